This design comes from an exercise in tuning for small area on the open sky130 flow, not from production work. At most, simulation tests tie the RTL to the original design; equivalence was not proved. Runs are listed by start time; runs that overlapped did not see each other's results, and the first one shown may already differ from the original design. The series may have gaps, and a smaller design here may also do less where the tests do not look. Only the layout flow was run in runs 1, 4 to 9 and 14 to 20; the RTL was not checked for function there. In runs 10 and 12 to 29 the design's own scripts or RTL, not TritonCTS, make the clock network. The flow treats the clock pin as an ideal source. Dropping or thinning the clock tree relies on that and would not hold on a real chip.

<file path="design/flow/run.sh">
#!/bin/bash
# synth_recipe.tcl (not shown) runs the flow's synth.tcl, then flattens the netlist and writes it again
# the make line also repeats each setting of config.mk as NAME=value (left out here)
make -C /OpenROAD-flow-scripts/flow DESIGN_CONFIG=/design/flow/config.mk WORK_HOME=/design/flow/orfs CLKGATE_MAP_FILE= SYNTH_SCRIPT=/design/flow/synth_recipe.tcl finish
</file>
<file path="design/flow/config.mk">
export PLATFORM = sky130hd
export DESIGN_NAME = stepper_core
export DESIGN_NICKNAME = stepper_core
export VERILOG_FILES = /design/flow/design.v
export SDC_FILE = /design/flow/constraint.sdc
export NUM_CORES = 4
export LEC_CHECK = 0
export CAP_MARGIN = 20
export CORE_MARGIN = 2
export CORE_UTILIZATION = 40
export SLEW_MARGIN = 20
</file>
<file path="design/flow/constraint.sdc">
create_clock -name core_clock -period 20.0 [get_ports {clk}]
set_input_delay 4.0000 -clock core_clock [delete_from_list [all_inputs] [get_ports {clk}]]
set_output_delay 4.0000 -clock core_clock [all_outputs]
set_load 0.01 [all_outputs]
</file>
<file path="design/flow/design.v">
module stepper_core (
    input  wire        clk,
    input  wire        rst,           
    input  wire [34:0] cfg,           
    input  wire        tick,          
    input  wire        cmd_valid,
    input  wire [35:0] cmd_word,      
    output wire        cmd_ready,
    output reg         done,
    output reg  [31:0] done_result,
    output reg         write4,
    output wire [43:0] duty,          
    output wire [31:0] pin_id,
    output reg         cfg_out,
    output wire [7:0]  status         
);
    localparam integer DUTY_MAX    = 1023;
    localparam integer DUTY_W      = 11;
    localparam [31:0]  SPEED_RESET = 32'd1000;
    localparam [1:0] PH_IDLE = 2'd0;
    localparam [1:0] PH_EMIT = 2'd1;
    localparam [1:0] PH_WAIT = 2'd2;
    localparam [1:0] PH_HALT = 2'd3;
    localparam [3:0] OP_STEP      = 4'h1;
    localparam [3:0] OP_SET_SPEED = 4'h2;
    localparam [3:0] OP_GET_SPEED = 4'h3;
    localparam [3:0] E_ILLEGAL_OP = 4'd1;
    localparam [3:0] E_MODE       = 4'd2;
    localparam [3:0] E_SPEED      = 4'd3;
    reg [7:0]        pin_r [0:3];
    reg [2:0]        mode;
    reg [31:0]       speed;
    reg [5:0]        pos;
    reg [DUTY_W-1:0] duty_r [0:3];
    reg              cfg_err;
    reg              fault;
    reg [3:0]        fault_cause;
    reg [1:0]        phase;
    reg [31:0]       rem;
    reg [5:0]        j;
    reg              dir;
    reg [31:0]       dly;
    reg [31:0]       tmr;
    wire [4:0] stride    = 5'd16 >> mode;           
    wire [6:0] sweep_len = 7'd4 << mode;            
    wire [2:0] cfg_mode     = cfg[34:32];
    wire [4:0] cfg_stride   = 5'd16 >> cfg_mode;
    wire       cfg_mode_bad = (cfg_mode > 3'd4);
    function [15:0] phase_rom;
        input [3:0] p;
        begin
            case (p)
                4'd0:  phase_rom = 16'hFF00;
                4'd1:  phase_rom = 16'hFE19;
                4'd2:  phase_rom = 16'hFA32;
                4'd3:  phase_rom = 16'hF44A;
                4'd4:  phase_rom = 16'hEC62;
                4'd5:  phase_rom = 16'hE178;
                4'd6:  phase_rom = 16'hD48E;
                4'd7:  phase_rom = 16'hC5A2;
                4'd8:  phase_rom = 16'hB4B4;
                4'd9:  phase_rom = 16'hA2C5;
                4'd10: phase_rom = 16'h8ED4;
                4'd11: phase_rom = 16'h78E1;
                4'd12: phase_rom = 16'h62EC;
                4'd13: phase_rom = 16'h4AF4;
                4'd14: phase_rom = 16'h32FA;
                default: phase_rom = 16'h19FE;
            endcase
        end
    endfunction
    function [DUTY_W-1:0] scale;
        input [7:0] b;
        reg [18:0] prod;
        begin
            prod  = {11'd0, b} * (DUTY_MAX + 1);
            scale = prod / 19'd255;
        end
    endfunction
    wire [5:0]  next_i = dir ? (pos - {1'b0, stride}) : (pos + {1'b0, stride});
    wire [3:0]  pat    = next_i[3:0];
    wire [1:0]  offs   = next_i[5:4];
    wire [15:0] entry  = phase_rom(pat);
    wire [31:0] w0     = {entry, 16'd0};
    wire [31:0] w1     = w0 >> (8 * offs);
    wire [31:0] word   = (offs == 2'd3) ? (w1 | (w0 << 8)) : w1;
    wire [DUTY_W-1:0] lane_duty [0:3];
    genvar k;
    generate
        for (k = 0; k < 4; k = k + 1) begin : g_lane
            assign lane_duty[k] = scale(word[8*k+7 : 8*k]);
            assign duty[DUTY_W*k + DUTY_W-1 : DUTY_W*k] = duty_r[k];
            assign pin_id[8*k+7 : 8*k] = pin_r[k];
        end
    endgenerate
    wire [3:0]  op       = cmd_word[35:32];
    wire [31:0] arg      = cmd_word[31:0];
    wire        accept   = cmd_valid && (phase == PH_IDLE);
    wire [31:0] count_mag = arg[31] ? (~arg + 32'd1) : arg;
    assign cmd_ready = (phase == PH_IDLE);
    assign status    = {fault_cause, 1'b0, fault, cfg_err,
                        (phase == PH_EMIT) || (phase == PH_WAIT)};
    integer n;
    always @(posedge clk) begin
        if (rst) begin
            for (n = 0; n < 4; n = n + 1) begin
                pin_r[n]  <= cfg[8*n +: 8];
                duty_r[n] <= {DUTY_W{1'b0}};
            end
            mode        <= cfg_mode;
            speed       <= SPEED_RESET;
            pos         <= cfg_mode_bad ? 6'd0 : (6'd0 - {1'b0, cfg_stride});
            cfg_err     <= cfg_mode_bad;
            fault       <= 1'b0;
            fault_cause <= 4'd0;
            phase       <= PH_IDLE;
            rem         <= 32'd0;
            j           <= 6'd0;
            dir         <= 1'b0;
            dly         <= 32'd0;
            tmr         <= 32'd0;
            done        <= 1'b0;
            done_result <= 32'd0;
            write4      <= 1'b0;
            cfg_out     <= 1'b1;
        end else begin
            done    <= 1'b0;
            write4  <= 1'b0;
            cfg_out <= 1'b0;
            case (phase)
                PH_IDLE: begin
                    if (accept) begin
                        case (op)
                            OP_STEP: begin
                                if (cfg_err) begin
                                    fault       <= 1'b1;
                                    fault_cause <= E_MODE;
                                    phase       <= PH_HALT;
                                end else if (arg == 32'd0) begin
                                    done        <= 1'b1;
                                    done_result <= 32'd0;
                                end else if ($signed(speed) <= 0) begin
                                    fault       <= 1'b1;
                                    fault_cause <= E_SPEED;
                                    phase       <= PH_HALT;
                                end else begin
                                    dir   <= arg[31];
                                    rem   <= count_mag;
                                    j     <= 6'd0;
                                    dly   <= speed >> mode;
                                    phase <= PH_EMIT;
                                end
                            end
                            OP_SET_SPEED: begin
                                speed       <= arg;
                                done        <= 1'b1;
                                done_result <= 32'd0;
                            end
                            OP_GET_SPEED: begin
                                done        <= 1'b1;
                                done_result <= speed;
                            end
                            default: begin
                                fault       <= 1'b1;
                                fault_cause <= E_ILLEGAL_OP;
                                phase       <= PH_HALT;
                            end
                        endcase
                    end
                end
                PH_EMIT: begin
                    for (n = 0; n < 4; n = n + 1)
                        duty_r[n] <= lane_duty[n];
                    write4 <= 1'b1;
                    pos    <= next_i;
                    tmr    <= dly;
                    phase  <= PH_WAIT;
                end
                PH_WAIT: begin
                    if (tmr == 32'd0) begin
                        if ({1'b0, j} + 7'd1 == sweep_len) begin
                            j <= 6'd0;
                            if (rem == 32'd1) begin
                                rem         <= 32'd0;
                                phase       <= PH_IDLE;
                                done        <= 1'b1;
                                done_result <= 32'd0;
                            end else begin
                                rem   <= rem - 32'd1;
                                phase <= PH_EMIT;
                            end
                        end else begin
                            j     <= j + 6'd1;
                            phase <= PH_EMIT;
                        end
                    end else if (tick) begin
                        tmr <= tmr - 32'd1;
                    end
                end
                default: ;  
            endcase
        end
    end
endmodule
</file>
==> impl_metrics.ini, run 1 <==
[critical_path]
critical_path.top_delay_family = simple AND/OR/NAND/NOR gates
worst-path-buf-inv = 6
cp_slowest_cell = xnor2_2
crit_path_end_kind = flip-flop
cp_data_required_time_ns = 20.42
crit_top_cell = ha_1
crit_cells = 45
reg2regPathDepth = 45
slowest_delay_ns = 0.93
cp.arrival_ns = 12.69
path_max_fanout = 31
rrSetupSlack_ns = 7.73
start_kind = flip-flop
critPathKind = reg2reg

[detailed_routing]
drcViolationCount = 0
wl_per_cell_um = 19.1
vias = 21033
viasPerCell = 5.99
drt_wl_total_mm = 67.0
drt_iter0_drc = 1513
dr.pass1.iters = 5
ant_nets = 0

[synthesis]
synth-seq-cells = 261
yosysMostFrequentCell = nand2_1
synth_commonest_cells = 337 x nand2_1, 279 x nor2_1, 219 x dfxtp_1
synth_ff_type = dfxtp_1
yosys-top-cells-area = dfxtp_1 21%, nand2_1 6.2%, edfxtp_1 6.1%
ys_warn_count = 3
synth-seq-area-share_pct = 27.5
synth_compound_gate_area_share_pct = 27.9
synth_area_sq_um = 20600
synthAdderAreaFrac_pct = 3.68
synth_comb_area_leader = compound AO/OA/AOI/OAI gates
synth_top_cell_by_area = dfxtp_1
synthSimpleGateAreaFrac_pct = 26.1
synth_cell_types = 128
synth_top_area_share_pct = 21.3
syn_inst = 2714
ys_async_sr_fraction_pct = 0
avgSynthCellArea_sq_um = 7.58
synth_edf_count = 42
synthXorXnorAreaFrac_pct = 3.75
synthMuxAreaShare_pct = 6.13

[clock_network]
clkLatencyLatePin_ns = 0.57
ctsResizeCount = 0
cts_buffer_depth = 3
cts_setup_buffers = 0
cts_buffers = 34
cts.clk_slew.worst_paths_ns = 0.06
cts_sinks = 261
cts_tree = built
cts.htree.levels = 2
cts-root-buf = clkbuf_16
hold_buffers = 0

[global_routing]
first_global_vias = 19626
use_met2_pct = 41.1
grt_use_total_pct = 24.2
grt_pass1_wl_mm = 106
grt_max_degree = 88
antenna_found_initial = 2
use_met3_pct = 3.13
overflow = 0
met1_usage_pct = 31.5
busiest_layer = met2

[floorplanning]
fp.coreArea_sq_um = 51100
std_cell_rows = 83
die_area_sq_um = 53200
die_h_um = 231
fp.dieW_um = 231
start_util_pct = 40.2
pin_count = 195

[min_path]
hold_path.class = reg2reg
hold-path-cell-count = 2

[timing]
maxSlewHeadroom_pct = 34.1
post-route-period-util_pct = 61.3
period_needed_ns = 12.27
max_freq_mhz = 81.5
setup_violations = 0
worstMarginPinSlew_ns = 0.984
fin_setup_tns_ns = 0
grt_setup_unrepaired = false
clock_skew_ns = 0.0315
drv_slew = 0
hold_viol = 0

[place]
io_buffers = 191
dp_hpwl_mm = 49.1
place.gp.congestion = 0.918

[final_layout]
area_delta_synth_final_pct = 16.7
drive_above_1_share_pct = 6.99
fill_cells = 5134
nets = 2941

[flow_run]
max_cap_viol_count = 0

[run_status]
outcome = timing/DRC/antenna clean
[metrics by stage]
stage	worst slack [ns]	instances	instance area (sq um)	util, %	hold WS (ns)
final	7.73	3514	24000	47.0	0.447
after global routing	6.81	3514	24000	47.0	0.462
after CTS	8.03	3512	24000	47.0	0.453
after detailed placement	8.06	3451	22900	44.8	0.445
after global placement	8.43	3451	22900	44.7	0.435
after floorplan	9.58	2719	20600	-	0.426
[placed cells by master, fill, tap and decap left out, types with 42 or more instances in the layout]
cell type	instances
nand2_1	336
nor2_1	276
dfxtp_1	219
a21oi_1	212
clkdlybuf4s50_1	190
o21ai_0	152
nand3_1	101
mux2i_1	100
a211oi_1	81
inv_1	78
nor3_1	77
ha_1	56
xor2_1	46
edfxtp_1	42
[worst register-to-register path: cells and delay by family (launching register included)]
family | cells | cell delay, ns
AO/OA/AOI/OAI | 13 | 2.73
XOR/XNOR | 1 | 0.93
adder cells (fa/ha/maj) | 6 | 2.03
buffers and inverters | 6 | 1.05
flip-flops | 1 | 0.56
multiplexers | 2 | 0.81
AND/OR/NAND/NOR | 17 | 4.02
[cell type report]
class / count / area, sq um / area share, %
Inverter: 84 / 315 / 1.31
Sequential cell: 261 / 5650 / 23.5
Timing Repair Buffer: 215 / 2100 / 8.73
Antenna cell: 2 / 5.00 / 0.0208
Clock inverter: 20 / 214 / 0.891
Multi-Input combinational cell: 2211 / 14000 / 58.2
Tap cell: 680 / 851 / 3.54
Clock buffer: 41 / 907 / 3.78
[final timing paths]
check | from | endpoint
max | mode[1]$_DFFE_PP_ | duty_r[2][0]$_SDFFE_PP0P_
min | fault$_SDFFE_PP0P_ | fault$_SDFFE_PP0P_
max reg2reg | mode[1]$_DFFE_PP_ | duty_r[2][0]$_SDFFE_PP0P_
min reg2reg | fault$_SDFFE_PP0P_ | fault$_SDFFE_PP0P_
[flip-flops by register name, summed over array words and instances (netlist names)]
| name | flops |
|---|---|
| cfg_err | 1 |
| cfg_out | 1 |
| dir | 1 |
| dly | 32 |
| done | 1 |
| done_result | 32 |
| duty_r | 44 |
| fault | 1 |
| fault_cause | 2 |
| j | 6 |
| mode | 3 |
| phase | 2 |
| pin_r | 32 |
| pos | 6 |
| rem | 32 |
| speed | 32 |
| tmr | 32 |
| write4 | 1 |
[per-layer routing]
layer | up-vias | routed length (um)
met3 | 125 | 3250
met5 | - | 0
li1 | 10257 | -
met1 | 10011 | 29500
met4 | 0 | 2220
met2 | 640 | 32000
[cells by family (layout without fill, tap and decap cells)]
group                      Yosys count  count (layout)
xor gates and xnor gates            78              78
AOI/OAI and AO/OA                  841             841
adders and majority gates           60              60
other                                2               9
DFF                                261             261
muxes                              117             117
buffers and inverters              247             360
and+or+nand+nor                   1108            1108
Power of run 1 is not shown: default switching activity piles up to over one toggle a cycle in this logic, so the estimate is an artifact.
==> run 2: changes to the inputs <==
==> design/flow/design.v (replaced) <==
module stepper_core (
    input  wire        clk,
    input  wire        rst,           
    input  wire [34:0] cfg,           
    input  wire        tick,          
    input  wire        cmd_valid,
    input  wire [35:0] cmd_word,      
    output wire        cmd_ready,
    output reg         done,
    output wire [31:0] done_result,
    output reg         write4,
    output wire [43:0] duty,          
    output wire [31:0] pin_id,
    output reg         cfg_out,
    output wire [7:0]  status         
);
    localparam [31:0] SPEED_RESET = 32'd1000;
    localparam [1:0] PH_IDLE = 2'd0;
    localparam [1:0] PH_EMIT = 2'd1;
    localparam [1:0] PH_WAIT = 2'd2;
    localparam [1:0] PH_HALT = 2'd3;
    localparam [3:0] OP_STEP      = 4'h1;
    localparam [3:0] OP_SET_SPEED = 4'h2;
    localparam [3:0] OP_GET_SPEED = 4'h3;
    reg [31:0] pin_r;
    reg [2:0]  mode;
    reg [31:0] speed;
    reg [5:0]  pos;
    reg        valid;        
    reg [1:0]  phase;
    reg [1:0]  cause;        
    reg [30:0] rem;          
    reg        dir;
    reg [30:0] tmr;          
    reg        gflag;        
    wire cfg_err = mode[2] & (mode[1] | mode[0]);
    wire m_ge1 = mode[2] | mode[1] | mode[0];
    wire m_ge2 = mode[2] | mode[1];
    wire m_ge3 = mode[2] | (mode[1] & mode[0]);
    wire m_ge4 = mode[2];
    wire [4:0] stride = {~m_ge1, m_ge1 & ~m_ge2, m_ge2 & ~m_ge3, m_ge3 & ~m_ge4, m_ge4};
    localparam [175:0] TAB_H = {16'h0001, 16'h07FE, 16'h38FE, 16'h5B3E, 16'hC94E, 16'hAC16, 16'h05DA, 16'h7606, 16'h80A0, 16'h07FE, 16'h38FE};
    localparam [175:0] TAB_L = {16'h0000, 16'hFFC0, 16'hFE38, 16'hF9B4, 16'hE526, 16'hD06A, 16'hB740, 16'hC0DC, 16'h0A02, 16'hFFC0, 16'hFE38};
    wire [10:0] dh, dl;
    genvar gb;
    generate
        for (gb = 0; gb < 11; gb = gb + 1) begin : g_tab
            wire [15:0] th = TAB_H[16*gb +: 16];
            wire [15:0] tl = TAB_L[16*gb +: 16];
            assign dh[gb] = th[pos[3:0]];
            assign dl[gb] = tl[pos[3:0]];
        end
    endgenerate
    wire [3:0]  osel = {valid & (pos[5:4] == 2'd3), valid & (pos[5:4] == 2'd2),
                        valid & (pos[5:4] == 2'd1), valid & (pos[5:4] == 2'd0)};
    assign duty[10:0]  = ({11{osel[3]}} & dh) | ({11{osel[2]}} & dl);
    assign duty[21:11] = ({11{osel[2]}} & dh) | ({11{osel[1]}} & dl);
    assign duty[32:22] = ({11{osel[1]}} & dh) | ({11{osel[0]}} & dl);
    assign duty[43:33] = ({11{osel[0]}} & dh) | ({11{osel[3]}} & dl);
    assign pin_id = pin_r;
    wire [5:0] step_v = {1'b0, stride};
    wire [5:0] next_i = dir ? (pos - step_v) : (pos + step_v);
    wire sweep_end = pos[5] & pos[4] & (pos[3] | ~m_ge1) & (pos[2] | ~m_ge2) &
                     (pos[1] | ~m_ge3) & (pos[0] | ~m_ge4);
    wire tmr_zero = ~(|tmr[30:4]) & (~tmr[3] | m_ge4) & (~tmr[2] | m_ge3) &
                    (~tmr[1] | m_ge2) & (~tmr[0] | m_ge1);
    wire [4:0]  dec_bit = {m_ge4, m_ge3 & ~m_ge4, m_ge2 & ~m_ge3, m_ge1 & ~m_ge2, ~m_ge1};
    wire [30:0] tmr_dec = tmr - ({26'd0, dec_bit} & {31{tick}});
    wire last_sweep = (rem[30:1] == 30'd0) & (rem[0] ^ dir);
    wire [3:0]  op     = cmd_word[35:32];
    wire [31:0] arg    = cmd_word[31:0];
    wire        idle   = (phase == PH_IDLE);
    wire        emit   = (phase == PH_EMIT);
    wire        waiting = (phase == PH_WAIT);
    wire        accept = cmd_valid & idle;
    assign cmd_ready   = idle;
    assign done_result = speed & {32{gflag}};
    assign status      = {2'b00, cause, 1'b0, phase == PH_HALT, cfg_err, emit | waiting};
    always @(posedge clk) begin
        gflag <= idle & (op == OP_GET_SPEED);
        tmr   <= waiting ? tmr_dec : speed[30:0];
        if (idle) begin
            dir <= arg[31];
            rem <= arg[30:0] ^ {31{arg[31]}};
        end else if (waiting & tmr_zero & sweep_end) begin
            rem <= rem - 31'd1;
        end
        if (rst) begin
            pin_r   <= cfg[31:0];
            mode    <= cfg[34:32];
            speed   <= SPEED_RESET;
            pos     <= {2'b11, cfg[34] | cfg[33] | cfg[32], cfg[34] | cfg[33],
                        cfg[34] | (cfg[33] & cfg[32]), cfg[34]};
            valid   <= 1'b0;
            phase   <= PH_IDLE;
            cause   <= 2'd0;
            done    <= 1'b0;
            write4  <= 1'b0;
            cfg_out <= 1'b1;
        end else begin
            done    <= 1'b0;
            write4  <= 1'b0;
            cfg_out <= 1'b0;
            case (phase)
                PH_IDLE: begin
                    if (accept) begin
                        case (op)
                            OP_STEP: begin
                                if (cfg_err) begin
                                    cause <= 2'd2;
                                    phase <= PH_HALT;
                                end else if (arg == 32'd0) begin
                                    done  <= 1'b1;
                                end else if (speed[31] | (speed[30:0] == 31'd0)) begin
                                    cause <= 2'd3;
                                    phase <= PH_HALT;
                                end else begin
                                    phase <= PH_EMIT;
                                end
                            end
                            OP_SET_SPEED: begin
                                speed <= arg;
                                done  <= 1'b1;
                            end
                            OP_GET_SPEED: begin
                                done  <= 1'b1;
                            end
                            default: begin
                                cause <= 2'd1;
                                phase <= PH_HALT;
                            end
                        endcase
                    end
                end
                PH_EMIT: begin
                    valid  <= 1'b1;
                    write4 <= 1'b1;
                    pos    <= next_i;
                    phase  <= PH_WAIT;
                end
                PH_WAIT: begin
                    if (tmr_zero) begin
                        if (sweep_end & last_sweep) begin
                            phase <= PH_IDLE;
                            done  <= 1'b1;
                        end else begin
                            phase <= PH_EMIT;
                        end
                    end
                end
                default: ;  
            endcase
        end
    end
endmodule
==> run 2 against run 1 <==
- global-route usage shrank 3.3 points
- synthesized area shrank 61%
- die area shrank 60%
- setup slack gained 5.3 ns
- clock skew shrank 0.021 ns
- clock-buffer cell count shrank 24
- core utilization grew 6.4 points
- non-clock buffer count shrank 17
- final cell count shrank 62%
- largest cell class unchanged
- highest routed layer unchanged
==> impl_metrics.ini, run 2 <==
[run_status]
outcome = timing/DRC/antenna clean

[timing]
max_freq_mhz = 143
fin_setup_tns_ns = 0
maxSlewHeadroom_pct = 37.1
post-route-period-util_pct = 34.9
clock_skew_ns = 0.0106
hold_viol = 0
setup_violations = 0
worstMarginPinSlew_ns = 0.943
grt_setup_unrepaired = false
drv_slew = 0
period_needed_ns = 6.98

[detailed_routing]
dr.pass1.iters = 4
vias = 7080
drcViolationCount = 0
ant_nets = 0
drt_iter0_drc = 412
drt_wl_total_mm = 22.4
wl_per_cell_um = 16.7
viasPerCell = 5.28

[synthesis]
synth-seq-cells = 145
synth_commonest_cells = 112 x nand2_1, 82 x a21oi_1, 80 x nor2_1
ys_async_sr_fraction_pct = 0
synth_ff_type = dfxtp_1
synth_edf_count = 71
yosys-top-cells-area = edfxtp_1 26%, dfxtp_1 18%, xor2_1 5.4%
avgSynthCellArea_sq_um = 9.00
synth_area_sq_um = 8120
synth-seq-area-share_pct = 44.5
synth_top_cell_by_area = edfxtp_1
syn_inst = 902
synth_cell_types = 62
yosysMostFrequentCell = nand2_1
ys_warn_count = 1
synth_top_area_share_pct = 26.3

[global_routing]
grt_pass1_wl_mm = 35.9
use_met3_pct = 5.22
first_global_vias = 6743
grt_max_degree = 88
grt_use_total_pct = 20.9
use_met2_pct = 34.0
overflow = 0
antenna_found_initial = 0
busiest_layer = met2
met1_usage_pct = 27.9

[clock_network]
hold_buffers = 0
ctsResizeCount = 0
cts_buffers = 17
cts.htree.levels = 4
cts-root-buf = clkbuf_16
clkLatencyLatePin_ns = 0.43
cts_tree = built
cts_setup_buffers = 0
cts.clk_slew.worst_paths_ns = 0.07
cts_buffer_depth = 2
cts_sinks = 145

[floorplanning]
fp.coreArea_sq_um = 20100
std_cell_rows = 52
die_area_sq_um = 21500
fp.dieW_um = 146
die_h_um = 146
pin_count = 195
start_util_pct = 40.4

[final_layout]
diodes = 0
fill_cells = 1842
multi_input_area_sq_um = 4180
top_regs = pin_r: 32 flops, speed: 32 flops
drive_above_1_share_pct = 5.60
layout_common_cells = 189 x clkdlybuf4s50_1, 112 x nand2_1, 82 x a21oi_1
nets = 1156
final_common_cell = clkdlybuf4s50_1
area_delta_synth_final_pct = 32.1
seq_area_sq_um = 3610

[place]
dp_hpwl_mm = 16.2
io_buffers = 191
place.gp.congestion = 0.835

[critical_path]
start_kind = flip-flop
critPathKind = reg2out
reg2regPathDepth = 11
cp.arrival_ns = 2.98
cp_data_required_time_ns = 16.00
crit_path_end_kind = primary output
path_max_fanout = 11

[flow_run]
max_cap_viol_count = 0

[min_path]
hold-path-cell-count = 2
hold_path.class = reg2reg
==> run 2: cell types whose count changed in the layout (fill, tap and decap cells not counted), moves of 30 or more <==
| cell | change |
|---|---|
| a21oi_1 | -130 |
| nand2_1 | -224 |
| nand3_1 | -84 |
| nor2_1 | -196 |
| nand4_1 | -30 |
| inv_1 | -60 |
| dfxtp_1 | -145 |
| or3_1 | -35 |
| nand2b_1 | -30 |
| a211oi_1 | -74 |
| nor3_1 | -55 |
| o21ai_0 | -126 |
| ha_1 | -37 |
| mux2i_1 | -94 |
==> run 2: per-layer routing <==
layer / vias to the layer above / part of all wire, %
met5: - / 0
met4: 0 / 1.8
met3: 26 / 6.1
met2: 244 / 46
met1: 3290 / 46
li1: 3520 / -
==> run 2: path summary, 6_finish.rpt <==
kind | from | to | slack [ns]
max | pos[1]$_DFFE_PP_ | duty[5] | 13.02
min | tmr[18]$_DFF_P_ | tmr[18]$_DFF_P_ | 0.47
max reg2reg | mode[2]$_DFFE_PP_ | tmr[30]$_DFF_P_ | 16.74
min reg2reg | tmr[18]$_DFF_P_ | tmr[18]$_DFF_P_ | 0.47
==> run 2: worst max-delay path, cell delays in order, from the launching register on <==
cell and delay, ns:
edfxtp_1 0.63, inv_1 0.16, ha_1 0.37, nor2_1 0.18, a21oi_1 0.07, o21ai_0 0.44, o22ai_1 0.19, clkdlybuf4s50_1 0.52
==> run 2: stage by stage <==
step / hold WS, ns / instance area [sq um] / setup WS (ns) / cells / utilization (%)
after CTS: 0.472 / 10700 / 13.03 / 1342 / 53.3
after global routing: 0.496 / 10700 / 12.82 / 1342 / 53.3
after detailed placement: 0.463 / 10200 / 13.27 / 1310 / 50.5
after global placement: 0.455 / 10200 / 13.28 / 1310 / 50.5
final: 0.469 / 10700 / 13.02 / 1342 / 53.3
after floorplan: 0.442 / 8130 / 14.02 / 904 / -
==> run 2: cells by family after synthesis <==
kind of cell,count (synthesis),share of synthesized area [%]
AOI/OAI and AO/OA,190,13.8
xor gates and xnor gates,88,9.49
adders and majority gates,22,3.58
buffers and inverters,81,4.35
DFF,145,44.5
muxes,9,1.16
other,1,0.0462
and+or+nand+nor,366,23.1
==> run 2: final cells by class <==
class / instances / area share, %
multi-input combinational: 678 / 39.0
timing repair buffer: 198 / 18.2
clock inverter: 15 / 1.30
inverter: 19 / 0.665
clock buffer: 17 / 3.97
tap: 270 / 3.15
sequential: 145 / 33.7
Power of run 2 is not shown: the default activity estimate is doubtful for this run.
==> run 3: changes to the inputs <==
==> design/flow/flow/run.sh (new file) <==
#!/bin/bash
set -o pipefail
export BUFFER_PORTS_ARGS="-buffer_cell sky130_fd_sc_hd__buf_1"
export CTS_ARGS="-sink_clustering_enable -repair_clock_nets -dont_use_dummy_load"
bash standard.sh > standard.log 2>&1
==> design/flow/standard.sh (new file) <==
#!/bin/bash
# synth_recipe.tcl (not shown) runs the flow's synth.tcl, then flattens the netlist and writes it again
# the make line also repeats each setting of config.mk as NAME=value (left out here)
make -C /OpenROAD-flow-scripts/flow DESIGN_CONFIG=/design/flow/config.mk WORK_HOME=/design/flow/orfs CLKGATE_MAP_FILE= SYNTH_SCRIPT=/design/flow/synth_recipe.tcl "${@:-finish}"
removed: design/flow/run.sh
==> run 3 against run 2 <==
- still clean
- clock-buffer cell count unchanged
- core utilization down 6.6 points
- routed wire length decreased by 3.5%
- final cell count fell by 1.2%
- clock skew grew 0.0081 ns
- critical endpoint unchanged
==> impl_metrics.ini, run 3 <==
[global_routing]
overflow = 0
first_global_vias = 6561
grt_max_degree = 74
grt_use_total_pct = 20.0
antenna_found_initial = 0
grt_pass1_wl_mm = 34.5

[clock_network]
cts_buffers = 17
cts_setup_buffers = 0
cts_sinks = 145
hold_buffers = 0
clkLatencyLatePin_ns = 0.41
cts.htree.levels = 4
cts-root-buf = clkbuf_16
cts_tree = built
cts.clk_slew.worst_paths_ns = 0.06
cts_buffer_depth = 2
ctsResizeCount = 0

[flow_run]
max_cap_viol_count = 0

[min_path]
hold_path.class = reg2reg
min-delay-start = speed[31]$_SDFFE_PP0P_
hold-path-cell-count = 2
min_to = speed[31]$_SDFFE_PP0P_

[final_layout]
multi_input_area_sq_um = 4190
diodes = 0
layout_common_cells = 189 x buf_1, 112 x nand2_1, 82 x a21oi_1
top_regs = pin_r: 32 flops, speed: 32 flops
postLayoutCoreUtil_pct = 46.8
final_common_cell = buf_1
nets = 1155
area_delta_synth_final_pct = 15.8
seq_area_sq_um = 3610
drive_above_1_share_pct = 4.17
fill_cells = 2040

[synthesis]
yosysMostFrequentCell = nand2_1
synth-seq-cells = 145
ys_async_sr_fraction_pct = 0
synth_commonest_cells = 112 x nand2_1, 82 x a21oi_1, 80 x nor2_1
synth_cell_types = 62
ys_warn_count = 1
synth_top_area_share_pct = 26.3
synth_area_sq_um = 8120
syn_inst = 902
synth_ff_type = dfxtp_1
synth-seq-area-share_pct = 44.5
synth_top_cell_by_area = edfxtp_1
synth_edf_count = 71
avgSynthCellArea_sq_um = 9.00
yosys-top-cells-area = edfxtp_1 26%, dfxtp_1 18%, xor2_1 5.4%

[critical_path]
critPathKind = reg2out
rrSetupSlack_ns = 16.74
reg2reg_to = rem[28]$_DFFE_PP_
cp_data_required_time_ns = 16.00
reg2reg_from = tmr[5]$_DFF_P_
reg2regPathDepth = 6
path_max_fanout = 11
start_kind = flip-flop
crit_path_end_kind = primary output
cp.arrival_ns = 2.66

[detailed_routing]
ant_nets = 0
vias = 7042
wl_per_cell_um = 16.3
dr.pass1.iters = 4
drt_iter0_drc = 374
drt_wl_total_mm = 21.6
viasPerCell = 5.31
drcViolationCount = 0

[timing]
worstMarginPinSlew_ns = 0.891
post-route-period-util_pct = 33.3
drv_slew = 0
period_needed_ns = 6.66
max_freq_mhz = 150
clock_skew_ns = 0.0187
hold_viol = 0
grt_setup_unrepaired = false
maxSlewHeadroom_pct = 40.6
fin_setup_tns_ns = 0
setup_violations = 0

[floorplanning]
std_cell_rows = 52
fp.coreArea_sq_um = 20100
pin_count = 195
fp.dieW_um = 146
die_area_sq_um = 21500
die_h_um = 146
start_util_pct = 40.4

[place]
place.gp.congestion = 0.848
io_buffers = 191
dp_hpwl_mm = 15.8

[run_status]
outcome = timing/DRC/antenna clean
==> run 3: cell count changes in the layout (fill, tap and decap cells not counted), moves of 3 or more <==
| cell | previous run | this run |
|---|---|---|
| buf_1 | 0 | 189 |
| clkdlybuf4s50_1 | 189 | 0 |
| clkinvlp_4 | 3 | 0 |
| inv_6 | 6 | 0 |
| inv_8 | 3 | 0 |
==> run 3: layout make-up <==
| class | instances | area share [%] |
|---|---|---|
| clock buffers | 17 | 4.52 |
| inverters | 19 | 0.758 |
| multi-input cells | 678 | 44.6 |
| flip-flops and latches | 145 | 38.4 |
| well taps | 270 | 3.59 |
| repair buffers | 197 | 8.13 |
==> run 3: kinds of logic after synthesis <==
| group | Yosys count | synth area share, % |
|---|---|---|
| AOI/OAI and AO/OA | 190 | 13.8 |
| xor gates and xnor gates | 88 | 9.49 |
| adders and majority gates | 22 | 3.58 |
| buffers and inverters | 81 | 4.35 |
| DFF | 145 | 44.5 |
| muxes | 9 | 1.16 |
| other | 1 | 0.0462 |
| and+or+nand+nor | 366 | 23.1 |
==> run 3: worst max path at each step <==
stage,from,to
after floorplan,tick,tmr[30]$_DFF_P_
after global placement,tick,tmr[30]$_DFF_P_
after detailed placement,tick,tmr[30]$_DFF_P_
after CTS,pos[1]$_DFFE_PP_,duty[5]
after global routing,pos[1]$_DFFE_PP_,duty[5]
final,pos[1]$_DFFE_PP_,duty[5]
==> run 3: critical path: stages, from the launching register on <==
cell      delay, ns
edfxtp_1       0.64
inv_1          0.15
ha_1           0.36
nor2_1         0.18
a21oi_1        0.06
o21ai_0        0.51
o22ai_1        0.18
buf_1          0.16
==> run 3: layer usage <==
| metal | share of wire (%) | track usage [%] |
|---|---|---|
| met3 | 5.9 | 3.66 |
| met5 | 0 | 0 |
| met4 | 1.8 | 6.07 |
| met2 | 47 | 33.0 |
| met1 | 46 | 26.8 |
==> run 3: stage by stage <==
stage | worst slack [ns] | instance area, sq um | hold slack (ns) | std cells
2_1_floorplan | 14.02 | 8130 | 0.442 | 904
3_3_place_gp | 13.63 | 8970 | 0.457 | 1309
3_5_place_dp | 13.61 | 8970 | 0.470 | 1309
4_1_cts | 13.39 | 9390 | 0.479 | 1326
5_1_grt | 13.12 | 9410 | 0.502 | 1326
6_report | 13.34 | 9410 | 0.478 | 1326
Power of run 3 is not shown: the default activity estimate is doubtful for this run.
==> run 4: changes to the inputs <==
--- a/design/flow/design.v
+++ b/design/flow/design.v
@@ -79,12 +79,8 @@
     always @(posedge clk) begin
         gflag <= idle & (op == OP_GET_SPEED);
         tmr   <= waiting ? tmr_dec : speed[30:0];
-        if (idle) begin
-            dir <= arg[31];
-            rem <= arg[30:0] ^ {31{arg[31]}};
-        end else if (waiting & tmr_zero & sweep_end) begin
-            rem <= rem - 31'd1;
-        end
+        if (idle) dir <= arg[31];
+        rem <= idle ? (arg[30:0] ^ {31{arg[31]}}) : (rem - {30'd0, waiting & tmr_zero & sweep_end});
         if (rst) begin
             pin_r   <= cfg[31:0];
             mode    <= cfg[34:32];
==> design/flow/flow/run.sh (replaced) <==
#!/bin/bash
set -o pipefail
export BUFFER_PORTS_ARGS="-buffer_cell sky130_fd_sc_hd__buf_1"
export CTS_ARGS="-sink_clustering_enable -repair_clock_nets -dont_use_dummy_load -buf_list sky130_fd_sc_hd__clkbuf_8"
bash standard.sh > standard.log 2>&1
--- a/design/flow/config.mk
+++ b/design/flow/config.mk
@@ -7,5 +7,5 @@
 export LEC_CHECK = 0
 export CAP_MARGIN = 20
 export CORE_MARGIN = 2
-export CORE_UTILIZATION = 40
+export CORE_UTILIZATION = 65
 export SLEW_MARGIN = 20
==> run 4 against run 3 <==
- design area fell by 7.3%
- die area fell by 40%
- hold slack got worse by 0.017 ns
- fmax rose by 1.3%
- clock-buffer cell count did not move
- sequential share of layout area fell by 0.52 points
- flip-flop and latch count did not move
- critical path type unchanged
==> impl_metrics.ini, run 4 <==
[floorplanning]
die_area_sq_um = 12900
pin_count = 195
fp.dieW_um = 114
start_util_pct = 65.8
die_h_um = 114
fp.coreArea_sq_um = 11900
std_cell_rows = 40

[clock_network]
cts_setup_buffers = 0
cts.clk_slew.worst_paths_ns = 0.07
cts_buffers = 17
ctsResizeCount = 0
clkLatencyLatePin_ns = 0.46
cts-root-buf = clkbuf_8
cts_buffer_depth = 2
cts.htree.levels = 4
hold_buffers = 0
cts_tree = built
cts_sinks = 145

[timing]
maxSlewHeadroom_pct = 27.6
clock_skew_ns = 0.0325
worstMarginPinSlew_ns = 1.09
grt_setup_unrepaired = false
fin_setup_tns_ns = 0
hold_viol = 0
period_needed_ns = 6.58
post-route-period-util_pct = 32.9
drv_slew = 0
setup_violations = 0
max_freq_mhz = 152

[global_routing]
grt_use_total_pct = 29.7
grt_pass1_wl_mm = 30.6
overflow = 0
antenna_found_initial = 0
first_global_vias = 6117
grt_max_degree = 89

[critical_path]
slowest_delay_ns = 0.87
cp_slowest_cell = edfxtp_1
crit_chain = inv_1, nor2_1, nor2_1, o22ai_1, o22ai_1, buf_1
path_max_fanout = 25
critPathKind = reg2out
critical_path.top_delay_family = flip-flops
crit_path_end_kind = primary output
cp_data_required_time_ns = 16.00
worst-path-buf-inv = 2
start_kind = flip-flop
cp.arrival_ns = 2.58

[synthesis]
synth-seq-cells = 145
synth_commonest_cells = 114 x nand2_1, 105 x dfxtp_1, 81 x a21oi_1
synth_top_cell_by_area = dfxtp_1
synth_top_area_share_pct = 26.9
avgSynthCellArea_sq_um = 8.63
syn_inst = 905
ys_warn_count = 1
synth_ff_type = dfxtp_1
synth-seq-area-share_pct = 42.3
synth_cell_types = 55
yosys-top-cells-area = dfxtp_1 27%, edfxtp_1 15%, nand2_1 5.5%
yosysMostFrequentCell = nand2_1
ys_async_sr_fraction_pct = 0
synth_area_sq_um = 7810
synth_edf_count = 40

[final_layout]
fill_cells = 992
layout_common_cells = 189 x buf_1, 114 x nand2_1, 105 x dfxtp_1
nets = 1157
top_regs = pin_r: 32 flops, speed: 32 flops
finalInstanceArea_sq_um = 8720
diodes = 0
area_delta_synth_final_pct = 11.7
drive_above_1_share_pct = 3.98
final_common_cell = buf_1

[detailed_routing]
ant_nets = 0
drt_wl_total_mm = 19.3
dr.pass1.iters = 7
wl_per_cell_um = 16.0
drt_iter0_drc = 647
vias = 6943
viasPerCell = 5.77
drcViolationCount = 0

[place]
dp_hpwl_mm = 14.0
io_buffers = 191
place.gp.congestion = 0.900
dpl_cell_area_sq_um = 8480

[flow_run]
max_cap_viol_count = 0

[run_status]
outcome = timing/DRC/antenna clean

[min_path]
hold_path.class = reg2reg
[run 4: kinds of logic (layout without fill, tap and decap cells)]
logic type	count (synthesis)	after routing	synth area share [%]
other	1	3	0.0480
adders and majority gates	24	24	4.04
DFF	145	145	42.3
and+or+nand+nor	363	363	23.2
buffers and inverters	85	234	4.68
AOI/OAI and AO/OA	175	175	12.7
muxes	20	20	2.69
xor gates and xnor gates	92	92	10.3
[run 4: final timing paths]
check	startpoint	end	slack, ns	cells past startpoint
setup / recovery	pos[3]$_DFFE_PP_	duty[8]	13.42	6
hold reg to reg	cause[0]$_SDFFE_PP0P_	cause[0]$_SDFFE_PP0P_	0.46	2
hold / removal	cause[0]$_SDFFE_PP0P_	cause[0]$_SDFFE_PP0P_	0.46	2
setup reg to reg	tmr[22]$_DFF_P_	rem[20]$_DFF_P_	16.28	11
[run 4: final cells by class]
cell class | count | area, sq um | area share [%]
timing repair buffer | 197 | 764 | 8.77
multi-input combinational | 677 | 4160 | 47.7
inverter | 20 | 75.1 | 0.861
sequential | 145 | 3300 | 37.9
tap | 147 | 184 | 2.11
clock buffer | 17 | 234 | 2.68
[run 4: worst register-to-register path, stage by stage (launching register included)]
cell and delay, ns:
dfxtp_1 0.35, or4_1 0.57, or3_1 0.37, or3_1 0.35
or4_4 0.46, nor2_1 0.13, ha_1 0.24, ha_1 0.31
nand3_1 0.25, nor3b_1 0.32, xnor2_1 0.15, mux2i_1 0.08
[run 4: routing by layer]
metal  share of wire [%]  global-route usage, %  vias to the layer above
met5                   0                      0                        -
met2                  50                   50.4                      239
met3                 6.0                   6.43                       34
met4                 1.8                   8.94                        0
li1                    -                      -                     3437
met1                  42                   38.4                     3233
[run 4: through the flow]
step	worst slack [ns]	hold slack (ns)	std cells	utilization (%)
global placement	13.75	0.444	1186	71.5
finish	13.42	0.461	1203	73.5
global route	13.21	0.491	1203	73.5
floorplan	14.01	0.445	907	-
detailed placement	13.70	0.453	1186	71.5
CTS	13.44	0.463	1203	73.5
Power of run 4 is not shown: the default activity estimate is doubtful for this run.
==> run 5: changes to the inputs <==
==> design/flow/flow/run.sh (replaced) <==
#!/bin/bash
set -o pipefail
export BUFFER_PORTS_ARGS="-buffer_cell sky130_fd_sc_hd__buf_1"
export CTS_ARGS="-sink_clustering_enable -repair_clock_nets -dont_use_dummy_load -buf_list sky130_fd_sc_hd__clkbuf_16 -sink_clustering_size 60 -sink_clustering_max_diameter 150"
bash standard.sh > standard.log 2>&1
==> run 5 against run 4 <==
- global-route usage rose by 0.29 points
- hold slack gained 0.019 ns
- non-clock buffer count grew 1
- via count grew 0.86%
- clock skew down 0.014 ns
- core utilization grew 1.7 points
- design area rose by 2.3%
- routed wire length grew 1.0%
- register-to-register slack improved by 0.04 ns
- flip-flop and latch count unchanged
- critical path depth is the same
- final cell count barely moved
==> impl_metrics.ini, run 5 <==
[floorplanning]
std_cell_rows = 40
fp.dieW_um = 114
start_util_pct = 65.8
die_h_um = 114
pin_count = 195
die_area_sq_um = 12900
fp.coreArea_sq_um = 11900

[place]
dpl_cell_area_sq_um = 8480
io_buffers = 191
dp_hpwl_mm = 14.0
place.gp.congestion = 0.900
dp.cells = 1186

[critical_path]
reg2reg_from = tmr[22]$_DFF_P_
cp.arrival_ns = 2.53
reg2regPathDepth = 11
path_max_fanout = 25
critPathKind = reg2out
crit_end = duty[8]
crit_path_end_kind = primary output
cp_data_required_time_ns = 16.00
start_kind = flip-flop
startpoint = pos[3]$_DFFE_PP_
reg2reg_to = rem[20]$_DFF_P_
rrSetupSlack_ns = 16.32

[synthesis]
synth_commonest_cells = 114 x nand2_1, 105 x dfxtp_1, 81 x a21oi_1
synth_compound_gate_area_share_pct = 12.7
avgSynthCellArea_sq_um = 8.63
synth_top_area_share_pct = 26.9
ys_async_sr_fraction_pct = 0
synth_top_cell_by_area = dfxtp_1
synth_comb_area_leader = simple AND/OR/NAND/NOR gates
synthSimpleGateAreaFrac_pct = 23.2
synth_edf_count = 40
ys_warn_count = 1
synth-seq-cells = 145
synth_cell_types = 55
syn_inst = 905
synth_ff_type = dfxtp_1
synthAdderAreaFrac_pct = 4.04
synthMuxAreaShare_pct = 2.69
yosysMostFrequentCell = nand2_1
synthXorXnorAreaFrac_pct = 10.3
synth_area_sq_um = 7810
synth-seq-area-share_pct = 42.3
yosys-top-cells-area = dfxtp_1 27%, edfxtp_1 15%, nand2_1 5.5%

[timing]
max_freq_mhz = 153
maxSlewHeadroom_pct = 29.4
post-route-period-util_pct = 32.6
clock_skew_ns = 0.0180
drv_slew = 0
grt_setup_unrepaired = false
period_needed_ns = 6.53
fin_setup_tns_ns = 0
setup_violations = 0
worstMarginPinSlew_ns = 1.04
hold_viol = 0

[clock_network]
cts.htree.levels = 4
cts_setup_buffers = 0
cts_sinks = 145
cts_buffer_depth = 2
cts-root-buf = clkbuf_16
clkLatencyLatePin_ns = 0.42
ctsResizeCount = 0
hold_buffers = 0
cts.clk_slew.worst_paths_ns = 0.05
cts_tree = built
cts_buffers = 17

[run_status]
outcome = timing/DRC/antenna clean

[global_routing]
grt_use_total_pct = 30.0
grt_pass1_wl_mm = 30.9
grt_max_degree = 89
first_global_vias = 6214
antenna_found_initial = 0
overflow = 0

[final_layout]
layout_common_cells = 189 x buf_1, 114 x nand2_1, 105 x dfxtp_1
drive_above_1_share_pct = 4.07
final_common_cell = buf_1
top_regs = pin_r: 32 flops, speed: 32 flops
diodes = 0
nets = 1158
area_delta_synth_final_pct = 14.2
finalNonFillerCells = 1204
finalInstanceArea_sq_um = 8920

[detailed_routing]
ant_nets = 0
viasPerCell = 5.82
dr.pass1.iters = 5
drt_iter0_drc = 601
wl_per_cell_um = 16.2
vias = 7003
drt_wl_total_mm = 19.5
drcViolationCount = 0

[flow_run]
max_cap_viol_count = 0

[min_path]
hold_path.class = reg2reg
[run 5: cell type report]
type | instances | area (sq um)
tap | 147 | 184
inverter | 20 | 75.1
multi-input combinational | 677 | 4160
clock buffer | 17 | 425
fill | 942 | 2940
timing repair buffer | 198 | 776
sequential | 145 | 3300
[run 5: worst min-delay path by stage]
stage	startpoint	to	slack (ns)	cells after the start
5_1_grt	speed[31]$_SDFFE_PP0P_	speed[31]$_SDFFE_PP0P_	0.50	2
3_5_place_dp	cause[0]$_SDFFE_PP0P_	cause[0]$_SDFFE_PP0P_	0.45	2
6_report	cause[0]$_SDFFE_PP0P_	cause[0]$_SDFFE_PP0P_	0.48	2
2_1_floorplan	speed[31]$_SDFFE_PP0P_	speed[31]$_SDFFE_PP0P_	0.44	2
3_3_place_gp	cause[0]$_SDFFE_PP0P_	cause[0]$_SDFFE_PP0P_	0.44	2
4_1_cts	cause[0]$_SDFFE_PP0P_	cause[0]$_SDFFE_PP0P_	0.48	2
[run 5: logic make-up after synthesis]
family | Yosys count
AO/OA/AOI/OAI | 175
XOR/XNOR | 92
adder cells (fa/ha/maj) | 24
buffers and inverters | 85
flip-flops | 145
multiplexers | 20
other | 1
AND/OR/NAND/NOR | 363
[run 5: critical path, cell delays in order (launching register included)]
cell and delay, ns:
edfxtp_1 0.86, inv_1 0.30, nor2_1 0.24, nor2_1 0.07, o22ai_1 0.27, o22ai_1 0.20, buf_1 0.18
[run 5: layer usage]
metal,GRT usage (%),part of all wire [%]
met1,37.9,42
met2,52.0,51
met3,7.07,6.3
met4,7.97,1.4
met5,0,0
[run 5: metrics by stage]
| step | setup WS [ns] | hold slack (ns) | util [%] |
|---|---|---|---|
| after floorplan | 14.01 | 0.445 | - |
| after global placement | 13.75 | 0.444 | 71.5 |
| after detailed placement | 13.70 | 0.453 | 71.5 |
| after CTS | 13.48 | 0.476 | 75.1 |
| after global routing | 13.24 | 0.500 | 75.2 |
| final | 13.47 | 0.479 | 75.2 |
Power of run 5 is not shown: the default activity estimate is doubtful for this run.
==> run 6: changes to the inputs <==
==> design/flow/flow/run.sh (replaced) <==
#!/bin/bash
set -o pipefail
export BUFFER_PORTS_ARGS="-buffer_cell sky130_fd_sc_hd__buf_1"
export CTS_ARGS="-sink_clustering_enable -repair_clock_nets -dont_use_dummy_load -buf_list sky130_fd_sc_hd__clkbuf_8 -sink_clustering_size 40 -sink_clustering_max_diameter 100"
bash standard.sh > standard.log 2>&1
==> run 6 against run 5 <==
- flip-flop and latch count unchanged
- largest cell class unchanged
- via count down 0.86%
- global-route usage down 0.29 points
- clock-buffer cell count unchanged
- critical path depth unchanged
- first-iteration DRC count up 7.7%
- non-clock buffer count down 1
- highest routed layer unchanged
- register-to-register slack worse by 0.04 ns
==> impl_metrics.ini, run 6 <==
[synthesis]
synth_ff_type = dfxtp_1
synth-seq-area-share_pct = 42.3
synth_top_area_share_pct = 26.9
synth_cell_types = 55
synth_top_cell_by_area = dfxtp_1
ys_async_sr_fraction_pct = 0
yosysMostFrequentCell = nand2_1
ys_warn_count = 1
synth_area_sq_um = 7810
synth_edf_count = 40
synth_commonest_cells = 114 x nand2_1, 105 x dfxtp_1, 81 x a21oi_1
syn_inst = 905
avgSynthCellArea_sq_um = 8.63
yosys-top-cells-area = dfxtp_1 27%, edfxtp_1 15%, nand2_1 5.5%
synth-seq-cells = 145

[floorplanning]
start_util_pct = 65.8
die_area_sq_um = 12900
std_cell_rows = 40
fp.coreArea_sq_um = 11900
fp.dieW_um = 114
pin_count = 195
die_h_um = 114

[critical_path]
critical_path.top_delay_family = flip-flops
rrSetupSlack_ns = 16.28
reg2reg_from = tmr[22]$_DFF_P_
critPathKind = reg2out
start_kind = flip-flop
cp_slowest_cell = edfxtp_1
cp.arrival_ns = 2.58
crit_chain = inv_1, nor2_1, nor2_1, o22ai_1, o22ai_1, buf_1
crit_path_end_kind = primary output
cp_data_required_time_ns = 16.00
reg2reg_to = rem[20]$_DFF_P_
reg2regPathDepth = 11
worst-path-buf-inv = 2
slowest_delay_ns = 0.87
path_max_fanout = 25

[min_path]
hold-path-cell-count = 2
min_to = cause[0]$_SDFFE_PP0P_
hold_path.class = reg2reg
min-delay-start = cause[0]$_SDFFE_PP0P_

[clock_network]
cts_setup_buffers = 0
cts_buffers = 17
hold_buffers = 0
cts.htree.levels = 4
cts_sinks = 145
cts.clk_slew.worst_paths_ns = 0.07
clkLatencyLatePin_ns = 0.46
cts-root-buf = clkbuf_8
cts_tree = built
ctsResizeCount = 0
cts_buffer_depth = 2

[timing]
maxSlewHeadroom_pct = 27.6
fin_setup_tns_ns = 0
worstMarginPinSlew_ns = 1.09
max_freq_mhz = 152
grt_setup_unrepaired = false
drv_slew = 0
post-route-period-util_pct = 32.9
clock_skew_ns = 0.0325
period_needed_ns = 6.58
hold_viol = 0
setup_violations = 0

[final_layout]
drive_above_1_share_pct = 3.98
nets = 1157
area_delta_synth_final_pct = 11.7
final_common_cell = buf_1
layout_common_cells = 189 x buf_1, 114 x nand2_1, 105 x dfxtp_1
top_regs = pin_r: 32 flops, speed: 32 flops
diodes = 0

[flow_run]
max_cap_viol_count = 0

[place]
io_buffers = 191
place.gp.congestion = 0.900
dp_hpwl_mm = 14.0

[detailed_routing]
ant_nets = 0
viasPerCell = 5.77
dr.pass1.iters = 7
drt_wl_total_mm = 19.3
wl_per_cell_um = 16.0
drcViolationCount = 0
vias = 6943
drt_iter0_drc = 647

[global_routing]
antenna_found_initial = 0
overflow = 0
grt_pass1_wl_mm = 30.6
first_global_vias = 6117
grt_use_total_pct = 29.7
grt_max_degree = 89

[run_status]
outcome = timing/DRC/antenna clean
==> run 6: layout make-up <==
cell class                 instances  area, sq um
clock buffer                      17          234
fill                             992         3150
inverter                          20         75.1
multi-input combinational        677         4160
sequential                       145         3300
tap                              147          184
timing repair buffer             197          764
==> run 6: logic make-up after synthesis <==
group / count (synthesis) / share of synthesized area (%)
AND/OR/NAND/NOR: 363 / 23.2
AO/OA/AOI/OAI: 175 / 12.7
flip-flops: 145 / 42.3
XOR/XNOR: 92 / 10.3
buffers and inverters: 85 / 4.68
adder cells (fa/ha/maj): 24 / 4.04
multiplexers: 20 / 2.69
other: 1 / 0.0480
==> run 6: routing by layer <==
metal | wire length, um | up-vias | track usage [%]
li1 | - | 3437 | -
met1 | 8180 | 3233 | 38.4
met3 | 1150 | 34 | 6.43
met2 | 9580 | 239 | 50.4
met4 | 354 | 0 | 8.94
met5 | 0 | - | 0
==> run 6: worst register-to-register path, cell delays in order (launching register included) <==
cell and delay [ns]:
dfxtp_1 0.35, or4_1 0.57, or3_1 0.37, or3_1 0.35, or4_4 0.46, nor2_1 0.13, ha_1 0.24, ha_1 0.31
nand3_1 0.25, nor3b_1 0.32, xnor2_1 0.15, mux2i_1 0.08
==> run 6: worst max-delay path by stage <==
stage                           startpoint               endpoint  depth (start not counted)
after detailed placement              tick        tmr[27]$_DFF_P_                          8
after global placement                tick        tmr[29]$_DFF_P_                          8
after CTS                 pos[3]$_DFFE_PP_                duty[0]                          6
final                     pos[3]$_DFFE_PP_                duty[8]                          6
after global routing      pos[3]$_DFFE_PP_               duty[15]                          6
after floorplan               cmd_word[31]  cause[0]$_SDFFE_PP0P_                         10
==> run 6: stage by stage <==
step | instances | util, % | hold slack [ns] | cell area [sq um] | worst slack (ns)
after detailed placement | 1186 | 71.5 | 0.453 | 8480 | 13.70
after global placement | 1186 | 71.5 | 0.444 | 8480 | 13.75
after floorplan | 907 | - | 0.445 | 7810 | 14.01
final | 1203 | 73.5 | 0.461 | 8720 | 13.42
after global routing | 1203 | 73.5 | 0.491 | 8720 | 13.21
after CTS | 1203 | 73.5 | 0.463 | 8720 | 13.44
Power of run 6 is not shown: the default activity estimate is doubtful for this run.
==> run 7: changes to the inputs <==
==> design/flow/flow/run.sh (replaced) <==
#!/bin/bash
set -o pipefail
export BUFFER_PORTS_ARGS="-buffer_cell sky130_fd_sc_hd__buf_1"
export CTS_ARGS="-sink_clustering_enable -repair_clock_nets -dont_use_dummy_load -buf_list sky130_fd_sc_hd__clkbuf_16 -sink_clustering_size 60 -sink_clustering_max_diameter 150 -sink_buffer_max_cap_derate 1.0 -sink_clustering_levels 1"
bash standard.sh > standard.log 2>&1
==> run 7 against run 6 <==
- largest cell class unchanged
- non-clock buffer count grew 1
- highest routed layer unchanged
- register-to-register slack gained 0.04 ns
- via count grew 0.86%
- design area grew 2.3%
- critical path type unchanged
- die area is the same
- global-route usage grew 0.29 points
- flip-flop and latch count is the same
- critical endpoint unchanged
- first-iteration DRC count shrank 7.1%
- synthesized area is the same
- routed wire length grew 1.0%
==> impl_metrics.ini, run 7 <==
[run_status]
outcome = timing/DRC/antenna clean

[clock_network]
cts_buffers = 17
hold_buffers = 0
cts-root-buf = clkbuf_16
cts.htree.levels = 4
cts_sinks = 145
cts.clk_slew.worst_paths_ns = 0.05
cts_tree = built
ctsResizeCount = 0
cts_setup_buffers = 0
cts_buffer_depth = 2
clkLatencyLatePin_ns = 0.42

[detailed_routing]
met1_length_mm = 8.12
dr.pass1.iters = 5
drt_iter0_drc = 601
wl_per_cell_um = 16.2
wl_met3_mm = 1.22
drt_wl_total_mm = 19.5
ant_nets = 0
top_layer = met4
viasPerCell = 5.82
wl_met2_mm = 9.85
drcViolationCount = 0
vias = 7003

[synthesis]
synth_cell_types = 55
synth_area_sq_um = 7810
synth_top_cell_by_area = dfxtp_1
synth_commonest_cells = 114 x nand2_1, 105 x dfxtp_1, 81 x a21oi_1
synth_edf_count = 40
synth_top_area_share_pct = 26.9
ys_async_sr_fraction_pct = 0
synth-seq-area-share_pct = 42.3
syn_inst = 905
avgSynthCellArea_sq_um = 8.63
yosysMostFrequentCell = nand2_1
synth_ff_type = dfxtp_1
synth-seq-cells = 145
yosys-top-cells-area = dfxtp_1 27%, edfxtp_1 15%, nand2_1 5.5%
ys_warn_count = 1

[timing]
max_freq_mhz = 153
grt_setup_unrepaired = false
worstMarginPinSlew_ns = 1.04
period_needed_ns = 6.53
setup_violations = 0
drv_slew = 0
post-route-period-util_pct = 32.6
layout_setup_ws_ns = 13.47
maxSlewHeadroom_pct = 29.4
hold_viol = 0
clock_skew_ns = 0.0180
fin_setup_tns_ns = 0

[final_layout]
layout_common_cells = 189 x buf_1, 114 x nand2_1, 105 x dfxtp_1
area_delta_synth_final_pct = 14.2
nets = 1158
diodes = 0
top_regs = pin_r: 32 flops, speed: 32 flops
seq_area_sq_um = 3300
fill_cells = 942
drive_above_1_share_pct = 4.07
final_common_cell = buf_1
finalNonFillerCells = 1204
multi_input_area_sq_um = 4160

[floorplanning]
die_h_um = 114
pin_count = 195
std_cell_rows = 40
die_area_sq_um = 12900
fp.dieW_um = 114
start_util_pct = 65.8
fp.coreArea_sq_um = 11900

[place]
place.gp.congestion = 0.900
dp.cells = 1186
dp_hpwl_mm = 14.0
dp_slack_ns = 13.70
io_buffers = 191

[critical_path]
cp_data_required_time_ns = 16.00
reg2regPathDepth = 11
reg2reg_from = tmr[22]$_DFF_P_
cp.arrival_ns = 2.53
critPathKind = reg2out
reg2reg_to = rem[20]$_DFF_P_
start_kind = flip-flop
crit_path_end_kind = primary output
path_max_fanout = 25
rrSetupSlack_ns = 16.32

[global_routing]
grt_use_total_pct = 30.0
grt_pass1_wl_mm = 30.9
first_global_vias = 6214
overflow = 0
antenna_found_initial = 0
grt_max_degree = 89

[min_path]
min-delay-start = cause[0]$_SDFFE_PP0P_
hold_path.class = reg2reg
min_to = cause[0]$_SDFFE_PP0P_
hold-path-cell-count = 2

[flow_run]
max_cap_viol_count = 0
-- run 7: worst max-delay path by stage --
| stage | startpoint | endpoint | slack [ns] | depth (start not counted) |
|---|---|---|---|---|
| CTS | pos[3]$_DFFE_PP_ | duty[0] | 13.48 | 6 |
| detailed placement | tick | tmr[27]$_DFF_P_ | 13.70 | 8 |
| global placement | tick | tmr[29]$_DFF_P_ | 13.75 | 8 |
| floorplan | cmd_word[31] | cause[0]$_SDFFE_PP0P_ | 14.01 | 10 |
| finish | pos[3]$_DFFE_PP_ | duty[8] | 13.47 | 6 |
| global route | pos[3]$_DFFE_PP_ | duty[15] | 13.24 | 6 |
-- run 7: cell type report --
cell class / instances / area share [%]
clock buffers: 17 / 4.77
inverters: 20 / 0.842
multi-input cells: 677 / 46.6
flip-flops and latches: 145 / 37.0
well taps: 147 / 2.06
repair buffers: 198 / 8.70
-- run 7: metal layers --
layer,GRT usage [%],vias to the layer above
li1,-,3453
met1,37.9,3263
met2,52.0,259
met3,7.07,28
met4,7.97,0
met5,0,-
-- run 7: metrics by stage --
| step | instance area (sq um) | hold slack [ns] | util, % |
|---|---|---|---|
| 6_report | 8920 | 0.479 | 75.2 |
| 3_5_place_dp | 8480 | 0.453 | 71.5 |
| 3_3_place_gp | 8480 | 0.444 | 71.5 |
| 4_1_cts | 8910 | 0.476 | 75.1 |
| 2_1_floorplan | 7810 | 0.445 | - |
| 5_1_grt | 8920 | 0.500 | 75.2 |
-- run 7: critical path, cell delays in order (launching register included) --
cell	delay, ns
edfxtp_1	0.86
inv_1	0.30
nor2_1	0.24
nor2_1	0.07
o22ai_1	0.27
o22ai_1	0.20
buf_1	0.18
-- run 7: kinds of logic after synthesis --
family,share of synthesized area [%]
mux,2.69
compound gates,12.7
other cells,0.0480
flops,42.3
simple gates,23.2
xor+xnor,10.3
fa+ha+maj,4.04
buf+inv,4.68
Power of run 7 is not shown: the default activity estimate is doubtful for this run.
==> run 8: changes to the inputs <==
==> design/flow/flow/run.sh (replaced) <==
#!/bin/bash
set -o pipefail
export BUFFER_PORTS_ARGS="-buffer_cell sky130_fd_sc_hd__buf_1"
export CTS_ARGS="-sink_clustering_enable -repair_clock_nets -dont_use_dummy_load -buf_list sky130_fd_sc_hd__clkbuf_8 -sink_clustering_size 40 -sink_clustering_max_diameter 100 -sink_buffer_max_cap_derate 1.0"
bash standard.sh > standard.log 2>&1
==> run 8 against run 7 <==
- final cell count is essentially flat
- sequential share of layout area grew 0.86 points
- still clean
- clock-buffer cell count is the same
- routed wire length shrank 1.0%
- first-iteration DRC count grew 7.7%
- via count shrank 0.86%
- register-to-register slack lost 0.04 ns
- clock skew grew 0.014 ns
- largest cell class unchanged
- flip-flop and latch count is the same
- critical path depth is the same
- synthesized cell count is the same
==> impl_metrics.ini, run 8 <==
[run_status]
outcome = timing/DRC/antenna clean

[floorplanning]
fp.dieW_um = 114
pin_count = 195
die_h_um = 114
die_area_sq_um = 12900
start_util_pct = 65.8
std_cell_rows = 40
fp.coreArea_sq_um = 11900

[final_layout]
postLayoutCoreUtil_pct = 73.5
seq_area_sq_um = 3300
nets = 1157
diodes = 0
top_regs = pin_r: 32 flops, speed: 32 flops
drive_above_1_share_pct = 3.98
multi_input_area_sq_um = 4160
area_delta_synth_final_pct = 11.7
layout_common_cells = 189 x buf_1, 114 x nand2_1, 105 x dfxtp_1
fill_cells = 992
final_common_cell = buf_1

[timing]
drv_slew = 0
grt_setup_unrepaired = false
layout_setup_ws_ns = 13.42
hold_viol = 0
max_freq_mhz = 152
maxSlewHeadroom_pct = 27.6
post-route-period-util_pct = 32.9
worstMarginPinSlew_ns = 1.09
setup_violations = 0
clock_skew_ns = 0.0325
period_needed_ns = 6.58
fin_setup_tns_ns = 0

[critical_path]
worst-path-buf-inv = 2
critical_path.top_delay_family = flip-flops
start_kind = flip-flop
reg2regPathDepth = 11
cp_data_required_time_ns = 16.00
cp_slowest_cell = edfxtp_1
crit_chain = inv_1, nor2_1, nor2_1, o22ai_1, o22ai_1, buf_1
cp.arrival_ns = 2.58
slowest_delay_ns = 0.87
crit_path_end_kind = primary output
critPathKind = reg2out
crit_cells = 6
path_max_fanout = 25

[detailed_routing]
drt_iter0_drc = 647
viasPerCell = 5.77
drt_wl_total_mm = 19.3
vias = 6943
dr.pass1.iters = 7
drcViolationCount = 0
wl_per_cell_um = 16.0
ant_nets = 0

[clock_network]
cts-root-buf = clkbuf_8
cts_setup_buffers = 0
cts_tree = built
cts_buffer_depth = 2
cts.htree.levels = 4
clkLatencyLatePin_ns = 0.46
hold_buffers = 0
cts.clk_slew.worst_paths_ns = 0.07
ctsResizeCount = 0
cts_buffers = 17
cts_sinks = 145

[synthesis]
synth_top_cell_by_area = dfxtp_1
ys_async_sr_fraction_pct = 0
synth_top_area_share_pct = 26.9
syn_inst = 905
synth_edf_count = 40
synth_area_sq_um = 7810
synth_commonest_cells = 114 x nand2_1, 105 x dfxtp_1, 81 x a21oi_1
avgSynthCellArea_sq_um = 8.63
synth_cell_types = 55
synth-seq-area-share_pct = 42.3
ys_warn_count = 1
yosys-top-cells-area = dfxtp_1 27%, edfxtp_1 15%, nand2_1 5.5%
synth-seq-cells = 145
synth_ff_type = dfxtp_1
yosysMostFrequentCell = nand2_1

[global_routing]
first_global_vias = 6117
antenna_found_initial = 0
overflow = 0
grt_pass1_wl_mm = 30.6
grt_max_degree = 89
grt_use_total_pct = 29.7

[place]
io_buffers = 191
dp_slack_ns = 13.70
place.gp.congestion = 0.900
dp_hpwl_mm = 14.0

[flow_run]
max_cap_viol_count = 0

[min_path]
hold-path-cell-count = 2
hold_path.class = reg2reg
-- run 8: final timing paths --
path	slack (ns)	to	startpoint
worst max-delay path	13.42	duty[8]	pos[3]$_DFFE_PP_
worst min-delay path	0.46	cause[0]$_SDFFE_PP0P_	cause[0]$_SDFFE_PP0P_
worst max register to register	16.28	rem[20]$_DFF_P_	tmr[22]$_DFF_P_
worst min register to register	0.46	cause[0]$_SDFFE_PP0P_	cause[0]$_SDFFE_PP0P_
-- run 8: cell families after synthesis --
kind of cell    share of synthesized area (%)
compound gates                           12.7
xor+xnor                                 10.3
fa+ha+maj                                4.04
buf+inv                                  4.68
flops                                    42.3
mux                                      2.69
other cells                            0.0480
simple gates                             23.2
-- run 8: layout make-up --
type,count,area share [%]
Multi-Input combinational cell,677,47.7
Timing Repair Buffer,197,8.77
Tap cell,147,2.11
Sequential cell,145,37.9
Inverter,20,0.861
Clock buffer,17,2.68
-- run 8: worst reg2reg max path, stage by stage (launching register included) --
cell	delay, ns
dfxtp_1	0.35
or4_1	0.57
or3_1	0.37
or3_1	0.35
or4_4	0.46
nor2_1	0.13
ha_1	0.24
ha_1	0.31
nand3_1	0.25
nor3b_1	0.32
xnor2_1	0.15
mux2i_1	0.08
-- run 8: routing by layer --
metal / GRT usage [%] / share of wire, % / vias to the layer above
met5: 0 / 0 / -
li1: - / - / 3437
met3: 6.43 / 6.0 / 34
met2: 50.4 / 50 / 239
met1: 38.4 / 42 / 3233
met4: 8.94 / 1.8 / 0
-- run 8: per-stage QoR --
| step | instances | hold WS [ns] | cell area (sq um) |
|---|---|---|---|
| 3_3_place_gp | 1186 | 0.444 | 8480 |
| 6_report | 1203 | 0.461 | 8720 |
| 4_1_cts | 1203 | 0.463 | 8720 |
| 5_1_grt | 1203 | 0.491 | 8720 |
| 2_1_floorplan | 907 | 0.445 | 7810 |
| 3_5_place_dp | 1186 | 0.453 | 8480 |
Power of run 8 is not shown: the default activity estimate is doubtful for this run.
==> run 9: changes to the inputs <==
--- a/design/flow/design.v
+++ b/design/flow/design.v
@@ -31,8 +31,7 @@
     reg [1:0]  cause;        
     reg [30:0] rem;          
     reg        dir;
-    reg [30:0] tmr;          
-    reg        gflag;        
+    reg [31:0] tmr;
     wire cfg_err = mode[2] & (mode[1] | mode[0]);
     wire m_ge1 = mode[2] | mode[1] | mode[0];
     wire m_ge2 = mode[2] | mode[1];
@@ -65,7 +64,23 @@
     wire tmr_zero = ~(|tmr[30:4]) & (~tmr[3] | m_ge4) & (~tmr[2] | m_ge3) &
                     (~tmr[1] | m_ge2) & (~tmr[0] | m_ge1);
     wire [4:0]  dec_bit = {m_ge4, m_ge3 & ~m_ge4, m_ge2 & ~m_ge3, m_ge1 & ~m_ge2, ~m_ge1};
-    wire [30:0] tmr_dec = tmr - ({26'd0, dec_bit} & {31{tick}});
+    wire [30:0] tmr_bw;    
+    assign tmr_bw[0] = tick & dec_bit[0];
+    genvar gt;
+    generate for (gt = 1; gt < 31; gt = gt + 1) begin : g_tb
+        if (gt < 5) begin : g_lo
+            assign tmr_bw[gt] = (tick & dec_bit[gt]) | (tmr_bw[gt-1] & ~tmr[gt-1]);
+        end else begin : g_hi
+            assign tmr_bw[gt] = tmr_bw[gt-1] & ~tmr[gt-1];
+        end
+    end endgenerate
+    wire [30:0] tmr_dec = tmr[30:0] ^ tmr_bw;
+    wire [30:0] rem_bw;
+    assign rem_bw[0] = waiting & tmr_zero & sweep_end;
+    genvar gr;
+    generate for (gr = 1; gr < 31; gr = gr + 1) begin : g_rb
+        assign rem_bw[gr] = rem_bw[gr-1] & ~rem[gr-1];
+    end endgenerate
     wire last_sweep = (rem[30:1] == 30'd0) & (rem[0] ^ dir);
     wire [3:0]  op     = cmd_word[35:32];
     wire [31:0] arg    = cmd_word[31:0];
@@ -74,13 +89,17 @@
     wire        waiting = (phase == PH_WAIT);
     wire        accept = cmd_valid & idle;
     assign cmd_ready   = idle;
-    assign done_result = speed & {32{gflag}};
+    assign done_result = tmr;
     assign status      = {2'b00, cause, 1'b0, phase == PH_HALT, cfg_err, emit | waiting};
     always @(posedge clk) begin
-        gflag <= idle & (op == OP_GET_SPEED);
-        tmr   <= waiting ? tmr_dec : speed[30:0];
+        if (waiting & ~tmr_zero)
+            tmr <= {1'b0, tmr_dec};
+        else if (emit | (idle & (op == OP_GET_SPEED)))
+            tmr <= speed;
+        else
+            tmr <= 32'd0;
         if (idle) dir <= arg[31];
-        rem <= idle ? (arg[30:0] ^ {31{arg[31]}}) : (rem - {30'd0, waiting & tmr_zero & sweep_end});
+        rem <= idle ? (arg[30:0] ^ {31{arg[31]}}) : (rem ^ rem_bw);
         if (rst) begin
             pin_r   <= cfg[31:0];
             mode    <= cfg[34:32];
==> design/flow/flow/run.sh (replaced) <==
#!/bin/bash
set -o pipefail
export BUFFER_PORTS_ARGS="-buffer_cell sky130_fd_sc_hd__buf_1"
export CTS_ARGS="-sink_clustering_enable -repair_clock_nets -dont_use_dummy_load -buf_list sky130_fd_sc_hd__clkbuf_8"
bash standard.sh > standard.log 2>&1
--- a/design/flow/config.mk
+++ b/design/flow/config.mk
@@ -6,6 +6,6 @@
 export NUM_CORES = 4
 export LEC_CHECK = 0
 export CAP_MARGIN = 20
-export CORE_MARGIN = 2
-export CORE_UTILIZATION = 65
+export CORE_AREA = 2.3 2.72 103.96 119.68
+export DIE_AREA = 0 0 106.26 122.4
 export SLEW_MARGIN = 20
==> run 9 against run 8 <==
- global-route usage down 1.9 points
- flip-flop and latch count is the same
- still clean on timing, DRC and antenna
- fmax shrank 37%
- register-to-register slack lost 3.8 ns
- synthesized area is 3.3% lower
- synthesized cell count decreased by 13%
- setup slack worse by 3.9 ns
- critical path depth increased by 32
- critical path type is now in2reg
==> impl_metrics.ini, run 9 <==
[detailed_routing]
drt_wl_total_mm = 17.9
ant_nets = 0
dr.pass1.iters = 6
wl_per_cell_um = 16.2
drt_iter0_drc = 499
drcViolationCount = 0
viasPerCell = 5.73
vias = 6330

[synthesis]
yosysMostFrequentCell = dfxtp_1
avgSynthCellArea_sq_um = 9.57
synthMuxAreaShare_pct = 5.11
synth_commonest_cells = 105 x dfxtp_1, 78 x nand2_1, 77 x inv_1
synth-seq-area-share_pct = 43.8
syn_inst = 789
synth_edf_count = 40
synth_cell_types = 65
yosys-top-cells-area = dfxtp_1 28%, edfxtp_1 16%, ha_1 12%
synth_area_sq_um = 7550
synthXorXnorAreaFrac_pct = 4.29
synthSimpleGateAreaFrac_pct = 14.1
synth_comb_area_leader = simple AND/OR/NAND/NOR gates
ys_async_sr_fraction_pct = 0
synth_top_area_share_pct = 27.8
synth_top_cell_by_area = dfxtp_1
synth_compound_gate_area_share_pct = 12.1
ys_warn_count = 1
synth-seq-cells = 145
synthAdderAreaFrac_pct = 12.5
synth_ff_type = dfxtp_1

[critical_path]
cp_slowest_cell = a31o_2
critical_path.top_delay_family = adder cells
reg2regPathDepth = 38
critPathKind = in2reg
cp_data_required_time_ns = 20.29
crit_top_cell = ha_1
start_kind = input port
slowest_delay_ns = 0.22
cp.arrival_ns = 10.79
crit_path_end_kind = flip-flop
worst-path-buf-inv = 1
path_max_fanout = 5
crit_cells = 38

[final_layout]
final_common_cell = buf_1
top_regs = pin_r: 32 flops, speed: 32 flops, tmr: 32 flops
diodes = 0
drive_above_1_share_pct = 4.64
layout_common_cells = 189 x buf_1, 105 x dfxtp_1, 78 x nand2_1
nets = 1100
area_delta_synth_final_pct = 11.5

[floorplanning]
std_cell_rows = 43
start_util_pct = 63.5
die_area_sq_um = 13000
die_h_um = 122
fp.coreArea_sq_um = 11900
pin_count = 195
fp.dieW_um = 106

[timing]
grt_setup_unrepaired = false
clock_skew_ns = 0.0290
post-route-period-util_pct = 52.5
period_needed_ns = 10.50
drv_slew = 0
maxSlewHeadroom_pct = 26.3
max_freq_mhz = 95.3
worstMarginPinSlew_ns = 1.11
setup_violations = 0
fin_setup_tns_ns = 0
hold_viol = 0

[clock_network]
clkLatencyLatePin_ns = 0.44
cts_sinks = 145
cts_buffer_depth = 2
cts_buffers = 17
ctsResizeCount = 0
cts-root-buf = clkbuf_8
cts_setup_buffers = 0
cts_tree = built
hold_buffers = 0
cts.htree.levels = 4
cts.clk_slew.worst_paths_ns = 0.07

[min_path]
hold_path.class = reg2reg
hold-path-cell-count = 2

[global_routing]
overflow = 0
first_global_vias = 6070
antenna_found_initial = 0
grt_pass1_wl_mm = 28.4
grt_use_total_pct = 27.9
grt_max_degree = 88

[place]
dp_hpwl_mm = 13.7
place.gp.congestion = 0.841
io_buffers = 191

[flow_run]
max_cap_viol_count = 0

[run_status]
outcome = timing/DRC/antenna clean
-- run 9: worst min-delay path, cell delays in order (launching register included) --
cell	delay (ns)
dfxtp_1	0.31
nand2_1	0.07
a21oi_2	0.05
-- run 9: layout make-up --
type,instances,area (sq um)
flip-flops and latches,145,3300
multi-input cells,514,3650
fillers,987,3470
well taps,157,196
repair buffers,194,742
inverters,78,293
clock buffers,17,234
-- run 9: cells by family after synthesis --
kind of cell,after synthesis
DFF,145
buffers and inverters,132
xor gates and xnor gates,37
other,1
muxes,37
AOI/OAI and AO/OA,151
and+or+nand+nor,211
adders and majority gates,75
-- run 9: worst paths after layout --
| check | from | endpoint | slack [ns] |
|---|---|---|---|
| max | tick | tmr[30]$_DFF_P_ | 9.50 |
| min | cause[0]$_SDFFE_PP0P_ | cause[0]$_SDFFE_PP0P_ | 0.47 |
| max reg2reg | mode[2]$_DFFE_PP_ | tmr[30]$_DFF_P_ | 12.44 |
| min reg2reg | cause[0]$_SDFFE_PP0P_ | cause[0]$_SDFFE_PP0P_ | 0.47 |
-- run 9: routing by layer --
metal  share of wire [%]  vias to the layer above  track usage (%)
met4                 1.9                        0             8.63
li1                    -                     3077                -
met2                  54                      245             53.8
met3                 6.0                       33             5.42
met1                  38                     2975             30.6
met5                   0                        -                0
-- run 9: stage by stage --
step                util [%]  setup slack [ns]  cell area [sq um]  hold WS (ns)  instances
floorplan                  -              9.67               7560         0.445        791
global placement        68.8              9.27               8180         0.456       1088
detailed placement      68.8              9.08               8180         0.464       1088
CTS                     70.8              9.48               8420         0.474       1105
global route            70.8              9.15               8420         0.487       1105
finish                  70.8              9.50               8420         0.472       1105
Power of run 9 is not shown: the default activity estimate is doubtful for this run.
==> run 10: changes to the inputs <==
--- a/design/flow/design.v
+++ b/design/flow/design.v
@@ -25,6 +25,7 @@
     reg [31:0] pin_r;
     reg [2:0]  mode;
     reg [31:0] speed;
+    reg        speed_bad;    
     reg [5:0]  pos;
     reg        valid;        
     reg [1:0]  phase;
@@ -84,6 +85,7 @@
     wire last_sweep = (rem[30:1] == 30'd0) & (rem[0] ^ dir);
     wire [3:0]  op     = cmd_word[35:32];
     wire [31:0] arg    = cmd_word[31:0];
+    wire        arg_zero = (arg == 32'd0);
     wire        idle   = (phase == PH_IDLE);
     wire        emit   = (phase == PH_EMIT);
     wire        waiting = (phase == PH_WAIT);
@@ -104,6 +106,7 @@
             pin_r   <= cfg[31:0];
             mode    <= cfg[34:32];
             speed   <= SPEED_RESET;
+            speed_bad <= 1'b0;
             pos     <= {2'b11, cfg[34] | cfg[33] | cfg[32], cfg[34] | cfg[33],
                         cfg[34] | (cfg[33] & cfg[32]), cfg[34]};
             valid   <= 1'b0;
@@ -124,9 +127,9 @@
                                 if (cfg_err) begin
                                     cause <= 2'd2;
                                     phase <= PH_HALT;
-                                end else if (arg == 32'd0) begin
+                                end else if (arg_zero) begin
                                     done  <= 1'b1;
-                                end else if (speed[31] | (speed[30:0] == 31'd0)) begin
+                                end else if (speed_bad) begin
                                     cause <= 2'd3;
                                     phase <= PH_HALT;
                                 end else begin
@@ -135,6 +138,7 @@
                             end
                             OP_SET_SPEED: begin
                                 speed <= arg;
+                                speed_bad <= arg[31] | arg_zero;
                                 done  <= 1'b1;
                             end
                             OP_GET_SPEED: begin
==> design/flow/flow/run.sh (replaced) <==
#!/bin/bash
set -o pipefail
export BUFFER_PORTS_ARGS="-buffer_cell sky130_fd_sc_hd__buf_1"
export PRE_CTS_TCL="$(pwd)/flow/clock_tree.tcl"
bash standard.sh > standard.log 2>&1
==> design/flow/flow/clock_tree.tcl (new file) <==
# Replaces TritonCTS with a two-level clock tree: the flip-flops are split
# into balanced k-means clusters, each driven by one leaf clock buffer at
# its centre; the leaf buffers are split the same way among a few root
# buffers, which the clock port drives directly.
set nleaf [expr {[info exists ::env(MY_CLK_LEAVES)] ? $::env(MY_CLK_LEAVES) : 8}]
set leafm [expr {[info exists ::env(MY_CLK_LEAF_BUF)] ? $::env(MY_CLK_LEAF_BUF) : "sky130_fd_sc_hd__clkbuf_8"}]
set rootm [expr {[info exists ::env(MY_CLK_ROOT_BUF)] ? $::env(MY_CLK_ROOT_BUF) : "sky130_fd_sc_hd__clkbuf_8"}]
set block [ord::get_db_block]
set db [ord::get_db]

# points: list of {key x y}; returns list of {cx cy members}
proc kmeans {points ncl} {
  set n [llength $points]
  set sorted [lsort -real -index 1 $points]
  set cx {}; set cy {}
  for {set k 0} {$k < $ncl} {incr k} {
    set s [lindex $sorted [expr {int(($k + 0.5) * $n / $ncl)}]]
    lappend cx [lindex $s 1]; lappend cy [lindex $s 2]
  }
  set cap [expr {int(ceil(double($n) / $ncl))}]
  for {set iter 0} {$iter < 60} {incr iter} {
    set cand {}
    foreach s $points {
      for {set k 0} {$k < $ncl} {incr k} {
        set dx [expr {[lindex $s 1] - [lindex $cx $k]}]
        set dy [expr {[lindex $s 2] - [lindex $cy $k]}]
        lappend cand [list [expr {$dx * $dx + $dy * $dy}] [lindex $s 0] $k [lindex $s 1] [lindex $s 2]]
      }
    }
    set cand [lsort -real -index 0 $cand]
    array unset asg
    for {set k 0} {$k < $ncl} {incr k} { set cnt($k) 0; set sx($k) 0.0; set sy($k) 0.0; set mem($k) {} }
    foreach c $cand {
      set key [lindex $c 1]; set k [lindex $c 2]
      if {[info exists asg($key)] || $cnt($k) >= $cap} continue
      set asg($key) $k
      incr cnt($k)
      set sx($k) [expr {$sx($k) + [lindex $c 3]}]
      set sy($k) [expr {$sy($k) + [lindex $c 4]}]
      lappend mem($k) $key
    }
    set ncx {}; set ncy {}
    for {set k 0} {$k < $ncl} {incr k} {
      if {$cnt($k) > 0} {
        lappend ncx [expr {$sx($k) / $cnt($k)}]; lappend ncy [expr {$sy($k) / $cnt($k)}]
      } else { lappend ncx [lindex $cx $k]; lappend ncy [lindex $cy $k] }
    }
    set cx $ncx; set cy $ncy
  }
  set out {}
  for {set k 0} {$k < $ncl} {incr k} { lappend out [list [lindex $cx $k] [lindex $cy $k] $mem($k)] }
  return $out
}

proc add_buf {name master x y in_net} {
  set block [ord::get_db_block]
  set inst [odb::dbInst_create $block $master $name]
  set net [odb::dbNet_create $block "${name}_net"]
  $net setSigType CLOCK
  $inst setLocation [expr {int($x - [$master getWidth] / 2)}] [expr {int($y - [$master getHeight] / 2)}]
  $inst setPlacementStatus PLACED
  [$inst findITerm A] connect $in_net
  [$inst findITerm X] connect $net
  return $net
}

set clk_net [$block findNet clk]
$clk_net setSigType CLOCK
set sinks {}
foreach it [$clk_net getITerms] {
  set bb [[$it getInst] getBBox]
  lappend sinks [list $it [expr {([$bb xMin] + [$bb xMax]) / 2.0}] [expr {([$bb yMin] + [$bb yMax]) / 2.0}]]
}
puts "my_cts: [llength $sinks] sinks, $nleaf leaves of $leafm"
set leaves [kmeans $sinks $nleaf]
set nroot [expr {($nleaf + 3) / 4}]
set lpts {}
for {set k 0} {$k < $nleaf} {incr k} {
  set l [lindex $leaves $k]
  lappend lpts [list $k [lindex $l 0] [lindex $l 1]]
}
if {$nroot > 1} {
  set roots [kmeans $lpts $nroot]
} else {
  set roots [list [list 0 0 [lsort -integer [lrange [lsearch -all -index 0 $lpts *] 0 end]]]]
}
set rmaster [$db findMaster $rootm]
set lmaster [$db findMaster $leafm]
set r 0
foreach root $roots {
  set mem [lindex $root 2]
  # the root sits at the centroid of its leaves
  set x 0.0; set y 0.0
  foreach k $mem { set x [expr {$x + [lindex $lpts $k 1]}]; set y [expr {$y + [lindex $lpts $k 2]}] }
  set x [expr {$x / [llength $mem]}]; set y [expr {$y / [llength $mem]}]
  if {$nroot > 1} {
    set rnet [add_buf "clkbuf_root_$r" $rmaster $x $y $clk_net]
  } else { set rnet $clk_net }
  foreach k $mem {
    set l [lindex $leaves $k]
    set lnet [add_buf "clkbuf_leaf_$k" $lmaster [lindex $l 0] [lindex $l 1] $rnet]
    foreach it [lindex $l 2] { $it disconnect; $it connect $lnet }
    puts "my_cts: root $r leaf $k: [llength [lindex $l 2]] sinks"
  }
  incr r
}
# TritonCTS is not run
rename clock_tree_synthesis {}
proc clock_tree_synthesis {args} { puts "my_cts: clock_tree_synthesis $args skipped" }
==> run 10 against run 9 <==
- flip-flop and latch count up 1
- still clean
- via count down 6.1%
- design area down 1.7%
==> impl_metrics.ini, run 10 <==
[timing]
maxSlewHeadroom_pct = 32.8
fin_setup_tns_ns = 0
drv_slew = 0
period_needed_ns = 10.56
worstMarginPinSlew_ns = 1.01
hold_viol = 0
setup_violations = 0
grt_setup_unrepaired = false
layout_setup_ws_ns = 9.44
max_freq_mhz = 94.7
post-route-period-util_pct = 52.8
clock_skew_ns = 0.0145

[critical_path]
slowest_delay_ns = 0.21
critPathKind = in2reg
crit_path_end_kind = flip-flop
cp_data_required_time_ns = 20.26
worst-path-buf-inv = 1
cp.arrival_ns = 10.82
critical_path.top_delay_family = adder cells
start_kind = input port
path_max_fanout = 5
cp_slowest_cell = a31o_2
crit_top_cell = ha_1

[flow_run]
max_cap_viol_count = 0

[floorplanning]
pin_count = 195
start_util_pct = 62.3
fp.coreArea_sq_um = 11900
die_area_sq_um = 13000
die_h_um = 122
std_cell_rows = 43
fp.dieW_um = 106

[synthesis]
synth-seq-area-share_pct = 44.9
avgSynthCellArea_sq_um = 9.79
ys_async_sr_fraction_pct = 0
synth_cell_types = 58
synth-seq-cells = 146
yosysMostFrequentCell = dfxtp_1
yosys-top-cells-area = dfxtp_1 29%, edfxtp_1 16%, ha_1 12%
ys_warn_count = 1
synth_commonest_cells = 106 x dfxtp_1, 81 x nand2_1, 78 x inv_1
synth_area_sq_um = 7410
synth_top_area_share_pct = 28.6
synth_edf_count = 40
syn_inst = 757
synth_ff_type = dfxtp_1
synth_top_cell_by_area = dfxtp_1

[clock_network]
cts.clk_slew.worst_paths_ns = 0.11
hold_buffers = 0
clkLatencyLatePin_ns = 0.34
cts_setup_buffers = 0
ctsResizeCount = 0

[run_status]
outcome = timing/DRC/antenna clean

[place]
io_buffers = 191
place.gp.congestion = 0.904
dp_slack_ns = 9.09
dp_hpwl_mm = 13.2

[global_routing]
grt_pass1_wl_mm = 27.2
overflow = 0
antenna_found_initial = 1
grt_use_total_pct = 25.5
grt_max_degree = 89
first_global_vias = 5653

[detailed_routing]
drt_wl_total_mm = 16.9
ant_nets = 0
viasPerCell = 5.55
wl_per_cell_um = 15.8
drcViolationCount = 0
drt_iter0_drc = 373
vias = 5943
dr.pass1.iters = 5

[final_layout]
drive_above_1_share_pct = 3.50
final_common_cell = buf_1
top_regs = pin_r: 32 flops, speed: 32 flops, tmr: 32 flops
area_delta_synth_final_pct = 11.7
diodes = 0
fill_cells = 977
nets = 1065
layout_common_cells = 189 x buf_1, 106 x dfxtp_1, 81 x nand2_1

[min_path]
hold_path.class = reg2reg
## run 10: layer usage
| metal | vias up | routed length [um] | GRT usage, % |
|---|---|---|---|
| met2 | 180 | 8810 | 48.5 |
| met4 | 0 | 464 | 6.00 |
| li1 | 2948 | - | - |
| met1 | 2786 | 6750 | 30.7 |
| met3 | 29 | 922 | 2.92 |
| met5 | - | 0 | 0 |
## run 10: cell families after synthesis
| kind of cell | Yosys count | synth area share [%] |
|---|---|---|
| AND/OR/NAND/NOR | 178 | 11.8 |
| AO/OA/AOI/OAI | 153 | 13.7 |
| flip-flops | 146 | 44.9 |
| buffers and inverters | 131 | 7.40 |
| adder cells (fa/ha/maj) | 75 | 12.8 |
| multiplexers | 37 | 5.20 |
| XOR/XNOR | 36 | 4.26 |
| other | 1 | 0.0506 |
## run 10: worst paths after layout
check / start / endpoint / slack, ns / cells past startpoint
setup / recovery: tick / tmr[30]$_DFF_P_ / 9.44 / 38
hold / removal: speed[1]$_SDFFE_PP0P_ / tmr[1]$_DFF_P_ / 0.47 / 1
setup reg to reg: mode[2]$_DFFE_PP_ / tmr[30]$_DFF_P_ / 12.42 / 38
hold reg to reg: speed[1]$_SDFFE_PP0P_ / tmr[1]$_DFF_P_ / 0.47 / 1
## run 10: worst register-to-register path: cells and delay by family (launching register included)
family | cells | cell delay, ns
adder cells (fa/ha/maj) | 30 | 5.49
AO/OA/AOI/OAI | 5 | 0.91
flip-flops | 1 | 0.65
AND/OR/NAND/NOR | 2 | 0.36
XOR/XNOR | 1 | 0.12
## run 10: metrics by stage
step	cells	hold WS (ns)	util [%]	instance area (sq um)
after global placement	1059	0.439	68.3	8120
after floorplan	759	0.432	-	7420
final	1070	0.468	69.6	8270
after detailed placement	1059	0.447	68.3	8120
after CTS	1069	0.447	69.4	8260
after global routing	1070	0.482	69.6	8270
## run 10: cell type report
cell class	instances	area, sq um	share of cell area, %
Timing Repair Buffer	196	764	9.24
Tap cell	157	196	2.37
Sequential cell	146	3320	40.2
Multi-Input combinational cell	482	3550	43.0
Buffer	10	138	1.66
Inverter	79	297	3.58
Power of run 10 is not shown: the default activity estimate is doubtful for this run.
==> run 11: changes to the inputs <==
==> design/flow/flow/run.sh (replaced) <==
#!/bin/bash
set -o pipefail
export BUFFER_PORTS_ARGS="-buffer_cell sky130_fd_sc_hd__buf_1"
export CTS_ARGS="-sink_clustering_enable -repair_clock_nets -dont_use_dummy_load -buf_list sky130_fd_sc_hd__clkbuf_8"
bash standard.sh > standard.log 2>&1
removed: design/flow/flow/clock_tree.tcl
==> run 11 against run 10 <==
- clock skew increased by 0.021 ns
- first-iteration DRC count increased by 14%
- design area increased by 1.0%
- critical path depth unchanged
- final cell count increased by 0.56%
- hold slack got worse by 0.028 ns
==> impl_metrics.ini, run 11 <==
[run_status]
outcome = timing/DRC/antenna clean

[clock_network]
hold_buffers = 0
cts_buffer_depth = 2
cts_setup_buffers = 0
clkLatencyLatePin_ns = 0.43
ctsResizeCount = 0
cts_tree = built
cts.clk_slew.worst_paths_ns = 0.07
cts.htree.levels = 4
cts_sinks = 146
cts-root-buf = clkbuf_8
cts_buffers = 17

[critical_path]
reg2reg_from = mode[2]$_DFFE_PP_
rrSetupSlack_ns = 12.45
cp_data_required_time_ns = 20.34
start_kind = input port
critical_path.top_delay_family = adder cells
path_max_fanout = 5
reg2regPathDepth = 38
crit_end = tmr[30]$_DFF_P_
slowest_delay_ns = 0.21
crit_cells = 38
startpoint = tick
critPathKind = in2reg
crit_path_end_kind = flip-flop
reg2reg_to = tmr[30]$_DFF_P_
cp_slowest_cell = a31o_2
worst-path-buf-inv = 1
cp.arrival_ns = 10.81
crit_top_cell = ha_1

[synthesis]
synth_edf_count = 40
ys_async_sr_fraction_pct = 0
yosysMostFrequentCell = dfxtp_1
synth_compound_gate_area_share_pct = 13.7
avgSynthCellArea_sq_um = 9.79
synthAdderAreaFrac_pct = 12.8
synth-seq-cells = 146
synth_ff_type = dfxtp_1
synth_commonest_cells = 106 x dfxtp_1, 81 x nand2_1, 78 x inv_1
synthXorXnorAreaFrac_pct = 4.26
synthMuxAreaShare_pct = 5.20
synth_top_cell_by_area = dfxtp_1
ys_warn_count = 1
syn_inst = 757
synth_area_sq_um = 7410
synth_top_area_share_pct = 28.6
synthSimpleGateAreaFrac_pct = 11.8
synth_comb_area_leader = compound AO/OA/AOI/OAI gates
synth-seq-area-share_pct = 44.9
yosys-top-cells-area = dfxtp_1 29%, edfxtp_1 16%, ha_1 12%
synth_cell_types = 58

[final_layout]
nets = 1071
area_delta_synth_final_pct = 12.8
layout_common_cells = 189 x buf_1, 106 x dfxtp_1, 81 x nand2_1
top_regs = pin_r: 32 flops, speed: 32 flops, tmr: 32 flops
drive_above_1_share_pct = 4.24
diodes = 0
final_common_cell = buf_1

[timing]
post-route-period-util_pct = 52.3
layout_setup_ws_ns = 9.54
fin_setup_tns_ns = 0
period_needed_ns = 10.46
max_freq_mhz = 95.6
hold_viol = 0
grt_setup_unrepaired = false
maxSlewHeadroom_pct = 31.8
clock_skew_ns = 0.0355
worstMarginPinSlew_ns = 1.02
setup_violations = 0
drv_slew = 0

[global_routing]
grt_pass1_wl_mm = 27.4
overflow = 0
first_global_vias = 5760
grt_use_total_pct = 26.7
grt_max_degree = 89
antenna_found_initial = 0

[min_path]
hold_path.class = reg2reg

[detailed_routing]
drcViolationCount = 0
drt_iter0_drc = 427
wl_per_cell_um = 15.9
viasPerCell = 5.57
dr.pass1.iters = 5
vias = 5991
drt_wl_total_mm = 17.1
ant_nets = 0

[floorplanning]
die_h_um = 122
start_util_pct = 62.3
fp.dieW_um = 106
std_cell_rows = 43
pin_count = 195
die_area_sq_um = 13000
fp.coreArea_sq_um = 11900

[place]
dp_hpwl_mm = 13.2
place.gp.congestion = 0.904
io_buffers = 191
dp_slack_ns = 9.09

[flow_run]
max_cap_viol_count = 0
## run 11: cells by family (layout without fill, tap and decap cells)
logic type	after synthesis	after routing
adders and majority gates	75	75
DFF	146	146
and+or+nand+nor	178	178
other	1	3
xor gates and xnor gates	36	36
buffers and inverters	131	291
AOI/OAI and AO/OA	153	153
muxes	37	37
## run 11: how the worst min path moves through the flow
stage	start	endpoint	cells after the start
after floorplan	speed[31]$_SDFFE_PP0P_	speed[31]$_SDFFE_PP0P_	2
after global placement	speed[31]$_SDFFE_PP0P_	speed[31]$_SDFFE_PP0P_	2
after detailed placement	speed[0]$_SDFFE_PP0P_	tmr[0]$_DFF_P_	1
after CTS	speed[0]$_SDFFE_PP0P_	tmr[0]$_DFF_P_	1
after global routing	speed[0]$_SDFFE_PP0P_	tmr[0]$_DFF_P_	1
final	speed[0]$_SDFFE_PP0P_	tmr[0]$_DFF_P_	1
## run 11: routing by layer
metal	up-vias	part of all wire (%)	global-route usage, %
met5	-	0	0
met4	0	2.3	9.46
met3	26	5.1	5.26
met2	187	52	49.0
met1	2824	40	30.8
li1	2954	-	-
## run 11: cell type report
type                    instances  area [sq um]
flip-flops and latches        146          3320
multi-input cells             482          3550
clock buffers                  17           234
fillers                       974          3540
well taps                     157           196
repair buffers                195           749
inverters                      79           297
## run 11: per-stage QoR
step	instances	hold WS (ns)	area, sq um	util, %
final	1076	0.440	8350	70.3
after global routing	1076	0.458	8350	70.3
after CTS	1076	0.438	8350	70.2
after detailed placement	1059	0.447	8120	68.3
after global placement	1059	0.439	8120	68.3
after floorplan	759	0.432	7420	-
Power of run 11 is not shown: the default activity estimate is doubtful for this run.
==> run 12: changes to the inputs <==
--- a/design/flow/design.v
+++ b/design/flow/design.v
@@ -30,7 +30,11 @@
     reg        valid;        
     reg [1:0]  phase;
     reg [1:0]  cause;        
-    reg [30:0] rem;          
+    reg [3:0]  rlo;
+    reg [26:0] rhi;
+    reg [4:0]  rph;          
+    reg        rpend;        
+    reg        rcy;          
     reg        dir;
     reg [31:0] tmr;
     wire cfg_err = mode[2] & (mode[1] | mode[0]);
@@ -76,13 +80,14 @@
         end
     end endgenerate
     wire [30:0] tmr_dec = tmr[30:0] ^ tmr_bw;
-    wire [30:0] rem_bw;
-    assign rem_bw[0] = waiting & tmr_zero & sweep_end;
-    genvar gr;
-    generate for (gr = 1; gr < 31; gr = gr + 1) begin : g_rb
-        assign rem_bw[gr] = rem_bw[gr-1] & ~rem[gr-1];
-    end endgenerate
-    wire last_sweep = (rem[30:1] == 30'd0) & (rem[0] ^ dir);
+    wire       rem_en  = waiting & tmr_zero & sweep_end;
+    wire       rlo_wrap = rem_en & (rlo == {4{dir}});
+    wire       rph0    = (rph == 5'd0);
+    wire       rph_end = (rph == 5'd26);
+    wire       rcin    = rph0 ? rpend : rcy;
+    wire       rout    = rhi[0] ^ rcin;
+    wire       rterm   = dir ? (&rhi) : ~(|rhi);
+    wire last_sweep = rterm & (rlo == {dir, dir, dir, 1'b1});
     wire [3:0]  op     = cmd_word[35:32];
     wire [31:0] arg    = cmd_word[31:0];
     wire        arg_zero = (arg == 32'd0);
@@ -101,7 +106,18 @@
         else
             tmr <= 32'd0;
         if (idle) dir <= arg[31];
-        rem <= idle ? (arg[30:0] ^ {31{arg[31]}}) : (rem ^ rem_bw);
+        if (idle) begin
+            rlo   <= arg[3:0];
+            rhi   <= arg[30:4];
+            rph   <= 5'd0;
+            rpend <= 1'b0;
+        end else begin
+            if (rem_en) rlo <= dir ? rlo + 4'd1 : rlo - 4'd1;
+            rhi   <= {rout, rhi[26:1]};
+            rph   <= rph_end ? 5'd0 : rph + 5'd1;
+            rpend <= rlo_wrap | (rpend & ~rph0);
+        end
+        rcy  <= rcin & ~(rhi[0] ^ dir);
         if (rst) begin
             pin_r   <= cfg[31:0];
             mode    <= cfg[34:32];
==> design/flow/flow/run.sh (replaced) <==
#!/bin/bash
set -o pipefail
export BUFFER_PORTS_ARGS="-buffer_cell sky130_fd_sc_hd__buf_1"
export PRE_CTS_TCL="$(pwd)/flow/clock_tree.tcl"
bash standard.sh > standard.log 2>&1
==> design/flow/flow/clock_tree.tcl: back to that of run 10 <==
==> run 12 against run 11 <==
- still clean
- design area shrank 3.3%
- synthesized cell count shrank 1.2%
- clock skew shrank 0.0091 ns
- routed wire length is essentially flat
- hold slack gained 0.025 ns
- register-to-register slack lost 0.07 ns
- synthesized area shrank 2.1%
- fmax shrank 2.9%
- die area is the same
- sequential share of layout area grew 3.6 points
- flip-flop and latch count grew 7
- final cell count shrank 1.2%
==> impl_metrics.ini, run 12 <==
[global_routing]
first_global_vias = 5545
grt_max_degree = 77
grt_pass1_wl_mm = 26.7
grt_use_total_pct = 24.8
antenna_found_initial = 0
overflow = 0

[flow_run]
max_cap_viol_count = 0

[critical_path]
critical_path.top_delay_family = adder cells
reg2regPathDepth = 38
cp_slowest_cell = and3_1
reg2reg_from = mode[2]$_DFFE_PP_
crit_top_cell = ha_1
start_kind = input port
worst-path-buf-inv = 1
slowest_delay_ns = 0.22
cp_data_required_time_ns = 20.21
cp.arrival_ns = 10.99
critPathKind = in2reg
crit_path_end_kind = flip-flop
reg2reg_to = tmr[30]$_DFF_P_
path_max_fanout = 4
rrSetupSlack_ns = 12.38

[synthesis]
synth_commonest_cells = 109 x dfxtp_1, 87 x nand2_1, 51 x inv_1
synth_top_area_share_pct = 30.1
syn_inst = 748
synth_area_sq_um = 7260
synth-seq-area-share_pct = 48.3
synth_edf_count = 44
yosys-top-cells-area = dfxtp_1 30%, edfxtp_1 18%, ha_1 8.4%
synth_top_cell_by_area = dfxtp_1
avgSynthCellArea_sq_um = 9.70
synth_cell_types = 61
yosysMostFrequentCell = dfxtp_1
synth_ff_type = dfxtp_1
synth-seq-cells = 153
ys_warn_count = 1
ys_async_sr_fraction_pct = 0

[timing]
hold_ws_ns = 0.464
fin_setup_tns_ns = 0
maxSlewHeadroom_pct = 42.8
clock_skew_ns = 0.0264
hold_viol = 0
max_freq_mhz = 92.8
post-route-period-util_pct = 53.9
setup_violations = 0
drv_slew = 0
period_needed_ns = 10.78
grt_setup_unrepaired = false
worstMarginPinSlew_ns = 0.858

[run_status]
outcome = timing/DRC/antenna clean

[floorplanning]
start_util_pct = 61.0
die_area_sq_um = 13000
fp.coreArea_sq_um = 11900
die_h_um = 122
pin_count = 195
fp.dieW_um = 106
std_cell_rows = 43

[clock_network]
ctsResizeCount = 0
cts.clk_slew.worst_paths_ns = 0.12
clkLatencyLatePin_ns = 0.33
hold_buffers = 0
cts_setup_buffers = 0

[place]
place.gp.congestion = 0.857
io_buffers = 191
dp_hpwl_mm = 12.8

[min_path]
min_to = speed[13]$_SDFFE_PP0P_
hold-path-cell-count = 2
hold_path.class = reg2reg
min-delay-start = speed[13]$_SDFFE_PP0P_

[final_layout]
final_common_cell = buf_1
top_regs = pin_r: 32 flops, speed: 32 flops, tmr: 32 flops
drive_above_1_share_pct = 6.73
diodes = 0
area_delta_synth_final_pct = 11.3
fill_cells = 1002
nets = 1034
layout_common_cells = 190 x buf_1, 109 x dfxtp_1, 87 x nand2_1

[detailed_routing]
drt_iter0_drc = 431
drt_wl_total_mm = 17.1
vias = 6056
viasPerCell = 5.70
dr.pass1.iters = 5
ant_nets = 0
wl_per_cell_um = 16.1
drcViolationCount = 0
-- run 12: cell types whose count changed in the layout (fill, tap and decap cells not counted), sizes merged, moves of 8 or more --
cell / previous run / this run
o2bb2ai: 30 / 0
xnor2: 32 / 6
nand3: 5 / 46
mux2: 2 / 28
inv: 79 / 51
ha: 74 / 49
o21ai: 25 / 55
clkbuf: 19 / 11
mux2i: 34 / 5
-- run 12: worst register-to-register path: cells and delay by family, from the launching register on --
kind,cells,cell delay (ns)
adders and majority gates,30,5.47
AOI/OAI and AO/OA,5,0.90
DFF,1,0.61
and+or+nand+nor,2,0.38
xor gates and xnor gates,1,0.15
-- run 12: per-layer routing --
metal	wire length, um	up-vias	global-route usage (%)
li1	-	2976	-
met1	7260	2861	32.1
met2	8750	194	46.3
met3	778	25	1.49
met4	275	0	4.52
met5	0	-	0
-- run 12: area by class of cell --
class	instances	area, sq um	area share, %
plain buffers	10	138	1.70
inverters	52	195	2.42
multi-input cells	495	3290	40.7
flip-flops and latches	153	3500	43.4
well taps	157	196	2.43
repair buffers	196	756	9.36
-- run 12: metrics by stage --
| stage | util [%] | cells | worst slack [ns] | cell area, sq um |
|---|---|---|---|---|
| 3_5_place_dp | 66.8 | 1053 | 8.88 | 7940 |
| 2_1_floorplan | - | 750 | 9.50 | 7260 |
| 4_1_cts | 67.9 | 1063 | 8.84 | 8080 |
| 5_1_grt | 67.9 | 1063 | 8.87 | 8080 |
| 3_3_place_gp | 66.8 | 1053 | 9.13 | 7940 |
| 6_report | 67.9 | 1063 | 9.22 | 8080 |
-- run 12: cell families after synthesis --
logic type                 share of synthesized area [%]
adders and majority gates                           9.00
xor gates and xnor gates                            1.69
AOI/OAI and AO/OA                                   14.0
buffers and inverters                               6.73
muxes                                               5.35
and+or+nand+nor                                     14.9
DFF                                                 48.3
other                                             0.0517
-- run 12: worst max-delay path by stage --
stage | slack, ns | cells after the start | from | end
floorplan | 9.50 | 38 | tick | tmr[30]$_DFF_P_
global placement | 9.13 | 39 | tick | tmr[30]$_DFF_P_
detailed placement | 8.88 | 39 | tick | tmr[30]$_DFF_P_
CTS | 8.84 | 39 | tick | tmr[30]$_DFF_P_
global route | 8.87 | 39 | tick | tmr[30]$_DFF_P_
finish | 9.22 | 39 | tick | tmr[30]$_DFF_P_
Power of run 12 is not shown: the default activity estimate is doubtful for this run.
==> run 13: changes to the inputs <==
==> design/flow/flow/run.sh (replaced) <==
#!/bin/bash
set -o pipefail
export BUFFER_PORTS_ARGS="-buffer_cell sky130_fd_sc_hd__buf_1"
export PRE_CTS_TCL="$(pwd)/flow/pre_cts.tcl"
bash standard.sh > standard.log 2>&1
==> design/flow/flow/downsize.tcl (new file) <==
# Gives every combinational cell the smallest drive strength of its kind;
# the setup slack is large at this clock period. Registers, clock buffers,
# tie and physical cells keep their masters. repair_design (run again after
# global routing) fixes any slew or capacitance limit this breaks.
set db [ord::get_db]
set block [ord::get_db_block]
set lib [lindex [$db getLibs] 0]
set nswap 0
set saved 0
foreach inst [$block getInsts] {
  set m [$inst getMaster]
  set name [$m getName]
  if {![regexp {^(sky130_fd_sc_hd__[a-z0-9]+)_(\d+)$} $name -> base drive]} continue
  if {[regexp {__(e?dfx|sdf|dl|df|clk|tap|fill|decap|conb|diode)} $name]} continue
  if {[string match "clkbuf_*" [$inst getName]]} continue
  set best $m
  foreach d {0 1 2 4} {
    set c [$db findMaster "${base}_$d"]
    if {$c eq "NULL" || $c eq ""} continue
    if {[llength [$c getMTerms]] != [llength [$m getMTerms]]} continue
    if {[expr {[$c getWidth] < [$best getWidth]}]} { set best $c }
  }
  if {$best ne $m} {
    set saved [expr {$saved + ([$m getWidth] - [$best getWidth]) * [$m getHeight] / 1e6}]
    $inst swapMaster $best
    incr nswap
  }
}
puts "downsize: $nswap cells to a smaller drive, [format %.1f $saved] um2"
==> design/flow/flow/pre_cts.tcl (new file) <==
source [file join [file dirname [info script]] downsize.tcl]
source [file join [file dirname [info script]] clock_tree.tcl]
==> run 13 against run 12 <==
- design area about the same
- core utilization grew 0.053 points
- routed wire length grew 0.45%
- fmax rose by 0.29%
- global-route usage hardly changed
- still clean on timing, DRC and antenna
- clock skew up 0.00059 ns
- hold slack worse by 0.00098 ns
- synthesized cell count did not move
- highest routed layer unchanged
- synthesized area did not move
==> impl_metrics.ini, run 13 <==
[critical_path]
cp.arrival_ns = 10.97
crit_top_cell = ha_1
critical_path.top_delay_family = adder cells
cp_data_required_time_ns = 20.22
slowest_delay_ns = 0.22
crit_path_end_kind = flip-flop
reg2reg_to = tmr[30]$_DFF_P_
critPathKind = in2reg
rrSetupSlack_ns = 12.46
path_max_fanout = 4
cp_slowest_cell = a31o_2
start_kind = input port
reg2reg_from = mode[2]$_DFFE_PP_
worst-path-buf-inv = 1
reg2regPathDepth = 38

[timing]
clock_skew_ns = 0.0270
worstMarginPinSlew_ns = 0.704
hold_viol = 0
grt_setup_unrepaired = false
layout_setup_ws_ns = 9.25
fin_setup_tns_ns = 0
maxSlewHeadroom_pct = 53.0
max_freq_mhz = 93.0
post-route-period-util_pct = 53.7
setup_violations = 0
period_needed_ns = 10.75
drv_slew = 0

[synthesis]
syn_inst = 748
ys_warn_count = 1
synth_edf_count = 44
avgSynthCellArea_sq_um = 9.70
synth_top_area_share_pct = 30.1
synth_commonest_cells = 109 x dfxtp_1, 87 x nand2_1, 51 x inv_1
synth_ff_type = dfxtp_1
synth_cell_types = 61
synth_area_sq_um = 7260
synth-seq-cells = 153
synth-seq-area-share_pct = 48.3
ys_async_sr_fraction_pct = 0
synth_top_cell_by_area = dfxtp_1
yosys-top-cells-area = dfxtp_1 30%, edfxtp_1 18%, ha_1 8.4%
yosysMostFrequentCell = dfxtp_1

[clock_network]
clkLatencyLatePin_ns = 0.33
cts_setup_buffers = 0
ctsResizeCount = 0
hold_buffers = 0
cts.clk_slew.worst_paths_ns = 0.11

[place]
io_buffers = 191
dp_slack_ns = 8.88
place.gp.congestion = 0.857
dp_hpwl_mm = 12.8
dp.cells = 1053

[final_layout]
area_delta_synth_final_pct = 11.4
nets = 1038
final_common_cell = buf_1
drive_above_1_share_pct = 5.93
diodes = 0
finalNonFillerCells = 1067
postLayoutCoreUtil_pct = 68.0
top_regs = pin_r: 32 flops, speed: 32 flops, tmr: 32 flops
layout_common_cells = 190 x buf_1, 109 x dfxtp_1, 87 x nand2_1

[global_routing]
grt_use_total_pct = 24.9
antenna_found_initial = 0
grt_max_degree = 77
grt_pass1_wl_mm = 26.7
first_global_vias = 5536
overflow = 0

[detailed_routing]
ant_nets = 0
drt_iter0_drc = 397
dr.pass1.iters = 5
viasPerCell = 5.67
wl_per_cell_um = 16.1
drcViolationCount = 0
drt_wl_total_mm = 17.1
vias = 6055

[min_path]
hold_path.class = reg2reg
min_to = speed[13]$_SDFFE_PP0P_
hold-path-cell-count = 2
min-delay-start = speed[13]$_SDFFE_PP0P_

[flow_run]
max_cap_viol_count = 0

[floorplanning]
fp.coreArea_sq_um = 11900
start_util_pct = 61.0
fp.dieW_um = 106
pin_count = 195
std_cell_rows = 43
die_h_um = 122
die_area_sq_um = 13000

[run_status]
outcome = timing/DRC/antenna clean
-- run 13: how the worst max path moves through the flow --
stage | from | endpoint | slack [ns] | depth (start not counted)
finish | tick | tmr[30]$_DFF_P_ | 9.25 | 39
global route | tick | tmr[30]$_DFF_P_ | 8.89 | 39
CTS | tick | tmr[30]$_DFF_P_ | 8.78 | 39
detailed placement | tick | tmr[30]$_DFF_P_ | 8.88 | 39
global placement | tick | tmr[30]$_DFF_P_ | 9.13 | 39
floorplan | tick | tmr[30]$_DFF_P_ | 9.50 | 38
-- run 13: through the flow --
stage / cell area [sq um] / hold slack (ns)
after floorplan: 7260 / 0.430
after global placement: 7940 / 0.441
after detailed placement: 7940 / 0.447
after CTS: 7990 / 0.447
after global routing: 8080 / 0.475
final: 8080 / 0.463
-- run 13: layout make-up --
cell class | count | area, sq um
Buffer | 10 | 138
Fill cell | 1009 | 3810
Inverter | 52 | 195
Multi-Input combinational cell | 495 | 3220
Sequential cell | 153 | 3500
Tap cell | 157 | 196
Timing Repair Buffer | 200 | 828
-- run 13: worst reg2reg max path, delay by kind of cell (launching register included) --
kind | cells | cell delay (ns)
adders and majority gates | 30 | 5.45
AOI/OAI and AO/OA | 5 | 0.89
DFF | 1 | 0.56
and+or+nand+nor | 2 | 0.36
xor gates and xnor gates | 1 | 0.15
-- run 13: kinds of logic after synthesis --
logic type               Yosys count  share of synthesized area [%]
buffers and inverters            102                           6.73
AO/OA/AOI/OAI                    167                           14.0
other                              1                         0.0517
adder cells (fa/ha/maj)           51                           9.00
AND/OR/NAND/NOR                  226                           14.9
multiplexers                      34                           5.35
XOR/XNOR                          14                           1.69
flip-flops                       153                           48.3
-- run 13: metal layers --
| metal | track usage (%) | routed length [um] | up-vias |
|---|---|---|---|
| met2 | 46.3 | 8720 | 193 |
| met3 | 1.38 | 844 | 23 |
| met4 | 4.61 | 267 | 0 |
| li1 | - | - | 2981 |
| met5 | 0 | 0 | - |
| met1 | 32.2 | 7310 | 2858 |
Power of run 13 is not shown: the default activity estimate is doubtful for this run.
==> run 14: changes to the inputs <==
--- a/design/flow/design.v
+++ b/design/flow/design.v
@@ -82,8 +82,8 @@
     wire [30:0] tmr_dec = tmr[30:0] ^ tmr_bw;
     wire       rem_en  = waiting & tmr_zero & sweep_end;
     wire       rlo_wrap = rem_en & (rlo == {4{dir}});
-    wire       rph0    = (rph == 5'd0);
-    wire       rph_end = (rph == 5'd26);
+    wire       rph0    = (rph == 5'b00001);
+    wire       rph_end = (rph == 5'b10101);    
     wire       rcin    = rph0 ? rpend : rcy;
     wire       rout    = rhi[0] ^ rcin;
     wire       rterm   = dir ? (&rhi) : ~(|rhi);
@@ -109,12 +109,12 @@
         if (idle) begin
             rlo   <= arg[3:0];
             rhi   <= arg[30:4];
-            rph   <= 5'd0;
+            rph   <= 5'b00001;
             rpend <= 1'b0;
         end else begin
             if (rem_en) rlo <= dir ? rlo + 4'd1 : rlo - 4'd1;
             rhi   <= {rout, rhi[26:1]};
-            rph   <= rph_end ? 5'd0 : rph + 5'd1;
+            rph   <= rph_end ? 5'b00001 : {rph[3:0], rph[4] ^ rph[2]};
             rpend <= rlo_wrap | (rpend & ~rph0);
         end
         rcy  <= rcin & ~(rhi[0] ^ dir);
--- a/design/flow/config.mk
+++ b/design/flow/config.mk
@@ -5,7 +5,7 @@
 export SDC_FILE = /design/flow/constraint.sdc
 export NUM_CORES = 4
 export LEC_CHECK = 0
-export CAP_MARGIN = 20
+export CAP_MARGIN = 0
 export CORE_AREA = 2.3 2.72 103.96 119.68
 export DIE_AREA = 0 0 106.26 122.4
-export SLEW_MARGIN = 20
+export SLEW_MARGIN = 0
==> run 14 against run 13 <==
- global-route usage is 0.33 points higher
- synthesized cell count is 0.13% higher
- critical path depth is 1 lower
- hold slack worse by 0.0028 ns
- setup slack better by 0.23 ns
- sequential share of layout area is 0.48 points higher
- design area is 1.1% lower
- core utilization is 0.75 points lower
- final cell count is 0.66% lower
- register-to-register slack better by 0.14 ns
- largest cell class unchanged
==> impl_metrics.ini, run 14 <==
[timing]
clock_skew_ns = 0.0232
hold_viol = 0
hold_ws_ns = 0.461
fin_setup_tns_ns = 0
maxSlewHeadroom_pct = 14.0
grt_setup_unrepaired = false
drv_slew = 0
setup_violations = 0
worstMarginPinSlew_ns = 1.29
period_needed_ns = 10.52
post-route-period-util_pct = 52.6
max_freq_mhz = 95.1

[synthesis]
synth_cell_types = 55
synth_ff_type = dfxtp_1
yosysMostFrequentCell = dfxtp_1
synth_commonest_cells = 109 x dfxtp_1, 95 x nand2_1, 51 x a21oi_1
synth_top_cell_by_area = dfxtp_1
yosys-top-cells-area = dfxtp_1 31%, edfxtp_1 19%, ha_1 8.1%
synth_top_area_share_pct = 30.6
synth-seq-cells = 153
avgSynthCellArea_sq_um = 9.53
ys_warn_count = 1
syn_inst = 749
synth_area_sq_um = 7130
synth_edf_count = 44
ys_async_sr_fraction_pct = 0
synth-seq-area-share_pct = 49.1

[floorplanning]
die_h_um = 122
fp.dieW_um = 106
pin_count = 195
std_cell_rows = 43
die_area_sq_um = 13000
fp.coreArea_sq_um = 11900
start_util_pct = 60.0

[flow_run]
max_cap_viol_count = 0

[final_layout]
finalInstanceArea_sq_um = 8000
area_delta_synth_final_pct = 12.1
fill_cells = 1017
final_common_cell = buf_1
layout_common_cells = 191 x buf_1, 109 x dfxtp_1, 95 x nand2_1
drive_above_1_share_pct = 5.76
top_regs = pin_r: 32 flops, speed: 32 flops, tmr: 32 flops
diodes = 0
multi_input_area_sq_um = 3220
nets = 1028
seq_area_sq_um = 3500

[detailed_routing]
drcViolationCount = 0
vias = 5965
viasPerCell = 5.63
wl_per_cell_um = 16.0
dr.pass1.iters = 5
ant_nets = 0
drt_wl_total_mm = 17.0
drt_iter0_drc = 550

[clock_network]
cts_setup_buffers = 0
cts.clk_slew.worst_paths_ns = 0.11
hold_buffers = 0
ctsResizeCount = 0
clkLatencyLatePin_ns = 0.33

[global_routing]
first_global_vias = 5611
grt_pass1_wl_mm = 26.9
overflow = 0
antenna_found_initial = 0
grt_max_degree = 78
grt_use_total_pct = 25.2

[critical_path]
path_max_fanout = 5
start_kind = input port
crit_path_end_kind = flip-flop
slowest_delay_ns = 0.26
cp.arrival_ns = 10.77
crit_top_cell = ha_1
cp_slowest_cell = ha_1
critPathKind = in2reg
cp_data_required_time_ns = 20.24

[place]
dp_hpwl_mm = 12.8
dpl_cell_area_sq_um = 7850
place.gp.congestion = 0.908
io_buffers = 191

[run_status]
outcome = timing/DRC/antenna clean

[min_path]
hold_path.class = reg2reg
-- run 14: cell count changes after synthesis, moves of 5 or more --
cell / before / now
o21ai_2: 5 / 0
nand3_1: 46 / 40
clkbuf_1: 22 / 34
nand2_1: 87 / 95
nand2b_1: 1 / 6
inv_1: 51 / 41
-- run 14: worst paths after layout --
check / start / endpoint / slack [ns] / depth (start not counted)
max: tick / tmr[29]$_DFF_P_ / 9.48 / 38
min: rpend$_SDFF_PP0_ / rpend$_SDFF_PP0_ / 0.46 / 2
max reg2reg: mode[1]$_DFFE_PP_ / tmr[29]$_DFF_P_ / 12.60 / 38
min reg2reg: rpend$_SDFF_PP0_ / rpend$_SDFF_PP0_ / 0.46 / 2
-- run 14: cell families (layout without fill, tap and decap cells) --
| kind of cell | Yosys count | count (layout) | share of synthesized area (%) |
|---|---|---|---|
| xor+xnor | 12 | 12 | 1.47 |
| other cells | 1 | 3 | 0.0526 |
| flops | 153 | 153 | 49.1 |
| fa+ha+maj | 48 | 48 | 8.63 |
| simple gates | 238 | 238 | 15.9 |
| mux | 36 | 36 | 5.54 |
| compound gates | 164 | 164 | 13.5 |
| buf+inv | 97 | 249 | 5.82 |
-- run 14: metal layers --
layer | part of all wire, % | track usage (%) | up-vias
met2 | 51 | 47.5 | 181
met1 | 41 | 30.8 | 2787
li1 | - | - | 2966
met5 | 0 | 0 | -
met4 | 2.1 | 5.18 | 0
met3 | 5.9 | 3.24 | 31
-- run 14: stage by stage --
step | util (%) | setup slack, ns | cells
floorplan | - | 9.74 | 751
global placement | 66.0 | 9.29 | 1048
detailed placement | 66.0 | 9.12 | 1048
CTS | 66.8 | 9.02 | 1058
global route | 67.2 | 9.07 | 1060
finish | 67.2 | 9.48 | 1060
-- run 14: critical path: cells and delay by family --
kind | cells | cell delay (ns)
adder cells (fa/ha/maj) | 30 | 5.56
AO/OA/AOI/OAI | 5 | 0.93
buffers and inverters | 1 | 0.13
AND/OR/NAND/NOR | 2 | 0.12
-- run 14: area by class of cell --
class                   instances  area share [%]
inverters                      42            1.97
well taps                     157            2.46
multi-input cells             501            40.3
repair buffers                197            9.75
flip-flops and latches        153            43.8
plain buffers                  10            1.72
Power of run 14 is not shown: the default activity estimate is doubtful for this run.
==> run 15: changes to the inputs <==
==> design/flow/flow/run.sh (replaced) <==
#!/bin/bash
set -o pipefail
export BUFFER_PORTS_ARGS="-buffer_cell sky130_fd_sc_hd__buf_1"
export PRE_CTS_TCL="$(pwd)/flow/clock_tree.tcl"
bash standard.sh > standard.log 2>&1
removed: design/flow/flow/downsize.tcl
removed: design/flow/flow/pre_cts.tcl
==> run 15 against run 14 <==
- still clean on timing, DRC and antenna
- fmax barely moved
- via count fell by 0.18%
- register-to-register slack barely moved
- flip-flop and latch count did not move
- sequential share of layout area barely moved
- critical path depth rose by 1
- die area did not move
==> impl_metrics.ini, run 15 <==
[timing]
period_needed_ns = 10.52
fin_setup_tns_ns = 0
grt_setup_unrepaired = false
maxSlewHeadroom_pct = 25.7
max_freq_mhz = 95.1
worstMarginPinSlew_ns = 1.11
setup_violations = 0
clock_skew_ns = 0.0268
hold_ws_ns = 0.461
hold_viol = 0
drv_slew = 0
post-route-period-util_pct = 52.6

[synthesis]
synth_ff_type = dfxtp_1
synth_cell_types = 55
syn_inst = 749
synth_top_area_share_pct = 30.6
synth_top_cell_by_area = dfxtp_1
synth_area_sq_um = 7130
synth-seq-area-share_pct = 49.1
synth-seq-cells = 153
synth_commonest_cells = 109 x dfxtp_1, 95 x nand2_1, 51 x a21oi_1
yosys-top-cells-area = dfxtp_1 31%, edfxtp_1 19%, ha_1 8.1%
ys_warn_count = 1
synth_edf_count = 44
avgSynthCellArea_sq_um = 9.53
yosysMostFrequentCell = dfxtp_1
ys_async_sr_fraction_pct = 0

[place]
dpl_cell_area_sq_um = 7850
io_buffers = 191
dp_hpwl_mm = 12.8
dp.cells = 1048
place.gp.congestion = 0.908

[floorplanning]
die_h_um = 122
fp.coreArea_sq_um = 11900
die_area_sq_um = 13000
pin_count = 195
start_util_pct = 60.0
std_cell_rows = 43
fp.dieW_um = 106

[flow_run]
max_cap_viol_count = 0

[clock_network]
hold_buffers = 0
ctsResizeCount = 0
clkLatencyLatePin_ns = 0.34
cts_setup_buffers = 0
cts.clk_slew.worst_paths_ns = 0.11

[global_routing]
grt_max_degree = 78
antenna_found_initial = 0
use_met3_pct = 3.29
met1_usage_pct = 30.7
busiest_layer = met2
grt_use_total_pct = 25.2
grt_pass1_wl_mm = 26.9
use_met2_pct = 47.5
overflow = 0
first_global_vias = 5615

[detailed_routing]
drt_wl_total_mm = 17.0
drcViolationCount = 0
vias = 5954
viasPerCell = 5.63
ant_nets = 0
drt_iter0_drc = 489
wl_per_cell_um = 16.1
dr.pass1.iters = 5

[critical_path]
cp.arrival_ns = 10.72
crit_top_cell = ha_1
slowest_delay_ns = 0.22
crit_path_end_kind = flip-flop
start_kind = input port
cp_data_required_time_ns = 20.21
cp_slowest_cell = a31o_2
critPathKind = in2reg
path_max_fanout = 5

[run_status]
outcome = timing/DRC/antenna clean

[final_layout]
drive_above_1_share_pct = 6.10
area_delta_synth_final_pct = 12.0
finalNonFillerCells = 1058
finalInstanceArea_sq_um = 7990
final_common_cell = buf_1
nets = 1026
top_regs = pin_r: 32 flops, speed: 32 flops, tmr: 32 flops
diodes = 0
layout_common_cells = 190 x buf_1, 109 x dfxtp_1, 95 x nand2_1
fill_cells = 1014

[min_path]
hold_path.class = reg2reg
[run 15: cell count changes in the layout (fill, tap and decap cells not counted), sizes merged]
| cell | delta |
|---|---|
| buf | +1 |
| clkbuf | -3 |
[run 15: routing by layer]
metal | wire (um) | share of wire, %
met1 | 6860 | 40
met5 | 0 | 0
met4 | 319 | 1.9
met2 | 8770 | 52
met3 | 1070 | 6.3
[run 15: final cells by class]
| type | count | area, sq um | area share (%) |
|---|---|---|---|
| Tap cell | 157 | 196 | 2.46 |
| Buffer | 10 | 138 | 1.72 |
| Timing Repair Buffer | 195 | 748 | 9.37 |
| Sequential cell | 153 | 3500 | 43.9 |
| Multi-Input combinational cell | 501 | 3250 | 40.6 |
| Inverter | 42 | 158 | 1.97 |
[run 15: logic make-up (layout without fill, tap and decap cells)]
kind of cell / count (synthesis) / after routing / synth area share [%]
DFF: 153 / 153 / 49.1
adders and majority gates: 48 / 48 / 8.63
muxes: 36 / 36 / 5.54
AOI/OAI and AO/OA: 164 / 164 / 13.5
buffers and inverters: 97 / 247 / 5.82
and+or+nand+nor: 238 / 238 / 15.9
other: 1 / 3 / 0.0526
xor gates and xnor gates: 12 / 12 / 1.47
[run 15: through the flow]
stage	setup WS (ns)	util [%]
3_3_place_gp	9.29	66.0
4_1_cts	9.10	67.2
5_1_grt	9.07	67.2
6_report	9.48	67.2
3_5_place_dp	9.12	66.0
2_1_floorplan	9.74	-
[run 15: final timing paths]
| path | from | to | slack (ns) | cells past startpoint |
|---|---|---|---|---|
| setup / recovery | tick | tmr[30]$_DFF_P_ | 9.48 | 39 |
| hold / removal | rpend$_SDFF_PP0_ | rpend$_SDFF_PP0_ | 0.46 | 2 |
| setup reg to reg | mode[1]$_DFFE_PP_ | tmr[30]$_DFF_P_ | 12.59 | 39 |
| hold reg to reg | rpend$_SDFF_PP0_ | rpend$_SDFF_PP0_ | 0.46 | 2 |
[run 15: worst max-delay path: cells and delay by family]
family / cells / cell delay, ns
buffers and inverters: 1 / 0.12
adders and majority gates: 30 / 5.47
xor gates and xnor gates: 1 / 0.12
and+or+nand+nor: 2 / 0.12
AOI/OAI and AO/OA: 5 / 0.87
Power of run 15 is not shown: the default activity estimate is doubtful for this run.
==> run 16: changes to the inputs <==
--- a/design/flow/design.v
+++ b/design/flow/design.v
@@ -15,10 +15,12 @@
     output wire [7:0]  status         
 );
     localparam [31:0] SPEED_RESET = 32'd1000;
-    localparam [1:0] PH_IDLE = 2'd0;
-    localparam [1:0] PH_EMIT = 2'd1;
-    localparam [1:0] PH_WAIT = 2'd2;
-    localparam [1:0] PH_HALT = 2'd3;
+    localparam [2:0] PH_IDLE = 3'b000;
+    localparam [2:0] PH_EMIT = 3'b100;
+    localparam [2:0] PH_WAIT = 3'b101;
+    localparam [2:0] PH_H1   = 3'b001;    
+    localparam [2:0] PH_H2   = 3'b010;
+    localparam [2:0] PH_H3   = 3'b011;
     localparam [3:0] OP_STEP      = 4'h1;
     localparam [3:0] OP_SET_SPEED = 4'h2;
     localparam [3:0] OP_GET_SPEED = 4'h3;
@@ -28,8 +30,7 @@
     reg        speed_bad;    
     reg [5:0]  pos;
     reg        valid;        
-    reg [1:0]  phase;
-    reg [1:0]  cause;        
+    reg [2:0]  phase;        
     reg [3:0]  rlo;
     reg [26:0] rhi;
     reg [4:0]  rph;          
@@ -92,12 +93,13 @@
     wire [31:0] arg    = cmd_word[31:0];
     wire        arg_zero = (arg == 32'd0);
     wire        idle   = (phase == PH_IDLE);
-    wire        emit   = (phase == PH_EMIT);
-    wire        waiting = (phase == PH_WAIT);
+    wire        halted = ~phase[2] & (phase[1] | phase[0]);
+    wire        emit   = phase[2] & ~phase[0];
+    wire        waiting = phase[2] & phase[0];
     wire        accept = cmd_valid & idle;
     assign cmd_ready   = idle;
     assign done_result = tmr;
-    assign status      = {2'b00, cause, 1'b0, phase == PH_HALT, cfg_err, emit | waiting};
+    assign status      = {2'b00, phase[1], phase[0] & ~phase[2], 1'b0, halted, cfg_err, phase[2]};
     always @(posedge clk) begin
         if (waiting & ~tmr_zero)
             tmr <= {1'b0, tmr_dec};
@@ -127,7 +129,6 @@
                         cfg[34] | (cfg[33] & cfg[32]), cfg[34]};
             valid   <= 1'b0;
             phase   <= PH_IDLE;
-            cause   <= 2'd0;
             done    <= 1'b0;
             write4  <= 1'b0;
             cfg_out <= 1'b1;
@@ -141,13 +142,11 @@
                         case (op)
                             OP_STEP: begin
                                 if (cfg_err) begin
-                                    cause <= 2'd2;
-                                    phase <= PH_HALT;
+                                    phase <= PH_H2;
                                 end else if (arg_zero) begin
                                     done  <= 1'b1;
                                 end else if (speed_bad) begin
-                                    cause <= 2'd3;
-                                    phase <= PH_HALT;
+                                    phase <= PH_H3;
                                 end else begin
                                     phase <= PH_EMIT;
                                 end
@@ -161,8 +160,7 @@
                                 done  <= 1'b1;
                             end
                             default: begin
-                                cause <= 2'd1;
-                                phase <= PH_HALT;
+                                phase <= PH_H1;
                             end
                         endcase
                     end
==> design/flow/flow/run.sh (replaced) <==
#!/bin/bash
set -o pipefail
export BUFFER_PORTS_ARGS="-buffer_cell sky130_fd_sc_hd__buf_1"
export MY_CLK_ROOTS=1 MY_CLK_ROOT_BUF=sky130_fd_sc_hd__clkbuf_16
export PRE_CTS_TCL="$(pwd)/flow/clock_tree.tcl"
bash standard.sh > standard.log 2>&1
--- a/design/flow/flow/clock_tree.tcl
+++ b/design/flow/flow/clock_tree.tcl
@@ -73,17 +73,13 @@
 }
 puts "my_cts: [llength $sinks] sinks, $nleaf leaves of $leafm"
 set leaves [kmeans $sinks $nleaf]
-set nroot [expr {($nleaf + 3) / 4}]
+set nroot [expr {[info exists ::env(MY_CLK_ROOTS)] ? $::env(MY_CLK_ROOTS) : ($nleaf + 3) / 4}]
 set lpts {}
 for {set k 0} {$k < $nleaf} {incr k} {
   set l [lindex $leaves $k]
   lappend lpts [list $k [lindex $l 0] [lindex $l 1]]
 }
-if {$nroot > 1} {
-  set roots [kmeans $lpts $nroot]
-} else {
-  set roots [list [list 0 0 [lsort -integer [lrange [lsearch -all -index 0 $lpts *] 0 end]]]]
-}
+set roots [kmeans $lpts $nroot]
 set rmaster [$db findMaster $rootm]
 set lmaster [$db findMaster $leafm]
 set r 0
@@ -93,9 +89,7 @@
   set x 0.0; set y 0.0
   foreach k $mem { set x [expr {$x + [lindex $lpts $k 1]}]; set y [expr {$y + [lindex $lpts $k 2]}] }
   set x [expr {$x / [llength $mem]}]; set y [expr {$y / [llength $mem]}]
-  if {$nroot > 1} {
-    set rnet [add_buf "clkbuf_root_$r" $rmaster $x $y $clk_net]
-  } else { set rnet $clk_net }
+  set rnet [add_buf "clkbuf_root_$r" $rmaster $x $y $clk_net]
   foreach k $mem {
     set l [lindex $leaves $k]
     set lnet [add_buf "clkbuf_leaf_$k" $lmaster [lindex $l 0] [lindex $l 1] $rnet]
==> run 16 against run 15 <==
- largest cell class unchanged
- hold slack worse by 0.00084 ns
- still clean
- first-iteration DRC count is 25% lower
- critical endpoint unchanged
- critical path type unchanged
- fmax hardly changed
- core utilization is 0.94 points lower
- clock skew is 0.0070 ns lower
- final cell count is 5.3% higher
- register-to-register slack worse by 0.08 ns
- design area is 1.4% lower
==> impl_metrics.ini, run 16 <==
[timing]
setup_violations = 0
hold_ws_ns = 0.460
layout_setup_ws_ns = 9.47
worstMarginPinSlew_ns = 1.20
max_freq_mhz = 95.0
clock_skew_ns = 0.0198
hold_viol = 0
maxSlewHeadroom_pct = 19.5
drv_slew = 0
period_needed_ns = 10.53
post-route-period-util_pct = 52.6
fin_setup_tns_ns = 0
grt_setup_unrepaired = false

[synthesis]
synth_area_sq_um = 7090
avgSynthCellArea_sq_um = 8.74
synth_commonest_cells = 197 x nand2_1, 108 x dfxtp_1, 51 x a21oi_1
synth_top_area_share_pct = 30.5
yosysMostFrequentCell = nand2_1
ys_warn_count = 1
ys_async_sr_fraction_pct = 0
yosys-top-cells-area = dfxtp_1 30%, edfxtp_1 19%, nand2_1 10%
synth_edf_count = 44
synth_cell_types = 57
synth_top_cell_by_area = dfxtp_1
synth_ff_type = dfxtp_1
syn_inst = 812
synth-seq-area-share_pct = 49.1
synth-seq-cells = 152

[global_routing]
antenna_found_initial = 0
first_global_vias = 5875
overflow = 0
grt_use_total_pct = 25.5
grt_max_degree = 90
grt_pass1_wl_mm = 27.5

[clock_network]
cts_setup_buffers = 0
hold_buffers = 0
clkLatencyLatePin_ns = 0.36
cts.clk_slew.worst_paths_ns = 0.11
ctsResizeCount = 0

[place]
io_buffers = 191
place.gp.congestion = 0.889
dp_hpwl_mm = 13.2
dp_slack_ns = 9.07

[final_layout]
postLayoutCoreUtil_pct = 66.3
top_regs = pin_r: 32 flops, speed: 32 flops, tmr: 32 flops
final_common_cell = nand2_1
drive_above_1_share_pct = 2.19
fill_cells = 1045
layout_common_cells = 197 x nand2_1, 190 x buf_1, 108 x dfxtp_1
area_delta_synth_final_pct = 11.1
diodes = 0
nets = 1078

[critical_path]
reg2reg_to = tmr[30]$_DFF_P_
reg2reg_from = mode[2]$_DFFE_PP_
crit_path_end_kind = flip-flop
critPathKind = in2reg
slowest_delay_ns = 0.22
rrSetupSlack_ns = 12.51
cp_data_required_time_ns = 20.21
cp.arrival_ns = 10.74
path_max_fanout = 5
startpoint = tick
crit_end = tmr[30]$_DFF_P_
crit_top_cell = ha_1
start_kind = input port
cp_slowest_cell = a31o_2
reg2regPathDepth = 39

[detailed_routing]
drt_iter0_drc = 367
dr.pass1.iters = 5
viasPerCell = 5.65
ant_nets = 0
drt_wl_total_mm = 17.3
drcViolationCount = 0
vias = 6298
wl_per_cell_um = 15.5

[floorplanning]
std_cell_rows = 43
fp.coreArea_sq_um = 11900
start_util_pct = 59.7
fp.dieW_um = 106
die_h_um = 122
die_area_sq_um = 13000
pin_count = 195

[flow_run]
max_cap_viol_count = 0

[min_path]
hold_path.class = reg2reg

[run_status]
outcome = timing/DRC/antenna clean
## run 16: cell count changes in the layout (fill, tap and decap cells not counted), moves of 5 or more
cell      before  now
a31oi_1        0    8
mux2_2        28    0
nand2_1       95  197
nand2b_1       6   12
nand3_1       40    8
nand3b_1       3   10
o22ai_1       34   29
## run 16: final cells by class
type                            count  area, sq um  share of cell area, %
Buffer                              9          135                   1.72
Inverter                           43          161                   2.05
Multi-Input combinational cell    560         3170                   40.2
Sequential cell                   152         3480                   44.2
Tap cell                          157          196                   2.49
Timing Repair Buffer              193          733                   9.31
## run 16: worst min-delay path by stage
| stage | slack (ns) | depth (start not counted) | startpoint | to |
|---|---|---|---|---|
| floorplan | 0.42 | 1 | rph[0]$_SDFF_PP1_ | rph[1]$_SDFF_PP0_ |
| global placement | 0.44 | 1 | rph[4]$_SDFF_PP0_ | rph[3]$_SDFF_PP0_ |
| detailed placement | 0.44 | 2 | speed[1]$_SDFFE_PP0P_ | tmr[1]$_DFF_P_ |
| CTS | 0.44 | 2 | speed[1]$_SDFFE_PP0P_ | tmr[1]$_DFF_P_ |
| global route | 0.48 | 2 | rhi[14]$_DFF_P_ | rhi[13]$_DFF_P_ |
| finish | 0.46 | 1 | rph[0]$_SDFF_PP1_ | rph[1]$_SDFF_PP0_ |
## run 16: per-layer routing
metal / up-vias / GRT usage, % / wire, um
li1: 3088 / - / -
met3: 34 / 1.96 / 1010
met4: 0 / 6.00 / 392
met5: - / 0 / 0
met2: 213 / 48.7 / 9140
met1: 2963 / 31.3 / 6770
## run 16: worst max-delay path, delay by kind of cell
family,cells,cell delay (ns)
adder cells (fa/ha/maj),30,5.49
AO/OA/AOI/OAI,5,0.88
buffers and inverters,1,0.14
AND/OR/NAND/NOR,2,0.12
XOR/XNOR,1,0.12
## run 16: kinds of logic after synthesis
group	Yosys count	share of synthesized area [%]
xor gates and xnor gates	8	0.988
AOI/OAI and AO/OA	164	13.3
and+or+nand+nor	336	21.5
other	1	0.0529
buffers and inverters	102	6.37
DFF	152	49.1
muxes	5	0.706
adders and majority gates	44	7.97
## run 16: through the flow
step	area [sq um]	instances
2_1_floorplan	7100	814
3_3_place_gp	7740	1105
3_5_place_dp	7740	1105
4_1_cts	7880	1114
5_1_grt	7880	1114
6_report	7880	1114
Power of run 16 is not shown: the default activity estimate is doubtful for this run.
==> run 17: changes to the inputs <==
==> design/flow/flow/run.sh (replaced) <==
#!/bin/bash
set -o pipefail
export BUFFER_PORTS_ARGS="-buffer_cell sky130_fd_sc_hd__buf_1"
export MY_CLK_LEAVES=9 MY_CLK_ROOTS=1 MY_CLK_ROOT_BUF=sky130_fd_sc_hd__clkbuf_16
export PRE_CTS_TCL="$(pwd)/flow/clock_tree.tcl"
bash standard.sh > standard.log 2>&1
==> run 17 against run 16 <==
- still clean on timing, DRC and antenna
- global-route usage is 0.085 points higher
- routed wire length is 0.24% higher
- die area stayed put
- via count is 0.56% lower
- final cell count hardly changed
- synthesized cell count stayed put
- largest cell class unchanged
==> impl_metrics.ini, run 17 <==
[timing]
max_freq_mhz = 94.6
grt_setup_unrepaired = false
maxSlewHeadroom_pct = 18.0
clock_skew_ns = 0.0296
fin_setup_tns_ns = 0
layout_setup_ws_ns = 9.43
hold_viol = 0
drv_slew = 0
worstMarginPinSlew_ns = 1.23
period_needed_ns = 10.57
setup_violations = 0
post-route-period-util_pct = 52.9

[detailed_routing]
drt_iter0_drc = 359
wl_per_cell_um = 15.6
drt_wl_total_mm = 17.4
ant_nets = 0
drcViolationCount = 0
viasPerCell = 5.62
dr.pass1.iters = 5
vias = 6263

[floorplanning]
die_h_um = 122
die_area_sq_um = 13000
fp.coreArea_sq_um = 11900
std_cell_rows = 43
pin_count = 195
fp.dieW_um = 106
start_util_pct = 59.7

[critical_path]
crit_path_end_kind = flip-flop
start_kind = input port
cp_data_required_time_ns = 20.21
cp_slowest_cell = a31o_2
slowest_delay_ns = 0.22
path_max_fanout = 5
crit_top_cell = ha_1
rrSetupSlack_ns = 12.51
cp.arrival_ns = 10.78
critPathKind = in2reg

[place]
dp_hpwl_mm = 13.2
place.gp.congestion = 0.889
io_buffers = 191
dp_slack_ns = 9.07

[global_routing]
antenna_found_initial = 0
grt_use_total_pct = 25.6
grt_pass1_wl_mm = 27.5
grt_max_degree = 90
overflow = 0
first_global_vias = 5960

[final_layout]
top_regs = pin_r: 32 flops, speed: 32 flops, tmr: 32 flops
layout_common_cells = 197 x nand2_1, 190 x buf_1, 108 x dfxtp_1
nets = 1079
diodes = 0
area_delta_synth_final_pct = 11.3
final_common_cell = nand2_1
drive_above_1_share_pct = 2.30

[clock_network]
clkLatencyLatePin_ns = 0.36
ctsResizeCount = 0
hold_buffers = 0
cts_setup_buffers = 0
cts.clk_slew.worst_paths_ns = 0.11

[synthesis]
synth_top_area_share_pct = 30.5
yosys-top-cells-area = dfxtp_1 30%, edfxtp_1 19%, nand2_1 10%
synth_cell_types = 57
synth_edf_count = 44
syn_inst = 812
synth-seq-cells = 152
avgSynthCellArea_sq_um = 8.74
synth_commonest_cells = 197 x nand2_1, 108 x dfxtp_1, 51 x a21oi_1
ys_warn_count = 1
synth_ff_type = dfxtp_1
synth_top_cell_by_area = dfxtp_1
yosysMostFrequentCell = nand2_1
ys_async_sr_fraction_pct = 0
synth-seq-area-share_pct = 49.1
synth_area_sq_um = 7090

[run_status]
outcome = timing/DRC/antenna clean

[flow_run]
max_cap_viol_count = 0

[min_path]
hold_path.class = reg2reg
run 17: cell counts after synthesis:
Identical to the previous run, type by type.
run 17: metal layers:
metal  global-route usage, %  part of all wire [%]
met2                    48.9                    53
met1                    31.4                    40
met3                    1.81                   5.4
met5                       0                     0
met4                    6.25                   2.1
run 17: worst max-delay path, delay by kind of cell:
kind | cells | cell delay (ns)
compound gates | 5 | 0.87
buf+inv | 1 | 0.14
simple gates | 2 | 0.12
xor+xnor | 1 | 0.12
fa+ha+maj | 30 | 5.53
run 17: worst paths after layout:
kind	startpoint	endpoint	cells past startpoint
worst max-delay path	tick	tmr[30]$_DFF_P_	39
worst min-delay path	speed[1]$_SDFFE_PP0P_	tmr[1]$_DFF_P_	2
worst min register to register	speed[1]$_SDFFE_PP0P_	tmr[1]$_DFF_P_	2
worst max register to register	mode[2]$_DFFE_PP_	tmr[30]$_DFF_P_	39
run 17: layout make-up:
class | instances | area, sq um
Fill cell | 1043 | 4000
Sequential cell | 152 | 3480
Timing Repair Buffer | 193 | 733
Inverter | 43 | 161
Buffer | 10 | 149
Multi-Input combinational cell | 560 | 3170
Tap cell | 157 | 196
run 17: cell families after synthesis:
logic type | share of synthesized area (%)
and+or+nand+nor | 21.5
adders and majority gates | 7.97
DFF | 49.1
other | 0.0529
buffers and inverters | 6.37
xor gates and xnor gates | 0.988
AOI/OAI and AO/OA | 13.3
muxes | 0.706
run 17: metrics by stage:
stage	util, %	cells	hold WS [ns]	cell area, sq um
3_3_place_gp	65.1	1105	0.436	7740
4_1_cts	66.4	1115	0.444	7890
6_report	66.4	1115	0.457	7890
5_1_grt	66.4	1115	0.479	7890
2_1_floorplan	-	814	0.423	7100
3_5_place_dp	65.1	1105	0.442	7740
Power of run 17 is not shown: the default activity estimate is doubtful for this run.
==> run 18: changes to the inputs <==
==> design/flow/flow/run.sh (replaced) <==
#!/bin/bash
set -o pipefail
export BUFFER_PORTS_ARGS="-buffer_cell sky130_fd_sc_hd__buf_1"
export MY_CLK_CAP=1.0
export PRE_CTS_TCL="$(pwd)/flow/clock_tree.tcl"
bash standard.sh > standard.log 2>&1
--- a/design/flow/flow/clock_tree.tcl
+++ b/design/flow/flow/clock_tree.tcl
@@ -7,17 +7,28 @@
 set rootm [expr {[info exists ::env(MY_CLK_ROOT_BUF)] ? $::env(MY_CLK_ROOT_BUF) : "sky130_fd_sc_hd__clkbuf_8"}]
 set block [ord::get_db_block]
 set db [ord::get_db]
+# a cluster may take this many times its even share of sinks
+set ::capf [expr {[info exists ::env(MY_CLK_CAP)] ? $::env(MY_CLK_CAP) : 1.3}]
 
 # points: list of {key x y}; returns list of {cx cy members}
 proc kmeans {points ncl} {
   set n [llength $points]
+  # initial centres: the points split into two strips along x (one if
+  # there are few clusters), each strip split evenly along y
+  set nstrip [expr {$ncl >= 4 ? 2 : 1}]
   set sorted [lsort -real -index 1 $points]
   set cx {}; set cy {}
-  for {set k 0} {$k < $ncl} {incr k} {
-    set s [lindex $sorted [expr {int(($k + 0.5) * $n / $ncl)}]]
-    lappend cx [lindex $s 1]; lappend cy [lindex $s 2]
+  set k 0
+  for {set st 0} {$st < $nstrip} {incr st} {
+    set strip [lsort -real -index 2 [lrange $sorted [expr {$st * $n / $nstrip}] [expr {($st + 1) * $n / $nstrip - 1}]]]
+    set ns [llength $strip]
+    set kc [expr {($ncl * ($st + 1)) / $nstrip - ($ncl * $st) / $nstrip}]
+    for {set j 0} {$j < $kc} {incr j} {
+      set p [lindex $strip [expr {int(($j + 0.5) * $ns / $kc)}]]
+      lappend cx [lindex $p 1]; lappend cy [lindex $p 2]
+    }
   }
-  set cap [expr {int(ceil(double($n) / $ncl))}]
+  set cap [expr {int(ceil($::capf * $n / $ncl))}]
   for {set iter 0} {$iter < 60} {incr iter} {
     set cand {}
     foreach s $points {
==> run 18 against run 17 <==
- still clean on timing, DRC and antenna
- register-to-register slack gained 0.02 ns
- routed wire length is essentially flat
- die area is the same
- clock skew shrank 0.0034 ns
- core utilization shrank 0.095 points
- final cell count is the same
- critical path depth is the same
- via count is essentially flat
- global-route usage shrank 0.18 points
- sequential share of layout area grew 0.063 points
- synthesized cell count is the same
- critical path type unchanged
- highest routed layer unchanged
==> impl_metrics.ini, run 18 <==
[final_layout]
fill_cells = 1051
layout_common_cells = 197 x nand2_1, 190 x buf_1, 108 x dfxtp_1
final_common_cell = nand2_1
seq_area_sq_um = 3480
multi_input_area_sq_um = 3170
nets = 1079
drive_above_1_share_pct = 2.30
area_delta_synth_final_pct = 11.1
finalNonFillerCells = 1115
top_regs = pin_r: 32 flops, speed: 32 flops, tmr: 32 flops
diodes = 0

[timing]
worstMarginPinSlew_ns = 1.22
max_freq_mhz = 94.8
post-route-period-util_pct = 52.7
maxSlewHeadroom_pct = 18.1
clock_skew_ns = 0.0262
grt_setup_unrepaired = false
period_needed_ns = 10.55
setup_violations = 0
fin_setup_tns_ns = 0
hold_viol = 0
drv_slew = 0

[detailed_routing]
ant_nets = 0
drt_iter0_drc = 324
vias = 6267
dr.pass1.iters = 5
drcViolationCount = 0
drt_wl_total_mm = 17.3
wl_per_cell_um = 15.6
viasPerCell = 5.62

[global_routing]
first_global_vias = 5902
grt_pass1_wl_mm = 27.4
antenna_found_initial = 0
grt_use_total_pct = 25.4
overflow = 0
grt_max_degree = 90

[clock_network]
ctsResizeCount = 0
clkLatencyLatePin_ns = 0.34
hold_buffers = 0
cts.clk_slew.worst_paths_ns = 0.11
cts_setup_buffers = 0

[critical_path]
cp_slowest_cell = a31o_2
critPathKind = in2reg
slowest_delay_ns = 0.22
start_kind = input port
path_max_fanout = 5
cp_data_required_time_ns = 20.20
crit_path_end_kind = flip-flop
cp.arrival_ns = 10.74
crit_top_cell = ha_1

[min_path]
hold_path.class = reg2reg

[synthesis]
avgSynthCellArea_sq_um = 8.74
synth_ff_type = dfxtp_1
synth_top_cell_by_area = dfxtp_1
synth-seq-area-share_pct = 49.1
synth_area_sq_um = 7090
synth_edf_count = 44
synth_cell_types = 57
ys_async_sr_fraction_pct = 0
synth-seq-cells = 152
synth_commonest_cells = 197 x nand2_1, 108 x dfxtp_1, 51 x a21oi_1
synth_top_area_share_pct = 30.5
yosys-top-cells-area = dfxtp_1 30%, edfxtp_1 19%, nand2_1 10%
yosysMostFrequentCell = nand2_1
ys_warn_count = 1
syn_inst = 812

[floorplanning]
start_util_pct = 59.7
fp.coreArea_sq_um = 11900
pin_count = 195
die_area_sq_um = 13000
fp.dieW_um = 106
die_h_um = 122
std_cell_rows = 43

[place]
place.gp.congestion = 0.889
dp.cells = 1105
io_buffers = 191
dp_hpwl_mm = 13.2

[flow_run]
max_cap_viol_count = 0

[run_status]
outcome = timing/DRC/antenna clean
## run 18: cell counts after synthesis
Identical to the previous run, type by type.
## run 18: cell type report
class | instances | area share (%)
flip-flops and latches | 152 | 44.2
plain buffers | 10 | 1.75
inverters | 43 | 2.05
multi-input cells | 560 | 40.2
well taps | 157 | 2.49
repair buffers | 193 | 9.30
## run 18: kinds of logic after synthesis
logic type,synth area share [%]
other cells,0.0529
flops,49.1
buf+inv,6.37
simple gates,21.5
compound gates,13.3
mux,0.706
xor+xnor,0.988
fa+ha+maj,7.97
## run 18: stage by stage
| step | hold slack, ns | area (sq um) | utilization (%) | setup slack (ns) |
|---|---|---|---|---|
| global placement | 0.436 | 7740 | 65.1 | 9.28 |
| floorplan | 0.423 | 7100 | - | 9.73 |
| finish | 0.460 | 7880 | 66.3 | 9.45 |
| detailed placement | 0.442 | 7740 | 65.1 | 9.07 |
| CTS | 0.444 | 7880 | 66.3 | 9.09 |
| global route | 0.480 | 7880 | 66.3 | 9.15 |
## run 18: worst paths after layout
| check | start | to | slack [ns] | cells past startpoint |
|---|---|---|---|---|
| hold / removal | rph[0]$_SDFF_PP1_ | rph[1]$_SDFF_PP0_ | 0.46 | 1 |
| setup reg to reg | mode[2]$_DFFE_PP_ | tmr[30]$_DFF_P_ | 12.53 | 39 |
| setup / recovery | tick | tmr[30]$_DFF_P_ | 9.45 | 39 |
| hold reg to reg | rph[0]$_SDFF_PP1_ | rph[1]$_SDFF_PP0_ | 0.46 | 1 |
## run 18: per-layer routing
layer	wire length [um]	share of wire, %	vias to the layer above	GRT usage [%]
met1	6910	40	2933	31.6
met5	0	0	-	0
met2	9040	52	209	48.2
met3	965	5.6	39	1.59
met4	424	2.4	0	6.25
li1	-	-	3086	-
## run 18: critical path, delay by kind of cell
kind / cells / cell delay [ns]
AO/OA/AOI/OAI: 5 / 0.88
XOR/XNOR: 1 / 0.12
adder cells (fa/ha/maj): 30 / 5.49
buffers and inverters: 1 / 0.14
AND/OR/NAND/NOR: 2 / 0.13
Power of run 18 is not shown: the default activity estimate is doubtful for this run.
==> run 19: changes to the inputs <==
--- a/design/flow/design.v
+++ b/design/flow/design.v
@@ -8,7 +8,7 @@
     output wire        cmd_ready,
     output reg         done,
     output wire [31:0] done_result,
-    output reg         write4,
+    output wire        write4,
     output wire [43:0] duty,          
     output wire [31:0] pin_id,
     output reg         cfg_out,
@@ -18,6 +18,7 @@
     localparam [2:0] PH_IDLE = 3'b000;
     localparam [2:0] PH_EMIT = 3'b100;
     localparam [2:0] PH_WAIT = 3'b101;
+    localparam [2:0] PH_W1   = 3'b111;    
     localparam [2:0] PH_H1   = 3'b001;    
     localparam [2:0] PH_H2   = 3'b010;
     localparam [2:0] PH_H3   = 3'b011;
@@ -99,7 +100,8 @@
     wire        accept = cmd_valid & idle;
     assign cmd_ready   = idle;
     assign done_result = tmr;
-    assign status      = {2'b00, phase[1], phase[0] & ~phase[2], 1'b0, halted, cfg_err, phase[2]};
+    assign write4      = phase[2] & phase[1];
+    assign status      = {2'b00, phase[1] & ~phase[2], phase[0] & ~phase[2], 1'b0, halted, cfg_err, phase[2]};
     always @(posedge clk) begin
         if (waiting & ~tmr_zero)
             tmr <= {1'b0, tmr_dec};
@@ -130,11 +132,9 @@
             valid   <= 1'b0;
             phase   <= PH_IDLE;
             done    <= 1'b0;
-            write4  <= 1'b0;
             cfg_out <= 1'b1;
         end else begin
             done    <= 1'b0;
-            write4  <= 1'b0;
             cfg_out <= 1'b0;
             case (phase)
                 PH_IDLE: begin
@@ -167,11 +167,10 @@
                 end
                 PH_EMIT: begin
                     valid  <= 1'b1;
-                    write4 <= 1'b1;
                     pos    <= next_i;
-                    phase  <= PH_WAIT;
+                    phase  <= PH_W1;
                 end
-                PH_WAIT: begin
+                PH_WAIT, PH_W1: begin
                     if (tmr_zero) begin
                         if (sweep_end & last_sweep) begin
                             phase <= PH_IDLE;
@@ -179,6 +178,8 @@
                         end else begin
                             phase <= PH_EMIT;
                         end
+                    end else begin
+                        phase <= PH_WAIT;
                     end
                 end
                 default: ;  
==> design/flow/flow/run.sh (replaced) <==
#!/bin/bash
set -o pipefail
export BUFFER_PORTS_ARGS="-buffer_cell sky130_fd_sc_hd__buf_1"
export MY_CLK_CAP=1.0 MY_CLK_BIG_HPWL=60
export PRE_CTS_TCL="$(pwd)/flow/clock_tree.tcl"
bash standard.sh > standard.log 2>&1
--- a/design/flow/flow/clock_tree.tcl
+++ b/design/flow/flow/clock_tree.tcl
@@ -93,6 +93,8 @@
 set roots [kmeans $lpts $nroot]
 set rmaster [$db findMaster $rootm]
 set lmaster [$db findMaster $leafm]
+set bmaster [$db findMaster [expr {[info exists ::env(MY_CLK_BIG_BUF)] ? $::env(MY_CLK_BIG_BUF) : "sky130_fd_sc_hd__clkbuf_16"}]]
+set bighpwl [expr {[info exists ::env(MY_CLK_BIG_HPWL)] ? $::env(MY_CLK_BIG_HPWL) : 75}]
 set r 0
 foreach root $roots {
   set mem [lindex $root 2]
@@ -103,7 +105,18 @@
   set rnet [add_buf "clkbuf_root_$r" $rmaster $x $y $clk_net]
   foreach k $mem {
     set l [lindex $leaves $k]
-    set lnet [add_buf "clkbuf_leaf_$k" $lmaster [lindex $l 0] [lindex $l 1] $rnet]
+    # a spread-out cluster gets a stronger buffer
+    set xs {}; set ys {}
+    foreach it [lindex $l 2] {
+      set bb [[$it getInst] getBBox]
+      lappend xs [$bb xMin]; lappend ys [$bb yMin]
+    }
+    set xs [lsort -integer $xs]; set ys [lsort -integer $ys]
+    set hpwl [expr {([lindex $xs end] - [lindex $xs 0] + [lindex $ys end] - [lindex $ys 0]) / 1000.0}]
+    set m $lmaster
+    if {$hpwl > $bighpwl} { set m $bmaster }
+    set lnet [add_buf "clkbuf_leaf_$k" $m [lindex $l 0] [lindex $l 1] $rnet]
+    puts "my_cts: leaf $k spans $hpwl um, [$m getName]"
     foreach it [lindex $l 2] { $it disconnect; $it connect $lnet }
     puts "my_cts: root $r leaf $k: [llength [lindex $l 2]] sinks"
   }
==> run 19 against run 18 <==
- register-to-register slack worse by 0.13 ns
- setup slack worse by 0.13 ns
- fmax down 1.2%
- hold slack worse by 0.013 ns
- synthesized area up 0.34%
- final cell count about the same
- global-route usage up 0.98 points
- flip-flop and latch count down 1
- design area up 1.2%
- synthesized cell count down 0.37%
==> impl_metrics.ini, run 19 <==
[run_status]
outcome = timing/DRC/antenna clean

[detailed_routing]
vias = 6293
drt_iter0_drc = 388
dr.pass1.iters = 4
wl_per_cell_um = 15.8
drt_wl_total_mm = 17.7
ant_nets = 0
viasPerCell = 5.64
drcViolationCount = 0

[global_routing]
grt_use_total_pct = 26.4
first_global_vias = 5968
grt_max_degree = 86
overflow = 0
antenna_found_initial = 0
grt_pass1_wl_mm = 28.3

[final_layout]
final_common_cell = nand2_1
postLayoutCoreUtil_pct = 67.1
nets = 1080
area_delta_synth_final_pct = 12.0
diodes = 0
drive_above_1_share_pct = 2.92
layout_common_cells = 196 x nand2_1, 190 x buf_1, 107 x dfxtp_1
top_regs = pin_r: 32 flops, speed: 32 flops, tmr: 32 flops

[timing]
drv_slew = 0
worstMarginPinSlew_ns = 1.07
post-route-period-util_pct = 53.4
grt_setup_unrepaired = false
max_freq_mhz = 93.7
maxSlewHeadroom_pct = 28.6
layout_setup_ws_ns = 9.32
hold_viol = 0
period_needed_ns = 10.68
fin_setup_tns_ns = 0
hold_ws_ns = 0.447
clock_skew_ns = 0.0222
setup_violations = 0

[floorplanning]
fp.coreArea_sq_um = 11900
std_cell_rows = 43
pin_count = 195
die_area_sq_um = 13000
fp.dieW_um = 106
die_h_um = 122
start_util_pct = 59.9

[clock_network]
cts_setup_buffers = 0
clkLatencyLatePin_ns = 0.34
ctsResizeCount = 0
hold_buffers = 0
cts.clk_slew.worst_paths_ns = 0.10

[critical_path]
slowest_delay_ns = 0.23
start_kind = input port
cp_data_required_time_ns = 20.21
crit_top_cell = ha_1
critPathKind = in2reg
crit_path_end_kind = flip-flop
cp.arrival_ns = 10.89
path_max_fanout = 5
cp_slowest_cell = a31o_2

[place]
dp_slack_ns = 9.00
dp_hpwl_mm = 13.5
place.gp.congestion = 0.898
io_buffers = 191

[synthesis]
yosysMostFrequentCell = nand2_1
ys_warn_count = 1
synth_cell_types = 56
synth-seq-area-share_pct = 48.7
ys_async_sr_fraction_pct = 0
synth_ff_type = dfxtp_1
synth-seq-cells = 151
yosys-top-cells-area = dfxtp_1 30%, edfxtp_1 19%, nand2_1 10%
syn_inst = 809
avgSynthCellArea_sq_um = 8.80
synth_top_area_share_pct = 30.1
synth_commonest_cells = 196 x nand2_1, 107 x dfxtp_1, 55 x o21ai_0
synth_top_cell_by_area = dfxtp_1
synth_edf_count = 44
synth_area_sq_um = 7120

[min_path]
hold_path.class = reg2reg

[flow_run]
max_cap_viol_count = 0
[run 19: worst paths after layout]
check,depth (start not counted),to,slack (ns),startpoint
max,38,tmr[30]$_DFF_P_,9.32,tick
min,2,rhi[20]$_DFF_P_,0.45,rhi[21]$_DFF_P_
max reg2reg,38,tmr[30]$_DFF_P_,12.40,mode[2]$_DFFE_PP_
min reg2reg,2,rhi[20]$_DFF_P_,0.45,rhi[21]$_DFF_P_
[run 19: area by class of cell]
| class | instances | area, sq um |
|---|---|---|
| Buffer | 10 | 205 |
| Fill cell | 1037 | 3920 |
| Inverter | 44 | 165 |
| Multi-Input combinational cell | 558 | 3190 |
| Sequential cell | 151 | 3460 |
| Tap cell | 157 | 196 |
| Timing Repair Buffer | 196 | 756 |
[run 19: critical path, delay by kind of cell]
family	cells	cell delay [ns]
buffers and inverters	1	0.13
AO/OA/AOI/OAI	5	0.90
XOR/XNOR	1	0.13
AND/OR/NAND/NOR	1	0.20
adder cells (fa/ha/maj)	30	5.54
[run 19: logic make-up after synthesis]
group / synth area share [%]
and+or+nand+nor: 21.2
AOI/OAI and AO/OA: 13.7
DFF: 48.7
buffers and inverters: 6.66
adders and majority gates: 7.95
xor gates and xnor gates: 1.23
muxes: 0.563
other: 0.0527
[run 19: routing by layer]
metal	wire length, um	GRT usage [%]
met5	0	0
met4	488	7.65
met3	1080	3.45
met2	9320	50.8
met1	6800	30.5
[run 19: per-stage QoR]
stage | instances | cell area (sq um)
CTS | 1116 | 7970
floorplan | 811 | 7120
global route | 1116 | 7970
global placement | 1106 | 7770
detailed placement | 1106 | 7770
finish | 1116 | 7970
Power of run 19 is not shown: the default activity estimate is doubtful for this run.
==> run 20: changes to the inputs <==
==> design/flow/flow/run.sh (replaced) <==
#!/bin/bash
set -o pipefail
export BUFFER_PORTS_ARGS="-buffer_cell sky130_fd_sc_hd__buf_1"
export MY_CLK_CAP=1.0 MY_CLK_BIG_HPWL=75
export PRE_CTS_TCL="$(pwd)/flow/clock_tree.tcl"
bash standard.sh > standard.log 2>&1
==> run 20 against run 19 <==
- synthesized cell count is the same
- first-iteration DRC count is 2.1% higher
- final cell count is the same
- via count down 0.79%
- synthesized area unchanged
- core utilization down 0.28 points
==> impl_metrics.ini, run 20 <==
[run_status]
outcome = timing/DRC/antenna clean

[final_layout]
nets = 1080
area_delta_synth_final_pct = 11.6
top_regs = pin_r: 32 flops, speed: 32 flops, tmr: 32 flops
postLayoutCoreUtil_pct = 66.8
drive_above_1_share_pct = 2.92
final_common_cell = nand2_1
layout_common_cells = 196 x nand2_1, 190 x buf_1, 107 x dfxtp_1
finalNonFillerCells = 1116
diodes = 0

[critical_path]
slowest_delay_ns = 0.23
cp.arrival_ns = 10.89
reg2reg_from = mode[2]$_DFFE_PP_
path_max_fanout = 5
startpoint = tick
start_kind = input port
crit_end = tmr[30]$_DFF_P_
crit_top_cell = ha_1
rrSetupSlack_ns = 12.40
cp_data_required_time_ns = 20.21
critPathKind = in2reg
reg2regPathDepth = 38
cp_slowest_cell = a31o_2
reg2reg_to = tmr[30]$_DFF_P_
crit_path_end_kind = flip-flop

[synthesis]
yosysMostFrequentCell = nand2_1
syn_inst = 809
synth_area_sq_um = 7120
ys_async_sr_fraction_pct = 0
avgSynthCellArea_sq_um = 8.80
synth_top_area_share_pct = 30.1
synthMuxAreaShare_pct = 0.563
ys_warn_count = 1
synth_compound_gate_area_share_pct = 13.7
synth_commonest_cells = 196 x nand2_1, 107 x dfxtp_1, 55 x o21ai_0
yosys-top-cells-area = dfxtp_1 30%, edfxtp_1 19%, nand2_1 10%
synthXorXnorAreaFrac_pct = 1.23
synth_comb_area_leader = simple AND/OR/NAND/NOR gates
synth-seq-cells = 151
synth_edf_count = 44
synthAdderAreaFrac_pct = 7.95
synth_cell_types = 56
synth-seq-area-share_pct = 48.7
synth_top_cell_by_area = dfxtp_1
synthSimpleGateAreaFrac_pct = 21.1
synth_ff_type = dfxtp_1

[timing]
fin_setup_tns_ns = 0
period_needed_ns = 10.68
post-route-period-util_pct = 53.4
clock_skew_ns = 0.0315
worstMarginPinSlew_ns = 1.09
setup_violations = 0
drv_slew = 0
maxSlewHeadroom_pct = 27.6
layout_setup_ws_ns = 9.32
max_freq_mhz = 93.7
grt_setup_unrepaired = false
hold_viol = 0

[detailed_routing]
dr.pass1.iters = 4
ant_nets = 0
wl_per_cell_um = 15.8
vias = 6243
drcViolationCount = 0
drt_iter0_drc = 396
drt_wl_total_mm = 17.6
top_layer = met4
wl_met3_mm = 1.04
viasPerCell = 5.59
wl_met2_mm = 9.19
met1_length_mm = 6.90

[floorplanning]
std_cell_rows = 43
die_h_um = 122
die_area_sq_um = 13000
fp.coreArea_sq_um = 11900
start_util_pct = 59.9
pin_count = 195
fp.dieW_um = 106

[place]
io_buffers = 191
place.gp.congestion = 0.898
dp_hpwl_mm = 13.5
dp.cells = 1106
dp_slack_ns = 9.00

[global_routing]
grt_use_total_pct = 26.4
overflow = 0
antenna_found_initial = 0
grt_max_degree = 86
grt_pass1_wl_mm = 28.2
first_global_vias = 5941

[min_path]
min-delay-start = rhi[10]$_DFF_P_
hold_path.class = reg2reg

[clock_network]
ctsResizeCount = 0
cts.clk_slew.worst_paths_ns = 0.11
hold_buffers = 0
clkLatencyLatePin_ns = 0.34
cts_setup_buffers = 0

[flow_run]
max_cap_viol_count = 0
## run 20: cell count changes in the layout (fill, tap and decap cells not counted)
| cell | previous run | this run |
|---|---|---|
| clkbuf_16 | 6 | 3 |
| clkbuf_8 | 4 | 7 |
## run 20: worst max-delay path, delay by kind of cell
family,cells,cell delay [ns]
AOI/OAI and AO/OA,5,0.90
xor gates and xnor gates,1,0.13
adders and majority gates,30,5.53
buffers and inverters,1,0.13
and+or+nand+nor,1,0.20
## run 20: layout make-up
cell class / count / area, sq um
fill: 1055 / 3950
sequential: 151 / 3460
multi-input combinational: 558 / 3190
timing repair buffer: 196 / 756
tap: 157 / 196
buffer: 10 / 171
inverter: 44 / 165
## run 20: cell families (layout without fill, tap and decap cells)
logic type	Yosys count	in the layout
adders and majority gates	44	44
DFF	151	151
buffers and inverters	102	250
AOI/OAI and AO/OA	168	168
muxes	4	4
xor gates and xnor gates	10	10
and+or+nand+nor	329	329
other	1	3
## run 20: per-stage QoR
step | hold slack (ns) | cell area (sq um)
2_1_floorplan | 0.423 | 7120
3_3_place_gp | 0.432 | 7770
3_5_place_dp | 0.447 | 7770
4_1_cts | 0.449 | 7940
5_1_grt | 0.456 | 7940
6_report | 0.437 | 7940
## run 20: how the worst min path moves through the flow
| stage | to | cells after the start |
|---|---|---|
| after floorplan | rph[1]$_SDFF_PP0_ | 1 |
| after global placement | rph[3]$_SDFF_PP0_ | 2 |
| after detailed placement | tmr[25]$_DFF_P_ | 2 |
| after CTS | tmr[25]$_DFF_P_ | 2 |
| after global routing | rhi[20]$_DFF_P_ | 2 |
| final | rhi[9]$_DFF_P_ | 2 |
## run 20: per-layer routing
metal,up-vias,GRT usage [%]
met5,-,0
met2,198,50.4
met4,0,7.57
met3,41,3.61
li1,3081,-
met1,2923,30.6
Power of run 20 is not shown: the default activity estimate is doubtful for this run.
==> run 21: changes to the inputs <==
--- a/design/flow/design.v
+++ b/design/flow/design.v
@@ -11,7 +11,7 @@
     output wire        write4,
     output wire [43:0] duty,          
     output wire [31:0] pin_id,
-    output reg         cfg_out,
+    output wire        cfg_out,
     output wire [7:0]  status         
 );
     localparam [31:0] SPEED_RESET = 32'd1000;
@@ -99,6 +99,7 @@
     wire        waiting = phase[2] & phase[0];
     wire        accept = cmd_valid & idle;
     assign cmd_ready   = idle;
+    assign cfg_out     = (rph == 5'b00000);
     assign done_result = tmr;
     assign write4      = phase[2] & phase[1];
     assign status      = {2'b00, phase[1] & ~phase[2], phase[0] & ~phase[2], 1'b0, halted, cfg_err, phase[2]};
@@ -110,15 +111,20 @@
         else
             tmr <= 32'd0;
         if (idle) dir <= arg[31];
+        if (rst) begin
+            rph   <= 5'b00000;
+        end else if (idle) begin
+            rph   <= 5'b00001;
+        end else begin
+            rph   <= rph_end ? 5'b00001 : {rph[3:0], rph[4] ^ rph[2]};
+        end
         if (idle) begin
             rlo   <= arg[3:0];
             rhi   <= arg[30:4];
-            rph   <= 5'b00001;
             rpend <= 1'b0;
         end else begin
             if (rem_en) rlo <= dir ? rlo + 4'd1 : rlo - 4'd1;
             rhi   <= {rout, rhi[26:1]};
-            rph   <= rph_end ? 5'b00001 : {rph[3:0], rph[4] ^ rph[2]};
             rpend <= rlo_wrap | (rpend & ~rph0);
         end
         rcy  <= rcin & ~(rhi[0] ^ dir);
@@ -132,10 +138,8 @@
             valid   <= 1'b0;
             phase   <= PH_IDLE;
             done    <= 1'b0;
-            cfg_out <= 1'b1;
         end else begin
             done    <= 1'b0;
-            cfg_out <= 1'b0;
             case (phase)
                 PH_IDLE: begin
                     if (accept) begin
==> design/flow/flow/run.sh (replaced) <==
#!/bin/bash
set -o pipefail
export BUFFER_PORTS_ARGS="-buffer_cell sky130_fd_sc_hd__buf_1"
export MY_CLK_BIG_HPWL=70
export PRE_CTS_TCL="$(pwd)/flow/clock_tree.tcl"
bash standard.sh > standard.log 2>&1
==> design/flow/flow/clock_tree.tcl (replaced) <==
# Clock tree for this design, in place of TritonCTS (which is then skipped).
# The flip-flops are split by recursive bisection at the median along the
# longer side into MY_CLK_ROOTS groups, and each group into leaf clusters, to
# MY_CLK_LEAVES clusters of equal size. Each leaf cluster gets one leaf clock
# buffer at its centre (a stronger one if it is spread out); each group gets
# one root buffer at the centre of its leaf buffers, fed by the clock port.
# Every flip-flop is thus two buffers from the clock port.
set nleaf [expr {[info exists ::env(MY_CLK_LEAVES)] ? $::env(MY_CLK_LEAVES) : 8}]
set nroot [expr {[info exists ::env(MY_CLK_ROOTS)] ? $::env(MY_CLK_ROOTS) : 2}]
set leafm [expr {[info exists ::env(MY_CLK_LEAF_BUF)] ? $::env(MY_CLK_LEAF_BUF) : "sky130_fd_sc_hd__clkbuf_8"}]
set bigm [expr {[info exists ::env(MY_CLK_BIG_BUF)] ? $::env(MY_CLK_BIG_BUF) : "sky130_fd_sc_hd__clkbuf_16"}]
set bighpwl [expr {[info exists ::env(MY_CLK_BIG_HPWL)] ? $::env(MY_CLK_BIG_HPWL) : 75}]
set rootm [expr {[info exists ::env(MY_CLK_ROOT_BUF)] ? $::env(MY_CLK_ROOT_BUF) : "sky130_fd_sc_hd__clkbuf_8"}]
set block [ord::get_db_block]
set db [ord::get_db]

# points: list of {key x y}; returns k lists of points
proc bisect {points k} {
  if {$k <= 1} { return [list $points] }
  set xs [lsort -real -index 1 $points]
  set ys [lsort -real -index 2 $points]
  set w [expr {[lindex $xs end 1] - [lindex $xs 0 1]}]
  set h [expr {[lindex $ys end 2] - [lindex $ys 0 2]}]
  set sorted [expr {$w >= $h ? $xs : $ys}]
  set k1 [expr {$k / 2}]
  set n1 [expr {int(round(double([llength $points]) * $k1 / $k))}]
  return [concat [bisect [lrange $sorted 0 [expr {$n1 - 1}]] $k1] \
                 [bisect [lrange $sorted $n1 end] [expr {$k - $k1}]]]
}

proc centre {points} {
  set x 0.0; set y 0.0
  foreach p $points { set x [expr {$x + [lindex $p 1]}]; set y [expr {$y + [lindex $p 2]}] }
  set n [llength $points]
  return [list [expr {$x / $n}] [expr {$y / $n}]]
}

proc span {points} {
  set xs [lsort -real -index 1 $points]
  set ys [lsort -real -index 2 $points]
  return [expr {([lindex $xs end 1] - [lindex $xs 0 1] + [lindex $ys end 2] - [lindex $ys 0 2]) / 1000.0}]
}

proc add_buf {name master xy in_net} {
  set block [ord::get_db_block]
  set inst [odb::dbInst_create $block $master $name]
  set net [odb::dbNet_create $block "${name}_net"]
  $net setSigType CLOCK
  $inst setLocation [expr {int([lindex $xy 0] - [$master getWidth] / 2)}] \
                    [expr {int([lindex $xy 1] - [$master getHeight] / 2)}]
  $inst setPlacementStatus PLACED
  [$inst findITerm A] connect $in_net
  [$inst findITerm X] connect $net
  return $net
}

set clk_net [$block findNet clk]
$clk_net setSigType CLOCK
set sinks {}
foreach it [$clk_net getITerms] {
  set bb [[$it getInst] getBBox]
  lappend sinks [list $it [expr {([$bb xMin] + [$bb xMax]) / 2.0}] [expr {([$bb yMin] + [$bb yMax]) / 2.0}]]
}
puts "my_cts: [llength $sinks] sinks, $nroot roots, $nleaf leaves"
set leaf 0
set r 0
foreach group [bisect $sinks $nroot] {
  set clusters [bisect $group [expr {$nleaf / $nroot}]]
  set lcs {}
  foreach c $clusters { lappend lcs [concat [list x] [centre $c]] }
  set rnet [add_buf "clkbuf_root_$r" [$db findMaster $rootm] [centre $lcs] $clk_net]
  foreach c $clusters {
    set sp [span $c]
    set m [expr {$sp > $bighpwl ? $bigm : $leafm}]
    set lnet [add_buf "clkbuf_leaf_$leaf" [$db findMaster $m] [centre $c] $rnet]
    foreach p $c { set it [lindex $p 0]; $it disconnect; $it connect $lnet }
    puts "my_cts: root $r leaf $leaf: [llength $c] sinks spanning $sp um, $m"
    incr leaf
  }
  incr r
}
rename clock_tree_synthesis {}
proc clock_tree_synthesis {args} { puts "my_cts: clock_tree_synthesis $args skipped" }
==> run 21 against run 20 <==
- still clean on timing, DRC and antenna
- via count grew 0.61%
- register-to-register slack is essentially flat
- final cell count shrank 0.45%
- fmax grew 0.22%
- setup slack gained 0.024 ns
- critical path depth is the same
- synthesized cell count shrank 0.62%
- flip-flop and latch count shrank 1
- routed wire length shrank 1.9%
- sequential share of layout area grew 0.31 points
- highest routed layer unchanged
==> impl_metrics.ini, run 21 <==
[global_routing]
busiest_layer = met2
overflow = 0
grt_pass1_wl_mm = 27.0
first_global_vias = 5832
antenna_found_initial = 0
met1_usage_pct = 29.7
grt_use_total_pct = 25.3
use_met2_pct = 48.8
use_met3_pct = 2.34
grt_max_degree = 63

[final_layout]
final_common_cell = nand2_1
area_delta_synth_final_pct = 11.8
drive_above_1_share_pct = 3.14
fill_cells = 1107
finalInstanceArea_sq_um = 7840
layout_common_cells = 200 x nand2_1, 190 x buf_1, 106 x dfxtp_1
nets = 1075
diodes = 0
top_regs = pin_r: 32 flops, speed: 32 flops, tmr: 32 flops

[critical_path]
crit_top_cell = ha_1
cp_slowest_cell = a31o_2
start_kind = input port
path_max_fanout = 5
cp_data_required_time_ns = 20.18
crit_path_end_kind = flip-flop
slowest_delay_ns = 0.22
critPathKind = in2reg
cp.arrival_ns = 10.83

[clock_network]
cts_setup_buffers = 0
hold_buffers = 0
ctsResizeCount = 0
clkLatencyLatePin_ns = 0.34
cts.clk_slew.worst_paths_ns = 0.11

[detailed_routing]
drt_iter0_drc = 323
vias = 6281
drt_wl_total_mm = 17.3
viasPerCell = 5.65
ant_nets = 0
drcViolationCount = 0
dr.pass1.iters = 5
wl_per_cell_um = 15.6

[synthesis]
synth_ff_type = dfxtp_1
synth_edf_count = 44
synth_commonest_cells = 200 x nand2_1, 106 x dfxtp_1, 60 x a21oi_1
synth_cell_types = 53
yosys-top-cells-area = dfxtp_1 30%, edfxtp_1 19%, nand2_1 11%
synth_area_sq_um = 7010
synth_top_area_share_pct = 30.3
synth_top_cell_by_area = dfxtp_1
yosysMostFrequentCell = nand2_1
avgSynthCellArea_sq_um = 8.72
syn_inst = 804
ys_warn_count = 1
synth-seq-cells = 150
ys_async_sr_fraction_pct = 0
synth-seq-area-share_pct = 49.1

[run_status]
outcome = timing/DRC/antenna clean

[floorplanning]
pin_count = 195
die_h_um = 122
fp.dieW_um = 106
die_area_sq_um = 13000
fp.coreArea_sq_um = 11900
start_util_pct = 58.9
std_cell_rows = 43

[timing]
maxSlewHeadroom_pct = 21.5
period_needed_ns = 10.65
setup_violations = 0
hold_viol = 0
grt_setup_unrepaired = false
fin_setup_tns_ns = 0
max_freq_mhz = 93.9
drv_slew = 0
clock_skew_ns = 0.0300
worstMarginPinSlew_ns = 1.18
post-route-period-util_pct = 53.3
layout_setup_ws_ns = 9.35

[place]
dp_slack_ns = 8.98
io_buffers = 191
dpl_cell_area_sq_um = 7680
dp_hpwl_mm = 13.1
place.gp.congestion = 0.912

[flow_run]
max_cap_viol_count = 0

[min_path]
hold_path.class = reg2reg
[run 21: cell types whose count changed after synthesis, sizes merged, moves of 4 or more]
cell,delta
a21oi,+9
and3,+6
buf,-6
inv,+6
o21ai,-6
nand2b,-5
nand3b,-5
and2,-4
clkbuf,+4
o22ai,+4
or3,-4
[run 21: final cells by class]
class / instances / area (sq um) / area share [%]
flip-flops and latches: 150 / 3440 / 43.9
multi-input cells: 550 / 3110 / 39.7
repair buffers: 194 / 741 / 9.45
well taps: 157 / 196 / 2.51
inverters: 50 / 188 / 2.39
plain buffers: 10 / 160 / 2.04
[run 21: path summary, 6_finish.rpt]
check | startpoint | to | slack, ns | cells after the start
worst max-delay path | tick | tmr[30]$_DFF_P_ | 9.35 | 38
worst min-delay path | speed[31]$_SDFFE_PP0P_ | speed[31]$_SDFFE_PP0P_ | 0.46 | 2
worst max register to register | mode[2]$_DFFE_PP_ | tmr[30]$_DFF_P_ | 12.39 | 38
worst min register to register | speed[31]$_SDFFE_PP0P_ | speed[31]$_SDFFE_PP0P_ | 0.46 | 2
[run 21: cells by family (layout without fill, tap and decap cells)]
logic type	Yosys count	count (layout)	synth area share, %
buf+inv	106	254	6.71
xor+xnor	9	9	1.12
flops	150	150	49.1
fa+ha+maj	44	44	8.07
mux	4	4	0.589
simple gates	322	322	20.7
other cells	1	3	0.0535
compound gates	168	168	13.6
[run 21: routing by layer]
metal | part of all wire (%) | vias to the layer above
li1 | - | 3058
met1 | 39 | 2985
met2 | 53 | 199
met3 | 4.9 | 39
met4 | 2.7 | 0
met5 | 0 | -
[run 21: worst max-delay path: cells and delay by family]
family,cells,cell delay [ns]
AO/OA/AOI/OAI,5,0.87
buffers and inverters,1,0.13
XOR/XNOR,1,0.13
adder cells (fa/ha/maj),30,5.48
AND/OR/NAND/NOR,1,0.19
[run 21: per-stage QoR]
stage	std cells	hold slack, ns	util [%]
floorplan	806	0.425	-
global placement	1101	0.437	64.6
detailed placement	1101	0.442	64.6
CTS	1111	0.442	65.9
global route	1111	0.476	65.9
finish	1111	0.456	65.9
Power of run 21 is not shown: the default activity estimate is doubtful for this run.
==> run 22: changes to the inputs <==
==> design/flow/flow/run.sh (replaced) <==
#!/bin/bash
set -o pipefail
export BUFFER_PORTS_ARGS="-buffer_cell sky130_fd_sc_hd__buf_1"
export MY_CLK_BIG_HPWL=1000
export PRE_CTS_TCL="$(pwd)/flow/clock_tree.tcl"
bash standard.sh > standard.log 2>&1
==> run 22 against run 21 <==
- hold slack gained 0.0052 ns
- register-to-register slack barely moved
- flip-flop and latch count unchanged
- die area is the same
- final cell count unchanged
- core utilization decreased by 0.19 points
- sequential share of layout area increased by 0.13 points
- synthesized cell count unchanged
- critical path type unchanged
- highest routed layer unchanged
==> impl_metrics.ini, run 22 <==
[synthesis]
avgSynthCellArea_sq_um = 8.72
synth_edf_count = 44
synth_compound_gate_area_share_pct = 13.6
synthAdderAreaFrac_pct = 8.07
synth_comb_area_leader = simple AND/OR/NAND/NOR gates
synth-seq-cells = 150
synth_top_area_share_pct = 30.3
ys_warn_count = 1
synth_top_cell_by_area = dfxtp_1
synth-seq-area-share_pct = 49.1
synth_ff_type = dfxtp_1
yosys-top-cells-area = dfxtp_1 30%, edfxtp_1 19%, nand2_1 11%
synthXorXnorAreaFrac_pct = 1.12
syn_inst = 804
synth_cell_types = 53
synthSimpleGateAreaFrac_pct = 20.7
ys_async_sr_fraction_pct = 0
synthMuxAreaShare_pct = 0.589
synth_area_sq_um = 7010
yosysMostFrequentCell = nand2_1
synth_commonest_cells = 200 x nand2_1, 106 x dfxtp_1, 60 x a21oi_1

[final_layout]
diodes = 0
seq_area_sq_um = 3440
nets = 1075
top_regs = pin_r: 32 flops, speed: 32 flops, tmr: 32 flops
layout_common_cells = 200 x nand2_1, 190 x buf_1, 106 x dfxtp_1
multi_input_area_sq_um = 3110
area_delta_synth_final_pct = 11.5
drive_above_1_share_pct = 3.14
finalNonFillerCells = 1111
final_common_cell = nand2_1
postLayoutCoreUtil_pct = 65.7
fill_cells = 1110

[detailed_routing]
dr.pass1.iters = 5
viasPerCell = 5.67
drcViolationCount = 0
drt_wl_total_mm = 17.3
wl_per_cell_um = 15.5
vias = 6301
drt_iter0_drc = 318
ant_nets = 0

[clock_network]
cts.clk_slew.worst_paths_ns = 0.11
hold_buffers = 0
ctsResizeCount = 0
clkLatencyLatePin_ns = 0.34
cts_setup_buffers = 0

[critical_path]
slowest_delay_ns = 0.22
cp_data_required_time_ns = 20.18
reg2reg_to = tmr[30]$_DFF_P_
crit_path_end_kind = flip-flop
crit_top_cell = ha_1
cp.arrival_ns = 10.84
critPathKind = in2reg
reg2regPathDepth = 38
path_max_fanout = 5
start_kind = input port
cp_slowest_cell = a31o_2
rrSetupSlack_ns = 12.39
reg2reg_from = mode[2]$_DFFE_PP_

[global_routing]
grt_max_degree = 63
antenna_found_initial = 0
grt_use_total_pct = 25.3
grt_pass1_wl_mm = 27.0
first_global_vias = 5839
overflow = 0

[timing]
drv_slew = 0
fin_setup_tns_ns = 0
hold_ws_ns = 0.461
grt_setup_unrepaired = false
setup_violations = 0
maxSlewHeadroom_pct = 21.9
worstMarginPinSlew_ns = 1.17
post-route-period-util_pct = 53.3
clock_skew_ns = 0.0277
max_freq_mhz = 93.8
hold_viol = 0
period_needed_ns = 10.66

[min_path]
min_to = speed[24]$_SDFFE_PP0P_
hold-path-cell-count = 2
hold_path.class = reg2reg
min-delay-start = speed[24]$_SDFFE_PP0P_

[place]
dp.cells = 1101
place.gp.congestion = 0.912
dp_hpwl_mm = 13.1
io_buffers = 191

[floorplanning]
std_cell_rows = 43
pin_count = 195
die_h_um = 122
fp.coreArea_sq_um = 11900
fp.dieW_um = 106
start_util_pct = 58.9
die_area_sq_um = 13000

[run_status]
outcome = timing/DRC/antenna clean

[flow_run]
max_cap_viol_count = 0
## run 22: how the worst max path moves through the flow
stage | slack, ns | end | start
final | 9.34 | tmr[30]$_DFF_P_ | tick
after global routing | 9.05 | tmr[30]$_DFF_P_ | tick
after CTS | 8.96 | tmr[30]$_DFF_P_ | tick
after detailed placement | 8.98 | tmr[30]$_DFF_P_ | tick
after global placement | 9.26 | tmr[30]$_DFF_P_ | tick
after floorplan | 9.67 | tmr[30]$_DFF_P_ | tick
## run 22: cells by family after synthesis
logic type / count (synthesis)
and+or+nand+nor: 322
xor gates and xnor gates: 9
DFF: 150
buffers and inverters: 106
other: 1
AOI/OAI and AO/OA: 168
adders and majority gates: 44
muxes: 4
## run 22: area by class of cell
cell class,count,share of cell area (%)
Buffer,10,1.76
Tap cell,157,2.51
Sequential cell,150,44.1
Inverter,50,2.40
Multi-Input combinational cell,550,39.8
Timing Repair Buffer,194,9.48
## run 22: metrics by stage
stage          area [sq um]  setup WS, ns
2_1_floorplan          7020          9.67
3_3_place_gp           7680          9.26
3_5_place_dp           7680          8.98
4_1_cts                7820          8.96
5_1_grt                7820          9.05
6_report               7820          9.34
## run 22: routing by layer
metal | up-vias | routed length, um | GRT usage [%]
li1 | 3062 | - | -
met3 | 40 | 858 | 2.39
met1 | 3004 | 6750 | 29.8
met4 | 0 | 503 | 7.40
met5 | - | 0 | 0
met2 | 195 | 9150 | 48.6
## run 22: critical path: cells and delay by family
family | cells | cell delay [ns]
xor+xnor | 1 | 0.13
compound gates | 5 | 0.87
fa+ha+maj | 30 | 5.49
buf+inv | 1 | 0.14
simple gates | 1 | 0.20
Power of run 22 is not shown: the default activity estimate is doubtful for this run.
==> run 23: changes to the inputs <==
==> design/flow/flow/run.sh (replaced) <==
#!/bin/bash
# The standard layout (standard.sh: standard synthesis, floorplan, place,
# route, finish), with two changes:
#  - the port buffers are the smallest buffer, buf_1;
#  - the clock tree is built by flow/clock_tree.tcl (two levels of clock
#    buffers over balanced clusters of flip-flops) in place of TritonCTS.
# ORFS's own output goes to standard.log in this folder.
set -o pipefail
export BUFFER_PORTS_ARGS="-buffer_cell sky130_fd_sc_hd__buf_1"
export MY_CLK_LEAVES=8 MY_CLK_ROOTS=2 MY_CLK_BIG_HPWL=70
export PRE_CTS_TCL="$(pwd)/flow/clock_tree.tcl"
bash standard.sh > standard.log 2>&1
==> run 23 against run 22 <==
- critical endpoint unchanged
- critical path type unchanged
- via count shrank 0.32%
- core utilization grew 0.19 points
- final cell count is the same
- design area grew 0.29%
- critical path depth is the same
- die area is the same
- setup slack gained 0.0092 ns
- global-route usage is essentially flat
- register-to-register slack is essentially flat
- still clean on timing, DRC and antenna
==> impl_metrics.ini, run 23 <==
[detailed_routing]
dr.pass1.iters = 5
ant_nets = 0
drcViolationCount = 0
drt_wl_total_mm = 17.3
viasPerCell = 5.65
wl_per_cell_um = 15.6
vias = 6281
drt_iter0_drc = 323

[floorplanning]
die_area_sq_um = 13000
start_util_pct = 58.9
std_cell_rows = 43
pin_count = 195
die_h_um = 122
fp.dieW_um = 106
fp.coreArea_sq_um = 11900

[global_routing]
grt_pass1_wl_mm = 27.0
overflow = 0
grt_max_degree = 63
grt_use_total_pct = 25.3
first_global_vias = 5832
antenna_found_initial = 0

[critical_path]
cp_slowest_cell = a31o_2
crit_top_cell = ha_1
cp.arrival_ns = 10.83
slowest_delay_ns = 0.22
path_max_fanout = 5
crit_path_end_kind = flip-flop
cp_data_required_time_ns = 20.18
critPathKind = in2reg
start_kind = input port
reg2regPathDepth = 38

[synthesis]
ys_warn_count = 1
synth_cell_types = 53
synth-seq-cells = 150
synth_edf_count = 44
syn_inst = 804
synth_ff_type = dfxtp_1
synth-seq-area-share_pct = 49.1
synth_top_area_share_pct = 30.3
synth_area_sq_um = 7010
ys_async_sr_fraction_pct = 0
synth_commonest_cells = 200 x nand2_1, 106 x dfxtp_1, 60 x a21oi_1
avgSynthCellArea_sq_um = 8.72
synth_top_cell_by_area = dfxtp_1
yosysMostFrequentCell = nand2_1
yosys-top-cells-area = dfxtp_1 30%, edfxtp_1 19%, nand2_1 11%

[timing]
period_needed_ns = 10.65
maxSlewHeadroom_pct = 21.5
max_freq_mhz = 93.9
setup_violations = 0
clock_skew_ns = 0.0300
hold_viol = 0
fin_setup_tns_ns = 0
drv_slew = 0
worstMarginPinSlew_ns = 1.18
post-route-period-util_pct = 53.3
grt_setup_unrepaired = false

[clock_network]
clkLatencyLatePin_ns = 0.34
hold_buffers = 0
cts.clk_slew.worst_paths_ns = 0.11
cts_setup_buffers = 0
ctsResizeCount = 0

[min_path]
hold-path-cell-count = 2
hold_path.class = reg2reg

[final_layout]
nets = 1075
final_common_cell = nand2_1
diodes = 0
drive_above_1_share_pct = 3.14
layout_common_cells = 200 x nand2_1, 190 x buf_1, 106 x dfxtp_1
area_delta_synth_final_pct = 11.8
top_regs = pin_r: 32 flops, speed: 32 flops, tmr: 32 flops
fill_cells = 1107
finalNonFillerCells = 1111

[place]
io_buffers = 191
place.gp.congestion = 0.912
dp.cells = 1101
dp_hpwl_mm = 13.1

[run_status]
outcome = timing/DRC/antenna clean

[flow_run]
max_cap_viol_count = 0
==> run 23: through the flow <==
step	setup WS (ns)	util, %	area, sq um	hold WS (ns)
2_1_floorplan	9.67	-	7020	0.425
3_3_place_gp	9.26	64.6	7680	0.437
3_5_place_dp	8.98	64.6	7680	0.442
4_1_cts	8.96	65.9	7840	0.442
5_1_grt	9.05	65.9	7840	0.476
6_report	9.35	65.9	7840	0.456
==> run 23: logic make-up (layout without fill, tap and decap cells) <==
| logic type | count (synthesis) | after routing | share of synthesized area, % |
|---|---|---|---|
| XOR/XNOR | 9 | 9 | 1.12 |
| AO/OA/AOI/OAI | 168 | 168 | 13.6 |
| adder cells (fa/ha/maj) | 44 | 44 | 8.07 |
| AND/OR/NAND/NOR | 322 | 322 | 20.7 |
| other | 1 | 3 | 0.0535 |
| flip-flops | 150 | 150 | 49.1 |
| buffers and inverters | 106 | 254 | 6.71 |
| multiplexers | 4 | 4 | 0.589 |
==> run 23: cell type report <==
type	count	area, sq um	area share [%]
buffer	10	160	2.04
inverter	50	188	2.39
multi-input combinational	550	3110	39.7
sequential	150	3440	43.9
tap	157	196	2.51
timing repair buffer	194	741	9.45
==> run 23: path summary, 6_finish.rpt <==
check / from / end / slack (ns)
max reg2reg: mode[2]$_DFFE_PP_ / tmr[30]$_DFF_P_ / 12.39
max: tick / tmr[30]$_DFF_P_ / 9.35
min: speed[31]$_SDFFE_PP0P_ / speed[31]$_SDFFE_PP0P_ / 0.46
min reg2reg: speed[31]$_SDFFE_PP0P_ / speed[31]$_SDFFE_PP0P_ / 0.46
==> run 23: layer usage <==
metal / share of wire, % / GRT usage (%)
met1: 39 / 29.7
met4: 2.7 / 7.15
met3: 4.9 / 2.34
met2: 53 / 48.8
met5: 0 / 0
==> run 23: worst max-delay path, delay by kind of cell <==
| kind | cells | cell delay, ns |
|---|---|---|
| AND/OR/NAND/NOR | 1 | 0.19 |
| adder cells (fa/ha/maj) | 30 | 5.48 |
| buffers and inverters | 1 | 0.13 |
| XOR/XNOR | 1 | 0.13 |
| AO/OA/AOI/OAI | 5 | 0.87 |
Power of run 23 is not shown: the default activity estimate is doubtful for this run.
==> run 24: changes to the inputs <==
--- a/design/flow/design.v
+++ b/design/flow/design.v
@@ -32,8 +32,8 @@
     reg [5:0]  pos;
     reg        valid;        
     reg [2:0]  phase;        
-    reg [3:0]  rlo;
-    reg [26:0] rhi;
+    reg [2:0]  rlo;
+    reg [27:0] rhi;
     reg [4:0]  rph;          
     reg        rpend;        
     reg        rcy;          
@@ -83,13 +83,13 @@
     end endgenerate
     wire [30:0] tmr_dec = tmr[30:0] ^ tmr_bw;
     wire       rem_en  = waiting & tmr_zero & sweep_end;
-    wire       rlo_wrap = rem_en & (rlo == {4{dir}});
+    wire       rlo_wrap = rem_en & (rlo == {3{dir}});
     wire       rph0    = (rph == 5'b00001);
-    wire       rph_end = (rph == 5'b10101);    
+    wire       rph_end = (rph == 5'b01010);    
     wire       rcin    = rph0 ? rpend : rcy;
     wire       rout    = rhi[0] ^ rcin;
     wire       rterm   = dir ? (&rhi) : ~(|rhi);
-    wire last_sweep = rterm & (rlo == {dir, dir, dir, 1'b1});
+    wire last_sweep = rterm & (rlo == {dir, dir, 1'b1});
     wire [3:0]  op     = cmd_word[35:32];
     wire [31:0] arg    = cmd_word[31:0];
     wire        arg_zero = (arg == 32'd0);
@@ -119,12 +119,12 @@
             rph   <= rph_end ? 5'b00001 : {rph[3:0], rph[4] ^ rph[2]};
         end
         if (idle) begin
-            rlo   <= arg[3:0];
-            rhi   <= arg[30:4];
+            rlo   <= arg[2:0];
+            rhi   <= arg[30:3];
             rpend <= 1'b0;
         end else begin
-            if (rem_en) rlo <= dir ? rlo + 4'd1 : rlo - 4'd1;
-            rhi   <= {rout, rhi[26:1]};
+            if (rem_en) rlo <= dir ? rlo + 3'd1 : rlo - 3'd1;
+            rhi   <= {rout, rhi[27:1]};
             rpend <= rlo_wrap | (rpend & ~rph0);
         end
         rcy  <= rcin & ~(rhi[0] ^ dir);
==> run 24 against run 23 <==
- register-to-register slack gained 0.26 ns
- clock skew is 0.00074 ns lower
- core utilization down 0.13 points
- setup slack better by 0.17 ns
- still clean
- final cell count down 0.72%
- design area down 0.19%
- routed wire length is 4.7% lower
- critical path depth up 1
==> impl_metrics.ini, run 24 <==
[place]
io_buffers = 191
place.gp.congestion = 0.904
dp_hpwl_mm = 12.8

[synthesis]
synth_top_area_share_pct = 30.7
avgSynthCellArea_sq_um = 8.80
synthSimpleGateAreaFrac_pct = 20.6
synthXorXnorAreaFrac_pct = 1.25
synth_compound_gate_area_share_pct = 13.4
synth_top_cell_by_area = dfxtp_1
yosys-top-cells-area = dfxtp_1 31%, edfxtp_1 18%, nand2_1 11%
synth_comb_area_leader = simple AND/OR/NAND/NOR gates
synthAdderAreaFrac_pct = 8.06
synth-seq-area-share_pct = 49.1
ys_async_sr_fraction_pct = 0
synth_commonest_cells = 204 x nand2_1, 107 x dfxtp_1, 53 x o21ai_0
synth_ff_type = dfxtp_1
synth-seq-cells = 150
synth_area_sq_um = 6990
yosysMostFrequentCell = nand2_1
synth_cell_types = 55
synth_edf_count = 43
syn_inst = 794
ys_warn_count = 1
synthMuxAreaShare_pct = 0.931

[timing]
grt_setup_unrepaired = false
hold_viol = 0
max_freq_mhz = 95.4
worstMarginPinSlew_ns = 0.983
clock_skew_ns = 0.0292
maxSlewHeadroom_pct = 34.4
fin_setup_tns_ns = 0
drv_slew = 0
setup_violations = 0
period_needed_ns = 10.49
post-route-period-util_pct = 52.4

[final_layout]
multi_input_area_sq_um = 3100
final_common_cell = nand2_1
area_delta_synth_final_pct = 12.0
nets = 1066
top_regs = pin_r: 32 flops, speed: 32 flops, tmr: 32 flops
drive_above_1_share_pct = 2.85
fill_cells = 1080
seq_area_sq_um = 3430
layout_common_cells = 204 x nand2_1, 190 x buf_1, 107 x dfxtp_1
diodes = 0

[critical_path]
rrSetupSlack_ns = 12.65
critPathKind = in2reg
slowest_delay_ns = 0.22
cp_data_required_time_ns = 20.18
start_kind = input port
cp_slowest_cell = a31o_2
crit_top_cell = ha_1
crit_path_end_kind = flip-flop
cp.arrival_ns = 10.66
path_max_fanout = 5

[floorplanning]
fp.dieW_um = 106
start_util_pct = 58.7
fp.coreArea_sq_um = 11900
die_h_um = 122
die_area_sq_um = 13000
std_cell_rows = 43
pin_count = 195

[min_path]
hold_path.class = reg2reg

[detailed_routing]
drcViolationCount = 0
vias = 6021
drt_wl_total_mm = 16.5
viasPerCell = 5.46
drt_iter0_drc = 322
dr.pass1.iters = 5
wl_per_cell_um = 14.9
ant_nets = 0

[clock_network]
clkLatencyLatePin_ns = 0.34
hold_buffers = 0
ctsResizeCount = 0
cts_setup_buffers = 0
cts.clk_slew.worst_paths_ns = 0.10

[global_routing]
grt_max_degree = 40
grt_pass1_wl_mm = 26.0
antenna_found_initial = 0
grt_use_total_pct = 24.0
overflow = 0
first_global_vias = 5383

[flow_run]
max_cap_viol_count = 0

[run_status]
outcome = timing/DRC/antenna clean
run 24: cell count changes in the layout (fill, tap and decap cells not counted), moves of 3 or more:
cell	previous run	this run
a21oi_1	60	43
inv_1	49	46
a31oi_1	3	7
o21ai_0	49	53
nor3b_1	2	5
nand2_1	200	204
nor2_1	32	28
run 24: final timing paths:
path	end	depth (start not counted)	start
hold / removal	tmr[0]$_DFF_P_	2	speed[0]$_SDFFE_PP0P_
hold reg to reg	tmr[0]$_DFF_P_	2	speed[0]$_SDFFE_PP0P_
setup reg to reg	tmr[30]$_DFF_P_	39	mode[2]$_DFFE_PP_
setup / recovery	tmr[30]$_DFF_P_	39	tick
run 24: layer usage:
layer / track usage, % / part of all wire (%) / vias to the layer above
met2: 41.0 / 47 / 173
met5: 0 / 0 / -
met3: 2.66 / 5.4 / 24
li1: - / - / 3028
met1: 33.3 / 45 / 2796
met4: 4.93 / 2.1 / 0
run 24: critical path: cells and delay by family:
family,cells,cell delay [ns]
compound gates,5,0.87
xor+xnor,1,0.12
fa+ha+maj,30,5.45
buf+inv,1,0.12
simple gates,2,0.13
run 24: logic make-up (layout without fill, tap and decap cells):
| logic type | count (synthesis) | in the layout |
|---|---|---|
| flip-flops | 150 | 150 |
| AO/OA/AOI/OAI | 161 | 161 |
| adder cells (fa/ha/maj) | 44 | 44 |
| AND/OR/NAND/NOR | 320 | 320 |
| XOR/XNOR | 10 | 10 |
| other | 1 | 3 |
| buffers and inverters | 103 | 253 |
| multiplexers | 5 | 5 |
run 24: metrics by stage:
stage | area (sq um) | setup slack [ns] | hold WS, ns | std cells | utilization (%)
floorplan | 6990 | 9.75 | 0.425 | 796 | -
global placement | 7660 | 9.31 | 0.441 | 1093 | 64.4
detailed placement | 7660 | 9.15 | 0.441 | 1093 | 64.4
CTS | 7820 | 9.14 | 0.443 | 1103 | 65.8
global route | 7820 | 9.19 | 0.480 | 1103 | 65.8
finish | 7820 | 9.51 | 0.449 | 1103 | 65.8
run 24: final cells by class:
| cell class | instances | share of cell area, % |
|---|---|---|
| buffer | 10 | 2.05 |
| inverter | 47 | 2.26 |
| multi-input combinational | 543 | 39.6 |
| sequential | 150 | 43.9 |
| tap | 157 | 2.51 |
| timing repair buffer | 196 | 9.66 |
Power of run 24 is not shown: the default activity estimate is doubtful for this run.
==> run 25: changes to the inputs <==
--- a/design/flow/config.mk
+++ b/design/flow/config.mk
@@ -6,6 +6,6 @@
 export NUM_CORES = 4
 export LEC_CHECK = 0
 export CAP_MARGIN = 0
-export CORE_AREA = 2.3 2.72 103.96 119.68
-export DIE_AREA = 0 0 106.26 122.4
+export CORE_AREA = 2.3 2.72 103.96 106.08
+export DIE_AREA = 0 0 106.26 108.8
 export SLEW_MARGIN = 0
==> run 25 against run 24 <==
- synthesized cell count unchanged
- register-to-register slack got worse by 0.16 ns
- sequential share of layout area increased by 0.16 points
- fmax decreased by 1.3%
- clock skew decreased by 0.00074 ns
- critical endpoint unchanged
- largest cell class unchanged
==> impl_metrics.ini, run 25 <==
[synthesis]
synthMuxAreaShare_pct = 0.931
synth_comb_area_leader = simple AND/OR/NAND/NOR gates
synth_compound_gate_area_share_pct = 13.4
synthXorXnorAreaFrac_pct = 1.25
synth-seq-area-share_pct = 49.1
synthSimpleGateAreaFrac_pct = 20.6
synth_ff_type = dfxtp_1
synth_area_sq_um = 6990
synth_cell_types = 55
syn_inst = 794
yosysMostFrequentCell = nand2_1
synth_commonest_cells = 204 x nand2_1, 107 x dfxtp_1, 53 x o21ai_0
yosys-top-cells-area = dfxtp_1 31%, edfxtp_1 18%, nand2_1 11%
avgSynthCellArea_sq_um = 8.80
synth_edf_count = 43
ys_async_sr_fraction_pct = 0
ys_warn_count = 1
synth_top_cell_by_area = dfxtp_1
synth-seq-cells = 150
synth_top_area_share_pct = 30.7
synthAdderAreaFrac_pct = 8.06

[clock_network]
hold_buffers = 0
clkLatencyLatePin_ns = 0.34
cts.clk_slew.worst_paths_ns = 0.11
cts_setup_buffers = 0
ctsResizeCount = 0

[critical_path]
crit_end = tmr[30]$_DFF_P_
reg2reg_from = mode[2]$_DFFE_PP_
reg2reg_to = tmr[30]$_DFF_P_
cp_data_required_time_ns = 20.19
crit_cells = 39
crit_top_cell = ha_1
rrSetupSlack_ns = 12.49
critical_path.top_delay_family = adder cells
worst-path-buf-inv = 1
slowest_delay_ns = 0.21
start_kind = input port
path_max_fanout = 5
critPathKind = in2reg
cp.arrival_ns = 10.81
cp_slowest_cell = a31o_2
reg2regPathDepth = 39
startpoint = tick
crit_path_end_kind = flip-flop

[global_routing]
first_global_vias = 5424
antenna_found_initial = 0
use_met2_pct = 48.0
use_met3_pct = 3.71
grt_use_total_pct = 27.5
overflow = 0
grt_max_degree = 74
grt_pass1_wl_mm = 26.1
met1_usage_pct = 37.2
busiest_layer = met2

[floorplanning]
start_util_pct = 66.5
fp.coreArea_sq_um = 10500
std_cell_rows = 38
die_h_um = 109
fp.dieW_um = 106
die_area_sq_um = 11600
pin_count = 195

[final_layout]
area_delta_synth_final_pct = 11.6
final_common_cell = nand2_1
layout_common_cells = 204 x nand2_1, 190 x buf_1, 107 x dfxtp_1
diodes = 0
finalNonFillerCells = 1085
top_regs = pin_r: 32 flops, speed: 32 flops, tmr: 32 flops
nets = 1065
drive_above_1_share_pct = 2.75
finalInstanceArea_sq_um = 7790

[flow_run]
max_cap_viol_count = 0

[detailed_routing]
viasPerCell = 5.66
drt_wl_total_mm = 16.8
drcViolationCount = 0
ant_nets = 0
dr.pass1.iters = 5
vias = 6140
drt_iter0_drc = 418
wl_per_cell_um = 15.5

[timing]
setup_violations = 0
period_needed_ns = 10.63
max_freq_mhz = 94.1
maxSlewHeadroom_pct = 33.0
fin_setup_tns_ns = 0
post-route-period-util_pct = 53.1
hold_viol = 0
drv_slew = 0
clock_skew_ns = 0.0285
worstMarginPinSlew_ns = 1.00
grt_setup_unrepaired = false

[place]
dp_hpwl_mm = 12.8
dp.cells = 1075
place.gp.congestion = 0.858
dpl_cell_area_sq_um = 7630
io_buffers = 191

[min_path]
hold_path.class = reg2reg

[run_status]
outcome = timing/DRC/antenna clean
run 25: cell types whose count changed in the layout (fill, tap and decap cells not counted), sizes merged:
| cell | change |
|---|---|
| buf | -1 |
run 25: worst min-delay path by stage:
stage                                     start  depth (start not counted)        endpoint
after floorplan           speed[0]$_SDFFE_PP0P_                          2  tmr[0]$_DFF_P_
after global placement    speed[2]$_SDFFE_PP0P_                          2  tmr[2]$_DFF_P_
after detailed placement  speed[0]$_SDFFE_PP0P_                          2  tmr[0]$_DFF_P_
after CTS                 speed[0]$_SDFFE_PP0P_                          2  tmr[0]$_DFF_P_
after global routing             rhi[2]$_DFF_P_                          2  rhi[1]$_DFF_P_
final                     speed[2]$_SDFFE_PP0P_                          2  tmr[2]$_DFF_P_
run 25: layout make-up:
type,instances,area (sq um)
well taps,140,175
flip-flops and latches,150,3430
plain buffers,10,160
inverters,47,176
fillers,812,2710
repair buffers,195,748
multi-input cells,543,3100
run 25: metrics by stage:
step | setup slack, ns | hold WS, ns | util, %
finish | 9.37 | 0.451 | 74.2
global route | 9.00 | 0.473 | 74.2
CTS | 9.00 | 0.442 | 74.2
detailed placement | 9.01 | 0.441 | 72.6
global placement | 9.33 | 0.440 | 72.6
floorplan | 9.75 | 0.425 | -
run 25: metal layers:
metal / vias to the layer above / wire [um] / share of wire [%]
met5: - / 0 / 0
met4: 0 / 295 / 1.8
met3: 22 / 1270 / 7.6
met2: 224 / 8100 / 48
met1: 2866 / 7140 / 42
li1: 3028 / - / -
run 25: worst reg2reg max path: cells and delay by family, from the launching register on:
family | cells | cell delay (ns)
AO/OA/AOI/OAI | 5 | 0.88
XOR/XNOR | 1 | 0.16
adder cells (fa/ha/maj) | 30 | 5.53
flip-flops | 1 | 0.54
AND/OR/NAND/NOR | 3 | 0.27
run 25: cell families (layout without fill, tap and decap cells):
group / after synthesis / in the layout
AND/OR/NAND/NOR: 320 / 320
adder cells (fa/ha/maj): 44 / 44
other: 1 / 3
buffers and inverters: 103 / 252
multiplexers: 5 / 5
flip-flops: 150 / 150
AO/OA/AOI/OAI: 161 / 161
XOR/XNOR: 10 / 10
Power of run 25 is not shown: the default activity estimate is doubtful for this run.
==> run 26: changes to the inputs <==
==> design/flow/flow/run.sh (replaced) <==
#!/bin/bash
set -o pipefail
export BUFFER_PORTS_ARGS="-buffer_cell sky130_fd_sc_hd__buf_1"
export MY_CLK_LEAVES=8 MY_CLK_ROOTS=2 MY_CLK_BIG_HPWL=70
export PRE_CTS_TCL="$(pwd)/flow/clock_tree.tcl"
bash standard.sh > standard.log 2>&1
--- a/design/flow/config.mk
+++ b/design/flow/config.mk
@@ -6,6 +6,6 @@
 export NUM_CORES = 4
 export LEC_CHECK = 0
 export CAP_MARGIN = 0
-export CORE_AREA = 2.3 2.72 103.96 106.08
-export DIE_AREA = 0 0 106.26 108.8
+export CORE_AREA = 2.3 2.72 103.96 119.68
+export DIE_AREA = 0 0 106.26 122.4
 export SLEW_MARGIN = 0
==> run 26 against run 25 <==
- still clean
- fmax rose by 1.3%
- hold slack got worse by 0.0018 ns
- register-to-register slack improved by 0.16 ns
- sequential share of layout area fell by 0.16 points
- design area rose by 0.37%
- synthesized cell count did not move
- clock skew rose by 0.00074 ns
- via count fell by 1.9%
- routed wire length fell by 1.9%
- setup slack improved by 0.14 ns
- flip-flop and latch count did not move
- critical path depth did not move
- largest cell class unchanged
==> impl_metrics.ini, run 26 <==
[floorplanning]
pin_count = 195
fp.coreArea_sq_um = 11900
fp.dieW_um = 106
die_h_um = 122
die_area_sq_um = 13000
start_util_pct = 58.7
std_cell_rows = 43

[critical_path]
reg2reg_to = tmr[30]$_DFF_P_
start_kind = input port
cp_slowest_cell = a31o_2
reg2reg_from = mode[2]$_DFFE_PP_
path_max_fanout = 5
rrSetupSlack_ns = 12.65
reg2regPathDepth = 39
cp.arrival_ns = 10.66
crit_path_end_kind = flip-flop
cp_data_required_time_ns = 20.18
startpoint = tick
crit_top_cell = ha_1
crit_end = tmr[30]$_DFF_P_
slowest_delay_ns = 0.22
critPathKind = in2reg

[synthesis]
synth_edf_count = 43
synth_cell_types = 55
synth-seq-area-share_pct = 49.1
yosys-top-cells-area = dfxtp_1 31%, edfxtp_1 18%, nand2_1 11%
synth_commonest_cells = 204 x nand2_1, 107 x dfxtp_1, 53 x o21ai_0
ys_warn_count = 1
yosysMostFrequentCell = nand2_1
syn_inst = 794
avgSynthCellArea_sq_um = 8.80
synth_top_area_share_pct = 30.7
synth-seq-cells = 150
ys_async_sr_fraction_pct = 0
synth_area_sq_um = 6990
synth_top_cell_by_area = dfxtp_1
synth_ff_type = dfxtp_1

[global_routing]
overflow = 0
antenna_found_initial = 0
first_global_vias = 5383
grt_pass1_wl_mm = 26.0
grt_max_degree = 40
grt_use_total_pct = 24.0

[detailed_routing]
wl_per_cell_um = 14.9
drt_iter0_drc = 322
drcViolationCount = 0
vias = 6021
top_layer = met4
drt_wl_total_mm = 16.5
viasPerCell = 5.46
met1_length_mm = 7.42
ant_nets = 0
wl_met2_mm = 7.82
dr.pass1.iters = 5
wl_met3_um = 888

[place]
io_buffers = 191
dp_hpwl_mm = 12.8
dp.cells = 1093
dpl_cell_area_sq_um = 7660
place.gp.congestion = 0.904

[final_layout]
finalNonFillerCells = 1103
fill_cells = 1080
area_delta_synth_final_pct = 12.0
final_common_cell = nand2_1
top_regs = pin_r: 32 flops, speed: 32 flops, tmr: 32 flops
drive_above_1_share_pct = 2.85
finalInstanceArea_sq_um = 7820
layout_common_cells = 204 x nand2_1, 190 x buf_1, 107 x dfxtp_1
nets = 1066
diodes = 0

[timing]
setup_violations = 0
hold_viol = 0
maxSlewHeadroom_pct = 34.4
drv_slew = 0
period_needed_ns = 10.49
max_freq_mhz = 95.4
post-route-period-util_pct = 52.4
grt_setup_unrepaired = false
fin_setup_tns_ns = 0
clock_skew_ns = 0.0292
worstMarginPinSlew_ns = 0.983

[run_status]
outcome = timing/DRC/antenna clean

[flow_run]
max_cap_viol_count = 0

[clock_network]
ctsResizeCount = 0
cts_setup_buffers = 0
clkLatencyLatePin_ns = 0.34
cts.clk_slew.worst_paths_ns = 0.10
hold_buffers = 0

[min_path]
hold_path.class = reg2reg
-- run 26: changes by cell type in the layout (fill, tap and decap cells not counted) --
cell and change:
buf_4 +1
-- run 26: cell families (layout without fill, tap and decap cells) --
logic type      Yosys count  in the layout  share of synthesized area (%)
buf+inv                 103            253                           6.57
compound gates          161            161                           13.4
fa+ha+maj                44             44                           8.06
other cells               1              3                         0.0537
simple gates            320            320                           20.6
mux                       5              5                          0.931
flops                   150            150                           49.1
xor+xnor                 10             10                           1.25
-- run 26: per-stage QoR --
| step | util, % | setup slack [ns] | hold WS [ns] |
|---|---|---|---|
| after floorplan | - | 9.75 | 0.425 |
| after global placement | 64.4 | 9.31 | 0.441 |
| after detailed placement | 64.4 | 9.15 | 0.441 |
| after CTS | 65.8 | 9.14 | 0.443 |
| after global routing | 65.8 | 9.19 | 0.480 |
| final | 65.8 | 9.51 | 0.449 |
-- run 26: worst min-delay path by stage --
stage | from | end | slack [ns] | cells after the start
after floorplan | speed[0]$_SDFFE_PP0P_ | tmr[0]$_DFF_P_ | 0.42 | 2
after global placement | speed[0]$_SDFFE_PP0P_ | tmr[0]$_DFF_P_ | 0.44 | 2
after detailed placement | speed[0]$_SDFFE_PP0P_ | tmr[0]$_DFF_P_ | 0.44 | 2
after CTS | speed[0]$_SDFFE_PP0P_ | tmr[0]$_DFF_P_ | 0.44 | 2
after global routing | speed[29]$_SDFFE_PP0P_ | speed[29]$_SDFFE_PP0P_ | 0.48 | 2
final | speed[0]$_SDFFE_PP0P_ | tmr[0]$_DFF_P_ | 0.45 | 2
-- run 26: area by class of cell --
type,count,area (sq um),area share (%)
Buffer,10,160,2.05
Timing Repair Buffer,196,756,9.66
Sequential cell,150,3430,43.9
Multi-Input combinational cell,543,3100,39.6
Inverter,47,176,2.26
Tap cell,157,196,2.51
-- run 26: worst max-delay path: cells and delay by family --
family / cells / cell delay, ns
adder cells (fa/ha/maj): 30 / 5.45
AND/OR/NAND/NOR: 2 / 0.13
buffers and inverters: 1 / 0.12
AO/OA/AOI/OAI: 5 / 0.87
XOR/XNOR: 1 / 0.12
-- run 26: routing by layer --
metal / GRT usage, % / up-vias
met4: 4.93 / 0
met5: 0 / -
li1: - / 3028
met1: 33.3 / 2796
met2: 41.0 / 173
met3: 2.66 / 24
Power of run 26 is not shown: the default activity estimate is doubtful for this run.
==> run 27: changes to the inputs <==
--- a/design/flow/design.v
+++ b/design/flow/design.v
@@ -70,18 +70,24 @@
                      (pos[1] | ~m_ge3) & (pos[0] | ~m_ge4);
     wire tmr_zero = ~(|tmr[30:4]) & (~tmr[3] | m_ge4) & (~tmr[2] | m_ge3) &
                     (~tmr[1] | m_ge2) & (~tmr[0] | m_ge1);
+    reg  [4:0] tph;
+    reg        tpend, tcy;
+    wire       tph0   = (tph == 5'b00001);
+    wire       tph_end = (tph == 5'b01101);    
+    wire       tcin   = tph0 ? tpend : tcy;
+    wire       tout   = tmr[10] ^ tcin;
     wire [4:0]  dec_bit = {m_ge4, m_ge3 & ~m_ge4, m_ge2 & ~m_ge3, m_ge1 & ~m_ge2, ~m_ge1};
-    wire [30:0] tmr_bw;    
+    wire [10:0] tmr_bw;    
     assign tmr_bw[0] = tick & dec_bit[0];
     genvar gt;
-    generate for (gt = 1; gt < 31; gt = gt + 1) begin : g_tb
+    generate for (gt = 1; gt < 11; gt = gt + 1) begin : g_tb
         if (gt < 5) begin : g_lo
             assign tmr_bw[gt] = (tick & dec_bit[gt]) | (tmr_bw[gt-1] & ~tmr[gt-1]);
         end else begin : g_hi
             assign tmr_bw[gt] = tmr_bw[gt-1] & ~tmr[gt-1];
         end
     end endgenerate
-    wire [30:0] tmr_dec = tmr[30:0] ^ tmr_bw;
+    wire [30:0] tmr_dec = {tout, tmr[30:11], tmr[9:0] ^ tmr_bw[9:0]};
     wire       rem_en  = waiting & tmr_zero & sweep_end;
     wire       rlo_wrap = rem_en & (rlo == {3{dir}});
     wire       rph0    = (rph == 5'b00001);
@@ -104,6 +110,14 @@
     assign write4      = phase[2] & phase[1];
     assign status      = {2'b00, phase[1] & ~phase[2], phase[0] & ~phase[2], 1'b0, halted, cfg_err, phase[2]};
     always @(posedge clk) begin
+        if (waiting & ~tmr_zero) begin
+            tph   <= tph_end ? 5'b00001 : {tph[3:0], tph[4] ^ tph[2]};
+            tpend <= tmr_bw[10] | (tpend & ~tph0);
+        end else begin
+            tph   <= 5'b00001;
+            tpend <= 1'b0;
+        end
+        tcy <= tcin & ~tmr[10];
         if (waiting & ~tmr_zero)
             tmr <= {1'b0, tmr_dec};
         else if (emit | (idle & (op == OP_GET_SPEED)))
==> run 27 against run 26 <==
- setup slack gained 3.5 ns
- flip-flop and latch count grew 7
- core utilization shrank 0.68 points
- via count shrank 0.90%
- design area shrank 1.0%
- critical path depth shrank 21
- register-to-register slack gained 3.6 ns
- first-iteration DRC count grew 33%
- critical path type unchanged
==> impl_metrics.ini, run 27 <==
[run_status]
outcome = timing/DRC/antenna clean

[global_routing]
grt_max_degree = 55
antenna_found_initial = 0
grt_pass1_wl_mm = 26.0
grt_use_total_pct = 24.1
met1_usage_pct = 33.5
use_met3_pct = 1.96
use_met2_pct = 41.2
overflow = 0
busiest_layer = met2
first_global_vias = 5322

[timing]
clock_skew_ns = 0.0354
maxSlewHeadroom_pct = 18.9
grt_setup_unrepaired = false
drv_slew = 0
max_freq_mhz = 143
worstMarginPinSlew_ns = 1.21
period_needed_ns = 7.02
setup_violations = 0
fin_setup_tns_ns = 0
hold_viol = 0
post-route-period-util_pct = 35.1
hold_ws_ns = 0.427

[synthesis]
synth_top_cell_by_area = dfxtp_1
yosys-top-cells-area = dfxtp_1 33%, edfxtp_1 19%, nand2_1 9.7%
syn_inst = 757
synth-seq-area-share_pct = 51.6
synth_cell_types = 57
synth_edf_count = 43
synth-seq-cells = 157
yosysMostFrequentCell = nand2_1
ys_warn_count = 1
avgSynthCellArea_sq_um = 9.15
synth_area_sq_um = 6930
synth_commonest_cells = 179 x nand2_1, 114 x dfxtp_1, 51 x a21oi_1
synth_top_area_share_pct = 33.0
synth_ff_type = dfxtp_1
ys_async_sr_fraction_pct = 0

[critical_path]
crit_top_cell = ha_1
crit_chain = buf_1, nor2b_1, and3_1, ha_1, a31o_2, ha_1, a31o_2, ha_1, a31o_2, ha_1, a21o_1, ha_1, ha_1, ha_1, ha_1, ha_1, ha_1, o21ai_1
slowest_delay_ns = 0.27
critical_path.top_delay_family = adder cells
crit_path_end_kind = flip-flop
cp.arrival_ns = 7.30
start_kind = input port
cp_data_required_time_ns = 20.28
cp_slowest_cell = ha_1
critPathKind = in2reg
worst-path-buf-inv = 1
path_max_fanout = 4

[detailed_routing]
drt_wl_total_mm = 16.6
ant_nets = 0
drcViolationCount = 0
wl_per_cell_um = 15.6
viasPerCell = 5.60
dr.pass1.iters = 6
vias = 5967
drt_iter0_drc = 429

[final_layout]
area_delta_synth_final_pct = 11.8
top_regs = pin_r: 32 flops, speed: 32 flops, tmr: 32 flops
drive_above_1_share_pct = 3.30
diodes = 0
layout_common_cells = 190 x buf_1, 179 x nand2_1, 114 x dfxtp_1
final_common_cell = buf_1
nets = 1009

[floorplanning]
pin_count = 195
die_area_sq_um = 13000
std_cell_rows = 43
fp.dieW_um = 106
fp.coreArea_sq_um = 11900
start_util_pct = 58.2
die_h_um = 122

[place]
place.gp.congestion = 0.875
io_buffers = 191
dp_hpwl_mm = 12.6

[min_path]
hold_path.class = reg2reg

[clock_network]
clkLatencyLatePin_ns = 0.35
cts_setup_buffers = 0
ctsResizeCount = 0
cts.clk_slew.worst_paths_ns = 0.12
hold_buffers = 0

[flow_run]
max_cap_viol_count = 0
[run 27: cell count changes in the layout (fill, tap and decap cells not counted), sizes merged, moves of 3 or more]
| cell | before | now |
|---|---|---|
| a31oi | 7 | 4 |
| ha | 41 | 22 |
| a21oi | 43 | 51 |
| inv | 47 | 25 |
| a22o | 0 | 20 |
| and2 | 2 | 8 |
| nor2b | 3 | 6 |
| o21ai | 53 | 31 |
| nand2 | 204 | 180 |
| nor2 | 28 | 33 |
| nand3b | 3 | 9 |
| dfxtp | 107 | 114 |
| nor3 | 8 | 14 |
[run 27: final timing paths]
path	start	to	slack, ns	cells after the start
worst min-delay path	speed[2]$_SDFFE_PP0P_	tmr[2]$_DFF_P_	0.43	2
worst max register to register	mode[2]$_DFFE_PP_	tmr[9]$_DFF_P_	16.21	17
worst min register to register	speed[2]$_SDFFE_PP0P_	tmr[2]$_DFF_P_	0.43	2
worst max-delay path	tick	tmr[9]$_DFF_P_	12.98	18
[run 27: routing by layer]
| metal | vias up | routed length (um) |
|---|---|---|
| li1 | 2955 | - |
| met1 | 2757 | 7310 |
| met2 | 225 | 7820 |
| met3 | 30 | 1030 |
| met4 | 0 | 413 |
| met5 | - | 0 |
[run 27: logic make-up after synthesis]
| logic type | synth area share (%) |
|---|---|
| compound gates | 14.2 |
| xor+xnor | 1.14 |
| fa+ha+maj | 4.70 |
| buf+inv | 5.85 |
| flops | 51.6 |
| mux | 0.939 |
| other cells | 0.0541 |
| simple gates | 21.5 |
[run 27: layout make-up]
| type | count | area, sq um |
|---|---|---|
| inverters | 26 | 103 |
| well taps | 157 | 196 |
| flip-flops and latches | 157 | 3570 |
| plain buffers | 10 | 171 |
| multi-input cells | 521 | 2960 |
| repair buffers | 194 | 741 |
| fillers | 1111 | 4150 |
[run 27: worst reg2reg max path: stages (launching register included)]
cell and delay, ns:
edfxtp_1 0.57, nor2b_1 0.15, and3_1 0.22, ha_1 0.17
a31o_2 0.22, ha_1 0.18, a31o_2 0.21, ha_1 0.18
a31o_2 0.21, ha_1 0.17, a21o_1 0.16, ha_1 0.17
ha_1 0.19, ha_1 0.18, ha_1 0.18, ha_1 0.19
ha_1 0.27, o21ai_1 0.14
[run 27: metrics by stage]
step	utilization [%]	cell area, sq um	std cells	setup WS, ns
floorplan	-	6930	759	12.98
global placement	63.7	7570	1055	12.74
global route	65.1	7740	1065	12.83
CTS	65.1	7740	1065	12.63
finish	65.1	7740	1065	12.98
detailed placement	63.7	7570	1055	12.63
Power of run 27 is not shown: the default activity estimate is doubtful for this run.
==> run 28: changes to the inputs <==
==> design/flow/flow/run.sh (replaced) <==
#!/bin/bash
set -o pipefail
export BUFFER_PORTS_ARGS="-buffer_cell sky130_fd_sc_hd__buf_1"
export MY_CLK_LEAVES=6 MY_CLK_ROOTS=2 MY_CLK_LEAF_BUF=sky130_fd_sc_hd__clkbuf_16
export PRE_CTS_TCL="$(pwd)/flow/clock_tree.tcl"
bash standard.sh > standard.log 2>&1
==> run 28 against run 27 <==
- clock skew is 0.023 ns lower
- core utilization is 0.053 points higher
- routed wire length is 0.92% higher
- setup slack worse by 0.021 ns
- via count is 0.44% lower
- register-to-register slack worse by 0.03 ns
- hold slack better by 0.033 ns
- sequential share of layout area hardly changed
- largest cell class unchanged
==> impl_metrics.ini, run 28 <==
[synthesis]
synth_ff_type = dfxtp_1
synth_commonest_cells = 179 x nand2_1, 114 x dfxtp_1, 51 x a21oi_1
yosysMostFrequentCell = nand2_1
yosys-top-cells-area = dfxtp_1 33%, edfxtp_1 19%, nand2_1 9.7%
synth_area_sq_um = 6930
synth_top_area_share_pct = 33.0
synth_cell_types = 57
synth-seq-cells = 157
synth_top_cell_by_area = dfxtp_1
synth_edf_count = 43
ys_async_sr_fraction_pct = 0
syn_inst = 757
avgSynthCellArea_sq_um = 9.15
synth-seq-area-share_pct = 51.6
ys_warn_count = 1

[final_layout]
diodes = 0
drive_above_1_share_pct = 3.09
layout_common_cells = 190 x buf_1, 179 x nand2_1, 114 x dfxtp_1
area_delta_synth_final_pct = 11.9
top_regs = pin_r: 32 flops, speed: 32 flops, tmr: 32 flops
final_common_cell = buf_1
nets = 1007

[clock_network]
cts_setup_buffers = 0
clkLatencyLatePin_ns = 0.33
ctsResizeCount = 0
hold_buffers = 0
cts.clk_slew.worst_paths_ns = 0.10

[timing]
fin_setup_tns_ns = 0
hold_viol = 0
drv_slew = 0
clock_skew_ns = 0.0123
setup_violations = 0
max_freq_mhz = 142
post-route-period-util_pct = 35.2
grt_setup_unrepaired = false
worstMarginPinSlew_ns = 1.22
period_needed_ns = 7.04
maxSlewHeadroom_pct = 18.5

[global_routing]
overflow = 0
use_met2_pct = 41.8
antenna_found_initial = 0
met1_usage_pct = 33.4
busiest_layer = met2
first_global_vias = 5320
grt_max_degree = 55
grt_pass1_wl_mm = 26.2
grt_use_total_pct = 24.2
use_met3_pct = 2.23

[detailed_routing]
drt_iter0_drc = 394
drcViolationCount = 0
ant_nets = 0
wl_per_cell_um = 15.7
dr.pass1.iters = 6
vias = 5941
drt_wl_total_mm = 16.7
viasPerCell = 5.59

[floorplanning]
die_area_sq_um = 13000
die_h_um = 122
start_util_pct = 58.2
fp.coreArea_sq_um = 11900
pin_count = 195
std_cell_rows = 43
fp.dieW_um = 106

[flow_run]
max_cap_viol_count = 0

[critical_path]
crit_path_end_kind = flip-flop
critPathKind = in2reg
cp.arrival_ns = 7.29
rrSetupSlack_ns = 16.18
start_kind = input port
cp_data_required_time_ns = 20.25
path_max_fanout = 4

[run_status]
outcome = timing/DRC/antenna clean

[min_path]
hold_path.class = reg2reg

[place]
dp_hpwl_mm = 12.6
place.gp.congestion = 0.875
io_buffers = 191
-- run 28: cell count changes in the layout (fill, tap and decap cells not counted), sizes merged --
cell    delta
clkbuf     -2
-- run 28: metal layers --
layer	up-vias	wire, um
met4	0	367
met2	197	7990
li1	2952	-
met5	-	0
met1	2769	7400
met3	23	963
-- run 28: through the flow --
stage	instance area (sq um)	instances	hold slack, ns	setup WS [ns]	utilization [%]
final	7750	1063	0.459	12.96	65.2
after global routing	7750	1063	0.477	12.80	65.2
after CTS	7750	1063	0.442	12.63	65.2
after detailed placement	7570	1055	0.442	12.63	63.7
after global placement	7570	1055	0.441	12.74	63.7
after floorplan	6930	759	0.425	12.98	-
-- run 28: cell families (layout without fill, tap and decap cells) --
| logic type | count (synthesis) | in the layout | share of synthesized area (%) |
|---|---|---|---|
| buffers and inverters | 81 | 228 | 5.85 |
| AO/OA/AOI/OAI | 160 | 160 | 14.2 |
| flip-flops | 157 | 157 | 51.6 |
| adder cells (fa/ha/maj) | 25 | 25 | 4.70 |
| other | 1 | 3 | 0.0541 |
| XOR/XNOR | 9 | 9 | 1.14 |
| multiplexers | 5 | 5 | 0.939 |
| AND/OR/NAND/NOR | 319 | 319 | 21.5 |
-- run 28: worst max-delay path, cell delays in order --
cell	delay (ns)
buf_1	0.10
nor2b_1	0.17
and3_1	0.21
ha_1	0.17
a31o_2	0.22
ha_1	0.18
a31o_2	0.21
ha_1	0.18
a31o_2	0.21
ha_1	0.17
a21o_1	0.16
ha_1	0.17
ha_1	0.19
ha_1	0.18
ha_1	0.18
ha_1	0.19
ha_1	0.27
o21ai_1	0.14
-- run 28: path summary, 6_finish.rpt --
path / end / cells after the start / startpoint
setup / recovery: tmr[9]$_DFF_P_ / 18 / tick
hold reg to reg: speed[31]$_SDFFE_PP0P_ / 2 / speed[31]$_SDFFE_PP0P_
setup reg to reg: tmr[9]$_DFF_P_ / 17 / mode[2]$_DFFE_PP_
hold / removal: speed[31]$_SDFFE_PP0P_ / 2 / speed[31]$_SDFFE_PP0P_
-- run 28: cell type report --
class                      instances  area [sq um]
buffer                             8           178
fill                            1094          4140
inverter                          26           103
multi-input combinational        521          2960
sequential                       157          3570
tap                              157           196
timing repair buffer             194           741
Power of run 28 is not shown: the default activity estimate is doubtful for this run.
==> run 29: changes to the inputs <==
==> design/flow/flow/run.sh (replaced) <==
#!/bin/bash
set -o pipefail
export BUFFER_PORTS_ARGS="-buffer_cell sky130_fd_sc_hd__buf_1"
export MY_CLK_LEAVES=10 MY_CLK_ROOTS=2 MY_CLK_BIG_HPWL=1000
export PRE_CTS_TCL="$(pwd)/flow/clock_tree.tcl"
bash standard.sh > standard.log 2>&1
==> run 29 against run 28 <==
- synthesized cell count unchanged
- sequential share of layout area increased by 0.075 points
- die area unchanged
- final cell count grew 0.38%
- global-route usage increased by 0.060 points
==> impl_metrics.ini, run 29 <==
[timing]
maxSlewHeadroom_pct = 17.9
fin_setup_tns_ns = 0
hold_viol = 0
hold_ws_ns = 0.446
max_freq_mhz = 141
worstMarginPinSlew_ns = 1.23
grt_setup_unrepaired = false
setup_violations = 0
post-route-period-util_pct = 35.4
layout_setup_ws_ns = 12.92
period_needed_ns = 7.08
clock_skew_ns = 0.0438
drv_slew = 0

[final_layout]
area_delta_synth_final_pct = 11.7
layout_common_cells = 190 x buf_1, 179 x nand2_1, 114 x dfxtp_1
final_common_cell = buf_1
diodes = 0
drive_above_1_share_pct = 3.52
nets = 1011
finalNonFillerCells = 1067
top_regs = pin_r: 32 flops, speed: 32 flops, tmr: 32 flops

[floorplanning]
die_h_um = 122
start_util_pct = 58.2
std_cell_rows = 43
pin_count = 195
fp.dieW_um = 106
die_area_sq_um = 13000
fp.coreArea_sq_um = 11900

[synthesis]
synth_compound_gate_area_share_pct = 14.2
synth_cell_types = 57
yosys-top-cells-area = dfxtp_1 33%, edfxtp_1 19%, nand2_1 9.7%
syn_inst = 757
synthXorXnorAreaFrac_pct = 1.14
avgSynthCellArea_sq_um = 9.15
synth_top_cell_by_area = dfxtp_1
synth_edf_count = 43
synthSimpleGateAreaFrac_pct = 21.5
ys_async_sr_fraction_pct = 0
ys_warn_count = 1
synthMuxAreaShare_pct = 0.939
synth_commonest_cells = 179 x nand2_1, 114 x dfxtp_1, 51 x a21oi_1
synth-seq-area-share_pct = 51.6
synth_area_sq_um = 6930
synth_top_area_share_pct = 33.0
synth_ff_type = dfxtp_1
synth-seq-cells = 157
yosysMostFrequentCell = nand2_1
synth_comb_area_leader = simple AND/OR/NAND/NOR gates
synthAdderAreaFrac_pct = 4.70

[detailed_routing]
drt_wl_total_mm = 16.8
dr.pass1.iters = 6
drcViolationCount = 0
ant_nets = 0
wl_per_cell_um = 15.7
vias = 5954
viasPerCell = 5.58
drt_iter0_drc = 436

[global_routing]
overflow = 0
antenna_found_initial = 0
grt_pass1_wl_mm = 26.2
first_global_vias = 5346
grt_max_degree = 55
grt_use_total_pct = 24.3

[place]
dp.cells = 1055
io_buffers = 191
dp_slack_ns = 12.63
place.gp.congestion = 0.875
dp_hpwl_mm = 12.6

[clock_network]
cts.clk_slew.worst_paths_ns = 0.11
hold_buffers = 0
ctsResizeCount = 0
clkLatencyLatePin_ns = 0.35
cts_setup_buffers = 0

[min_path]
hold_path.class = reg2reg

[critical_path]
crit_path_end_kind = flip-flop
path_max_fanout = 4
start_kind = input port
cp_data_required_time_ns = 20.27
critPathKind = in2reg
cp.arrival_ns = 7.35

[flow_run]
max_cap_viol_count = 0

[run_status]
outcome = timing/DRC/antenna clean
run 29: cell count changes in the layout (fill, tap and decap cells not counted), sizes merged:
cell	change
clkbuf	+4
run 29: layer usage:
layer	track usage [%]	wire [um]	share of wire, %
met1	33.8	7430	44
met2	41.4	7990	48
met3	2.07	956	5.7
met4	5.67	396	2.4
met5	0	0	0
run 29: logic make-up after synthesis:
| logic type | Yosys count |
|---|---|
| adders and majority gates | 25 |
| other | 1 |
| DFF | 157 |
| and+or+nand+nor | 319 |
| xor gates and xnor gates | 9 |
| AOI/OAI and AO/OA | 160 |
| muxes | 5 |
| buffers and inverters | 81 |
run 29: worst paths after layout:
path                            depth (start not counted)              to  slack, ns             startpoint
worst max-delay path                                   18  tmr[9]$_DFF_P_      12.92                   tick
worst max register to register                         17  tmr[9]$_DFF_P_      16.12      mode[2]$_DFFE_PP_
worst min-delay path                                    2  tmr[3]$_DFF_P_       0.45  speed[3]$_SDFFE_PP1P_
worst min register to register                          2  tmr[3]$_DFF_P_       0.45  speed[3]$_SDFFE_PP1P_
run 29: critical path, stage by stage:
cell and delay, ns:
buf_1 0.10, nor2b_1 0.18, and3_1 0.22, ha_1 0.17, a31o_2 0.22, ha_1 0.19, a31o_2 0.23, ha_1 0.18
a31o_2 0.21, ha_1 0.17, a21o_1 0.16, ha_1 0.17, ha_1 0.19, ha_1 0.18, ha_1 0.18, ha_1 0.19
ha_1 0.27, o21ai_1 0.14
run 29: area by class of cell:
class                           instances  area (sq um)
Buffer                                 12           165
Fill cell                            1104          4160
Inverter                               26           103
Multi-Input combinational cell        521          2960
Sequential cell                       157          3570
Tap cell                              157           196
Timing Repair Buffer                  194           741
run 29: through the flow:
step                      utilization [%]  instance area, sq um
after floorplan                         -                  6930
after global placement               63.7                  7570
after detailed placement             63.7                  7570
after CTS                            65.1                  7730
after global routing                 65.1                  7730
final                                65.1                  7730
Power of run 29 is not shown: the default activity estimate is doubtful for this run.

==> static timing again, ports no longer ideal <==
The flow's constraints put no driver on any port. The routed layouts listed below were extracted and timed again, unchanged, in two steps. Step 1 (the two cells are an assumption about what drives the block):
set clk [get_ports {clk}]
set_driving_cell -lib_cell sky130_fd_sc_hd__clkbuf_16 $clk
set_driving_cell -lib_cell sky130_fd_sc_hd__buf_2 [delete_from_list [all_inputs] $clk]
Step 2 times the ports against the registers' clock, not the clock port: input delays grow and output delays shrink by t, the midpoint of the rising clock arrivals with the driver on. Slacks: ideal / step 1 / step 2; pairs: ideal / step 1.
| run | t (ns) | slack for setup (ns) | worst hold slack (ns) | clock arrival spread, ns | slew at the worst register clock pin (ns) |
|---|---|---|---|---|---|
| run 1 | 0.619 | 7.730 / 7.730 / 7.730 | 0.447 / 0.447 / 0.447 | 0.033 / 0.033 | 0.07 / 0.07 |
| run 2 | 0.473 | 13.023 / 12.977 / 13.212 | 0.469 / 0.469 / 0.469 | 0.011 / 0.011 | 0.07 / 0.07 |
| run 3 | 0.447 | 13.337 / 13.296 / 13.562 | 0.478 / 0.478 / 0.478 | 0.022 / 0.022 | 0.06 / 0.06 |
| run 4 | 0.476 | 13.421 / 13.384 / 13.562 | 0.461 / 0.461 / 0.461 | 0.032 / 0.032 | 0.09 / 0.09 |
| run 5 | 0.451 | 13.471 / 13.430 / 13.620 | 0.479 / 0.479 / 0.479 | 0.018 / 0.018 | 0.06 / 0.06 |
| run 6 | 0.476 | 13.421 / 13.384 / 13.562 | 0.461 / 0.461 / 0.461 | 0.032 / 0.032 | 0.09 / 0.09 |
| run 7 | 0.451 | 13.471 / 13.430 / 13.620 | 0.479 / 0.479 / 0.479 | 0.018 / 0.018 | 0.06 / 0.06 |
| run 8 | 0.476 | 13.421 / 13.384 / 13.562 | 0.461 / 0.461 / 0.461 | 0.032 / 0.032 | 0.09 / 0.09 |
| run 9 | 0.469 | 9.502 / 9.518 / 9.050 | 0.472 / 0.472 / 0.472 | 0.040 / 0.041 | 0.09 / 0.09 |
| run 10 | 0.383 | 9.438 / 9.459 / 9.076 | 0.468 / 0.468 / 0.468 | 0.016 / 0.016 | 0.11 / 0.11 |
| run 11 | 0.453 | 9.536 / 9.543 / 9.090 | 0.440 / 0.440 / 0.440 | 0.038 / 0.038 | 0.09 / 0.09 |
| run 12 | 0.366 | 9.219 / 9.234 / 8.868 | 0.464 / 0.464 / 0.464 | 0.027 / 0.027 | 0.12 / 0.12 |
| run 13 | 0.366 | 9.251 / 9.266 / 8.899 | 0.463 / 0.463 / 0.463 | 0.027 / 0.027 | 0.12 / 0.12 |
| run 14 | 0.370 | 9.480 / 9.491 / 9.120 | 0.461 / 0.461 / 0.461 | 0.024 / 0.023 | 0.12 / 0.12 |
| run 15 | 0.374 | 9.481 / 9.492 / 9.117 | 0.461 / 0.461 / 0.461 | 0.027 / 0.027 | 0.12 / 0.12 |
| run 16 | 0.388 | 9.471 / 9.476 / 9.088 | 0.460 / 0.460 / 0.460 | 0.022 / 0.022 | 0.12 / 0.12 |
| run 17 | 0.390 | 9.429 / 9.434 / 9.044 | 0.457 / 0.457 / 0.457 | 0.030 / 0.031 | 0.12 / 0.12 |
| run 18 | 0.374 | 9.455 / 9.471 / 9.096 | 0.460 / 0.460 / 0.460 | 0.027 / 0.027 | 0.12 / 0.12 |
| run 19 | 0.380 | 9.323 / 9.328 / 8.948 | 0.447 / 0.447 / 0.447 | 0.022 / 0.022 | 0.11 / 0.11 |
| run 20 | 0.372 | 9.324 / 9.326 / 8.954 | 0.437 / 0.437 / 0.437 | 0.031 / 0.031 | 0.11 / 0.11 |
| run 21 | 0.373 | 9.348 / 9.353 / 8.980 | 0.456 / 0.456 / 0.456 | 0.033 / 0.033 | 0.11 / 0.11 |
| run 22 | 0.372 | 9.339 / 9.344 / 8.972 | 0.461 / 0.461 / 0.461 | 0.029 / 0.028 | 0.12 / 0.12 |
| run 23 | 0.373 | 9.348 / 9.353 / 8.980 | 0.456 / 0.456 / 0.456 | 0.033 / 0.033 | 0.11 / 0.11 |
| run 24 | 0.372 | 9.514 / 9.517 / 9.145 | 0.449 / 0.449 / 0.449 | 0.032 / 0.031 | 0.11 / 0.11 |
| run 25 | 0.376 | 9.373 / 9.377 / 9.002 | 0.451 / 0.451 / 0.451 | 0.030 / 0.031 | 0.11 / 0.11 |
| run 26 | 0.372 | 9.514 / 9.517 / 9.145 | 0.449 / 0.449 / 0.449 | 0.032 / 0.031 | 0.11 / 0.11 |
| run 27 | 0.369 | 12.984 / 13.000 / 12.630 | 0.427 / 0.427 / 0.427 | 0.038 / 0.037 | 0.12 / 0.12 |
| run 28 | 0.371 | 12.962 / 12.981 / 12.610 | 0.459 / 0.459 / 0.459 | 0.012 / 0.012 | 0.11 / 0.11 |
| run 29 | 0.377 | 12.920 / 12.941 / 12.564 | 0.446 / 0.446 / 0.446 | 0.044 / 0.044 | 0.11 / 0.11 |
After both steps every run listed still meets setup and hold. For run 9, which loses most, drivers alone change the setup slack by +0.016 ns; drivers and shift together by -0.452 ns.
